From an optimization exercise on the open Yosys and OpenROAD flow, aimed at small area, a short achievable clock period and few clock cycles; shortcuts taken in it are not production practice.
In this exercise RTL edits were held to simulation tests only and were not proved equivalent to the original.
The runs stand in the order in which they began. Some may have run side by side, so a run need not build on the results above it, and the first need not be the original design.
The series may have gaps, and a smaller design here may also do less where the tests do not look.

[config.mk]
export PLATFORM = sky130hd
export DESIGN_NAME = sdl_cc
export DESIGN_NICKNAME = sdl_cc
export VERILOG_FILES = /design/flow/design.v
export SDC_FILE = /design/flow/constraint.sdc
export NUM_CORES = 4
export LEC_CHECK = 0
export CAP_MARGIN = 20
export CORE_MARGIN = 2
export CORE_UTILIZATION = 40
export SLEW_MARGIN = 20
[constraint.sdc]
create_clock -name core_clock -period 14.0 [get_ports {clk}]
set_input_delay 2.8000 -clock core_clock [delete_from_list [all_inputs] [get_ports {clk}]]
set_output_delay 2.8000 -clock core_clock [all_outputs]
set_load 0.01 [all_outputs]
[design.v]
module sdl_cc (
    input  wire        clk,
    input  wire        rst,             
    input  wire [15:0] cfg_setpoint,
    input  wire [15:0] cfg_deadband,
    input  wire [6:0]  cfg_base_speed,
    input  wire [6:0]  cfg_max_speed,
    input  wire [6:0]  cfg_init_speed,
    input  wire [6:0]  cfg_creep_step,
    input  wire [31:0] cfg_kp,
    input  wire [31:0] cfg_ki,
    input  wire [31:0] cfg_kd,
    input  wire [31:0] cfg_dt,
    input  wire        cfg_map_mode,    
    input  wire        cfg_sp_sense,    
    input  wire        rq_valid,
    output wire        rq_ready,
    input  wire [19:0] rq_data,
    output reg         mc_valid,
    output reg  [16:0] mc_out,
    output wire        fault
);
    localparam [1:0] ST_STOP = 2'd0, ST_ACCEL = 2'd1, ST_CONTROL = 2'd2;
    localparam [3:0] OP_START = 4'h1, OP_STOP = 4'h2, OP_TICK = 4'h3, OP_ITER = 4'h4;
    localparam [1:0] PH_IDLE = 2'd0, PH_DIV = 2'd1, PH_MAC = 2'd2, PH_FIN = 2'd3;
    reg               run_q, sp_q, tick_q, stop_done_q, fault_q;
    reg        [1:0]  fsm_q;
    reg        [6:0]  ramp_q;
    reg signed [7:0]  lspeed_q, rspeed_q;
    reg signed [16:0] last_err_q;
    reg signed [47:0] integral_q;
    reg        [1:0]  phase_q;
    reg        [1:0]  pass_q;       
    reg        [5:0]  cnt_q;
    reg        [15:0] pos_q;
    reg signed [16:0] e_q;
    reg        [48:0] dvd_q;        
    reg        [31:0] rem_q;
    reg        [48:0] quo_q;
    reg               dneg_q;       
    reg signed [81:0] acc_q;
    reg signed [81:0] mcand_q;
    reg        [31:0] mplier_q;
    reg signed [49:0] d_q;          
    reg signed [47:0] inew_q;       
    assign rq_ready = (phase_q == PH_IDLE);
    assign fault    = fault_q;
    function in_band_f(input [15:0] p);
        reg signed [17:0] d;
        reg        [16:0] a;
        begin
            d = $signed({2'b00, p}) - $signed({2'b00, cfg_setpoint});
            a = d[17] ? -d[16:0] : d[16:0];
            in_band_f = (a < {1'b0, cfg_deadband});
        end
    endfunction
    function signed [7:0] clamp_f(input signed [35:0] v,
                                  input signed [8:0] lo, input signed [8:0] hi);
        begin
            if (v < lo)      clamp_f = lo[7:0];
            else if (v > hi) clamp_f = hi[7:0];
            else             clamp_f = v[7:0];
        end
    endfunction
    function signed [35:0] tdiv_s_f(input signed [35:0] v);
        begin
            if (v < 0) tdiv_s_f = -((-v) >>> 16);
            else       tdiv_s_f = v >>> 16;
        end
    endfunction
    wire [3:0]  rq_op  = rq_data[19:16];
    wire [15:0] rq_arg = rq_data[15:0];
    wire        accept = rq_valid && rq_ready;
    reg [1:0] dest;
    always @(*) begin
        if (!run_q)
            dest = ST_STOP;
        else if (fsm_q == ST_STOP)
            dest = ST_ACCEL;
        else if (sp_q)
            dest = ST_ACCEL;
        else
            dest = ST_CONTROL;
    end
    wire [6:0] ramp_next = (ramp_q + 7'd1 > cfg_max_speed) ? cfg_max_speed : ramp_q + 7'd1;
    wire       band_arg  = in_band_f(rq_arg);
    wire       band_pos  = in_band_f(pos_q);
    wire [32:0] rem_sh  = {rem_q, dvd_q[48]};
    wire [32:0] rem_sub = rem_sh - {1'b0, cfg_dt};
    wire        q_bit   = !rem_sub[32];
    wire signed [81:0] mac_add = (cnt_q == 6'd31) ? acc_q - mcand_q : acc_q + mcand_q;
    wire signed [81:0] num_abs  = acc_q[81] ? -acc_q : acc_q;
    wire signed [81:0] num_q16  = acc_q[81] ? -(num_abs >>> 16) : (num_abs >>> 16);
    wire signed [31:0] corr     = (num_q16 > 82'sd2147483647)  ? 32'sh7FFF_FFFF :
                                  (num_q16 < -82'sd2147483648) ? 32'sh8000_0000 :
                                  num_q16[31:0];
    wire signed [35:0] base_fx  = $signed({13'd0, cfg_base_speed, 16'd0});
    wire signed [35:0] l_int    = tdiv_s_f(base_fx - corr);
    wire signed [35:0] r_int    = tdiv_s_f(base_fx + corr);
    wire signed [8:0]  max_s    = $signed({2'b00, cfg_max_speed});
    wire signed [35:0] l_creep  = lspeed_q + $signed({2'b00, cfg_creep_step});
    wire signed [35:0] r_creep  = rspeed_q + $signed({2'b00, cfg_creep_step});
    reg signed [7:0] l_map, r_map;
    always @(*) begin
        if (cfg_map_mode) begin
            l_map = clamp_f(l_int, 9'sd0, 9'sd100);
            r_map = clamp_f(r_int, 9'sd0, 9'sd100);
        end else if (band_pos) begin
            l_map = clamp_f(l_creep, -max_s, max_s);
            r_map = clamp_f(r_creep, -max_s, max_s);
        end else begin
            l_map = clamp_f(l_int, -max_s, max_s);
            r_map = clamp_f(r_int, -max_s, max_s);
        end
    end
    wire signed [81:0] acc_p0 = mplier_q[0] ? mac_add : acc_q;
    wire signed [49:0] isum_n = $signed({{2{integral_q[47]}}, integral_q}) + $signed(acc_p0[49:0]);
    wire signed [47:0] isat_next = (isum_n > $signed(50'sh0_7FFF_FFFF_FFFF)) ? 48'sh7FFF_FFFF_FFFF :
                                   (isum_n < $signed(-50'sh0_8000_0000_0000)) ? 48'sh8000_0000_0000 :
                                   isum_n[47:0];
    function [16:0] abs18(input signed [17:0] v);
        abs18 = v[17] ? -v[16:0] : v[16:0];
    endfunction
    always @(posedge clk) begin
        if (rst) begin
            run_q       <= 1'b0;
            sp_q        <= 1'b0;
            tick_q      <= 1'b0;
            stop_done_q <= 1'b0;
            fault_q     <= 1'b0;
            fsm_q       <= ST_STOP;
            ramp_q      <= cfg_init_speed;
            lspeed_q    <= 8'sd0;
            rspeed_q    <= 8'sd0;
            last_err_q  <= 17'sd0;
            integral_q  <= 48'sd0;
            phase_q     <= PH_IDLE;
            mc_valid    <= 1'b0;
            mc_out      <= 17'd0;
        end else begin
            mc_valid <= 1'b0;
            case (phase_q)
            PH_IDLE: if (accept && !fault_q) begin
                case (rq_op)
                OP_START: run_q  <= 1'b1;
                OP_STOP:  run_q  <= 1'b0;
                OP_TICK:  tick_q <= 1'b1;
                OP_ITER: begin
                    fsm_q <= dest;
                    if (fsm_q == ST_STOP && dest != ST_STOP)
                        stop_done_q <= 1'b0;
                    case (dest)
                    ST_STOP: if (!stop_done_q) begin
                        mc_valid    <= 1'b1;
                        mc_out      <= 17'd0;
                        lspeed_q    <= 8'sd0;
                        rspeed_q    <= 8'sd0;
                        ramp_q      <= cfg_init_speed;
                        stop_done_q <= 1'b1;
                    end
                    ST_ACCEL: begin
                        ramp_q     <= ramp_next;
                        lspeed_q   <= {1'b0, ramp_next};
                        rspeed_q   <= {1'b0, ramp_next};
                        mc_valid   <= 1'b1;
                        mc_out     <= {1'b1, 1'b0, ramp_next, 1'b0, ramp_next};
                        sp_q       <= band_arg ^ cfg_sp_sense;
                        last_err_q <= 17'sd0;
                        integral_q <= 48'sd0;
                    end
                    default: if (tick_q) begin          
                        tick_q <= 1'b0;
                        if ($signed(cfg_dt) <= 0) begin
                            fault_q <= 1'b1;
                        end else begin
                            pos_q   <= rq_arg;
                            e_q     <= $signed({1'b0, rq_arg}) - $signed({1'b0, cfg_setpoint});
                            dneg_q  <= ($signed({2'b00, rq_arg}) - $signed({2'b00, cfg_setpoint})
                                        - last_err_q) < 0;
                            dvd_q   <= {abs18(($signed({2'b00, rq_arg}) - $signed({2'b00, cfg_setpoint}))
                                              - last_err_q), 32'd0};
                            rem_q   <= 32'd0;
                            quo_q   <= 49'd0;
                            cnt_q   <= 6'd0;
                            phase_q <= PH_DIV;
                        end
                    end
                    endcase
                end
                default: ;
                endcase
            end
            PH_DIV: begin
                rem_q <= q_bit ? rem_sub[31:0] : rem_sh[31:0];
                quo_q <= {quo_q[47:0], q_bit};
                dvd_q <= {dvd_q[47:0], 1'b0};
                cnt_q <= cnt_q + 6'd1;
                if (cnt_q == 6'd48) begin
                    phase_q  <= PH_MAC;
                    pass_q   <= 2'd0;
                    cnt_q    <= 6'd0;
                    acc_q    <= 82'sd0;
                    mcand_q  <= {{65{e_q[16]}}, e_q};
                    mplier_q <= cfg_dt;
                end
            end
            PH_MAC: begin
                if (mplier_q[0])
                    acc_q <= mac_add;
                mcand_q  <= mcand_q <<< 1;
                mplier_q <= mplier_q >> 1;
                cnt_q    <= cnt_q + 6'd1;
                if (cnt_q == 6'd31) begin
                    cnt_q <= 6'd0;
                    case (pass_q)
                    2'd0: begin
                        d_q      <= dneg_q ? -$signed({1'b0, quo_q}) : $signed({1'b0, quo_q});
                        inew_q   <= isat_next;
                        acc_q    <= 82'sd0;
                        mcand_q  <= $signed({{49{e_q[16]}}, e_q, 16'd0});
                        mplier_q <= cfg_kp;
                        pass_q   <= 2'd1;
                    end
                    2'd1: begin
                        mcand_q  <= $signed({{32{d_q[49]}}, d_q});
                        mplier_q <= cfg_kd;
                        pass_q   <= 2'd2;
                        acc_q    <= mplier_q[0] ? mac_add : acc_q;
                    end
                    2'd2: begin
                        mcand_q  <= $signed({{34{inew_q[47]}}, inew_q});
                        mplier_q <= cfg_ki;
                        pass_q   <= 2'd3;
                        acc_q    <= mplier_q[0] ? mac_add : acc_q;
                    end
                    default: begin
                        phase_q  <= PH_FIN;
                        acc_q    <= mplier_q[0] ? mac_add : acc_q;
                    end
                    endcase
                end
            end
            default: begin                              
                sp_q       <= band_pos ^ cfg_sp_sense;
                last_err_q <= e_q;
                integral_q <= (!cfg_map_mode && band_pos) ? 48'sd0 : inew_q;
                lspeed_q   <= l_map;
                rspeed_q   <= r_map;
                mc_valid   <= 1'b1;
                mc_out     <= {1'b1, l_map, r_map};
                phase_q    <= PH_IDLE;
            end
            endcase
        end
    end
endmodule
[run.sh]
#!/bin/bash
# synth_recipe.tcl (not shown) runs the flow's synth.tcl, then flattens the netlist and writes it again
# the make line also repeats each setting of config.mk as NAME=value (left out here)
make -C /OpenROAD-flow-scripts/flow DESIGN_CONFIG=/design/flow/config.mk WORK_HOME=/design/flow/orfs CLKGATE_MAP_FILE= SYNTH_SCRIPT=/design/flow/synth_recipe.tcl finish
==> results of run 1 <==
## routing by layer
layer	global-route usage [%]	vias up	wire [um]
met1	32.6	21700	70800
li1	-	21700	-
met3	2.51	248	8700
met5	0	-	0
met4	7.48	0	4470
met2	39.6	1394	73100
## flip-flops by register name, indices dropped and copies added, names as in the netlist, 16 cells and up
name        count
integral_q     48
dvd_q          17
rem_q          32
mcand_q        82
mplier_q       32
inew_q         48
d_q            50
e_q            17
last_err_q     17
quo_q          49
pos_q          16
acc_q          82
## kinds of logic after synthesis
group | count (synthesis)
simple gates | 1972
compound gates | 1617
buf+inv | 566
flops | 533
xor+xnor | 524
fa+ha+maj | 422
mux | 147
## Yosys cell counts (103+ instances only)
| library cell | instances | area share [%] |
|---|---|---|
| edfxtp_1 | 441 | 27 |
| clkbuf_1 | 242 | 1.8 |
| and2_1 | 131 | 1.7 |
| nor2b_1 | 114 | 1.4 |
| xnor2_1 | 355 | 6.3 |
| nor2_1 | 477 | 3.6 |
| nand2_1 | 464 | 3.5 |
| nor3_1 | 129 | 1.3 |
| a21oi_1 | 386 | 3.9 |
| ha_1 | 413 | 10 |
| xor2_1 | 167 | 3.0 |
| o211ai_1 | 103 | 1.6 |
| o21ai_0 | 366 | 3.7 |
| nand3_1 | 132 | 1.3 |
| inv_1 | 283 | 2.1 |
## stage by stage
step	setup WS [ps]	instances	util (%)	instance area, um^2	hold slack [ps]
2_1_floorplan	20.5	5781	-	49600	450
3_3_place_gp	213	7478	43.6	53800	451
3_5_place_dp	-120	7479	43.7	53800	453
4_1_cts	26.1	7603	45.5	56100	470
5_1_grt	-54.4	7633	45.9	56600	504
6_report	732	7634	45.9	56600	474
## worst paths after layout
kind	startpoint	to	slack, ps	cells after the start
worst max-delay path	acc_q[27]$_SDFFCE_PN0P_	rspeed_q[0]$_SDFFE_PP0P_	730	56
worst min-delay path	mc_out[16]$_SDFFE_PP0P_	mc_out[16]$_SDFFE_PP0P_	470	2
worst max register to register	acc_q[27]$_SDFFCE_PN0P_	rspeed_q[0]$_SDFFE_PP0P_	730	56
worst min register to register	mc_out[16]$_SDFFE_PP0P_	mc_out[16]$_SDFFE_PP0P_	470	2
## cell type report
cell class,count,area (um^2)
clock buffers,89,1850
flip-flops and latches,533,15100
clock inverters,35,357
inverters,284,1070
well taps,1637,2050
repair buffers,373,3410
multi-input cells,4682,32800
fillers,11900,66700
diodes,1,2.50
## what timing repair did
action | in CTS | in global routing
hold buffers | 0 | 0
pin swaps | 0 | 15
resized for setup | 1 | 56
endpoints found under the setup margin | 2 | 16
setup buffers | 0 | 30
## critical path, delay by kind of cell, from the launching register on
family,cells,cell delay (ps)
adder cells (fa/ha/maj),3,900
flip-flops,1,520
XOR/XNOR,1,180
multiplexers,1,180
AND/OR/NAND/NOR,15,4690
buffers and inverters,4,500
AO/OA/AOI/OAI,32,6140
==> reports/metrics.cfg, run 1 <==
[floorplan]
die_area_mm2 = 0.127
die_w_um = 356
die_height_um = 356
start_util_pct = 40.2
rows = 129
coreArea_mm2 = 0.123
ios = 233

[synthesis]
syn_nets = 6416
synth_simple_gate_area_share_pct = 20.3
synth.cell_area_mm2 = 0.0496
muxShareOfSynthArea_pct = 3.10
yosysSeqAreaShare_pct = 30.4
ys_async_sr_fraction_pct = 0
yosysWarnings = 1
synth_cells = 5781
postSynthAreaPerCell_um2 = 8.58
synthXorXnorAreaFrac_pct = 9.29
synth_compound_area_share_pct = 21.7
synth_cell_type_count = 118
synth_comb_area_leader = compound AO/OA/AOI/OAI gates
synth_adder_area_share_pct = 10.8
synth_seq_cells = 533
synth_ff_type = edfxtp_1
synth-edff-count = 441

[placement]
io_buffer_count = 232
gpl.final_weighted_congestion = 0.953
place_hpwl_um = 118000

[worst_setup_path]
start_kind = flop
path_common_cell = o21a_1
cp_max_fo = 11
path_class = reg -> reg
crit_required_ps = 14510
max_stage_delay_ps = 600
slowest_stage = or4b_1
cp.arrival_ps = 13780
crit_path_end_kind = flop

[timing]
worst_slew_pin_slew_ps = 1070
fin_setup_tns_ps = 0
layout_min_cycle_time_ps = 13270
fmax_ghz = 0.0754
hold_viol_final = 0
slew_headroom_pct = 28.2
fin_worst_skew_ps = 30.7
period_share_pct = 94.8
drv_slew = 0
finalSetupViolCount = 0

[routing]
wire_per_inst_um = 20.6
ant_nets = 0
initialDrtViolationCount = 4071
route.detailed.drc = 0
wirelength_um = 157000
vias = 45100
routed_via_density = 5.90
drt_pre_antenna_iters = 10

[global_route]
grtUsageTotal_pct = 23.9
grt_max_degree = 166
grt_pass1_wl_um = 244000
antenna_found_initial = 1
grt_pass1_vias = 43000
grt_overflow = 0

[cts]
cts_tree = done
path_clk_slew_ps = 60
cts.sinks = 533
cts_max_level = 3
clock-root-buffer = clkbuf_16
cts_made_buffers = 67
clockBufferDepth = 3
clk_latency_ps = 650

[final_layout]
drive_gt1_share_pct = 7.64
num-nets-final = 6576
areaGrowthSynthToFinish_pct = 14.1
mostFrequentLayoutCells = nor2_1 (471), nand2_1 (461), edfxtp_1 (441), ha_1 (408), a21oi_1 (384)
final_common_cell = nor2_1

[flow_run]
max_cap_viol_count = 0

[outcome]
status = timing/DRC/antenna clean

[min_path]
hp-class = reg -> reg

Testbench counts, summed over its fixed seeds: cycles 520,094.
Power of run 1 is not shown: the default activity estimate is doubtful for this run.
==> run 2, diff against run 1 <==
==> design.v (replaced) <==
module sdl_cc (
    input  wire        clk,
    input  wire        rst,             
    input  wire [15:0] cfg_setpoint,
    input  wire [15:0] cfg_deadband,
    input  wire [6:0]  cfg_base_speed,
    input  wire [6:0]  cfg_max_speed,
    input  wire [6:0]  cfg_init_speed,
    input  wire [6:0]  cfg_creep_step,
    input  wire [31:0] cfg_kp,
    input  wire [31:0] cfg_ki,
    input  wire [31:0] cfg_kd,
    input  wire [31:0] cfg_dt,
    input  wire        cfg_map_mode,    
    input  wire        cfg_sp_sense,    
    input  wire        rq_valid,
    output wire        rq_ready,
    input  wire [19:0] rq_data,
    output reg         mc_valid,
    output reg  [16:0] mc_out,
    output wire        fault
);
    localparam [1:0] ST_STOP = 2'd0, ST_ACCEL = 2'd1, ST_CONTROL = 2'd2;
    localparam [3:0] OP_START = 4'h1, OP_STOP = 4'h2, OP_TICK = 4'h3, OP_ITER = 4'h4;
    localparam [2:0] DP_IDLE = 3'd0, DP_STEP = 3'd1, DP_F1 = 3'd2, DP_F2 = 3'd3, DP_F3 = 3'd4;
    reg               run_q, sp_q, tick_q, stop_done_q, fault_q;
    reg        [1:0]  fsm_q;
    reg        [6:0]  ramp_q;
    reg signed [7:0]  lspeed_q, rspeed_q;
    reg        [15:0] lpos_q;       
    reg signed [47:0] int_q;        
    reg signed [79:0] p_q;          
    reg        [31:0] kp_r, kd_r;
    reg        [30:0] dt_r;
    reg               dt_bad_r;
    reg        [16:0] band_hi_r;    
    reg signed [17:0] band_lo_r;    
    reg signed [32:0] nki_r;        
    reg signed [32:0] kim_r;        
    reg               pre_q;        
    reg signed [62:0] kidt_q;       
    reg signed [64:0] kda_q;        
    reg        [30:0] b_q;          
    reg               busy_q;
    reg        [2:0]  dp_q;
    reg        [5:0]  cnt_q;
    reg        [15:0] emag_q;       
    reg               esgn_q;
    reg        [15:0] x_q;          
    reg               xsgn_q;
    reg               inb_q;        
    reg        [15:0] pos_q;
    reg               ba_q, be_q, bx_q;    
    reg signed [79:0] wa_q;         
    reg        [48:0] we_q;         
    reg signed [81:0] wb_q;         
    reg        [30:0] rem_q;
    reg        [1:0]  qd_q;
    assign rq_ready = !busy_q;
    assign fault    = fault_q;
    function [3:0] msb16(input [15:0] v);
        integer i;
        begin
            msb16 = 4'd0;
            for (i = 0; i < 16; i = i + 1)
                if (v[i]) msb16 = i[3:0];
        end
    endfunction
    function signed [7:0] clamp_f(input signed [17:0] v,
                                  input signed [8:0] lo, input signed [8:0] hi);
        begin
            if (v < lo)      clamp_f = lo[7:0];
            else if (v > hi) clamp_f = hi[7:0];
            else             clamp_f = v[7:0];
        end
    endfunction
    wire [3:0]  rq_op  = rq_data[19:16];
    wire [15:0] rq_arg = rq_data[15:0];
    wire        accept = rq_valid && !busy_q;
    reg [1:0] dest;
    always @(*) begin
        if (!run_q)
            dest = ST_STOP;
        else if (fsm_q == ST_STOP)
            dest = ST_ACCEL;
        else if (sp_q)
            dest = ST_ACCEL;
        else
            dest = ST_CONTROL;
    end
    wire [6:0] ramp_next = (ramp_q + 7'd1 > cfg_max_speed) ? cfg_max_speed : ramp_q + 7'd1;
    wire       band_arg  = ({1'b0, rq_arg} < band_hi_r) &&
                           ($signed({2'b00, rq_arg}) > band_lo_r);
    wire [16:0] e_p  = {1'b0, rq_arg} - {1'b0, cfg_setpoint};
    wire [16:0] e_n  = {1'b0, cfg_setpoint} - {1'b0, rq_arg};
    wire [16:0] d_p  = {1'b0, rq_arg} - {1'b0, lpos_q};
    wire [16:0] d_n  = {1'b0, lpos_q} - {1'b0, rq_arg};
    wire        m_b   = (esgn_q ^ xsgn_q) & !pre_q;
    wire        sb    = xsgn_q & !pre_q;
    wire signed [79:0] wa_step = {wa_q[78:0], 1'b0} +
                                 (ba_q ? {{17{kidt_q[62]}}, kidt_q} : 80'sd0);
    wire        [48:0] we_step = {we_q[47:0], 1'b0} + (be_q ? {18'd0, dt_r} : 49'd0);
    wire [81:0] kps_x = (be_q && !pre_q) ? {{34{kp_r[31]}}, kp_r, 16'd0} : 82'd0;
    wire [81:0] o0 = {wb_q[80:0], m_b};
    wire [81:0] o1 = kps_x ^ {82{m_b}};
    wire [81:0] o2 = (bx_q && !pre_q) ? {{17{kda_q[64]}}, kda_q} : 82'd0;
    wire [81:0] o3 = (qd_q == 2'd2) ? {{48{kd_r[31]}}, kd_r, 2'b00} :
                     (qd_q == 2'd1) ? {{49{kd_r[31]}}, kd_r, 1'b0}  : 82'd0;
    wire [81:0] s1 = o0 ^ o1 ^ o2;
    wire [81:0] c1 = {((o0[80:0] & o1[80:0]) | (o0[80:0] & o2[80:0]) | (o1[80:0] & o2[80:0])), 1'b0};
    wire [81:0] s2 = s1 ^ c1 ^ o3;
    wire [81:0] c2 = {((s1[80:0] & c1[80:0]) | (s1[80:0] & o3[80:0]) | (c1[80:0] & o3[80:0])), 1'b0};
    wire [81:0] wb_step = s2 + c2;
    wire [32:0] r_add = pre_q ? {32'd0, cnt_q == 6'd32} : (bx_q ? {2'b00, b_q} : 33'd0);
    wire [32:0] r2    = {1'b0, rem_q, 1'b0} + r_add;
    wire [33:0] d1    = {1'b0, r2} - {3'b000, dt_r};
    wire [33:0] d2    = {1'b0, r2} - {2'b00, dt_r, 1'b0};
    wire [1:0]  q_dig = !d2[33] ? 2'd2 : !d1[33] ? 2'd1 : 2'd0;
    wire [30:0] r_nxt = !d2[33] ? d2[30:0] : !d1[33] ? d1[30:0] : r2[30:0];
    wire [5:0]  nidx  = cnt_q - 6'd1;
    wire [31:0] dt32  = {1'b0, dt_r};
    wire        n_be  = emag_q[nidx[3:0]];
    wire        n_bx  = x_q[nidx[3:0]];
    wire        n_ba  = pre_q ? dt32[nidx[4:0]] : n_be;
    wire [3:0]  js    = msb16(emag_q | x_q);
    wire [80:0] x_sum = {p_q, 1'b1} + {wa_q ^ {80{esgn_q}}, esgn_q};
    wire [49:0] i_sum = {int_q[47], int_q, 1'b1} + {we_q ^ {49{esgn_q}}, esgn_q};
    wire        satp  = !we_q[48] &&  we_q[47];
    wire        satn  =  we_q[48] && !we_q[47];
    wire [79:0] ki_satp = {kim_r[32:0], {14{nki_r[32]}}, nki_r};    
    wire [79:0] ki_satn = {nki_r[32:0], 47'd0};                     
    wire [79:0] xs      = pre_q ? 80'd0 : satp ? ki_satp : satn ? ki_satn : wa_q;
    wire [47:0] i_new   = satp ? 48'h7FFF_FFFF_FFFF : satn ? 48'h8000_0000_0000 : we_q[47:0];
    wire [81:0] qkd   = (qd_q == 2'd2) ? {{49{kd_r[31]}}, kd_r, 1'b0} :
                        (qd_q == 2'd1) ? {{50{kd_r[31]}}, kd_r}       : 82'd0;
    wire [81:0] f0 = {{2{xs[79]}}, xs};
    wire [81:0] f1 = wb_q ^ {82{sb}};
    wire [81:0] f2 = qkd ^ {82{sb}};
    wire [81:0] f3 = {80'd0, sb, 1'b0};
    wire [81:0] g1 = f0 ^ f1 ^ f2;
    wire [81:0] h1 = {((f0[80:0] & f1[80:0]) | (f0[80:0] & f2[80:0]) | (f1[80:0] & f2[80:0])), 1'b0};
    wire [81:0] g2 = g1 ^ h1 ^ f3;
    wire [81:0] h2 = {((g1[80:0] & h1[80:0]) | (g1[80:0] & f3[80:0]) | (h1[80:0] & f3[80:0])), 1'b0};
    wire [81:0] num = g2 + h2;
    wire signed [65:0] t_q  = $signed(wb_q[81:16]) + $signed({65'd0, wb_q[81] & (|wb_q[15:0])});
    wire        t_hi  = (t_q > 66'sd2147483647);
    wire        t_lo  = (t_q < -66'sd2147483648);
    wire [31:0] corr  = t_hi ? 32'h7FFF_FFFF : t_lo ? 32'h8000_0000 : t_q[31:0];
    wire        cnz   = |corr[15:0];
    wire signed [17:0] ch   = {{2{corr[31]}}, corr[31:16]};
    wire signed [17:0] base = {11'd0, cfg_base_speed};
    wire signed [17:0] lf   = base - ch - {17'd0, cnz};
    wire signed [17:0] rf   = base + ch;
    wire signed [17:0] l_int = lf + {17'd0, lf[17] & cnz};
    wire signed [17:0] r_int = rf + {17'd0, rf[17] & cnz};
    wire signed [8:0]  max_s = $signed({2'b00, cfg_max_speed});
    wire signed [17:0] l_creep = $signed({{10{lspeed_q[7]}}, lspeed_q}) + $signed({11'd0, cfg_creep_step});
    wire signed [17:0] r_creep = $signed({{10{rspeed_q[7]}}, rspeed_q}) + $signed({11'd0, cfg_creep_step});
    reg signed [7:0] l_map, r_map;
    always @(*) begin
        if (cfg_map_mode) begin
            l_map = clamp_f(l_int, 9'sd0, 9'sd100);
            r_map = clamp_f(r_int, 9'sd0, 9'sd100);
        end else if (inb_q) begin
            l_map = clamp_f(l_creep, -max_s, max_s);
            r_map = clamp_f(r_creep, -max_s, max_s);
        end else begin
            l_map = clamp_f(l_int, -max_s, max_s);
            r_map = clamp_f(r_int, -max_s, max_s);
        end
    end
    always @(posedge clk) begin
        kp_r      <= cfg_kp;
        kd_r      <= cfg_kd;
        dt_r      <= cfg_dt[30:0];
        dt_bad_r  <= cfg_dt[31] || (cfg_dt == 32'd0);
        band_hi_r <= {1'b0, cfg_setpoint} + {1'b0, cfg_deadband};
        band_lo_r <= $signed({2'b00, cfg_setpoint}) - $signed({2'b00, cfg_deadband});
        nki_r     <= -$signed({cfg_ki[31], cfg_ki});
        kim_r     <= $signed({cfg_ki[31], cfg_ki}) - {32'd0, !cfg_ki[31] && (cfg_ki != 32'd0)};
    end
    always @(posedge clk) begin
        if (rst) begin
            run_q       <= 1'b0;
            sp_q        <= 1'b0;
            tick_q      <= 1'b0;
            stop_done_q <= 1'b0;
            fault_q     <= 1'b0;
            fsm_q       <= ST_STOP;
            ramp_q      <= cfg_init_speed;
            lspeed_q    <= 8'sd0;
            rspeed_q    <= 8'sd0;
            lpos_q      <= cfg_setpoint;
            int_q       <= 48'sd0;
            p_q         <= 80'sd0;
            mc_valid    <= 1'b0;
            mc_out      <= 17'd0;
            busy_q      <= 1'b0;
            pre_q       <= 1'b1;
            dp_q        <= DP_STEP;
            cnt_q       <= 6'd32;
            kidt_q      <= {{31{cfg_ki[31]}}, cfg_ki};
            wa_q        <= 80'sd0;
            wb_q        <= 82'sd0;
            rem_q       <= 31'd0;
            qd_q        <= 2'd0;
            ba_q        <= 1'b0;
            be_q        <= 1'b0;
            bx_q        <= 1'b0;
        end else begin
            mc_valid <= 1'b0;
            if (accept && !fault_q) begin
                case (rq_op)
                OP_START: run_q  <= 1'b1;
                OP_STOP:  run_q  <= 1'b0;
                OP_TICK:  tick_q <= 1'b1;
                OP_ITER: begin
                    fsm_q <= dest;
                    if (fsm_q == ST_STOP && dest != ST_STOP)
                        stop_done_q <= 1'b0;
                    case (dest)
                    ST_STOP: if (!stop_done_q) begin
                        mc_valid    <= 1'b1;
                        mc_out      <= 17'd0;
                        lspeed_q    <= 8'sd0;
                        rspeed_q    <= 8'sd0;
                        ramp_q      <= cfg_init_speed;
                        stop_done_q <= 1'b1;
                    end
                    ST_ACCEL: begin
                        ramp_q     <= ramp_next;
                        lspeed_q   <= {1'b0, ramp_next};
                        rspeed_q   <= {1'b0, ramp_next};
                        mc_valid   <= 1'b1;
                        mc_out     <= {1'b1, 1'b0, ramp_next, 1'b0, ramp_next};
                        sp_q       <= band_arg ^ cfg_sp_sense;
                        lpos_q     <= cfg_setpoint;
                        int_q      <= 48'sd0;
                        p_q        <= 80'sd0;
                    end
                    default: if (tick_q) begin          
                        tick_q <= 1'b0;
                        if (dt_bad_r) begin
                            fault_q <= 1'b1;
                        end else begin
                            busy_q <= 1'b1;
                            pos_q  <= rq_arg;
                            inb_q  <= band_arg;
                            esgn_q <= e_p[16];
                            emag_q <= e_p[16] ? e_n[15:0] : e_p[15:0];
                            xsgn_q <= d_p[16];
                            x_q    <= d_p[16] ? d_n[15:0] : d_p[15:0];
                        end
                    end
                    endcase
                end
                default: ;
                endcase
            end
            case (dp_q)
            DP_IDLE: if (busy_q) begin
                cnt_q <= {2'b00, js};
                ba_q  <= emag_q[js];
                be_q  <= emag_q[js];
                bx_q  <= x_q[js];
                wa_q  <= 80'sd0;
                we_q  <= 49'd0;
                wb_q  <= 82'sd0;
                rem_q <= 31'd0;
                qd_q  <= 2'd0;
                dp_q  <= DP_STEP;
            end
            DP_STEP: begin
                wa_q  <= wa_step;
                we_q  <= we_step;
                wb_q  <= wb_step;
                rem_q <= r_nxt;
                qd_q  <= q_dig;
                ba_q  <= n_ba;
                be_q  <= n_be;
                bx_q  <= n_bx;
                cnt_q <= nidx;
                if (cnt_q == 6'd0)
                    dp_q <= DP_F1;
            end
            DP_F1: begin
                if (pre_q) begin
                    kidt_q <= wa_q[62:0];
                end else begin
                    wa_q <= x_sum[80:1];
                    we_q <= i_sum[49:1];
                end
                dp_q <= DP_F2;
            end
            DP_F2: begin
                wb_q <= num;
                if (pre_q) begin
                    kda_q <= num[64:0];
                    b_q   <= rem_q;
                    pre_q <= 1'b0;
                    dp_q  <= DP_IDLE;
                end else begin
                    int_q <= (!cfg_map_mode && inb_q) ? 48'sd0 : i_new;
                    p_q   <= (!cfg_map_mode && inb_q) ? 80'sd0 : xs;
                    dp_q  <= DP_F3;
                end
            end
            default: begin                              
                sp_q     <= inb_q ^ cfg_sp_sense;
                lpos_q   <= pos_q;
                lspeed_q <= l_map;
                rspeed_q <= r_map;
                mc_valid <= 1'b1;
                mc_out   <= {1'b1, l_map, r_map};
                busy_q   <= 1'b0;
                dp_q     <= DP_IDLE;
            end
            endcase
        end
    end
endmodule
==> reports/metrics.cfg, run 2 <==
[outcome]
status = timing/DRC/antenna clean

[global_route]
grt_pass1_wl_um = 425000
antenna_found_initial = 13
grt_pass1_vias = 69600
grtUsageTotal_pct = 26.6
grt_overflow = 0
grt_max_degree = 95

[final_layout]
fin_util_pct = 44.5
register_area_mm2 = 0.0196
final_common_cell = ha_1
mostFrequentLayoutCells = ha_1 (837), a21oi_1 (713), nand2_1 (708), nor2_1 (668), inv_1 (599)
largest_register_ffs = 82
multi_input_area_mm2 = 0.0568
areaGrowthSynthToFinish_pct = 10.8
postLayoutCellArea_mm2 = 0.0887
fillCellCount = 19500
largestRegisters = wb_q: 82 flops, p_q: 80 flops, wa_q: 80 flops
drive_gt1_share_pct = 4.74
top_register = wb_q
num-nets-final = 10700

[cts]
clock-root-buffer = clkbuf_16
cts_tree = done
cts.repair.resized = 0
clk_latency_ps = 780
cts_made_buffers = 101
cts_setup_buffers = 0
clockBufferDepth = 3
holdBufCountCts = 0
path_clk_slew_ps = 60
cts.sinks = 839
cts_max_level = 3

[worst_setup_path]
crit_cells = 41
path_class = reg -> reg
reg2reg_slack_ps = 1730
max_stage_delay_ps = 760
critPathTopFamily = compound AO/OA/AOI/OAI gates
reg2reg_depth = 41
r2r_end = lspeed_q[0]$_SDFFE_PP0P_
critPathLaunch = wb_q[81]$_SDFFE_PP0P_
r2r_start = wb_q[81]$_SDFFE_PP0P_
cp_max_fo = 14
slowest_stage = nor3_1
crit_required_ps = 14640
crit_path_end_kind = flop
cp.arrival_ps = 12900
crit_end = lspeed_q[0]$_SDFFE_PP0P_
cp_num_buf_inv = 3
start_kind = flop

[timing]
drv_slew = 0
slew_headroom_pct = 15.5
period_share_pct = 87.6
fmax_ghz = 0.0815
worst_slew_pin_slew_ps = 1270
hold_viol_final = 0
fin_setup_tns_ps = 0
finalSetupViolCount = 0
fin_worst_skew_ps = 65.6
rsz0062_at_grt = false
layout_min_cycle_time_ps = 12270

[synthesis]
ys_async_sr_fraction_pct = 0
synth_ff_type = dfxtp_1
synth_cell_type_count = 105
synth-edff-count = 282
postSynthAreaPerCell_um2 = 8.51
yosysSeqAreaShare_pct = 24.5
yosysWarnings = 1
synth.cell_area_mm2 = 0.0800
synthTopCellsByArea = dfxtp_1 (14%), ha_1 (13%), edfxtp_1 (11%)
synth_area_leader_cell = dfxtp_1
synth_most_common_cell = ha_1
synth_cells = 9402
synth_seq_cells = 839
synth_top_area_share_pct = 13.9
synth_common_cells = ha_1 (837), a21oi_1 (715), nand2_1 (712)
syn_nets = 10700

[placement]
placed_cell_area_mm2 = 0.0851
place_hpwl_um = 216000
io_buffer_count = 232
gpl.final_weighted_congestion = 0.967

[floorplan]
ios = 233
rows = 164
die_height_um = 451
die_w_um = 451
die_area_mm2 = 0.204
coreArea_mm2 = 0.199
start_util_pct = 40.2

[routing]
vias = 72000
wire_per_inst_um = 23.0
initialDrtViolationCount = 6610
route.detailed.drc = 0
drt_pre_antenna_iters = 7
ant_nets = 0
routed_via_density = 5.91
wirelength_um = 280000

[min_path]
hp-class = reg -> reg

[flow_run]
max_cap_viol_count = 0

[run 2: cell types whose count changed after synthesis, moves of 117 or more]
cell / before / now
inv_1: 283 / 603
a21oi_1: 386 / 715
nand2_1: 464 / 712
edfxtp_1: 441 / 282
a211oi_1: 28 / 145
xor2_1: 167 / 386
xnor2_1: 355 / 563
dfxtp_1: 92 / 557
ha_1: 413 / 837
fa_1: 9 / 260
nor2_1: 477 / 676
a21o_1: 99 / 303
[run 2: layout make-up]
type / count / share of cell area [%]
Tap cell: 2656 / 3.75
Antenna cell: 10 / 0.0282
Clock buffer: 132 / 3.19
Timing Repair Buffer: 328 / 3.49
Multi-Input combinational cell: 7542 / 64.0
Inverter: 609 / 2.58
Sequential cell: 839 / 22.1
Clock inverter: 60 / 0.817
[run 2: worst min path at each step]
stage / from / endpoint / slack, ps / depth (start not counted)
finish: int_q[11]$_SDFF_PP0_ / int_q[11]$_SDFF_PP0_ / 460 / 2
global route: int_q[25]$_SDFF_PP0_ / int_q[25]$_SDFF_PP0_ / 480 / 2
CTS: int_q[11]$_SDFF_PP0_ / int_q[11]$_SDFF_PP0_ / 460 / 2
detailed placement: int_q[11]$_SDFF_PP0_ / int_q[11]$_SDFF_PP0_ / 450 / 2
global placement: int_q[13]$_SDFF_PP0_ / int_q[13]$_SDFF_PP0_ / 440 / 2
floorplan: bx_q$_SDFFE_PP0P_ / bx_q$_SDFFE_PP0P_ / 430 / 2
[run 2: routing by layer]
metal  share of wire, %  track usage, %  routed length [um]  up-vias
li1                   -               -                   -    34000
met1                 43            34.6              120000    35000
met2                 46            44.2              130000     2483
met3                6.2            3.19               17400      490
met4                4.5            11.3               12600        0
met5                  0               0                   0        -
[run 2: cell families after synthesis]
logic type / after synthesis / share of synthesized area [%]
xor gates and xnor gates: 949 / 10.4
adders and majority gates: 1098 / 19.6
buffers and inverters: 1021 / 4.82
muxes: 156 / 2.29
AOI/OAI and AO/OA: 2702 / 22.4
and+or+nand+nor: 2637 / 16.0
DFF: 839 / 24.5
[run 2: worst reg2reg max path, delay by kind of cell (launching register included)]
kind                       cells  cell delay, ps
AOI/OAI and AO/OA             19            5280
xor gates and xnor gates       1             150
adders and majority gates      6            1620
buffers and inverters          3             480
DFF                            1             440
and+or+nand+nor               12            4170
[run 2: stage by stage]
stage	hold WS, ps	instances	worst slack [ps]
finish	458	12200	1730
global route	476	12200	918
CTS	456	12200	1810
detailed placement	448	12000	1860
global placement	443	12000	2080
floorplan	427	9402	2160
Testbench counts for the RTL of run 2, summed over its fixed seeds: cycles 65,350.
Power of run 2 is not shown: the default activity estimate is doubtful for this run.
==> run 3, diff against run 2 <==
==> design.v (replaced) <==
module sdl_cc (
    input  wire        clk,
    input  wire        rst,             
    input  wire [15:0] cfg_setpoint,
    input  wire [15:0] cfg_deadband,
    input  wire [6:0]  cfg_base_speed,
    input  wire [6:0]  cfg_max_speed,
    input  wire [6:0]  cfg_init_speed,
    input  wire [6:0]  cfg_creep_step,
    input  wire [31:0] cfg_kp,
    input  wire [31:0] cfg_ki,
    input  wire [31:0] cfg_kd,
    input  wire [31:0] cfg_dt,
    input  wire        cfg_map_mode,    
    input  wire        cfg_sp_sense,    
    input  wire        rq_valid,
    output wire        rq_ready,
    input  wire [19:0] rq_data,
    output reg         mc_valid,
    output reg  [16:0] mc_out,
    output wire        fault
);
    localparam [1:0] ST_STOP = 2'd0, ST_ACCEL = 2'd1, ST_CONTROL = 2'd2;
    localparam [3:0] OP_START = 4'h1, OP_STOP = 4'h2, OP_TICK = 4'h3, OP_ITER = 4'h4;
    localparam I_IDLE = 0, I_STEP = 1, I_F1 = 2, I_MAP = 3, I_SAT1 = 4, I_SAT2 = 5;
    reg               run_q, sp_q, tick_q, stop_done_q, fault_q;
    reg        [1:0]  fsm_q;
    reg        [6:0]  ramp_q;
    reg signed [7:0]  lspeed_q, rspeed_q;
    reg        [15:0] lpos_q;       
    reg        [47:0] int_q;        
    reg        [79:0] p_q;          
    reg        [31:0] kp_r, kd_r;
    reg        [30:0] dt_r;
    reg               dt_bad_r;
    reg               pre_q;        
    reg        [62:0] kidt_q;       
    reg        [64:0] kda_q;        
    reg        [30:0] b_q;          
    reg               busy_q;
    reg        [5:0]  dp_q;
    reg        [5:0]  cnt_q;
    reg        [15:0] emag_q;       
    reg               esgn_q;
    reg        [15:0] x_q;          
    reg               xsgn_q;
    reg               inb_q;        
    reg               ba_q, be_q, bx_q;    
    reg        [79:0] wa_q;         
    reg        [48:0] we_q;         
    reg        [81:0] wb_q;         
    reg        [30:0] rem_q;
    reg        [1:0]  qd_q;
    assign rq_ready = !busy_q;
    assign fault    = fault_q;
    function [3:0] msb16(input [15:0] v);
        integer i;
        begin
            msb16 = 4'd0;
            for (i = 0; i < 16; i = i + 1)
                if (v[i]) msb16 = i[3:0];
        end
    endfunction
    wire [3:0]  rq_op  = rq_data[19:16];
    wire [15:0] rq_arg = rq_data[15:0];
    wire        accept = rq_valid && !busy_q;
    reg [1:0] dest;
    always @(*) begin
        if (!run_q)
            dest = ST_STOP;
        else if (fsm_q == ST_STOP)
            dest = ST_ACCEL;
        else if (sp_q)
            dest = ST_ACCEL;
        else
            dest = ST_CONTROL;
    end
    wire [6:0] ramp_next = (ramp_q + 7'd1 > cfg_max_speed) ? cfg_max_speed : ramp_q + 7'd1;
    wire [16:0] e_p  = {1'b0, rq_arg} - {1'b0, cfg_setpoint};
    wire [16:0] e_n  = {1'b0, cfg_setpoint} - {1'b0, rq_arg};
    wire [16:0] d_p  = {1'b0, rq_arg} - {1'b0, lpos_q};
    wire [16:0] d_n  = {1'b0, lpos_q} - {1'b0, rq_arg};
    wire [15:0] a_em = e_p[16] ? e_n[15:0] : e_p[15:0];
    wire [15:0] a_x  = d_p[16] ? d_n[15:0] : d_p[15:0];
    wire [16:0] spdb = {1'b0, cfg_setpoint} + {1'b0, cfg_deadband};
    wire [16:0] padb = {1'b0, rq_arg} + {1'b0, cfg_deadband};
    wire        band_arg = ({1'b0, rq_arg} < spdb) && (padb > {1'b0, cfg_setpoint});
    wire [3:0]  a_js = msb16(a_em | a_x);
    wire [3:0]  l_js = msb16(emag_q | x_q);
    wire st_step = dp_q[I_STEP];
    wire st_f1   = dp_q[I_F1];
    wire st_sat1 = dp_q[I_SAT1];
    wire satp    = !we_q[48] &&  we_q[47];
    wire satn    =  we_q[48] && !we_q[47];
    wire        m_b  = (esgn_q ^ xsgn_q) & !pre_q;    
    wire        sb   = xsgn_q & !pre_q;               
    wire        mf   = esgn_q & !pre_q;               
    wire [79:0] ki80 = {{48{cfg_ki[31]}}, cfg_ki};
    reg  [79:0] a_op0, a_op1;
    reg         a_ci;
    always @(*) begin
        if (st_step) begin
            a_op0 = {wa_q[78:0], 1'b0};
            a_op1 = (ba_q ? {{17{kidt_q[62]}}, kidt_q} : 80'd0) ^ {80{mf}};
            a_ci  = mf;
        end else if (st_f1) begin
            a_op0 = pre_q ? 80'd0 : p_q;
            a_op1 = wa_q;
            a_ci  = 1'b0;
        end else begin                                
            a_op0 = satp ? {ki80[32:0], 47'd0} : ~{ki80[32:0], 47'd0};
            a_op1 = satp ? ~ki80 : 80'd0;
            a_ci  = 1'b1;
        end
    end
    wire [80:0] a_sum = {a_op0, 1'b1} + {a_op1, a_ci};
    wire [79:0] a_res = a_sum[80:1];
    wire [48:0] e_op0 = st_step ? {we_q[47:0], 1'b0} : {int_q[47], int_q};
    wire [48:0] e_op1 = st_step ? ((be_q ? {18'd0, dt_r} : 49'd0) ^ {49{mf}}) : we_q;
    wire        e_ci  = st_step & mf;
    wire [49:0] e_sum = {e_op0, 1'b1} + {e_op1, e_ci};
    wire [48:0] e_res = e_sum[49:1];
    wire [81:0] kd_1 = {{50{kd_r[31]}}, kd_r};
    wire [81:0] qkd  = (qd_q == 2'd2) ? {kd_1[80:0], 1'b0} : (qd_q == 2'd1) ? kd_1 : 82'd0;
    wire [81:0] wa82 = {{2{wa_q[79]}}, wa_q};
    reg  [81:0] o0, o1, o2, o3;
    reg         k1, k2;
    always @(*) begin
        k1 = 1'b0;
        k2 = 1'b0;
        if (st_step) begin
            o0 = {wb_q[80:0], m_b};
            o1 = (be_q && !pre_q ? {{34{kp_r[31]}}, kp_r, 16'd0} : 82'd0) ^ {82{m_b}};
            o2 = (bx_q && !pre_q) ? {{17{kda_q[64]}}, kda_q} : 82'd0;
            o3 = {qkd[80:0], 1'b0};
        end else if (st_f1) begin
            o0 = pre_q ? 82'd0 : {{2{p_q[79]}}, p_q};
            o1 = pre_q ? 82'd0 : wa82;
            o2 = wb_q ^ {82{sb}};
            o3 = qkd ^ {82{sb}};
            k1 = sb;
            k2 = sb;
        end else begin                                
            o0 = wb_q;
            o1 = st_sat1 ? ~wa82 : wa82;
            o2 = 82'd0;
            o3 = 82'd0;
            k1 = st_sat1;
        end
    end
    wire [81:0] s1  = o0 ^ o1 ^ o2;
    wire [81:0] c1  = {((o0[80:0] & o1[80:0]) | (o0[80:0] & o2[80:0]) | (o1[80:0] & o2[80:0])), k1};
    wire [81:0] s2  = s1 ^ c1 ^ o3;
    wire [81:0] c2  = {((s1[80:0] & c1[80:0]) | (s1[80:0] & o3[80:0]) | (c1[80:0] & o3[80:0])), k2};
    wire [81:0] b_res = s2 + c2;
    wire [32:0] r_add = pre_q ? {32'd0, cnt_q == 6'd32} : (bx_q ? {2'b00, b_q} : 33'd0);
    wire [32:0] r2    = {1'b0, rem_q, 1'b0} + r_add;
    wire [33:0] ra    = {2'b00, rem_q, 1'b0};
    wire [33:0] rb    = {1'b0, r_add};
    wire [33:0] n1    = ~{3'b000, dt_r};
    wire [33:0] n2    = ~{2'b00, dt_r, 1'b0};
    wire [33:0] d1    = (ra ^ rb ^ n1) + {((ra[32:0] & rb[32:0]) | (ra[32:0] & n1[32:0]) | (rb[32:0] & n1[32:0])), 1'b1};
    wire [33:0] d2    = (ra ^ rb ^ n2) + {((ra[32:0] & rb[32:0]) | (ra[32:0] & n2[32:0]) | (rb[32:0] & n2[32:0])), 1'b1};
    wire [1:0]  q_dig = !d2[33] ? 2'd2 : !d1[33] ? 2'd1 : 2'd0;
    wire [30:0] r_nxt = !d2[33] ? d2[30:0] : !d1[33] ? d1[30:0] : r2[30:0];
    wire [5:0]  nidx  = cnt_q - 6'd1;
    wire [31:0] dt32  = {1'b0, dt_r};
    wire        n_be  = emag_q[nidx[3:0]];
    wire        n_bx  = x_q[nidx[3:0]];
    wire        n_ba  = pre_q ? dt32[nidx[4:0]] : n_be;
    wire        n_neg   = wb_q[81];
    wire        n_inc   = n_neg & (|wb_q[15:0]);         
    wire        mid_one = &wb_q[31:16];
    wire        cnz     = n_inc ? !mid_one : (|wb_q[31:16]);
    wire        big_pos = !n_neg & (|wb_q[80:41]);
    wire        big_neg =  n_neg & !(&wb_q[80:41]);
    wire [9:0]  ch_in   = wb_q[41:32] + {9'd0, n_inc & mid_one};
    wire signed [11:0] ch   = big_pos ? 12'sd511 : big_neg ? -12'sd512 : {{2{ch_in[9]}}, ch_in};
    wire signed [11:0] base = {5'd0, cfg_base_speed};
    wire signed [11:0] l_int = (base - ch) - {11'd0, cnz && (ch < base)};
    wire signed [11:0] r_int = (base + ch) + {11'd0, cnz && (ch < -base)};
    wire signed [11:0] l_creep = {{4{lspeed_q[7]}}, lspeed_q} + {5'd0, cfg_creep_step};
    wire signed [11:0] r_creep = {{4{rspeed_q[7]}}, rspeed_q} + {5'd0, cfg_creep_step};
    wire               creep   = !cfg_map_mode && inb_q;
    wire signed [11:0] l_v     = creep ? l_creep : l_int;
    wire signed [11:0] r_v     = creep ? r_creep : r_int;
    wire signed [11:0] c_hi    = cfg_map_mode ? 12'sd100 : {5'd0, cfg_max_speed};
    wire signed [11:0] c_lo    = cfg_map_mode ? 12'sd0   : -{5'd0, cfg_max_speed};
    wire signed [7:0]  l_map   = (l_v < c_lo) ? c_lo[7:0] : (l_v > c_hi) ? c_hi[7:0] : l_v[7:0];
    wire signed [7:0]  r_map   = (r_v < c_lo) ? c_lo[7:0] : (r_v > c_hi) ? c_hi[7:0] : r_v[7:0];
    always @(posedge clk) begin
        kp_r      <= cfg_kp;
        kd_r      <= cfg_kd;
        dt_r      <= cfg_dt[30:0];
        dt_bad_r  <= cfg_dt[31] || (cfg_dt == 32'd0);
    end
    always @(posedge clk) begin
        if (rst) begin
            run_q       <= 1'b0;
            sp_q        <= 1'b0;
            tick_q      <= 1'b0;
            stop_done_q <= 1'b0;
            fault_q     <= 1'b0;
            fsm_q       <= ST_STOP;
            ramp_q      <= cfg_init_speed;
            lspeed_q    <= 8'sd0;
            rspeed_q    <= 8'sd0;
            lpos_q      <= cfg_setpoint;
            int_q       <= 48'd0;
            p_q         <= 80'd0;
            mc_valid    <= 1'b0;
            mc_out      <= 17'd0;
            busy_q      <= 1'b0;
            pre_q       <= 1'b1;
            dp_q        <= 6'd1 << I_STEP;
            cnt_q       <= 6'd32;
            kidt_q      <= {{31{cfg_ki[31]}}, cfg_ki};
            wa_q        <= 80'd0;
            wb_q        <= 82'd0;
            rem_q       <= 31'd0;
            qd_q        <= 2'd0;
            ba_q        <= 1'b0;
            be_q        <= 1'b0;
            bx_q        <= 1'b0;
        end else begin
            mc_valid <= 1'b0;
            if (accept && !fault_q) begin
                case (rq_op)
                OP_START: run_q  <= 1'b1;
                OP_STOP:  run_q  <= 1'b0;
                OP_TICK:  tick_q <= 1'b1;
                OP_ITER: begin
                    fsm_q <= dest;
                    if (fsm_q == ST_STOP && dest != ST_STOP)
                        stop_done_q <= 1'b0;
                    case (dest)
                    ST_STOP: if (!stop_done_q) begin
                        mc_valid    <= 1'b1;
                        mc_out      <= 17'd0;
                        lspeed_q    <= 8'sd0;
                        rspeed_q    <= 8'sd0;
                        ramp_q      <= cfg_init_speed;
                        stop_done_q <= 1'b1;
                    end
                    ST_ACCEL: begin
                        ramp_q     <= ramp_next;
                        lspeed_q   <= {1'b0, ramp_next};
                        rspeed_q   <= {1'b0, ramp_next};
                        mc_valid   <= 1'b1;
                        mc_out     <= {1'b1, 1'b0, ramp_next, 1'b0, ramp_next};
                        sp_q       <= band_arg ^ cfg_sp_sense;
                        lpos_q     <= cfg_setpoint;
                        int_q      <= 48'd0;
                        p_q        <= 80'd0;
                    end
                    default: if (tick_q) begin          
                        tick_q <= 1'b0;
                        if (dt_bad_r) begin
                            fault_q <= 1'b1;
                        end else begin
                            busy_q <= 1'b1;
                            sp_q   <= band_arg ^ cfg_sp_sense;
                            lpos_q <= rq_arg;
                            inb_q  <= band_arg;
                            esgn_q <= e_p[16];
                            emag_q <= a_em;
                            xsgn_q <= d_p[16];
                            x_q    <= a_x;
                            if (!pre_q) begin
                                cnt_q <= {2'b00, a_js};
                                ba_q  <= a_em[a_js];
                                be_q  <= a_em[a_js];
                                bx_q  <= a_x[a_js];
                                wa_q  <= 80'd0;
                                we_q  <= 49'd0;
                                wb_q  <= 82'd0;
                                rem_q <= 31'd0;
                                qd_q  <= 2'd0;
                                dp_q  <= 6'd1 << I_STEP;
                            end
                        end
                    end
                    endcase
                end
                default: ;
                endcase
            end
            if (dp_q[I_IDLE]) begin
                if (busy_q) begin
                    cnt_q <= {2'b00, l_js};
                    ba_q  <= emag_q[l_js];
                    be_q  <= emag_q[l_js];
                    bx_q  <= x_q[l_js];
                    wa_q  <= 80'd0;
                    we_q  <= 49'd0;
                    wb_q  <= 82'd0;
                    rem_q <= 31'd0;
                    qd_q  <= 2'd0;
                    dp_q  <= 6'd1 << I_STEP;
                end
            end
            if (dp_q[I_STEP]) begin
                wa_q  <= a_res;
                we_q  <= e_res;
                wb_q  <= b_res;
                rem_q <= r_nxt;
                qd_q  <= q_dig;
                ba_q  <= n_ba;
                be_q  <= n_be;
                bx_q  <= n_bx;
                cnt_q <= nidx;
                if (cnt_q == 6'd0)
                    dp_q <= 6'd1 << I_F1;
            end
            if (dp_q[I_F1]) begin
                wb_q <= b_res;
                if (pre_q) begin
                    kidt_q <= wa_q[62:0];
                    kda_q  <= b_res[64:0];
                    b_q    <= rem_q;
                    pre_q  <= 1'b0;
                    dp_q   <= 6'd1 << I_IDLE;
                end else begin
                    wa_q <= a_res;
                    we_q <= e_res;
                    dp_q <= 6'd1 << I_MAP;
                end
            end
            if (dp_q[I_SAT1]) begin
                wa_q <= a_res;                          
                wb_q <= b_res;                          
                we_q <= satp ? 49'h0_7FFF_FFFF_FFFF : 49'h1_8000_0000_0000;
                dp_q <= 6'd1 << I_SAT2;
            end
            if (dp_q[I_SAT2]) begin
                wb_q <= b_res;                          
                dp_q <= 6'd1 << I_MAP;
            end
            if (dp_q[I_MAP]) begin
                if (satp || satn) begin
                    dp_q <= 6'd1 << I_SAT1;
                end else begin
                    int_q    <= (!cfg_map_mode && inb_q) ? 48'd0 : we_q[47:0];
                    p_q      <= (!cfg_map_mode && inb_q) ? 80'd0 : wa_q;
                    lspeed_q <= l_map;
                    rspeed_q <= r_map;
                    mc_valid <= 1'b1;
                    mc_out   <= {1'b1, l_map, r_map};
                    busy_q   <= 1'b0;
                    dp_q     <= 6'd1 << I_IDLE;
                end
            end
        end
    end
endmodule
--- a/config.mk
+++ b/config.mk
@@ -8,4 +8,5 @@
 export CAP_MARGIN = 20
 export CORE_MARGIN = 2
 export CORE_UTILIZATION = 40
+export SETUP_SLACK_MARGIN = 5
 export SLEW_MARGIN = 20
==> reports/metrics.cfg, run 3 <==
[final_layout]
drive_gt1_share_pct = 6.38
areaGrowthSynthToFinish_pct = 11.5
largest_register_ffs = 82
largestRegisters = wb_q: 82 flops, p_q: 80 flops, wa_q: 80 flops
fin_util_pct = 44.8
mostFrequentLayoutCells = nand2_1 (710), a21oi_1 (667), ha_1 (562), nor2_1 (551), inv_1 (476)
top_register = wb_q
num-nets-final = 8858
final_common_cell = nand2_1
fillCellCount = 16400

[floorplan]
start_util_pct = 40.1
die_area_mm2 = 0.171
ios = 233
die_w_um = 413
coreArea_mm2 = 0.167
rows = 150
die_height_um = 413

[synthesis]
synth_common_cells = nand2_1 (714), a21oi_1 (670), nor2_1 (567)
synth_cell_type_count = 110
yosysSeqAreaShare_pct = 26.2
synth.cell_area_mm2 = 0.0669
postSynthAreaPerCell_um2 = 8.50
synth_ff_type = dfxtp_1
yosysWarnings = 1
synth_area_leader_cell = dfxtp_1
synth-edff-count = 266
synth_cells = 7870
synth_most_common_cell = nand2_1
syn_nets = 8888
synthTopCellsByArea = dfxtp_1 (14%), edfxtp_1 (12%), ha_1 (11%)
synth_top_area_share_pct = 14.3
synth_seq_cells = 743
ys_async_sr_fraction_pct = 0

[timing]
fin_worst_skew_ps = 36.6
hold_viol_final = 0
fmax_ghz = 0.117
layout_min_cycle_time_ps = 8560
fin_setup_tns_ps = 0
period_share_pct = 61.2
slew_headroom_pct = 16.2
rsz0062_at_grt = true
finalSetupViolCount = 0
drv_slew = 0
worst_hold_slack_ps = 467
worst_slew_pin_slew_ps = 1250

[min_path]
hold_path_end = rspeed_q[0]$_SDFF_PP0_
hold_depth = 2
hp-class = reg -> reg
hp-start = rspeed_q[0]$_SDFF_PP0_

[placement]
io_buffer_count = 232
gpl.final_weighted_congestion = 0.947
place_hpwl_um = 167000

[worst_setup_path]
reg2reg_slack_ps = 5490
critPathTopFamily = compound AO/OA/AOI/OAI gates
cp_max_fo = 6
crit_cells = 31
max_stage_delay_ps = 600
r2r_end = wb_q[69]$_SDFF_PP0_
path_common_cell = o21a_1
crit_required_ps = 14650
r2r_start = dp_q[1]$_SDFF_PP1_
cp.arrival_ps = 9210
reg2reg_depth = 23
path_class = in -> reg
start_kind = input pin
slowest_stage = clkdlybuf4s50_1
cp_num_buf_inv = 4
crit_path_end_kind = flop

[cts]
clk_latency_ps = 760
clockBufferDepth = 3
cts.sinks = 743
path_clk_slew_ps = 60
cts_max_level = 3
cts_made_buffers = 94
clock-root-buffer = clkbuf_16
cts_tree = done

[global_route]
grt_max_degree = 127
antenna_found_initial = 7
grt_pass1_vias = 58900
grtUsageTotal_pct = 26.4
grt_pass1_wl_um = 353000
grt_overflow = 0

[routing]
routed_via_density = 5.95
wire_per_inst_um = 22.7
route.detailed.drc = 0
wirelength_um = 230000
initialDrtViolationCount = 5585
ant_nets = 0
drt_pre_antenna_iters = 9
vias = 60200

[outcome]
status = timing/DRC/antenna clean

[flow_run]
max_cap_viol_count = 0

## run 3: cell count changes in the layout (fill, tap and decap cells not counted), sizes merged, moves of 106 or more
cell   delta
xor2    -153
and2    -128
ha      -274
nor3    -117
nor2    -111
inv     -122
xnor2   -106
## run 3: worst register-to-register path, cell delays in order (launching register included)
cell and delay [ps]:
dfxtp_4 700, buf_4 650, buf_6 570, nand2_1 530
o21ai_0 370, fa_1 490, inv_1 90, fa_1 420
inv_1 70, ha_1 270, o21ai_0 240, a21oi_1 70
or2_2 270, a31oi_1 630, o21ai_2 280, a31oi_2 480
o31ai_4 190, a21o_1 220, a21oi_1 290, o31ai_1 210
a221oi_1 590, a31oi_1 220, a2111oi_0 460, a211oi_1 90
## run 3: timing repair
item	CTS	global route
setup buffers	0	4
setup endpoints to repair	16	36
hold buffers	0	0
resized for setup	5	27
gates cloned	0	2
pin swaps	0	1
## run 3: kinds of logic (layout without fill, tap and decap cells)
logic type	after synthesis	after routing	synth area share [%]
other	0	3	0
muxes	199	199	3.53
adders and majority gates	805	805	17.8
DFF	743	743	26.2
xor gates and xnor gates	690	690	9.04
and+or+nand+nor	2002	2002	13.7
buffers and inverters	943	993	5.34
AOI/OAI and AO/OA	2488	2489	24.4
## run 3: final cells by class
type | instances | area [um^2] | area share [%]
Multi-Input combinational cell | 6185 | 46100 | 61.8
Tap cell | 2204 | 2760 | 3.70
Antenna cell | 3 | 7.51 | 0.0101
Sequential cell | 743 | 17500 | 23.5
Timing Repair Buffer | 333 | 3160 | 4.24
Clock inverter | 47 | 517 | 0.693
Clock buffer | 130 | 2680 | 3.60
Inverter | 483 | 1820 | 2.44
## run 3: how the worst max path moves through the flow
| stage | start | slack (ps) | end |
|---|---|---|---|
| CTS | cfg_base_speed[0] | 5020 | mc_out[1]$_SDFF_PP0_ |
| detailed placement | cfg_base_speed[1] | 3960 | rspeed_q[6]$_SDFF_PP0_ |
| global route | cfg_base_speed[1] | 4960 | mc_out[1]$_SDFF_PP0_ |
| global placement | cfg_base_speed[1] | 3930 | mc_out[1]$_SDFF_PP0_ |
| finish | cfg_base_speed[5] | 5440 | mc_out[14]$_SDFF_PP0_ |
| floorplan | cfg_base_speed[2] | 5530 | lspeed_q[6]$_SDFF_PP0_ |
## run 3: layer usage
| metal | vias up | share of wire [%] | GRT usage [%] |
|---|---|---|---|
| li1 | 28300 | - | - |
| met1 | 29400 | 44 | 36.1 |
| met2 | 2155 | 46 | 43.0 |
| met3 | 343 | 7.1 | 3.68 |
| met4 | 6 | 2.8 | 8.07 |
| met5 | - | 0.016 | 0 |
## run 3: per-stage QoR
step	cells	setup WS, ps	instance area (um^2)
final	10100	5440	74600
after global routing	10100	4960	74600
after CTS	10100	5020	74400
after detailed placement	9940	3960	71200
after global placement	9940	3930	71200
after floorplan	7870	5530	66900
Testbench counts for the RTL of run 3, summed over its fixed seeds: cycles 59,776.
Power of run 3 is not shown: the default activity estimate is doubtful for this run.
==> run 4, diff against run 3 <==
--- a/design.v
+++ b/design.v
@@ -17,7 +17,7 @@
     output wire        rq_ready,
     input  wire [19:0] rq_data,
     output reg         mc_valid,
-    output reg  [16:0] mc_out,
+    output wire [16:0] mc_out,
     output wire        fault
 );
     localparam [1:0] ST_STOP = 2'd0, ST_ACCEL = 2'd1, ST_CONTROL = 2'd2;
@@ -28,10 +28,12 @@
     reg        [6:0]  ramp_q;
     reg signed [7:0]  lspeed_q, rspeed_q;
     reg        [15:0] lpos_q;       
+    reg               kind_q;       
     reg        [47:0] int_q;        
     reg        [79:0] p_q;          
-    reg        [31:0] kp_r, kd_r;
-    reg        [30:0] dt_r;
+    wire       [31:0] kp_r = cfg_kp;
+    wire       [31:0] kd_r = cfg_kd;
+    wire       [30:0] dt_r = cfg_dt[30:0];
     reg               dt_bad_r;
     reg               pre_q;        
     reg        [62:0] kidt_q;       
@@ -53,6 +55,7 @@
     reg        [1:0]  qd_q;
     assign rq_ready = !busy_q;
     assign fault    = fault_q;
+    assign mc_out   = {kind_q, lspeed_q, rspeed_q};
     function [3:0] msb16(input [15:0] v);
         integer i;
         begin
@@ -113,13 +116,13 @@
             a_ci  = 1'b1;
         end
     end
-    wire [80:0] a_sum = {a_op0, 1'b1} + {a_op1, a_ci};
-    wire [79:0] a_res = a_sum[80:1];
+    wire [79:0] a_res;
+    bk_add #(.W(80)) u_adda (.a(a_op0), .b(a_op1), .ci(a_ci), .s(a_res));
     wire [48:0] e_op0 = st_step ? {we_q[47:0], 1'b0} : {int_q[47], int_q};
     wire [48:0] e_op1 = st_step ? ((be_q ? {18'd0, dt_r} : 49'd0) ^ {49{mf}}) : we_q;
     wire        e_ci  = st_step & mf;
-    wire [49:0] e_sum = {e_op0, 1'b1} + {e_op1, e_ci};
-    wire [48:0] e_res = e_sum[49:1];
+    wire [48:0] e_res;
+    bk_add #(.W(49)) u_adde (.a(e_op0), .b(e_op1), .ci(e_ci), .s(e_res));
     wire [81:0] kd_1 = {{50{kd_r[31]}}, kd_r};
     wire [81:0] qkd  = (qd_q == 2'd2) ? {kd_1[80:0], 1'b0} : (qd_q == 2'd1) ? kd_1 : 82'd0;
     wire [81:0] wa82 = {{2{wa_q[79]}}, wa_q};
@@ -152,15 +155,18 @@
     wire [81:0] c1  = {((o0[80:0] & o1[80:0]) | (o0[80:0] & o2[80:0]) | (o1[80:0] & o2[80:0])), k1};
     wire [81:0] s2  = s1 ^ c1 ^ o3;
     wire [81:0] c2  = {((s1[80:0] & c1[80:0]) | (s1[80:0] & o3[80:0]) | (c1[80:0] & o3[80:0])), k2};
-    wire [81:0] b_res = s2 + c2;
+    wire [81:0] b_res;
+    bk_add #(.W(82)) u_addb (.a(s2), .b(c2), .ci(1'b0), .s(b_res));
     wire [32:0] r_add = pre_q ? {32'd0, cnt_q == 6'd32} : (bx_q ? {2'b00, b_q} : 33'd0);
-    wire [32:0] r2    = {1'b0, rem_q, 1'b0} + r_add;
+    wire [32:0] r2;
+    bk_add #(.W(33)) u_addr (.a({1'b0, rem_q, 1'b0}), .b(r_add), .ci(1'b0), .s(r2));
     wire [33:0] ra    = {2'b00, rem_q, 1'b0};
     wire [33:0] rb    = {1'b0, r_add};
     wire [33:0] n1    = ~{3'b000, dt_r};
     wire [33:0] n2    = ~{2'b00, dt_r, 1'b0};
-    wire [33:0] d1    = (ra ^ rb ^ n1) + {((ra[32:0] & rb[32:0]) | (ra[32:0] & n1[32:0]) | (rb[32:0] & n1[32:0])), 1'b1};
-    wire [33:0] d2    = (ra ^ rb ^ n2) + {((ra[32:0] & rb[32:0]) | (ra[32:0] & n2[32:0]) | (rb[32:0] & n2[32:0])), 1'b1};
+    wire [33:0] d1, d2;
+    bk_add #(.W(34)) u_add1 (.a(ra ^ rb ^ n1), .b({((ra[32:0] & rb[32:0]) | (ra[32:0] & n1[32:0]) | (rb[32:0] & n1[32:0])), 1'b0}), .ci(1'b1), .s(d1));
+    bk_add #(.W(34)) u_add2 (.a(ra ^ rb ^ n2), .b({((ra[32:0] & rb[32:0]) | (ra[32:0] & n2[32:0]) | (rb[32:0] & n2[32:0])), 1'b0}), .ci(1'b1), .s(d2));
     wire [1:0]  q_dig = !d2[33] ? 2'd2 : !d1[33] ? 2'd1 : 2'd0;
     wire [30:0] r_nxt = !d2[33] ? d2[30:0] : !d1[33] ? d1[30:0] : r2[30:0];
     wire [5:0]  nidx  = cnt_q - 6'd1;
@@ -189,9 +195,6 @@
     wire signed [7:0]  l_map   = (l_v < c_lo) ? c_lo[7:0] : (l_v > c_hi) ? c_hi[7:0] : l_v[7:0];
     wire signed [7:0]  r_map   = (r_v < c_lo) ? c_lo[7:0] : (r_v > c_hi) ? c_hi[7:0] : r_v[7:0];
     always @(posedge clk) begin
-        kp_r      <= cfg_kp;
-        kd_r      <= cfg_kd;
-        dt_r      <= cfg_dt[30:0];
         dt_bad_r  <= cfg_dt[31] || (cfg_dt == 32'd0);
     end
     always @(posedge clk) begin
@@ -209,7 +212,7 @@
             int_q       <= 48'd0;
             p_q         <= 80'd0;
             mc_valid    <= 1'b0;
-            mc_out      <= 17'd0;
+            kind_q      <= 1'b0;
             busy_q      <= 1'b0;
             pre_q       <= 1'b1;
             dp_q        <= 6'd1 << I_STEP;
@@ -236,7 +239,7 @@
                     case (dest)
                     ST_STOP: if (!stop_done_q) begin
                         mc_valid    <= 1'b1;
-                        mc_out      <= 17'd0;
+                        kind_q      <= 1'b0;
                         lspeed_q    <= 8'sd0;
                         rspeed_q    <= 8'sd0;
                         ramp_q      <= cfg_init_speed;
@@ -247,7 +250,7 @@
                         lspeed_q   <= {1'b0, ramp_next};
                         rspeed_q   <= {1'b0, ramp_next};
                         mc_valid   <= 1'b1;
-                        mc_out     <= {1'b1, 1'b0, ramp_next, 1'b0, ramp_next};
+                        kind_q     <= 1'b1;
                         sp_q       <= band_arg ^ cfg_sp_sense;
                         lpos_q     <= cfg_setpoint;
                         int_q      <= 48'd0;
@@ -345,7 +348,7 @@
                     lspeed_q <= l_map;
                     rspeed_q <= r_map;
                     mc_valid <= 1'b1;
-                    mc_out   <= {1'b1, l_map, r_map};
+                    kind_q   <= 1'b1;
                     busy_q   <= 1'b0;
                     dp_q     <= 6'd1 << I_IDLE;
                 end
@@ -353,3 +356,32 @@
         end
     end
 endmodule
+module bk_add #(parameter W = 8) (
+    input  wire [W-1:0] a,
+    input  wire [W-1:0] b,
+    input  wire         ci,
+    output wire [W-1:0] s
+);
+    localparam N = (W <= 2) ? 2 : (W <= 4) ? 4 : (W <= 8) ? 8 : (W <= 16) ? 16 :
+                   (W <= 32) ? 32 : (W <= 64) ? 64 : 128;
+    reg [N-1:0] g, p;
+    integer d, i;
+    always @(*) begin
+        g = {N{1'b0}};
+        p = {N{1'b0}};
+        g[W-1:0] = a & b;
+        p[W-1:0] = a ^ b;
+        g[0] = g[0] | (p[0] & ci);
+        for (d = 1; d < N; d = d * 2)
+            for (i = 2 * d - 1; i < N; i = i + 2 * d) begin
+                g[i] = g[i] | (p[i] & g[i - d]);
+                p[i] = p[i] & p[i - d];
+            end
+        for (d = N / 4; d >= 1; d = d / 2)
+            for (i = 3 * d - 1; i < N; i = i + 2 * d) begin
+                g[i] = g[i] | (p[i] & g[i - d]);
+                p[i] = p[i] & p[i - d];
+            end
+    end
+    assign s = a ^ b ^ {g[W-2:0], ci};
+endmodule
==> reports/metrics.cfg, run 4 <==
[worst_setup_path]
crit_required_ps = 14630
crit_path_end_kind = flop
start_kind = input pin
path_common_cell = xnor2_1
cp_max_fo = 3
reg2reg_slack_ps = 5500
cp.arrival_ps = 9340
critPathTopFamily = compound AO/OA/AOI/OAI gates
path_class = in -> reg
cp_num_buf_inv = 3
max_stage_delay_ps = 540
slowest_stage = fa_1

[global_route]
grt_pass1_wl_um = 311000
grt_max_degree = 135
grt_overflow = 0
antenna_found_initial = 7
grt_pass1_vias = 53200
grtUsageTotal_pct = 24.9

[timing]
drv_slew = 0
fin_setup_tns_ps = 0
slew_headroom_pct = 21.6
fin_worst_skew_ps = 45.3
finalSetupViolCount = 0
layout_min_cycle_time_ps = 8710
hold_viol_final = 0
fmax_ghz = 0.115
period_share_pct = 62.2
rsz0062_at_grt = false
worst_slew_pin_slew_ps = 1180

[floorplan]
die_height_um = 398
ios = 233
die_w_um = 398
die_area_mm2 = 0.158
rows = 144
coreArea_mm2 = 0.154
start_util_pct = 40.2

[synthesis]
synth_most_common_cell = nand2_1
synth.cell_area_mm2 = 0.0620
synth_seq_cells = 632
synth_cell_type_count = 89
ys_async_sr_fraction_pct = 0
synthTopCellsByArea = edfxtp_1 (13%), fa_1 (12%), dfxtp_1 (12%)
synth_top_area_share_pct = 12.9
synth-edff-count = 266
synth_ff_type = dfxtp_1
syn_nets = 8188
postSynthAreaPerCell_um2 = 8.81
yosysWarnings = 6
synth_cells = 7034
synth_area_leader_cell = edfxtp_1
synth_common_cells = nand2_1 (626), inv_1 (619), ha_1 (555)
yosysSeqAreaShare_pct = 24.7

[cts]
cts.sinks = 632
clock-root-buffer = clkbuf_16
cts_max_level = 3
cts_tree = done
clockBufferDepth = 3
clk_latency_ps = 720
path_clk_slew_ps = 60
cts_made_buffers = 84

[final_layout]
num-nets-final = 8198
fin_util_pct = 45.2
largestRegisters = wb_q: 82 flops, p_q: 80 flops, wa_q: 80 flops
drive_gt1_share_pct = 6.44
antenna_cells = 0
areaGrowthSynthToFinish_pct = 12.2
largest_register_ffs = 82
top_register = wb_q
final_common_cell = nand2_1
postLayoutCellArea_mm2 = 0.0696
mostFrequentLayoutCells = nand2_1 (621), inv_1 (617), ha_1 (554), nor2_1 (477), o21ai_0 (422)

[routing]
routed_via_density = 5.74
drt_pre_antenna_iters = 5
route.detailed.drc = 0
ant_nets = 0
wirelength_um = 199000
initialDrtViolationCount = 3927
wire_per_inst_um = 21.7
vias = 52600

[placement]
placed_cell_area_mm2 = 0.0662
io_buffer_count = 232
place_hpwl_um = 142000
gpl.final_weighted_congestion = 0.928

[flow_run]
max_cap_viol_count = 0

[min_path]
hp-class = reg -> reg

[outcome]
status = timing/DRC/antenna clean

==> run 4: cell count changes after synthesis, sizes merged, moves of 36 or more <==
cell / before / now
xnor2: 457 / 350
dfxtp: 477 / 366
a22oi: 209 / 271
o21ai: 500 / 439
nor2: 567 / 487
nand2: 716 / 626
inv: 482 / 623
nor3: 87 / 51
clkbuf: 404 / 339
a21oi: 675 / 424
fa: 242 / 386
==> run 4: worst paths after layout <==
check	start	end	cells after the start
worst min register to register	p_q[24]$_SDFF_PP0_	p_q[24]$_SDFF_PP0_	1
worst min-delay path	p_q[24]$_SDFF_PP0_	p_q[24]$_SDFF_PP0_	1
worst max register to register	dp_q[2]$_SDFF_PP0_	wb_q[81]$_SDFF_PP0_	34
worst max-delay path	cfg_kp[0]	wb_q[81]$_SDFF_PP0_	32
==> run 4: per-layer routing <==
layer	GRT usage (%)	vias to the layer above	part of all wire, %
met3	3.56	295	6.0
met1	32.9	25800	43
met2	41.9	1648	47
met5	0	-	0.017
li1	-	24900	-
met4	7.51	6	3.1
==> run 4: worst reg2reg max path: cells and delay by family, from the launching register on <==
family	cells	cell delay (ps)
AOI/OAI and AO/OA	14	3040
xor gates and xnor gates	6	940
adders and majority gates	4	1520
buffers and inverters	5	1350
DFF	1	570
and+or+nand+nor	5	1010
==> run 4: cell type report <==
type	count	area, um^2
Clock buffer	114	2300
Fill cell	15000	84500
Clock inverter	44	627
Timing Repair Buffer	329	3120
Sequential cell	632	15300
Inverter	623	2350
Multi-Input combinational cell	5374	43300
Tap cell	2044	2560
==> run 4: repair_timing <==
| action | 4_1_cts | 5_1_grt |
|---|---|---|
| pin swaps | 0 | 11 |
| cloned | 1 | 1 |
| endpoints found under the setup margin | 18 | 19 |
| resized for setup | 17 | 60 |
| hold buffers | 0 | 0 |
| setup buffers | 0 | 8 |
==> run 4: through the flow <==
step	hold slack [ps]	instances	worst slack (ps)
finish	475	9160	5290
global route	485	9160	4930
CTS	474	9150	5000
detailed placement	454	8991	3880
global placement	456	8991	3910
floorplan	438	7034	5240
==> run 4: cells by family (layout without fill, tap and decap cells) <==
group / after synthesis / count (layout) / share of synthesized area [%]
AND/OR/NAND/NOR: 1654 / 1655 / 12.0
buffers and inverters: 1030 / 1110 / 6.31
adder cells (fa/ha/maj): 941 / 941 / 23.7
XOR/XNOR: 571 / 571 / 8.07
AO/OA/AOI/OAI: 1996 / 1997 / 21.2
multiplexers: 210 / 210 / 4.05
flip-flops: 632 / 632 / 24.7
Testbench counts for the RTL of run 4, summed over its fixed seeds: cycles 59,776.
Power of run 4 is not shown: the default activity estimate is doubtful for this run.
==> run 5, diff against run 4 <==
--- a/design.v
+++ b/design.v
@@ -41,15 +41,16 @@
     reg        [30:0] b_q;          
     reg               busy_q;
     reg        [5:0]  dp_q;
-    reg        [5:0]  cnt_q;
-    reg        [15:0] emag_q;       
-    reg               esgn_q;
+    reg        [5:0]  cnt_q;        
+    reg        [16:0] e_q;          
     reg        [15:0] x_q;          
     reg               xsgn_q;
     reg               inb_q;        
-    reg               ba_q, be_q, bx_q;    
+    reg               dn_q, d1_q, d2_q;    
+    reg               bx_q;         
     reg        [79:0] wa_q;         
     reg        [48:0] we_q;         
+    reg        [63:0] wp_q;         
     reg        [81:0] wb_q;         
     reg        [30:0] rem_q;
     reg        [1:0]  qd_q;
@@ -64,6 +65,26 @@
                 if (v[i]) msb16 = i[3:0];
         end
     endfunction
+    function [3:0] first_step(input [15:0] u, input [15:0] x);
+        reg [15:0] v;
+        integer t;
+        begin
+            v = x;
+            for (t = 0; t < 8; t = t + 1)
+                v[t] = x[t] | u[2 * t] | ((t > 0) ? u[2 * t - 1] : 1'b0);
+            v[8] = x[8] | u[15];
+            first_step = msb16(v);
+        end
+    endfunction
+    function [2:0] booth(input [31:0] v, input [5:0] t);
+        reg b2, b1, b0;
+        begin
+            b2 = (t > 6'd15) ? v[31] : v[{t[3:0], 1'b1}];
+            b1 = (t > 6'd15) ? v[31] : v[{t[3:0], 1'b0}];
+            b0 = (t > 6'd16) ? v[31] : (t == 6'd0) ? 1'b0 : v[{t[4:0], 1'b0} - 6'd1];
+            booth = {b2 & !(b1 & b0), b1 ^ b0, (b2 & !b1 & !b0) | (!b2 & b1 & b0)};
+        end
+    endfunction
     wire [3:0]  rq_op  = rq_data[19:16];
     wire [15:0] rq_arg = rq_data[15:0];
     wire        accept = rq_valid && !busy_q;
@@ -80,32 +101,34 @@
     end
     wire [6:0] ramp_next = (ramp_q + 7'd1 > cfg_max_speed) ? cfg_max_speed : ramp_q + 7'd1;
     wire [16:0] e_p  = {1'b0, rq_arg} - {1'b0, cfg_setpoint};
-    wire [16:0] e_n  = {1'b0, cfg_setpoint} - {1'b0, rq_arg};
     wire [16:0] d_p  = {1'b0, rq_arg} - {1'b0, lpos_q};
     wire [16:0] d_n  = {1'b0, lpos_q} - {1'b0, rq_arg};
-    wire [15:0] a_em = e_p[16] ? e_n[15:0] : e_p[15:0];
     wire [15:0] a_x  = d_p[16] ? d_n[15:0] : d_p[15:0];
     wire [16:0] spdb = {1'b0, cfg_setpoint} + {1'b0, cfg_deadband};
     wire [16:0] padb = {1'b0, rq_arg} + {1'b0, cfg_deadband};
     wire        band_arg = ({1'b0, rq_arg} < spdb) && (padb > {1'b0, cfg_setpoint});
-    wire [3:0]  a_js = msb16(a_em | a_x);
-    wire [3:0]  l_js = msb16(emag_q | x_q);
+    wire [31:0] a_e32 = {{15{e_p[16]}}, e_p};
+    wire [3:0]  a_js  = first_step(e_p[15:0] ^ {16{e_p[16]}}, a_x);
+    wire [2:0]  a_bd  = booth(a_e32, {2'b00, a_js});
+    wire [31:0] l_e32 = {{15{e_q[16]}}, e_q};
+    wire [3:0]  l_js  = first_step(e_q[15:0] ^ {16{e_q[16]}}, x_q);
+    wire [2:0]  l_bd  = booth(l_e32, {2'b00, l_js});
     wire st_step = dp_q[I_STEP];
     wire st_f1   = dp_q[I_F1];
     wire st_sat1 = dp_q[I_SAT1];
     wire satp    = !we_q[48] &&  we_q[47];
     wire satn    =  we_q[48] && !we_q[47];
-    wire        m_b  = (esgn_q ^ xsgn_q) & !pre_q;    
-    wire        sb   = xsgn_q & !pre_q;               
-    wire        mf   = esgn_q & !pre_q;               
+    wire sb      = xsgn_q & !pre_q;               
     wire [79:0] ki80 = {{48{cfg_ki[31]}}, cfg_ki};
+    wire [79:0] kidt80 = {{17{kidt_q[62]}}, kidt_q};
+    wire [79:0] bk_a   = (d1_q ? kidt80 : 80'd0) | (d2_q ? {kidt80[78:0], 1'b0} : 80'd0);
     reg  [79:0] a_op0, a_op1;
     reg         a_ci;
     always @(*) begin
         if (st_step) begin
-            a_op0 = {wa_q[78:0], 1'b0};
-            a_op1 = (ba_q ? {{17{kidt_q[62]}}, kidt_q} : 80'd0) ^ {80{mf}};
-            a_ci  = mf;
+            a_op0 = {wa_q[77:0], 2'b00};
+            a_op1 = bk_a ^ {80{dn_q}};
+            a_ci  = dn_q;
         end else if (st_f1) begin
             a_op0 = pre_q ? 80'd0 : p_q;
             a_op1 = wa_q;
@@ -118,45 +141,52 @@
     end
     wire [79:0] a_res;
     bk_add #(.W(80)) u_adda (.a(a_op0), .b(a_op1), .ci(a_ci), .s(a_res));
-    wire [48:0] e_op0 = st_step ? {we_q[47:0], 1'b0} : {int_q[47], int_q};
-    wire [48:0] e_op1 = st_step ? ((be_q ? {18'd0, dt_r} : 49'd0) ^ {49{mf}}) : we_q;
-    wire        e_ci  = st_step & mf;
+    wire [48:0] dt49  = {18'd0, dt_r};
+    wire [48:0] bk_e  = (d1_q ? dt49 : 49'd0) | (d2_q ? {dt49[47:0], 1'b0} : 49'd0);
+    wire [48:0] e_op0 = st_step ? {we_q[46:0], 2'b00} : {int_q[47], int_q};
+    wire [48:0] e_op1 = st_step ? (bk_e ^ {49{dn_q}}) : we_q;
+    wire        e_ci  = st_step & dn_q;
     wire [48:0] e_res;
     bk_add #(.W(49)) u_adde (.a(e_op0), .b(e_op1), .ci(e_ci), .s(e_res));
-    wire [81:0] kd_1 = {{50{kd_r[31]}}, kd_r};
-    wire [81:0] qkd  = (qd_q == 2'd2) ? {kd_1[80:0], 1'b0} : (qd_q == 2'd1) ? kd_1 : 82'd0;
-    wire [81:0] wa82 = {{2{wa_q[79]}}, wa_q};
-    reg  [81:0] o0, o1, o2, o3;
-    reg         k1, k2;
+    wire [63:0] kps64 = {{16{kp_r[31]}}, kp_r, 16'd0};
+    wire [63:0] bk_p  = (d1_q ? kps64 : 64'd0) | (d2_q ? {kps64[62:0], 1'b0} : 64'd0);
+    wire [63:0] p_res;
+    bk_add #(.W(64)) u_addp (.a({wp_q[61:0], 2'b00}), .b(bk_p ^ {64{dn_q}}), .ci(dn_q), .s(p_res));
+    wire [81:0] kd_1  = {{50{kd_r[31]}}, kd_r};
+    wire [81:0] qkd   = (qd_q == 2'd2) ? {kd_1[80:0], 1'b0} : (qd_q == 2'd1) ? kd_1 : 82'd0;
+    wire [81:0] wa82  = {{2{wa_q[79]}}, wa_q};
+    wire [81:0] f0 = pre_q ? 82'd0 : {{2{p_q[79]}}, p_q};
+    wire [81:0] f1 = pre_q ? 82'd0 : wa82;
+    wire [81:0] f2 = pre_q ? 82'd0 : {{18{wp_q[63]}}, wp_q};
+    wire [81:0] f3 = wb_q ^ {82{sb}};
+    wire [81:0] s1 = f0 ^ f1 ^ f2;
+    wire [81:0] c1 = {((f0[80:0] & f1[80:0]) | (f0[80:0] & f2[80:0]) | (f1[80:0] & f2[80:0])), 1'b0};
+    wire [81:0] s2 = s1 ^ c1 ^ f3;
+    wire [81:0] c2 = {((s1[80:0] & c1[80:0]) | (s1[80:0] & f3[80:0]) | (c1[80:0] & f3[80:0])), sb};
+    reg  [81:0] z0, z1, z2;
+    reg         k3;
     always @(*) begin
-        k1 = 1'b0;
-        k2 = 1'b0;
+        k3 = 1'b0;
         if (st_step) begin
-            o0 = {wb_q[80:0], m_b};
-            o1 = (be_q && !pre_q ? {{34{kp_r[31]}}, kp_r, 16'd0} : 82'd0) ^ {82{m_b}};
-            o2 = (bx_q && !pre_q) ? {{17{kda_q[64]}}, kda_q} : 82'd0;
-            o3 = {qkd[80:0], 1'b0};
+            z0 = {wb_q[80:0], 1'b0};
+            z1 = (bx_q && !pre_q) ? {{17{kda_q[64]}}, kda_q} : 82'd0;
+            z2 = {qkd[80:0], 1'b0};
         end else if (st_f1) begin
-            o0 = pre_q ? 82'd0 : {{2{p_q[79]}}, p_q};
-            o1 = pre_q ? 82'd0 : wa82;
-            o2 = wb_q ^ {82{sb}};
-            o3 = qkd ^ {82{sb}};
-            k1 = sb;
-            k2 = sb;
+            z0 = s2;
+            z1 = c2;
+            z2 = qkd ^ {82{sb}};
+            k3 = sb;
         end else begin                                
-            o0 = wb_q;
-            o1 = st_sat1 ? ~wa82 : wa82;
-            o2 = 82'd0;
-            o3 = 82'd0;
-            k1 = st_sat1;
+            z0 = wb_q;
+            z1 = st_sat1 ? ~wa82 : wa82;
+            z2 = 82'd0;
+            k3 = st_sat1;
         end
     end
-    wire [81:0] s1  = o0 ^ o1 ^ o2;
-    wire [81:0] c1  = {((o0[80:0] & o1[80:0]) | (o0[80:0] & o2[80:0]) | (o1[80:0] & o2[80:0])), k1};
-    wire [81:0] s2  = s1 ^ c1 ^ o3;
-    wire [81:0] c2  = {((s1[80:0] & c1[80:0]) | (s1[80:0] & o3[80:0]) | (c1[80:0] & o3[80:0])), k2};
+    wire [81:0] s3 = z0 ^ z1 ^ z2;
+    wire [81:0] c3 = {((z0[80:0] & z1[80:0]) | (z0[80:0] & z2[80:0]) | (z1[80:0] & z2[80:0])), k3};
     wire [81:0] b_res;
-    bk_add #(.W(82)) u_addb (.a(s2), .b(c2), .ci(1'b0), .s(b_res));
+    bk_add #(.W(82)) u_addb (.a(s3), .b(c3), .ci(1'b0), .s(b_res));
     wire [32:0] r_add = pre_q ? {32'd0, cnt_q == 6'd32} : (bx_q ? {2'b00, b_q} : 33'd0);
     wire [32:0] r2;
     bk_add #(.W(33)) u_addr (.a({1'b0, rem_q, 1'b0}), .b(r_add), .ci(1'b0), .s(r2));
@@ -171,9 +201,8 @@
     wire [30:0] r_nxt = !d2[33] ? d2[30:0] : !d1[33] ? d1[30:0] : r2[30:0];
     wire [5:0]  nidx  = cnt_q - 6'd1;
     wire [31:0] dt32  = {1'b0, dt_r};
-    wire        n_be  = emag_q[nidx[3:0]];
+    wire [2:0]  n_bd  = booth(pre_q ? dt32 : l_e32, nidx);
     wire        n_bx  = x_q[nidx[3:0]];
-    wire        n_ba  = pre_q ? dt32[nidx[4:0]] : n_be;
     wire        n_neg   = wb_q[81];
     wire        n_inc   = n_neg & (|wb_q[15:0]);         
     wire        mid_one = &wb_q[31:16];
@@ -222,8 +251,9 @@
             wb_q        <= 82'd0;
             rem_q       <= 31'd0;
             qd_q        <= 2'd0;
-            ba_q        <= 1'b0;
-            be_q        <= 1'b0;
+            dn_q        <= 1'b0;
+            d1_q        <= 1'b0;
+            d2_q        <= 1'b0;
             bx_q        <= 1'b0;
         end else begin
             mc_valid <= 1'b0;
@@ -265,17 +295,18 @@
                             sp_q   <= band_arg ^ cfg_sp_sense;
                             lpos_q <= rq_arg;
                             inb_q  <= band_arg;
-                            esgn_q <= e_p[16];
-                            emag_q <= a_em;
+                            e_q    <= e_p;
                             xsgn_q <= d_p[16];
                             x_q    <= a_x;
                             if (!pre_q) begin
                                 cnt_q <= {2'b00, a_js};
-                                ba_q  <= a_em[a_js];
-                                be_q  <= a_em[a_js];
+                                dn_q  <= a_bd[2];
+                                d1_q  <= a_bd[1];
+                                d2_q  <= a_bd[0];
                                 bx_q  <= a_x[a_js];
                                 wa_q  <= 80'd0;
                                 we_q  <= 49'd0;
+                                wp_q  <= 64'd0;
                                 wb_q  <= 82'd0;
                                 rem_q <= 31'd0;
                                 qd_q  <= 2'd0;
@@ -291,11 +322,13 @@
             if (dp_q[I_IDLE]) begin
                 if (busy_q) begin
                     cnt_q <= {2'b00, l_js};
-                    ba_q  <= emag_q[l_js];
-                    be_q  <= emag_q[l_js];
+                    dn_q  <= l_bd[2];
+                    d1_q  <= l_bd[1];
+                    d2_q  <= l_bd[0];
                     bx_q  <= x_q[l_js];
                     wa_q  <= 80'd0;
                     we_q  <= 49'd0;
+                    wp_q  <= 64'd0;
                     wb_q  <= 82'd0;
                     rem_q <= 31'd0;
                     qd_q  <= 2'd0;
@@ -305,11 +338,13 @@
             if (dp_q[I_STEP]) begin
                 wa_q  <= a_res;
                 we_q  <= e_res;
+                wp_q  <= p_res;
                 wb_q  <= b_res;
                 rem_q <= r_nxt;
                 qd_q  <= q_dig;
-                ba_q  <= n_ba;
-                be_q  <= n_be;
+                dn_q  <= n_bd[2];
+                d1_q  <= n_bd[1];
+                d2_q  <= n_bd[0];
                 bx_q  <= n_bx;
                 cnt_q <= nidx;
                 if (cnt_q == 6'd0)
==> reports/metrics.cfg, run 5 <==
[outcome]
status = timing/DRC/antenna clean

[synthesis]
synth_area_leader_cell = edfxtp_1
syn_nets = 9545
yosysWarnings = 7
ys_async_sr_fraction_pct = 0
synth-edff-count = 330
synth_most_common_cell = nand2_1
synthTopCellsByArea = edfxtp_1 (14%), fa_1 (14%), ha_1 (11%)
synth_top_area_share_pct = 13.8
synth_seq_cells = 697
yosysSeqAreaShare_pct = 24.0
synth_common_cells = nand2_1 (734), inv_1 (719), a21oi_1 (654)
synth_cell_type_count = 101
synth_ff_type = dfxtp_1
postSynthAreaPerCell_um2 = 8.74
synth_cells = 8229
synth.cell_area_mm2 = 0.0719

[min_path]
hold_depth = 1
hold_path_end = p_q[60]$_SDFF_PP0_
hp-class = reg -> reg
hp-start = p_q[60]$_SDFF_PP0_

[cts]
path_clk_slew_ps = 60
clock-root-buffer = clkbuf_16
cts_made_buffers = 91
clockBufferDepth = 3
cts_tree = done
cts.sinks = 697
clk_latency_ps = 740
cts_max_level = 3

[worst_setup_path]
reg2reg_depth = 39
slowest_stage = fa_1
max_stage_delay_ps = 490
path_class = in -> reg
reg2reg_slack_ps = 5350
r2r_end = lspeed_q[6]$_SDFF_PP0_
start_kind = input pin
cp_max_fo = 3
r2r_start = wb_q[30]$_SDFF_PP0_
crit_required_ps = 14640
cp.arrival_ps = 9300
path_common_cell = a21o_1
crit_path_end_kind = flop

[flow_run]
max_cap_viol_count = 0

[timing]
fmax_ghz = 0.115
worst_slew_pin_slew_ps = 1090
rsz0062_at_grt = true
slew_headroom_pct = 27.1
hold_viol_final = 0
fin_worst_skew_ps = 44.1
finalSetupViolCount = 0
worst_hold_slack_ps = 473
period_share_pct = 61.9
layout_min_cycle_time_ps = 8660
drv_slew = 0
fin_setup_tns_ps = 0

[routing]
ant_nets = 0
initialDrtViolationCount = 5536
drt_pre_antenna_iters = 6
vias = 61500
route.detailed.drc = 0
wirelength_um = 237000
wire_per_inst_um = 22.3
routed_via_density = 5.79

[global_route]
grt_pass1_vias = 61600
grtUsageTotal_pct = 25.4
grt_max_degree = 184
grt_pass1_wl_um = 368000
grt_overflow = 0
antenna_found_initial = 6

[floorplan]
start_util_pct = 40.3
die_height_um = 428
die_w_um = 428
die_area_mm2 = 0.183
coreArea_mm2 = 0.179
ios = 233
rows = 155

[final_layout]
largest_register_ffs = 82
final_common_cell = nand2_1
top_register = wb_q
drive_gt1_share_pct = 6.14
num-nets-final = 9504
largestRegisters = wb_q: 82 flops, p_q: 80 flops, wa_q: 80 flops
mostFrequentLayoutCells = nand2_1 (730), inv_1 (715), a21oi_1 (641), ha_1 (606), o21ai_0 (510)
areaGrowthSynthToFinish_pct = 11.2

[placement]
place_hpwl_um = 172000
io_buffer_count = 232
gpl.final_weighted_congestion = 0.919

run 5: cell count changes in the layout (fill, tap and decap cells not counted), moves of 49 or more:
cell and change:
a21oi_1 +229, nor2b_1 +139, nand2_1 +109, fa_1 +108
inv_1 +98, o21ai_0 +88, nand3_1 +83, edfxtp_1 +64
ha_1 +52, xnor2_1 +52, a211oi_1 +49, a21o_1 +49
run 5: worst max-delay path by stage:
| stage | start | end | cells after the start |
|---|---|---|---|
| global placement | cfg_kd[31] | wb_q[81]$_SDFF_PP0_ | 31 |
| CTS | cfg_kd[31] | wb_q[81]$_SDFF_PP0_ | 31 |
| floorplan | cfg_kd[31] | wb_q[81]$_SDFF_PP0_ | 29 |
| detailed placement | cfg_kd[31] | wb_q[81]$_SDFF_PP0_ | 31 |
| finish | cfg_ki[0] | wa_q[79]$_SDFF_PP0_ | 28 |
| global route | cfg_base_speed[0] | rspeed_q[0]$_SDFF_PP0_ | 42 |
run 5: layer usage:
metal / global-route usage [%] / vias to the layer above / part of all wire (%) / wire length (um)
met5: 0 / - / 0.0030 / 7
met2: 40.4 / 2047 / 45 / 107000
met1: 34.8 / 30200 / 44 / 105000
met3: 2.96 / 414 / 6.1 / 14400
met4: 11.4 / 2 / 4.6 / 10900
li1: - / 28800 / - / -
run 5: final cells by class:
class | instances | area (um^2)
Fill cell | 17300 | 98700
Timing Repair Buffer | 350 | 3360
Inverter | 725 | 2730
Clock inverter | 42 | 439
Clock buffer | 130 | 2650
Tap cell | 2355 | 2950
Sequential cell | 697 | 17300
Multi-Input combinational cell | 6323 | 50500
Antenna cell | 4 | 10.0
run 5: logic make-up after synthesis:
family	Yosys count	share of synthesized area, %
AOI/OAI and AO/OA	2358	20.9
xor gates and xnor gates	614	7.48
and+or+nand+nor	1987	12.8
muxes	260	4.19
adders and majority gates	1103	24.3
buffers and inverters	1210	6.36
DFF	697	24.0
run 5: repair_timing:
item	in CTS	in global routing
gates cloned	0	2
endpoints found under the hold margin	0	0
setup endpoints to repair	18	37
resized for setup	12	62
pin swaps	1	7
setup buffers	1	9
hold buffers	0	0
run 5: through the flow:
stage / utilization, % / cell area [um^2] / worst slack (ps) / std cells
2_1_floorplan: - / 72000 / 5010 / 8229
3_3_place_gp: 42.8 / 76500 / 3590 / 10400
3_5_place_dp: 42.8 / 76500 / 3660 / 10400
4_1_cts: 44.6 / 79600 / 5020 / 10600
5_1_grt: 44.8 / 80000 / 4870 / 10600
6_report: 44.8 / 80000 / 5340 / 10600
run 5: critical path: cells and delay by family:
kind,cells,cell delay (ps)
and+or+nand+nor,3,370
muxes,1,120
xor gates and xnor gates,2,370
AOI/OAI and AO/OA,16,3550
adders and majority gates,4,1600
buffers and inverters,2,520
Testbench counts for the RTL of run 5, summed over its fixed seeds: cycles 50,489.
Power of run 5 is not shown: the default activity estimate is doubtful for this run.
==> run 6, diff against run 5 <==
--- a/design.v
+++ b/design.v
@@ -50,7 +50,7 @@
     reg               bx_q;         
     reg        [79:0] wa_q;         
     reg        [48:0] we_q;         
-    reg        [63:0] wp_q;         
+    reg        [47:0] wp_q;         
     reg        [81:0] wb_q;         
     reg        [30:0] rem_q;
     reg        [1:0]  qd_q;
@@ -148,16 +148,16 @@
     wire        e_ci  = st_step & dn_q;
     wire [48:0] e_res;
     bk_add #(.W(49)) u_adde (.a(e_op0), .b(e_op1), .ci(e_ci), .s(e_res));
-    wire [63:0] kps64 = {{16{kp_r[31]}}, kp_r, 16'd0};
-    wire [63:0] bk_p  = (d1_q ? kps64 : 64'd0) | (d2_q ? {kps64[62:0], 1'b0} : 64'd0);
-    wire [63:0] p_res;
-    bk_add #(.W(64)) u_addp (.a({wp_q[61:0], 2'b00}), .b(bk_p ^ {64{dn_q}}), .ci(dn_q), .s(p_res));
+    wire [47:0] kp48  = {{16{kp_r[31]}}, kp_r};
+    wire [47:0] bk_p  = (d1_q ? kp48 : 48'd0) | (d2_q ? {kp48[46:0], 1'b0} : 48'd0);
+    wire [47:0] p_res;
+    bk_add #(.W(48)) u_addp (.a({wp_q[45:0], 2'b00}), .b(bk_p ^ {48{dn_q}}), .ci(dn_q), .s(p_res));
     wire [81:0] kd_1  = {{50{kd_r[31]}}, kd_r};
     wire [81:0] qkd   = (qd_q == 2'd2) ? {kd_1[80:0], 1'b0} : (qd_q == 2'd1) ? kd_1 : 82'd0;
     wire [81:0] wa82  = {{2{wa_q[79]}}, wa_q};
     wire [81:0] f0 = pre_q ? 82'd0 : {{2{p_q[79]}}, p_q};
     wire [81:0] f1 = pre_q ? 82'd0 : wa82;
-    wire [81:0] f2 = pre_q ? 82'd0 : {{18{wp_q[63]}}, wp_q};
+    wire [81:0] f2 = pre_q ? 82'd0 : {{18{wp_q[47]}}, wp_q, 16'd0};
     wire [81:0] f3 = wb_q ^ {82{sb}};
     wire [81:0] s1 = f0 ^ f1 ^ f2;
     wire [81:0] c1 = {((f0[80:0] & f1[80:0]) | (f0[80:0] & f2[80:0]) | (f1[80:0] & f2[80:0])), 1'b0};
@@ -306,7 +306,7 @@
                                 bx_q  <= a_x[a_js];
                                 wa_q  <= 80'd0;
                                 we_q  <= 49'd0;
-                                wp_q  <= 64'd0;
+                                wp_q  <= 48'd0;
                                 wb_q  <= 82'd0;
                                 rem_q <= 31'd0;
                                 qd_q  <= 2'd0;
@@ -328,7 +328,7 @@
                     bx_q  <= x_q[l_js];
                     wa_q  <= 80'd0;
                     we_q  <= 49'd0;
-                    wp_q  <= 64'd0;
+                    wp_q  <= 48'd0;
                     wb_q  <= 82'd0;
                     rem_q <= 31'd0;
                     qd_q  <= 2'd0;
==> reports/metrics.cfg, run 6 <==
[cts]
cts_max_level = 3
clk_latency_ps = 740
path_clk_slew_ps = 60
holdBufCountCts = 0
cts.sinks = 681
cts_made_buffers = 90
clockBufferDepth = 3
clock-root-buffer = clkbuf_16
cts_tree = done

[timing]
fin_worst_skew_ps = 37.4
fmax_ghz = 0.114
finalSetupViolCount = 0
slew_headroom_pct = 20.0
fin_setup_tns_ps = 0
hold_viol_final = 0
period_share_pct = 62.5
rsz0062_at_grt = true
drv_slew = 0
layout_min_cycle_time_ps = 8750
worst_slew_pin_slew_ps = 1200

[synthesis]
synth_cells = 8092
synth_seq_cells = 681
synthXorXnorAreaFrac_pct = 7.62
syn_nets = 9387
muxShareOfSynthArea_pct = 4.67
synth_compound_area_share_pct = 20.6
synth_common_cells = inv_1 (706), nand2_1 (705), a21oi_1 (657)
synth_adder_area_share_pct = 24.2
synthTopCellsByArea = edfxtp_1 (13%), fa_1 (13%), ha_1 (11%)
synth.cell_area_mm2 = 0.0705
ys_async_sr_fraction_pct = 0
synth-edff-count = 314
synth_top_area_share_pct = 13.4
synth_cell_type_count = 101
yosysSeqAreaShare_pct = 23.8
synth_area_leader_cell = edfxtp_1
synth_simple_gate_area_share_pct = 12.7
synth_ff_type = dfxtp_1
synth_most_common_cell = inv_1
yosysWarnings = 7
synth_comb_area_leader = adder cells
postSynthAreaPerCell_um2 = 8.71

[global_route]
antenna_found_initial = 5
grt_max_degree = 184
grt_overflow = 0
grtUsageTotal_pct = 25.5
grt_pass1_wl_um = 360000
grt_pass1_vias = 60300

[worst_setup_path]
cp.arrival_ps = 9330
slowest_stage = clkdlybuf4s50_1
path_class = in -> reg
start_kind = input pin
crit_path_end_kind = flop
cp_max_fo = 4
path_common_cell = a21o_1
crit_required_ps = 14580
max_stage_delay_ps = 520

[floorplan]
die_w_um = 424
start_util_pct = 40.2
ios = 233
die_height_um = 424
coreArea_mm2 = 0.176
rows = 154
die_area_mm2 = 0.180

[routing]
vias = 60900
routed_via_density = 5.81
route.detailed.drc = 0
wirelength_um = 234000
wire_per_inst_um = 22.3
ant_nets = 0
initialDrtViolationCount = 5057
drt_pre_antenna_iters = 8

[final_layout]
areaGrowthSynthToFinish_pct = 11.0
drive_gt1_share_pct = 5.97
mostFrequentLayoutCells = nand2_1 (704), inv_1 (704), a21oi_1 (651), ha_1 (610), o21ai_0 (513)
largestRegisters = wb_q: 82 flops, p_q: 80 flops, wa_q: 80 flops
largest_register_ffs = 82
top_register = wb_q
fillCellCount = 17200
postLayoutCellArea_mm2 = 0.0783
num-nets-final = 9343

[placement]
io_buffer_count = 232
placed_cell_area_mm2 = 0.0750
gpl.final_weighted_congestion = 0.923
place_hpwl_um = 169000

[min_path]
hp-class = reg -> reg

[outcome]
status = timing/DRC/antenna clean

[flow_run]
max_cap_viol_count = 0

[run 6: changes by cell type after synthesis, sizes merged, moves of 15 or more]
cell	delta
o221ai	-17
fa	-23
nor2	+48
edfxtp	-16
xor2	+38
nand2	-29
a31oi	-19
a22o	-34
xnor2	-40
nor3	-17
inv	-15
mux2i	+24
a311oi	+16
[run 6: final timing paths]
kind	from	to	slack (ps)	cells past startpoint
worst max-delay path	cfg_ki[0]	wa_q[79]$_SDFF_PP0_	5250	29
worst min-delay path	dp_q[5]$_SDFF_PP0_	dp_q[5]$_SDFF_PP0_	480	1
worst max register to register	pre_q$_SDFFE_PP1P_	wb_q[81]$_SDFF_PP0_	5470	33
worst min register to register	dp_q[5]$_SDFF_PP0_	dp_q[5]$_SDFF_PP0_	480	1
[run 6: final cells by class]
cell class | instances | area [um^2] | share of cell area [%]
Antenna cell | 1 | 2.50 | 0.00320
Clock buffer | 120 | 2480 | 3.16
Clock inverter | 49 | 509 | 0.651
Inverter | 712 | 2680 | 3.42
Multi-Input combinational cell | 6211 | 49500 | 63.3
Sequential cell | 681 | 16800 | 21.5
Tap cell | 2340 | 2930 | 3.74
Timing Repair Buffer | 352 | 3360 | 4.29
[run 6: kinds of logic (layout without fill, tap and decap cells)]
kind of cell	after synthesis	after routing
multiplexers	281	281
AND/OR/NAND/NOR	1948	1948
flip-flops	681	681
other	0	1
adder cells (fa/ha/maj)	1082	1082
XOR/XNOR	612	612
buffers and inverters	1200	1233
AO/OA/AOI/OAI	2288	2288
[run 6: metal layers]
| metal | share of wire [%] | up-vias | global-route usage, % |
|---|---|---|---|
| met2 | 46 | 2089 | 41.0 |
| met5 | 0.026 | - | 0 |
| met1 | 44 | 30100 | 34.7 |
| li1 | - | 28300 | - |
| met4 | 3.2 | 8 | 8.80 |
| met3 | 6.8 | 363 | 3.92 |
[run 6: what timing repair did]
item                                    CTS  global route
gates resized for setup                   6            45
setup buffers                             0             8
endpoints found under the setup margin   12            27
pin swaps                                 0             8
[run 6: stage by stage]
stage / std cells / utilization (%) / setup slack, ps / hold slack [ps]
after floorplan: 8092 / - / 4570 / 438
after global placement: 10300 / 42.7 / 4040 / 459
after detailed placement: 10300 / 42.7 / 4050 / 468
after CTS: 10500 / 44.4 / 4850 / 476
after global routing: 10500 / 44.6 / 4940 / 502
final: 10500 / 44.6 / 5250 / 478
[run 6: worst max-delay path: cells and delay by family]
kind,cells,cell delay [ps]
buffers and inverters,2,590
xor gates and xnor gates,1,160
and+or+nand+nor,3,340
muxes,1,130
AOI/OAI and AO/OA,18,3760
adders and majority gates,4,1550
Testbench counts for the RTL of run 6, summed over its fixed seeds: cycles 50,489.
Power of run 6 is not shown: the default activity estimate is doubtful for this run.
==> run 7, diff against run 6 <==
--- a/design.v
+++ b/design.v
@@ -54,7 +54,8 @@
     reg        [81:0] wb_q;         
     reg        [30:0] rem_q;
     reg        [1:0]  qd_q;
-    assign rq_ready = !busy_q;
+    wire   pid_next;
+    assign rq_ready = !busy_q && !(pre_q && pid_next);
     assign fault    = fault_q;
     assign mc_out   = {kind_q, lspeed_q, rspeed_q};
     function [3:0] msb16(input [15:0] v);
@@ -87,7 +88,7 @@
     endfunction
     wire [3:0]  rq_op  = rq_data[19:16];
     wire [15:0] rq_arg = rq_data[15:0];
-    wire        accept = rq_valid && !busy_q;
+    wire        accept = rq_valid && rq_ready;
     reg [1:0] dest;
     always @(*) begin
         if (!run_q)
@@ -99,6 +100,7 @@
         else
             dest = ST_CONTROL;
     end
+    assign pid_next = tick_q && (dest == ST_CONTROL);
     wire [6:0] ramp_next = (ramp_q + 7'd1 > cfg_max_speed) ? cfg_max_speed : ramp_q + 7'd1;
     wire [16:0] e_p  = {1'b0, rq_arg} - {1'b0, cfg_setpoint};
     wire [16:0] d_p  = {1'b0, rq_arg} - {1'b0, lpos_q};
@@ -111,8 +113,6 @@
     wire [3:0]  a_js  = first_step(e_p[15:0] ^ {16{e_p[16]}}, a_x);
     wire [2:0]  a_bd  = booth(a_e32, {2'b00, a_js});
     wire [31:0] l_e32 = {{15{e_q[16]}}, e_q};
-    wire [3:0]  l_js  = first_step(e_q[15:0] ^ {16{e_q[16]}}, x_q);
-    wire [2:0]  l_bd  = booth(l_e32, {2'b00, l_js});
     wire st_step = dp_q[I_STEP];
     wire st_f1   = dp_q[I_F1];
     wire st_sat1 = dp_q[I_SAT1];
@@ -298,20 +298,18 @@
                             e_q    <= e_p;
                             xsgn_q <= d_p[16];
                             x_q    <= a_x;
-                            if (!pre_q) begin
-                                cnt_q <= {2'b00, a_js};
-                                dn_q  <= a_bd[2];
-                                d1_q  <= a_bd[1];
-                                d2_q  <= a_bd[0];
-                                bx_q  <= a_x[a_js];
-                                wa_q  <= 80'd0;
-                                we_q  <= 49'd0;
-                                wp_q  <= 48'd0;
-                                wb_q  <= 82'd0;
-                                rem_q <= 31'd0;
-                                qd_q  <= 2'd0;
-                                dp_q  <= 6'd1 << I_STEP;
-                            end
+                            cnt_q <= {2'b00, a_js};
+                            dn_q  <= a_bd[2];
+                            d1_q  <= a_bd[1];
+                            d2_q  <= a_bd[0];
+                            bx_q  <= a_x[a_js];
+                            wa_q  <= 80'd0;
+                            we_q  <= 49'd0;
+                            wp_q  <= 48'd0;
+                            wb_q  <= 82'd0;
+                            rem_q <= 31'd0;
+                            qd_q  <= 2'd0;
+                            dp_q  <= 6'd1 << I_STEP;
                         end
                     end
                     endcase
@@ -319,22 +317,6 @@
                 default: ;
                 endcase
             end
-            if (dp_q[I_IDLE]) begin
-                if (busy_q) begin
-                    cnt_q <= {2'b00, l_js};
-                    dn_q  <= l_bd[2];
-                    d1_q  <= l_bd[1];
-                    d2_q  <= l_bd[0];
-                    bx_q  <= x_q[l_js];
-                    wa_q  <= 80'd0;
-                    we_q  <= 49'd0;
-                    wp_q  <= 48'd0;
-                    wb_q  <= 82'd0;
-                    rem_q <= 31'd0;
-                    qd_q  <= 2'd0;
-                    dp_q  <= 6'd1 << I_STEP;
-                end
-            end
             if (dp_q[I_STEP]) begin
                 wa_q  <= a_res;
                 we_q  <= e_res;
==> reports/metrics.cfg, run 7 <==
[outcome]
status = timing/DRC/antenna clean

[cts]
cts_max_level = 3
clk_latency_ps = 770
holdBufCountCts = 0
cts.sinks = 680
cts_made_buffers = 88
clockBufferDepth = 3
cts_tree = done
path_clk_slew_ps = 60
clock-root-buffer = clkbuf_16

[final_layout]
num-nets-final = 9281
antenna_cells = 0
areaGrowthSynthToFinish_pct = 11.3
fillCellCount = 17000
largest_register_ffs = 82
drive_gt1_share_pct = 6.17
mostFrequentLayoutCells = inv_1 (796), ha_1 (607), nand2_1 (595), a21oi_1 (587), nor2_1 (565)
final_common_cell = inv_1
top_register = wb_q
largestRegisters = wb_q: 82 flops, p_q: 80 flops, wa_q: 80 flops

[global_route]
grt-busiest-layer = met2
grt_util_met3_pct = 3.10
gr-usage-met1_pct = 31.6
grt_pass1_vias = 59400
grtUsageTotal_pct = 24.7
grt_pass1_wl_um = 350000
grt_overflow = 0
antenna_found_initial = 12
groute.layer.met2.usage_pct = 42.1
grt_max_degree = 207

[timing]
hold_viol_final = 0
period_share_pct = 61.7
finalSetupViolCount = 0
fin_worst_skew_ps = 63.8
layout_min_cycle_time_ps = 8630
worst_slew_pin_slew_ps = 1130
drv_slew = 0
fmax_ghz = 0.116
rsz0062_at_grt = false
fin_setup_tns_ps = 0
slew_headroom_pct = 24.7

[routing]
routed_via_density = 5.73
wire_per_inst_um = 21.8
wirelength_um = 226000
drt_pre_antenna_iters = 7
vias = 59500
initialDrtViolationCount = 4600
ant_nets = 0
route.detailed.drc = 0

[synthesis]
synth_cells = 8015
synth-edff-count = 314
synth_most_common_cell = inv_1
synth_ff_type = dfxtp_1
synth_area_leader_cell = edfxtp_1
syn_nets = 9307
postSynthAreaPerCell_um2 = 8.70
synthTopCellsByArea = edfxtp_1 (14%), fa_1 (14%), ha_1 (11%)
synth_common_cells = inv_1 (797), ha_1 (608), nand2_1 (597)
synth_top_area_share_pct = 13.5
synth_seq_cells = 680
ys_async_sr_fraction_pct = 0
synth.cell_area_mm2 = 0.0697
yosysWarnings = 7
yosysSeqAreaShare_pct = 24.0
synth_cell_type_count = 92

[flow_run]
max_cap_viol_count = 0

[placement]
gpl.final_weighted_congestion = 0.901
place_hpwl_um = 163000
io_buffer_count = 232

[worst_setup_path]
start_kind = input pin
cp.arrival_ps = 9280
critPathTopFamily = compound AO/OA/AOI/OAI gates
slowest_stage = o21ai_0
crit_path_end_kind = flop
cp_num_buf_inv = 3
path_class = in -> reg
crit_required_ps = 14650
max_stage_delay_ps = 680
reg2reg_slack_ps = 5440
cp_max_fo = 32

[min_path]
hp-class = reg -> reg

[floorplan]
ios = 233
start_util_pct = 40.2
coreArea_mm2 = 0.174
die_w_um = 422
die_height_um = 422
die_area_mm2 = 0.178
rows = 153

==> run 7: area by class of cell <==
| cell class | count | area [um^2] | share of cell area (%) |
|---|---|---|---|
| multi-input combinational | 6068 | 48600 | 62.7 |
| sequential | 680 | 16800 | 21.6 |
| timing repair buffer | 347 | 3290 | 4.24 |
| inverter | 804 | 3020 | 3.89 |
| tap | 2325 | 2910 | 3.75 |
| clock buffer | 123 | 2510 | 3.23 |
| clock inverter | 43 | 469 | 0.604 |
==> run 7: layer usage <==
layer | vias up | part of all wire, % | wire length (um)
met5 | - | 0.035 | 80
met4 | 12 | 4.4 | 10000
met3 | 431 | 5.8 | 13100
met2 | 1803 | 48 | 108000
met1 | 29400 | 42 | 95100
li1 | 27900 | - | -
==> run 7: stage by stage <==
step                      setup slack (ps)  hold slack (ps)  instances  area [um^2]  utilization, %
after floorplan                       5530              413       8015        69800               -
after global placement                3650              428      10200        74200            42.8
after detailed placement              3850              434      10200        74200            42.8
after CTS                             5000              441      10400        77300            44.5
after global routing                  4990              469      10400        77600            44.7
final                                 5370              446      10400        77600            44.7
==> run 7: worst paths after layout <==
check,from,end,cells past startpoint
worst min register to register,dp_q[5]$_SDFF_PP0_,dp_q[5]$_SDFF_PP0_,1
worst min-delay path,dp_q[5]$_SDFF_PP0_,dp_q[5]$_SDFF_PP0_,1
worst max-delay path,cfg_ki[31],wa_q[79]$_SDFF_PP0_,26
worst max register to register,wb_q[0]$_SDFFE_PP0P_,lspeed_q[7]$_SDFF_PP0_,39
==> run 7: cells by family (layout without fill, tap and decap cells) <==
kind of cell    count (synthesis)  in the layout  synth area share [%]
flops                         680            680                  24.0
mux                           259            259                  4.26
buf+inv                      1271           1317                  6.90
xor+xnor                      599            599                  7.52
compound gates               2220           2224                  20.3
simple gates                 1907           1907                  12.6
fa+ha+maj                    1079           1079                  24.4
==> run 7: repair_timing <==
| item | 4_1_cts | 5_1_grt |
|---|---|---|
| setup buffers | 0 | 14 |
| setup endpoints to repair | 26 | 28 |
| gates cloned | 0 | 4 |
| resized for setup | 18 | 47 |
| pin swaps | 0 | 7 |
Testbench counts for the RTL of run 7, summed over its fixed seeds: cycles 50,493.
Power of run 7 is not shown: the default activity estimate is doubtful for this run.
==> run 8, diff against run 7 <==
--- a/design.v
+++ b/design.v
@@ -22,7 +22,7 @@
 );
     localparam [1:0] ST_STOP = 2'd0, ST_ACCEL = 2'd1, ST_CONTROL = 2'd2;
     localparam [3:0] OP_START = 4'h1, OP_STOP = 4'h2, OP_TICK = 4'h3, OP_ITER = 4'h4;
-    localparam I_IDLE = 0, I_STEP = 1, I_F1 = 2, I_MAP = 3, I_SAT1 = 4, I_SAT2 = 5;
+    localparam I_IDLE = 0, I_STEP = 1, I_F1 = 2, I_MAP = 3;
     reg               run_q, sp_q, tick_q, stop_done_q, fault_q;
     reg        [1:0]  fsm_q;
     reg        [6:0]  ramp_q;
@@ -40,7 +40,9 @@
     reg        [64:0] kda_q;        
     reg        [30:0] b_q;          
     reg               busy_q;
-    reg        [5:0]  dp_q;
+    reg        [3:0]  dp_q;
+    reg               redo_q;       
+    reg               rsp_q;        
     reg        [5:0]  cnt_q;        
     reg        [16:0] e_q;          
     reg        [15:0] x_q;          
@@ -114,31 +116,18 @@
     wire [2:0]  a_bd  = booth(a_e32, {2'b00, a_js});
     wire [31:0] l_e32 = {{15{e_q[16]}}, e_q};
     wire st_step = dp_q[I_STEP];
-    wire st_f1   = dp_q[I_F1];
-    wire st_sat1 = dp_q[I_SAT1];
     wire satp    = !we_q[48] &&  we_q[47];
     wire satn    =  we_q[48] && !we_q[47];
-    wire sb      = xsgn_q & !pre_q;               
+    wire sb      = xsgn_q & !pre_q & !redo_q;     
     wire [79:0] ki80 = {{48{cfg_ki[31]}}, cfg_ki};
+    wire [79:0] fa0  = redo_q ? (rsp_q ? {ki80[32:0], 47'd0} : ~{ki80[32:0], 47'd0}) :
+                       pre_q  ? 80'd0 : p_q;
+    wire [79:0] fa1  = redo_q ? (rsp_q ? ~ki80 : 80'd0) : wa_q;
     wire [79:0] kidt80 = {{17{kidt_q[62]}}, kidt_q};
     wire [79:0] bk_a   = (d1_q ? kidt80 : 80'd0) | (d2_q ? {kidt80[78:0], 1'b0} : 80'd0);
-    reg  [79:0] a_op0, a_op1;
-    reg         a_ci;
-    always @(*) begin
-        if (st_step) begin
-            a_op0 = {wa_q[77:0], 2'b00};
-            a_op1 = bk_a ^ {80{dn_q}};
-            a_ci  = dn_q;
-        end else if (st_f1) begin
-            a_op0 = pre_q ? 80'd0 : p_q;
-            a_op1 = wa_q;
-            a_ci  = 1'b0;
-        end else begin                                
-            a_op0 = satp ? {ki80[32:0], 47'd0} : ~{ki80[32:0], 47'd0};
-            a_op1 = satp ? ~ki80 : 80'd0;
-            a_ci  = 1'b1;
-        end
-    end
+    wire [79:0] a_op0  = st_step ? {wa_q[77:0], 2'b00} : fa0;
+    wire [79:0] a_op1  = st_step ? (bk_a ^ {80{dn_q}}) : fa1;
+    wire        a_ci   = st_step ? dn_q : redo_q;
     wire [79:0] a_res;
     bk_add #(.W(80)) u_adda (.a(a_op0), .b(a_op1), .ci(a_ci), .s(a_res));
     wire [48:0] dt49  = {18'd0, dt_r};
@@ -155,34 +144,18 @@
     wire [81:0] kd_1  = {{50{kd_r[31]}}, kd_r};
     wire [81:0] qkd   = (qd_q == 2'd2) ? {kd_1[80:0], 1'b0} : (qd_q == 2'd1) ? kd_1 : 82'd0;
     wire [81:0] wa82  = {{2{wa_q[79]}}, wa_q};
-    wire [81:0] f0 = pre_q ? 82'd0 : {{2{p_q[79]}}, p_q};
-    wire [81:0] f1 = pre_q ? 82'd0 : wa82;
-    wire [81:0] f2 = pre_q ? 82'd0 : {{18{wp_q[47]}}, wp_q, 16'd0};
+    wire [81:0] f0 = {{2{fa0[79]}}, fa0};
+    wire [81:0] f1 = pre_q ? 82'd0 : {{2{fa1[79]}}, fa1};
+    wire [81:0] f2 = redo_q ? ~wa82 : pre_q ? 82'd0 : {{18{wp_q[47]}}, wp_q, 16'd0};
     wire [81:0] f3 = wb_q ^ {82{sb}};
     wire [81:0] s1 = f0 ^ f1 ^ f2;
-    wire [81:0] c1 = {((f0[80:0] & f1[80:0]) | (f0[80:0] & f2[80:0]) | (f1[80:0] & f2[80:0])), 1'b0};
+    wire [81:0] c1 = {((f0[80:0] & f1[80:0]) | (f0[80:0] & f2[80:0]) | (f1[80:0] & f2[80:0])), redo_q};
     wire [81:0] s2 = s1 ^ c1 ^ f3;
-    wire [81:0] c2 = {((s1[80:0] & c1[80:0]) | (s1[80:0] & f3[80:0]) | (c1[80:0] & f3[80:0])), sb};
-    reg  [81:0] z0, z1, z2;
-    reg         k3;
-    always @(*) begin
-        k3 = 1'b0;
-        if (st_step) begin
-            z0 = {wb_q[80:0], 1'b0};
-            z1 = (bx_q && !pre_q) ? {{17{kda_q[64]}}, kda_q} : 82'd0;
-            z2 = {qkd[80:0], 1'b0};
-        end else if (st_f1) begin
-            z0 = s2;
-            z1 = c2;
-            z2 = qkd ^ {82{sb}};
-            k3 = sb;
-        end else begin                                
-            z0 = wb_q;
-            z1 = st_sat1 ? ~wa82 : wa82;
-            z2 = 82'd0;
-            k3 = st_sat1;
-        end
-    end
+    wire [81:0] c2 = {((s1[80:0] & c1[80:0]) | (s1[80:0] & f3[80:0]) | (c1[80:0] & f3[80:0])), sb | redo_q};
+    wire [81:0] z0 = st_step ? {wb_q[80:0], 1'b0} : s2;
+    wire [81:0] z1 = st_step ? ((bx_q && !pre_q) ? {{17{kda_q[64]}}, kda_q} : 82'd0) : c2;
+    wire [81:0] z2 = st_step ? {qkd[80:0], 1'b0} : redo_q ? 82'd0 : (qkd ^ {82{sb}});
+    wire        k3 = !st_step && sb;
     wire [81:0] s3 = z0 ^ z1 ^ z2;
     wire [81:0] c3 = {((z0[80:0] & z1[80:0]) | (z0[80:0] & z2[80:0]) | (z1[80:0] & z2[80:0])), k3};
     wire [81:0] b_res;
@@ -243,8 +216,9 @@
             mc_valid    <= 1'b0;
             kind_q      <= 1'b0;
             busy_q      <= 1'b0;
+            redo_q      <= 1'b0;
             pre_q       <= 1'b1;
-            dp_q        <= 6'd1 << I_STEP;
+            dp_q        <= 4'd1 << I_STEP;
             cnt_q       <= 6'd32;
             kidt_q      <= {{31{cfg_ki[31]}}, cfg_ki};
             wa_q        <= 80'd0;
@@ -309,7 +283,7 @@
                             wb_q  <= 82'd0;
                             rem_q <= 31'd0;
                             qd_q  <= 2'd0;
-                            dp_q  <= 6'd1 << I_STEP;
+                            dp_q  <= 4'd1 << I_STEP;
                         end
                     end
                     endcase
@@ -330,35 +304,32 @@
                 bx_q  <= n_bx;
                 cnt_q <= nidx;
                 if (cnt_q == 6'd0)
-                    dp_q <= 6'd1 << I_F1;
+                    dp_q <= 4'd1 << I_F1;
             end
             if (dp_q[I_F1]) begin
                 wb_q <= b_res;
-                if (pre_q) begin
+                if (redo_q) begin
+                    wa_q   <= a_res;                    
+                    redo_q <= 1'b0;
+                    dp_q   <= 4'd1 << I_MAP;
+                end else if (pre_q) begin
                     kidt_q <= wa_q[62:0];
                     kda_q  <= b_res[64:0];
                     b_q    <= rem_q;
                     pre_q  <= 1'b0;
-                    dp_q   <= 6'd1 << I_IDLE;
+                    dp_q   <= 4'd1 << I_IDLE;
                 end else begin
                     wa_q <= a_res;
                     we_q <= e_res;
-                    dp_q <= 6'd1 << I_MAP;
+                    dp_q <= 4'd1 << I_MAP;
                 end
             end
-            if (dp_q[I_SAT1]) begin
-                wa_q <= a_res;                          
-                wb_q <= b_res;                          
-                we_q <= satp ? 49'h0_7FFF_FFFF_FFFF : 49'h1_8000_0000_0000;
-                dp_q <= 6'd1 << I_SAT2;
-            end
-            if (dp_q[I_SAT2]) begin
-                wb_q <= b_res;                          
-                dp_q <= 6'd1 << I_MAP;
-            end
             if (dp_q[I_MAP]) begin
                 if (satp || satn) begin
-                    dp_q <= 6'd1 << I_SAT1;
+                    redo_q <= 1'b1;
+                    rsp_q  <= satp;
+                    we_q   <= satp ? 49'h0_7FFF_FFFF_FFFF : 49'h1_8000_0000_0000;
+                    dp_q   <= 4'd1 << I_F1;
                 end else begin
                     int_q    <= (!cfg_map_mode && inb_q) ? 48'd0 : we_q[47:0];
                     p_q      <= (!cfg_map_mode && inb_q) ? 80'd0 : wa_q;
@@ -367,7 +338,7 @@
                     mc_valid <= 1'b1;
                     kind_q   <= 1'b1;
                     busy_q   <= 1'b0;
-                    dp_q     <= 6'd1 << I_IDLE;
+                    dp_q     <= 4'd1 << I_IDLE;
                 end
             end
         end
--- a/config.mk
+++ b/config.mk
@@ -7,6 +7,6 @@
 export LEC_CHECK = 0
 export CAP_MARGIN = 20
 export CORE_MARGIN = 2
-export CORE_UTILIZATION = 40
+export CORE_UTILIZATION = 55
 export SETUP_SLACK_MARGIN = 5
 export SLEW_MARGIN = 20
==> reports/metrics.cfg, run 8 <==
[final_layout]
mostFrequentLayoutCells = inv_1 (723), nor2_1 (672), a21oi_1 (669), ha_1 (567), fa_1 (463)
fin_util_pct = 62.0
areaGrowthSynthToFinish_pct = 11.9
drive_gt1_share_pct = 10.1
largestRegisters = wb_q: 82 flops, p_q: 80 flops, wa_q: 80 flops
largest_register_ffs = 82
num-nets-final = 8802
top_register = wb_q
final_common_cell = inv_1
antenna_cells = 0

[cts]
clock-root-buffer = clkbuf_16
cts_max_level = 3
cts_made_buffers = 89
clockBufferDepth = 3
path_clk_slew_ps = 60
clk_latency_ps = 710
cts.sinks = 680
cts_tree = done
holdBufCountCts = 0

[timing]
worst_hold_slack_ps = 471
fin_worst_skew_ps = 30.5
slew_headroom_pct = 22.2
layout_min_cycle_time_ps = 8940
fin_setup_tns_ps = 0
finalSetupViolCount = 0
rsz0062_at_grt = true
worst_slew_pin_slew_ps = 1160
drv_slew = 0
fmax_ghz = 0.112
period_share_pct = 63.9
hold_viol_final = 0
fin_ws_ps = 5060

[routing]
route.detailed.drc = 0
wirelength_um = 217000
routed_via_density = 6.18
drt_pre_antenna_iters = 6
initialDrtViolationCount = 4817
vias = 57000
wire_per_inst_um = 23.5
ant_nets = 0

[synthesis]
synth_seq_cells = 680
synth_common_cells = inv_1 (732), nor2_1 (699), a21oi_1 (697)
synth_ff_type = dfxtp_1
synth-edff-count = 315
synth_cells = 7458
yosysWarnings = 7
synth_cell_type_count = 105
synthTopCellsByArea = fa_1 (14%), edfxtp_1 (14%), ha_1 (11%)
synth.cell_area_mm2 = 0.0674
syn_nets = 8750
postSynthAreaPerCell_um2 = 9.04
synth_area_leader_cell = fa_1
synth_most_common_cell = inv_1
synth_top_area_share_pct = 14.5
yosysSeqAreaShare_pct = 24.9
ys_async_sr_fraction_pct = 0

[placement]
gpl.final_weighted_congestion = 0.921
io_buffer_count = 232
place_hpwl_um = 154000
pre_cts_slack_ps = 3140

[min_path]
hold_path_end = b_q[2]$_DFFE_PP_
hp-start = rem_q[2]$_SDFFE_PP0P_
hold_depth = 0
hp-class = reg -> reg

[floorplan]
ios = 233
die_height_um = 354
coreArea_mm2 = 0.122
die_w_um = 354
rows = 128
start_util_pct = 55.4
die_area_mm2 = 0.125

[worst_setup_path]
start_kind = input pin
max_stage_delay_ps = 620
r2r_end = lspeed_q[5]$_SDFF_PP0_
crit_required_ps = 14610
path_class = in -> reg
cp_max_fo = 3
slowest_stage = fa_1
reg2reg_depth = 38
crit_path_end_kind = flop
cp.arrival_ps = 9550
path_common_cell = xnor2_1
reg2reg_slack_ps = 5470
r2r_start = wb_q[0]$_SDFFE_PP0P_

[global_route]
antenna_found_initial = 8
grt_pass1_wl_um = 335000
grt_overflow = 0
grt_max_degree = 135
grtUsageTotal_pct = 34.1
grt_pass1_vias = 56300

[outcome]
status = timing/DRC/antenna clean

[flow_run]
max_cap_viol_count = 0

## run 8: changes by cell type after synthesis, moves of 65 or more
cell	delta
nand2_1	-271
o21ai_0	-254
nor2b_1	-141
nor2_1	+120
a22oi_1	+105
a21oi_1	+103
a211oi_1	-77
mux2_2	+77
inv_1	-65
## run 8: cells by family after synthesis
logic type / count (synthesis) / synth area share (%)
buffers and inverters: 1157 / 6.49
and+or+nand+nor: 1614 / 11.1
AOI/OAI and AO/OA: 2090 / 20.0
xor gates and xnor gates: 516 / 6.70
muxes: 322 / 5.42
adders and majority gates: 1079 / 25.4
DFF: 680 / 24.9
## run 8: repair_timing
item,4_1_cts,5_1_grt
setup buffers,33,22
pin swaps,75,101
setup endpoints to repair,39,33
gates resized for setup,109,136
cloned,2,0
## run 8: per-layer routing
layer | vias to the layer above | wire (um) | GRT usage, %
met2 | 2152 | 96100 | 52.8
met5 | - | 57 | 0
met4 | 8 | 8120 | 12.2
met1 | 28100 | 95600 | 48.2
li1 | 26300 | - | -
met3 | 402 | 16700 | 5.81
## run 8: cell type report
class                      instances  area, um^2
multi-input combinational       5621       47400
clock buffer                     126        2570
tap                             1625        2030
timing repair buffer             379        3500
inverter                         739        2790
sequential                       680       16800
clock inverter                    40         399
fill                           10700       46200
## run 8: worst max path at each step
stage          startpoint               endpoint  slack, ps  depth (start not counted)
6_report        cfg_ki[0]  wb_q[81]$_SDFFE_PP0P_       5060                         35
3_5_place_dp   cfg_ki[31]  wb_q[81]$_SDFFE_PP0P_       3140                         36
5_1_grt        cfg_ki[24]  wb_q[81]$_SDFFE_PP0P_       4900                         31
3_3_place_gp   cfg_ki[31]  wb_q[81]$_SDFFE_PP0P_       3310                         36
4_1_cts        cfg_ki[11]  wb_q[81]$_SDFFE_PP0P_       4890                         30
2_1_floorplan  cfg_ki[31]  wb_q[81]$_SDFFE_PP0P_       5050                         34
## run 8: critical path: cells and delay by family
family                   cells  cell delay, ps
XOR/XNOR                     6             790
AND/OR/NAND/NOR              6             550
buffers and inverters        3             180
multiplexers                 1             170
AO/OA/AOI/OAI               12            2690
adder cells (fa/ha/maj)      7            2330
## run 8: metrics by stage
stage               cells  cell area [um^2]
floorplan            7458             67600
detailed placement   8987             71200
CTS                  9188             74800
global placement     8987             71200
finish               9210             75500
global route         9210             75500
Testbench counts for the RTL of run 8, summed over its fixed seeds: cycles 50,493.
Power of run 8 is not shown: the default activity estimate is doubtful for this run.
==> run 9, diff against run 8 <==
--- a/config.mk
+++ b/config.mk
@@ -7,6 +7,6 @@
 export LEC_CHECK = 0
 export CAP_MARGIN = 20
 export CORE_MARGIN = 2
-export CORE_UTILIZATION = 55
+export CORE_UTILIZATION = 40
 export SETUP_SLACK_MARGIN = 5
 export SLEW_MARGIN = 20
==> reports/metrics.cfg, run 9 <==
[synthesis]
synth_top_area_share_pct = 14.5
yosysWarnings = 7
synth.cell_area_mm2 = 0.0674
synth_adder_area_share_pct = 25.4
synth_ff_type = dfxtp_1
synthTopCellsByArea = fa_1 (14%), edfxtp_1 (14%), ha_1 (11%)
synth_compound_area_share_pct = 20.0
syn_nets = 8750
postSynthAreaPerCell_um2 = 9.04
synth_common_cells = inv_1 (732), nor2_1 (699), a21oi_1 (697)
synth_area_leader_cell = fa_1
synth-edff-count = 315
synth_comb_area_leader = adder cells
yosysSeqAreaShare_pct = 24.9
synth_simple_gate_area_share_pct = 11.1
synth_cells = 7458
synth_seq_cells = 680
synth_cell_type_count = 105
synth_most_common_cell = inv_1
muxShareOfSynthArea_pct = 5.42
ys_async_sr_fraction_pct = 0
synthXorXnorAreaFrac_pct = 6.70

[worst_setup_path]
cp.arrival_ps = 9700
crit_path_end_kind = flop
max_stage_delay_ps = 500
cp_max_fo = 2
reg2reg_depth = 30
start_kind = input pin
crit_required_ps = 14640
slowest_stage = fa_1
path_class = in -> reg

[final_layout]
largest_register_ffs = 82
final_common_cell = inv_1
drive_gt1_share_pct = 9.54
mostFrequentLayoutCells = inv_1 (721), a21oi_1 (684), nor2_1 (675), ha_1 (573), fa_1 (464)
areaGrowthSynthToFinish_pct = 12.5
largestRegisters = wb_q: 82 flops, p_q: 80 flops, wa_q: 80 flops
fin_util_pct = 45.4
finalNonFillerCells = 9770
num-nets-final = 8776
top_register = wb_q

[placement]
io_buffer_count = 232
dpl.cell_count = 9567
place_hpwl_um = 160000
gpl.final_weighted_congestion = 0.908

[routing]
initialDrtViolationCount = 4688
ant_nets = 0
vias = 57000
wirelength_um = 222000
routed_via_density = 5.83
wire_per_inst_um = 22.7
route.detailed.drc = 0
drt_pre_antenna_iters = 6

[floorplan]
ios = 233
coreArea_mm2 = 0.167
start_util_pct = 40.3
rows = 150
die_height_um = 415
die_w_um = 415
die_area_mm2 = 0.172

[cts]
clock-root-buffer = clkbuf_16
cts.sinks = 680
clk_latency_ps = 750
clockBufferDepth = 3
cts_made_buffers = 86
path_clk_slew_ps = 60
cts_max_level = 3
holdBufCountCts = 0
cts_tree = done

[min_path]
hp-class = reg -> reg
hold_depth = 1

[flow_run]
max_cap_viol_count = 0

[timing]
worst_slew_pin_slew_ps = 1190
fin_worst_skew_ps = 42.4
finalSetupViolCount = 0
worst_hold_slack_ps = 481
fmax_ghz = 0.110
slew_headroom_pct = 20.7
period_share_pct = 64.7
fin_setup_tns_ps = 0
layout_min_cycle_time_ps = 9060
hold_viol_final = 0
drv_slew = 0
rsz0062_at_grt = true

[global_route]
groute.layer.met2.usage_pct = 41.8
grt_overflow = 0
grt_pass1_wl_um = 342000
antenna_found_initial = 18
grt_pass1_vias = 57700
grt_max_degree = 150
grt_util_met3_pct = 2.94
grt-busiest-layer = met2
grtUsageTotal_pct = 25.2
gr-usage-met1_pct = 32.3

[outcome]
status = timing/DRC/antenna clean

[run 9: cell counts after synthesis]
No cell type changed its count.
[run 9: path summary, 6_finish.rpt]
| kind | slack, ps | endpoint | startpoint |
|---|---|---|---|
| max | 4940 | wb_q[81]$_SDFFE_PP0P_ | cfg_ki[1] |
| min | 480 | p_q[47]$_SDFF_PP0_ | p_q[47]$_SDFF_PP0_ |
| max reg2reg | 5260 | wb_q[81]$_SDFFE_PP0P_ | redo_q$_SDFF_PP0_ |
| min reg2reg | 480 | p_q[47]$_SDFF_PP0_ | p_q[47]$_SDFF_PP0_ |
[run 9: through the flow]
step | worst slack, ps | instance area, um^2
after global routing | 4690 | 75900
after global placement | 3030 | 71900
final | 4940 | 75900
after detailed placement | 3060 | 71900
after CTS | 4660 | 75100
after floorplan | 5050 | 67600
[run 9: cell families after synthesis]
| logic type | Yosys count |
|---|---|
| simple gates | 1614 |
| compound gates | 2090 |
| fa+ha+maj | 1079 |
| mux | 322 |
| flops | 680 |
| xor+xnor | 516 |
| buf+inv | 1157 |
[run 9: critical path, delay by kind of cell]
family | cells | cell delay [ps]
compound gates | 12 | 2460
xor+xnor | 4 | 580
fa+ha+maj | 6 | 2220
buf+inv | 3 | 310
mux | 2 | 560
simple gates | 5 | 750
[run 9: final cells by class]
type / instances / area [um^2]
timing repair buffer: 355 / 3360
fill: 16000 / 91400
clock buffer: 113 / 2410
sequential: 680 / 16800
antenna: 9 / 22.5
tap: 2204 / 2760
inverter: 739 / 2800
multi-input combinational: 5622 / 47200
clock inverter: 48 / 505
[run 9: metal layers]
layer | share of wire (%) | wire (um) | up-vias
met1 | 42 | 93400 | 28300
li1 | - | - | 26300
met4 | 5.1 | 11400 | 2
met2 | 47 | 105000 | 1890
met3 | 5.5 | 12300 | 470
met5 | 0.0059 | 13 | -
[run 9: what timing repair did]
action                     CTS  global route
cloned                       0             2
hold endpoints to repair     0             0
setup buffers                5            25
pin swaps                   18            88
setup endpoints to repair   46            30
resized for setup           73           155
Power of run 9 is not shown: the default activity estimate is doubtful for this run.
==> run 10, diff against run 9 <==
--- a/design.v
+++ b/design.v
@@ -35,6 +35,7 @@
     wire       [31:0] kd_r = cfg_kd;
     wire       [30:0] dt_r = cfg_dt[30:0];
     reg               dt_bad_r;
+    reg        [31:0] ki_r;
     reg               pre_q;        
     reg        [62:0] kidt_q;       
     reg        [64:0] kda_q;        
@@ -119,7 +120,7 @@
     wire satp    = !we_q[48] &&  we_q[47];
     wire satn    =  we_q[48] && !we_q[47];
     wire sb      = xsgn_q & !pre_q & !redo_q;     
-    wire [79:0] ki80 = {{48{cfg_ki[31]}}, cfg_ki};
+    wire [79:0] ki80 = {{48{ki_r[31]}}, ki_r};
     wire [79:0] fa0  = redo_q ? (rsp_q ? {ki80[32:0], 47'd0} : ~{ki80[32:0], 47'd0}) :
                        pre_q  ? 80'd0 : p_q;
     wire [79:0] fa1  = redo_q ? (rsp_q ? ~ki80 : 80'd0) : wa_q;
@@ -198,6 +199,7 @@
     wire signed [7:0]  r_map   = (r_v < c_lo) ? c_lo[7:0] : (r_v > c_hi) ? c_hi[7:0] : r_v[7:0];
     always @(posedge clk) begin
         dt_bad_r  <= cfg_dt[31] || (cfg_dt == 32'd0);
+        ki_r      <= cfg_ki;
     end
     always @(posedge clk) begin
         if (rst) begin
==> reports/metrics.cfg, run 10 <==
[timing]
layout_min_cycle_time_ps = 8780
finalSetupViolCount = 0
fmax_ghz = 0.114
fin_worst_skew_ps = 65.1
slew_headroom_pct = 25.0
fin_setup_tns_ps = 0
drv_slew = 0
worst_slew_pin_slew_ps = 1130
rsz0062_at_grt = true
fin_ws_ps = 5220
period_share_pct = 62.7
hold_viol_final = 0

[min_path]
hold_depth = 2
hp-class = reg -> reg
hp-start = fsm_q[0]$_SDFFE_PP0P_
hold_path_end = fsm_q[0]$_SDFFE_PP0P_

[placement]
io_buffer_count = 232
place_hpwl_um = 166000
gpl.final_weighted_congestion = 0.949
pre_cts_slack_ps = 3550

[worst_setup_path]
critPathTopFamily = compound AO/OA/AOI/OAI gates
crit_path_end_kind = flop
reg2reg_slack_ps = 5260
start_kind = input pin
slowest_stage = fa_1
cp_max_fo = 4
path_common_cell = xnor2_1
r2r_end = wb_q[81]$_SDFFE_PP0P_
path_class = in -> reg
cp_num_buf_inv = 3
cp.arrival_ps = 9350
reg2reg_depth = 30
max_stage_delay_ps = 570
r2r_start = redo_q$_SDFF_PP0_
crit_required_ps = 14580

[floorplan]
die_area_mm2 = 0.174
start_util_pct = 40.3
coreArea_mm2 = 0.170
ios = 233
die_height_um = 417
rows = 151
die_w_um = 417

[routing]
ant_nets = 0
vias = 57600
wire_per_inst_um = 23.3
wirelength_um = 229000
routed_via_density = 5.85
initialDrtViolationCount = 4765
route.detailed.drc = 0
drt_pre_antenna_iters = 6

[final_layout]
largestRegisters = wb_q: 82 flops, p_q: 80 flops, wa_q: 80 flops
final_common_cell = inv_1
fin_util_pct = 45.1
num-nets-final = 8835
areaGrowthSynthToFinish_pct = 12.0
largest_register_ffs = 82
top_register = wb_q
drive_gt1_share_pct = 7.77
mostFrequentLayoutCells = inv_1 (738), nor2_1 (737), a21oi_1 (670), ha_1 (591), fa_1 (487)

[synthesis]
synth_top_area_share_pct = 14.3
muxShareOfSynthArea_pct = 5.85
synth_cell_type_count = 94
synth_compound_area_share_pct = 20.0
ys_async_sr_fraction_pct = 0
yosysSeqAreaShare_pct = 25.5
synth-edff-count = 315
yosysWarnings = 7
synth_ff_type = dfxtp_1
postSynthAreaPerCell_um2 = 9.10
synthXorXnorAreaFrac_pct = 6.52
synth.cell_area_mm2 = 0.0684
syn_nets = 8804
synth_most_common_cell = nor2_1
synth_comb_area_leader = adder cells
synth_cells = 7512
synth_simple_gate_area_share_pct = 10.6
synth_adder_area_share_pct = 25.1
synth_seq_cells = 712
synth_common_cells = nor2_1 (750), inv_1 (741), a21oi_1 (677)
synth_area_leader_cell = fa_1
synthTopCellsByArea = fa_1 (14%), edfxtp_1 (14%), dfxtp_1 (12%)

[global_route]
grt_pass1_wl_um = 350000
antenna_found_initial = 6
grt_max_degree = 155
grt_pass1_vias = 58200
grtUsageTotal_pct = 25.8
grt_overflow = 0

[cts]
clockBufferDepth = 3
clock-root-buffer = clkbuf_16
cts_max_level = 3
holdBufCountCts = 0
cts_made_buffers = 92
path_clk_slew_ps = 60
cts.sinks = 712
clk_latency_ps = 770
cts_tree = done

[outcome]
status = timing/DRC/antenna clean

[flow_run]
max_cap_viol_count = 0

## run 10: worst max-delay path by stage
stage / start / end / slack (ps) / cells after the start
after global routing: cfg_kd[2] / wb_q[81]$_SDFFE_PP0P_ / 4900 / 30
after global placement: cfg_kd[31] / wb_q[81]$_SDFFE_PP0P_ / 3700 / 25
final: cfg_kd[2] / wb_q[81]$_SDFFE_PP0P_ / 5220 / 30
after detailed placement: cfg_kd[31] / wb_q[81]$_SDFFE_PP0P_ / 3550 / 25
after floorplan: cfg_kd[31] / wb_q[81]$_SDFFE_PP0P_ / 5060 / 26
after CTS: cfg_kd[2] / wb_q[81]$_SDFFE_PP0P_ / 4820 / 30
## run 10: area by class of cell
class | instances | area (um^2)
Timing Repair Buffer | 361 | 3440
Multi-Input combinational cell | 5631 | 47000
Inverter | 745 | 2810
Tap cell | 2218 | 2780
Antenna cell | 1 | 2.50
Fill cell | 16300 | 93100
Sequential cell | 712 | 17400
Clock inverter | 46 | 544
Clock buffer | 128 | 2610
## run 10: timing repair
| action | CTS | global route |
|---|---|---|
| gates cloned | 2 | 2 |
| setup endpoints to repair | 37 | 51 |
| setup buffers | 2 | 25 |
| gates resized for setup | 18 | 55 |
| pin swaps | 2 | 14 |
## run 10: cells by family after synthesis
logic type / after synthesis
flip-flops: 712
AO/OA/AOI/OAI: 2104
AND/OR/NAND/NOR: 1592
buffers and inverters: 1171
adder cells (fa/ha/maj): 1079
multiplexers: 345
XOR/XNOR: 509
## run 10: layer usage
metal	wire (um)	global-route usage [%]	up-vias
met2	108000	43.1	2090
met5	64	0	-
met3	14400	3.59	535
met1	92400	32.0	28500
li1	-	-	26500
met4	14700	14.8	10
## run 10: worst register-to-register path, delay by kind of cell, from the launching register on
kind / cells / cell delay (ps)
DFF: 1 / 540
buffers and inverters: 3 / 780
AOI/OAI and AO/OA: 11 / 2520
xor gates and xnor gates: 3 / 460
adders and majority gates: 5 / 2400
muxes: 1 / 120
and+or+nand+nor: 7 / 1720
## run 10: metrics by stage
stage / area, um^2 / hold WS [ps] / instances
6_report: 76600 / 465 / 9842
3_3_place_gp: 72800 / 451 / 9636
2_1_floorplan: 68400 / 437 / 7512
5_1_grt: 76600 / 477 / 9841
4_1_cts: 76100 / 467 / 9814
3_5_place_dp: 72800 / 454 / 9636
Testbench counts for the RTL of run 10, summed over its fixed seeds: cycles 50,493.
Power of run 10 is not shown: the default activity estimate is doubtful for this run.
==> run 11, diff against run 10 <==
--- a/design.v
+++ b/design.v
@@ -32,10 +32,9 @@
     reg        [47:0] int_q;        
     reg        [79:0] p_q;          
     wire       [31:0] kp_r = cfg_kp;
-    wire       [31:0] kd_r = cfg_kd;
     wire       [30:0] dt_r = cfg_dt[30:0];
     reg               dt_bad_r;
-    reg        [31:0] ki_r;
+    reg        [31:0] ki_r, kd_r;
     reg               pre_q;        
     reg        [62:0] kidt_q;       
     reg        [64:0] kda_q;        
@@ -200,6 +199,7 @@
     always @(posedge clk) begin
         dt_bad_r  <= cfg_dt[31] || (cfg_dt == 32'd0);
         ki_r      <= cfg_ki;
+        kd_r      <= cfg_kd;
     end
     always @(posedge clk) begin
         if (rst) begin
==> reports/metrics.cfg, run 11 <==
[cts]
cts_made_buffers = 96
cts_max_level = 3
holdBufCountCts = 0
clockBufferDepth = 3
path_clk_slew_ps = 60
cts_tree = done
clk_latency_ps = 730
clock-root-buffer = clkbuf_16
cts.sinks = 744

[floorplan]
start_util_pct = 40.2
ios = 233
coreArea_mm2 = 0.171
die_area_mm2 = 0.175
die_height_um = 419
rows = 152
die_w_um = 419

[final_layout]
register_area_mm2 = 0.0181
largestRegisters = wb_q: 82 flops, p_q: 80 flops, wa_q: 80 flops
num-nets-final = 8777
fillCellCount = 16500
top_register = wb_q
final_common_cell = inv_1
mostFrequentLayoutCells = inv_1 (716), nor2_1 (679), a21oi_1 (661), ha_1 (592), fa_1 (487)
areaGrowthSynthToFinish_pct = 11.9
multi_input_area_mm2 = 0.0467
drive_gt1_share_pct = 8.00
largest_register_ffs = 82

[synthesis]
yosysSeqAreaShare_pct = 26.2
yosysWarnings = 7
syn_nets = 8756
synth_ff_type = dfxtp_1
synth_top_area_share_pct = 14.2
ys_async_sr_fraction_pct = 0
synth_area_leader_cell = fa_1
synth_cell_type_count = 105
synth.cell_area_mm2 = 0.0688
synth_common_cells = inv_1 (717), nor2_1 (689), a21oi_1 (668)
synth_cells = 7464
synth-edff-count = 315
synth_most_common_cell = inv_1
postSynthAreaPerCell_um2 = 9.22
synthTopCellsByArea = fa_1 (14%), edfxtp_1 (14%), dfxtp_1 (12%)
synth_seq_cells = 744

[worst_setup_path]
max_stage_delay_ps = 750
cp.arrival_ps = 9130
critPathTopFamily = compound AO/OA/AOI/OAI gates
reg2reg_depth = 24
crit_required_ps = 14430
start_kind = input pin
crit_path_end_kind = flop
cp_max_fo = 6
crit_cells = 23
path_class = in -> reg
cp_num_buf_inv = 1
worstPathCellList = clkdlybuf4s50_1 > a22oi_1 > xnor2_1 > mux2_2 > ha_1 > o21a_1 > o21a_1 > o211ai_1 > a2111oi_0 > or3_1 > a221o_1 > a31oi_2 > o21ai_1 > a221o_1 > a221o_1 > a21o_1 > a31o_2 > a21o_1 > a21o_1 > fa_1 > xor2_1 > a221oi_1 > nor2_1
slowest_stage = clkdlybuf4s50_1

[timing]
finalSetupViolCount = 0
layout_min_cycle_time_ps = 8700
slew_headroom_pct = 26.0
fin_setup_tns_ps = 0
worst_slew_pin_slew_ps = 1110
fin_worst_skew_ps = 37.6
period_share_pct = 62.2
rsz0062_at_grt = false
drv_slew = 0
hold_viol_final = 0
fmax_ghz = 0.115

[routing]
highest_layer = met5
initialDrtViolationCount = 4240
ant_nets = 0
wire_per_inst_um = 22.5
routed_via_density = 5.79
wl_met2_um = 107000
route.met3.wl_um = 12000
route.detailed.drc = 0
vias = 56800
met1Wirelength_um = 91000
drt_pre_antenna_iters = 7
wirelength_um = 221000

[placement]
io_buffer_count = 232
gpl.final_weighted_congestion = 0.913
place_hpwl_um = 159000

[min_path]
hold_depth = 1
hp-class = reg -> reg

[global_route]
grt_pass1_wl_um = 343000
grtUsageTotal_pct = 25.0
grt_overflow = 0
grt_pass1_vias = 58100
antenna_found_initial = 13
grt_max_degree = 187

[outcome]
status = timing/DRC/antenna clean

[flow_run]
max_cap_viol_count = 0

==> run 11: changes by cell type after synthesis, moves of 18 or more <==
cell	before	now
nand2_1	281	263
dfxtp_1	397	429
nor2_1	750	689
a211oi_1	51	70
a21o_1	260	241
a22o_1	77	118
inv_1	741	717
a22oi_1	351	289
mux2i_1	158	138
==> run 11: metal layers <==
layer / global-route usage [%] / vias up
met2: 43.1 / 1819
li1: - / 26400
met3: 3.02 / 489
met1: 31.2 / 28100
met5: 0 / -
met4: 11.5 / 2
==> run 11: repair_timing <==
item	CTS	global route
resized for setup	19	81
cloned	0	1
pin swaps	1	6
endpoints found under the setup margin	31	33
setup buffers	1	12
endpoints found under the hold margin	0	0
==> run 11: worst paths after layout <==
check / startpoint / end / slack (ps)
min reg2reg: p_q[43]$_SDFF_PP0_ / p_q[43]$_SDFF_PP0_ / 480
max: cfg_dt[5] / we_q[45]$_DFFE_PN_ / 5300
min: p_q[43]$_SDFF_PP0_ / p_q[43]$_SDFF_PP0_ / 480
max reg2reg: dp_q[1]$_SDFF_PP1_ / wa_q[78]$_SDFF_PP0_ / 5360
==> run 11: final cells by class <==
type	instances	share of cell area (%)
Multi-Input combinational cell	5576	60.7
Sequential cell	744	23.5
Timing Repair Buffer	341	4.33
Clock buffer	139	3.63
Tap cell	2233	3.63
Inverter	726	3.56
Clock inverter	39	0.650
Antenna cell	10	0.0325
==> run 11: cells by family (layout without fill, tap and decap cells) <==
kind of cell	after synthesis	count (layout)	synth area share [%]
compound gates	2109	2110	20.0
xor+xnor	510	510	6.50
fa+ha+maj	1079	1079	24.9
buf+inv	1145	1245	6.44
flops	744	744	26.2
mux	325	325	5.40
other cells	0	10	0
simple gates	1552	1552	10.5
==> run 11: stage by stage <==
stage | util, % | std cells | instance area (um^2) | worst slack [ps] | hold WS, ps
floorplan | - | 7464 | 68800 | 5390 | 450
global placement | 42.8 | 9605 | 73200 | 3800 | 462
detailed placement | 42.8 | 9605 | 73200 | 3980 | 467
CTS | 44.7 | 9784 | 76600 | 4950 | 482
global route | 45.0 | 9808 | 77000 | 5000 | 492
finish | 45.0 | 9808 | 77000 | 5300 | 481
Testbench counts for the RTL of run 11, summed over its fixed seeds: cycles 50,493.
Power of run 11 is not shown: the default activity estimate is doubtful for this run.

==> re-timing with driven ports <==
No port has a modelled driver above. Below, the same layouts with a new extraction and two added sets of constraints.
Step 1 assumes that a clkbuf_16 drives the clock port and a buf_2 every other input.
Step 2 moves the port delays by t, midway between the first and last clock arrival at a register: inputs arrive t later, outputs are due t later. That takes back most of the time a late clock gives input paths.
Three values: ideal ports, drivers, drivers and shift; two values: the first two.
| run | shift t [ns] | setup slack, ns | worst slew at a driven data input, ns |
|---|---|---|---|
| run 1 | 0.699 | 0.732 / 0.732 / 0.732 | 0.12 |
| run 2 | 0.837 | 1.734 / 1.734 / 1.734 | 0.13 |
| run 3 | 0.820 | 5.436 / 5.484 / 4.665 | 0.16 |
| run 4 | 0.772 | 5.292 / 5.295 / 4.523 | 0.16 |
| run 5 | 0.805 | 5.338 / 5.350 / 4.584 | 0.14 |
| run 6 | 0.808 | 5.252 / 5.319 / 4.511 | 0.13 |
| run 7 | 0.817 | 5.368 / 5.425 / 4.608 | 0.10 |
| run 8 | 0.776 | 5.061 / 5.078 / 4.302 | 0.11 |
| run 9 | 0.814 | 4.939 / 4.994 / 4.181 | 0.16 |
| run 10 | 0.828 | 5.223 / 5.262 / 4.447 | 0.10 |
| run 11 | 0.800 | 5.298 / 5.292 / 4.492 | 0.23 |
After both steps every run listed still meets setup and hold. For run 11, which loses most, drivers alone change the setup slack by -0.006 ns; drivers and shift together by -0.806 ns.
